Source: an optimization exercise on an open RTL-to-GDS flow (aim: small area, a short achievable clock period and few clock cycles per item). Production flows keep margins and buffers that such runs may drop.
RTL that was checked went through simulation tests only; none was proved equivalent to the original.
The runs stand in the order in which they began. Some may have run side by side, so a run need not build on the results above it, and the first need not be the original design.
Some runs may be left out. An edit can pass the tests and still lose a function that they never use.
Function not checked in runs 2 to 8, 10, 12 to 15 and 24: the RTL went through the layout flow alone.

### flow/config.mk
export PLATFORM = sky130hd
export DESIGN_NAME = fm_decoder
export DESIGN_NICKNAME = fm_decoder
export VERILOG_FILES = /design/flow/design.v
export SDC_FILE = /design/flow/constraint.sdc
export NUM_CORES = 4
export LEC_CHECK = 0
export CAP_MARGIN = 30
export CORE_MARGIN = 2
export CORE_UTILIZATION = 25
export PLACE_DENSITY = 0.45
export SLEW_MARGIN = 30
### flow/constraint.sdc
create_clock -name core_clock -period 22.0 [get_ports {clk}]
set_input_delay 4.4000 -clock core_clock [delete_from_list [all_inputs] [get_ports {clk}]]
set_output_delay 4.4000 -clock core_clock [all_outputs]
set_load 0.01 [all_outputs]
### flow/design.v
module fm_decoder (
    input  wire         clk,
    input  wire         rst_n,
    input  wire         cmd_valid,
    output wire         cmd_ready,
    input  wire [31:0]  cmd_data,
    output reg          res_valid,
    input  wire         res_ready,
    output reg  [15:0]  res_head,
    output reg  [103:0] res_payload,
    output wire [31:0]  dstat
);
    localparam MAX_BARS = 132;
    localparam [1:0] C_NOBAR  = 2'd0,
                     C_NOPROG = 2'd1,
                     C_CSERR  = 2'd2,
                     C_PROG   = 2'd3;
    localparam [3:0] R_OK       = 4'd0,
                     R_EMPTY    = 4'd1,
                     R_LEFT     = 4'd2,
                     R_RIGHT    = 4'd3,
                     R_BARCOUNT = 4'd4,
                     R_SHORT    = 4'd5,
                     R_LONG     = 4'd6,
                     R_GAP      = 4'd7,
                     R_SIG      = 4'd8,
                     R_HTYPE    = 4'd9,
                     R_HINDEX   = 4'd10,
                     R_DIRECT   = 4'd11,
                     R_CSUM     = 4'd12;
    localparam [2:0] S_IDLE   = 3'd0,
                     S_GEO    = 3'd1,
                     S_MEDIAN = 3'd2,
                     S_CLASS  = 3'd3,
                     S_CSUM   = 3'd4,
                     S_DONE   = 3'd5,
                     S_RESP   = 3'd6;
    reg  [7:0]  last_csum;
    reg  [15:0] row_index;
    reg         aborted;
    reg         err;
    reg         line_open;
    reg  [13:0] left_b, right_b, x;
    reg         seen_fg, prev_fg;
    reg  [13:0] first_x, last_x;
    reg  [7:0]  n_black;           
    reg  [13:0] cur_black;         
    reg  [13:0] cur_white, gap_min, gap_max;
    reg  [13:0] bw [0:MAX_BARS-1];
    assign dstat = {5'd0, line_open, err, aborted, last_csum, row_index};
    reg [2:0] state;
    assign cmd_ready = (state == S_IDLE);
    wire        cmd_fire = cmd_valid && cmd_ready;
    wire [3:0]  op       = cmd_data[31:28];
    wire is_scan_start = (cmd_data == 32'h8000_0000);
    wire is_line_begin = (op == 4'h9);
    wire is_pix        = (cmd_data[31:1] == 31'h5000_0000);
    wire is_line_end   = (cmd_data == 32'hB000_0000);
    wire is_run        = (cmd_data[31:15] == 17'h1_8000);
    wire [13:0] lb_left  = cmd_data[13:0];
    wire [13:0] lb_right = cmd_data[27:14];
    wire        run_fg    = is_pix ? cmd_data[0] : cmd_data[14];
    wire [13:0] run_count = is_pix ? 14'd1 : cmd_data[13:0];
    wire [14:0] run_end   = {1'b0, x} + {1'b0, run_count};
    wire lb_ok  = !aborted && !line_open && (lb_left < lb_right);
    wire run_ok = line_open && (run_end <= {1'b0, right_b});
    wire le_ok  = line_open && (x == right_b);
    reg  [7:0]   med_i;            
    reg  [13:0]  t_lo, t_up;       
    reg          pass2;            
    reg  [127:0] row_bytes;            
    reg  [4:0]   k_bytes;          
    reg  [4:0]   cs_j;             
    reg  [7:0]   sum_chain, sum_zero;
    reg  [1:0]   r1_class;
    reg  [3:0]   r1_reason;
    reg  [1:0]   p_class;
    reg  [3:0]   p_reason;
    wire [13:0] ref_w = (state == S_MEDIAN) ? bw[med_i] : (pass2 ? t_up : t_lo);
    reg  [MAX_BARS-1:0] cmp_lt, cmp_gt;
    integer ci;
    always @* begin
        for (ci = 0; ci < MAX_BARS; ci = ci + 1) begin
            cmp_lt[ci] = (ci < n_black) && (bw[ci] < ref_w);
            cmp_gt[ci] = (ci < n_black) && (bw[ci] > ref_w);
        end
    end
    reg [7:0] cnt_lt, cnt_gt;
    integer pi;
    always @* begin
        cnt_lt = 8'd0;
        cnt_gt = 8'd0;
        for (pi = 0; pi < MAX_BARS; pi = pi + 1) begin
            cnt_lt = cnt_lt + {7'd0, cmp_lt[pi]};
            cnt_gt = cnt_gt + {7'd0, cmp_gt[pi]};
        end
    end
    wire [7:0] cnt_le = n_black - cnt_gt;
    wire [7:0] m_lo   = {1'b0, n_black[7:1]} - 8'd1;
    wire [7:0] m_up   = {1'b0, n_black[7:1]};
    wire [MAX_BARS-1:0] cls = cmp_gt;
    wire [7:0]  n_m1 = n_black - 8'd1;
    wire [7:0]  n_m2 = n_black - 8'd2;
    wire sig_ok = !cls[0] && !cls[1] && cls[n_m2] && !cls[n_m1];
    reg [127:0] pk_bytes;
    integer bi;
    always @* begin
        for (bi = 0; bi < 128; bi = bi + 1)
            pk_bytes[127-bi] = cls[2+bi];
    end
    wire [17:0] first_x10 = first_x * 4'd10;
    wire [17:0] left_13   = left_b  * 4'd13;
    wire [17:0] last_x10  = last_x  * 4'd10;
    wire [17:0] right_7   = right_b * 3'd7;
    wire [15:0] gap_min3  = gap_min * 2'd3;
    wire [7:0] cs_byte = row_bytes[127 - 8*cs_j -: 8];
    wire [8:0] chain_t = sum_chain + cs_byte;
    wire [8:0] zero_t  = sum_zero + cs_byte;
    wire [7:0] chain_n = (chain_t > 9'd255) ? chain_t[7:0] + 8'd1 : chain_t[7:0];
    wire [7:0] zero_n  = (zero_t  > 9'd255) ? zero_t[7:0]  + 8'd1 : zero_t[7:0];
    wire [4:0] payload_len = k_bytes - 5'd3;
    reg          geo_fail;
    wire         take_p     = !geo_fail && (!pass2 || p_class == C_PROG);
    wire [1:0]   out_class  = take_p ? p_class  : r1_class;
    wire [3:0]   out_reason = take_p ? p_reason : r1_reason;
    wire [3:0]   out_len    = (out_class == C_PROG) ? payload_len[3:0] : 4'd0;
    reg  [103:0] out_payload;
    integer oi;
    always @* begin
        for (oi = 0; oi < 13; oi = oi + 1)
            out_payload[8*oi +: 8] = (oi < out_len) ? row_bytes[103-8*oi -: 8] : 8'd0;
    end
    wire pix_fire = cmd_fire && (is_pix || is_run) && run_ok &&
                    (run_count != 14'd0) && run_fg;
    reg         bw_we;
    reg  [7:0]  bw_idx;
    reg  [13:0] bw_wd;
    always @* begin
        bw_we  = 1'b0;
        bw_idx = 8'd0;
        bw_wd  = run_count;
        if (pix_fire) begin
            if (!seen_fg) begin
                bw_we  = 1'b1;
                bw_idx = 8'd0;
            end else if (prev_fg) begin
                bw_we  = (n_black <= 8'd132);
                bw_idx = n_black - 8'd1;
                bw_wd  = cur_black + run_count;
            end else begin
                bw_we  = (n_black <= 8'd131);
                bw_idx = n_black;
            end
        end
    end
    integer wi;
    always @(posedge clk) begin
        for (wi = 0; wi < MAX_BARS; wi = wi + 1)
            if (bw_we && bw_idx == wi[7:0])
                bw[wi] <= bw_wd;
    end
    always @(posedge clk or negedge rst_n) begin
        if (!rst_n) begin
            state      <= S_IDLE;
            last_csum  <= 8'd0;
            row_index  <= 16'd0;
            aborted    <= 1'b0;
            err        <= 1'b0;
            line_open  <= 1'b0;
            seen_fg    <= 1'b0;
            prev_fg    <= 1'b0;
            n_black    <= 8'd0;
            res_valid  <= 1'b0;
            res_head   <= 16'd0;
            res_payload <= 104'd0;
            left_b     <= 14'd0;
            right_b    <= 14'd0;
            x          <= 14'd0;
            first_x    <= 14'd0;
            last_x     <= 14'd0;
            cur_black  <= 14'd0;
            cur_white  <= 14'd0;
            gap_min    <= 14'd0;
            gap_max    <= 14'd0;
            med_i      <= 8'd0;
            t_lo       <= 14'd0;
            t_up       <= 14'd0;
            pass2      <= 1'b0;
            row_bytes      <= 128'd0;
            k_bytes    <= 5'd0;
            cs_j       <= 5'd0;
            sum_chain  <= 8'd0;
            sum_zero   <= 8'd0;
            r1_class   <= 2'd0;
            r1_reason  <= 4'd0;
            p_class    <= 2'd0;
            p_reason   <= 4'd0;
            geo_fail   <= 1'b0;
        end else begin
            case (state)
            S_IDLE: if (cmd_fire) begin
                if (cmd_data[31] == 1'b0) begin
                end else if (is_scan_start) begin
                    last_csum <= 8'd0;
                    row_index <= 16'd0;
                    aborted   <= 1'b0;
                    err       <= 1'b0;
                    line_open <= 1'b0;
                    seen_fg   <= 1'b0;
                    prev_fg   <= 1'b0;
                    n_black   <= 8'd0;
                end else if (is_line_begin) begin
                    if (lb_ok) begin
                        left_b    <= lb_left;
                        right_b   <= lb_right;
                        x         <= lb_left;
                        seen_fg   <= 1'b0;
                        prev_fg   <= 1'b0;
                        n_black   <= 8'd0;
                        cur_white <= 14'd0;
                        gap_min   <= 14'h3FFF;
                        gap_max   <= 14'd0;
                        line_open <= 1'b1;
                    end else
                        err <= 1'b1;
                end else if (is_pix || is_run) begin
                    if (!run_ok)
                        err <= 1'b1;
                    else if (run_count != 14'd0) begin
                        if (run_fg) begin
                            if (!seen_fg) begin
                                seen_fg   <= 1'b1;
                                first_x   <= x;
                                n_black   <= 8'd1;
                                cur_black <= run_count;
                            end else if (prev_fg) begin
                                cur_black <= cur_black + run_count;
                            end else begin
                                if (cur_white < gap_min) gap_min <= cur_white;
                                if (cur_white > gap_max) gap_max <= cur_white;
                                cur_white <= 14'd0;
                                cur_black <= run_count;
                                if (n_black != 8'd133)
                                    n_black <= n_black + 8'd1;
                            end
                            last_x <= run_end[13:0] - 14'd1;
                        end else begin
                            if (seen_fg)
                                cur_white <= cur_white + run_count;
                        end
                        prev_fg <= run_fg;
                        x       <= run_end[13:0];
                    end
                end else if (is_line_end) begin
                    if (le_ok) begin
                        line_open <= 1'b0;
                        state     <= S_GEO;
                    end else
                        err <= 1'b1;
                end else
                    err <= 1'b1;     
            end
            S_GEO: begin
                pass2    <= 1'b0;
                med_i    <= 8'd0;
                geo_fail <= 1'b1;
                if (!seen_fg) begin
                    r1_class <= C_NOBAR; r1_reason <= R_EMPTY; state <= S_DONE;
                end else if (first_x10 > left_13) begin
                    r1_class <= C_NOBAR; r1_reason <= R_LEFT; state <= S_DONE;
                end else if (last_x10 < right_7) begin
                    r1_class <= C_NOBAR; r1_reason <= R_RIGHT; state <= S_DONE;
                end else if (n_black > 8'd132) begin
                    r1_class <= C_NOBAR; r1_reason <= R_LONG; state <= S_DONE;
                end else if (n_black < 8'd12 || n_black[2:0] != 3'd4) begin
                    r1_class <= C_NOBAR; r1_reason <= R_BARCOUNT; state <= S_DONE;
                end else if (n_black < 8'd36) begin
                    r1_class <= C_NOBAR; r1_reason <= R_SHORT; state <= S_DONE;
                end else if ({2'b0, gap_max} > gap_min3) begin
                    r1_class <= C_NOBAR; r1_reason <= R_GAP; state <= S_DONE;
                end else begin
                    geo_fail <= 1'b0;
                    state    <= S_MEDIAN;
                end
            end
            S_MEDIAN: begin
                if (cnt_lt <= m_lo && m_lo < cnt_le) t_lo <= bw[med_i];
                if (cnt_lt <= m_up && m_up < cnt_le) t_up <= bw[med_i];
                if (med_i == n_black - 8'd1)
                    state <= S_CLASS;
                med_i <= med_i + 8'd1;
            end
            S_CLASS: begin
                row_bytes     <= pk_bytes;
                k_bytes   <= n_black[7:3];           
                cs_j      <= 5'd1;
                sum_chain <= last_csum;
                sum_zero  <= 8'd0;
                if (!sig_ok) begin
                    p_class <= C_NOBAR; p_reason <= R_SIG; state <= S_DONE;
                end else if (pk_bytes[119:116] != 4'd1) begin
                    p_class <= C_NOPROG; p_reason <= R_HTYPE; state <= S_DONE;
                end else if (pk_bytes[115:112] != row_index[3:0]) begin
                    p_class <= C_NOPROG; p_reason <= R_HINDEX; state <= S_DONE;
                end else
                    state <= S_CSUM;
            end
            S_CSUM: begin
                sum_chain <= chain_n;
                sum_zero  <= zero_n;
                cs_j      <= cs_j + 5'd1;
                if (cs_j == k_bytes - 5'd1) begin
                    state <= S_DONE;
                    if (chain_n == row_bytes[127:120]) begin
                        p_class <= C_PROG; p_reason <= R_OK;
                    end else if (payload_len < 5'd10 && zero_n == row_bytes[127:120]) begin
                        p_class <= C_NOPROG; p_reason <= R_DIRECT;
                    end else begin
                        p_class <= C_CSERR; p_reason <= R_CSUM;
                    end
                end
            end
            S_DONE: begin
                if (!pass2 && p_class == C_CSERR && !geo_fail) begin
                    r1_class  <= p_class;
                    r1_reason <= p_reason;
                    pass2     <= 1'b1;
                    state     <= S_CLASS;
                end else begin
                    res_valid   <= 1'b1;
                    res_head    <= {5'd0, out_len, pass2, out_reason, out_class};
                    res_payload <= out_payload;
                    if (out_class == C_PROG) begin
                        last_csum <= row_bytes[127:120];
                        row_index <= row_index + 16'd1;
                    end
                    if (out_class == C_CSERR)
                        aborted <= 1'b1;
                    state <= S_RESP;
                end
            end
            S_RESP: begin
                if (res_ready) begin
                    res_valid <= 1'b0;
                    state     <= S_IDLE;
                end
            end
            default: state <= S_IDLE;
            endcase
        end
    end
endmodule
### flow/run.sh
#!/bin/bash
# synth_recipe.tcl (not shown) runs the flow's synth.tcl, then flattens the netlist and writes it again
# the make line also repeats each setting of config.mk as NAME=value (left out here)
make -C /OpenROAD-flow-scripts/flow DESIGN_CONFIG=/design/flow/config.mk WORK_HOME=/design/flow/orfs CLKGATE_MAP_FILE= SYNTH_SCRIPT=/design/flow/synth_recipe.tcl finish
==> impl_metrics.toml, run 1 <==
[timing]
setup_viol = 0
finalCriticalPeriod_ns = 19.20
post-route-period-util_pct = 87.3
tns_ns = 0
hold_violations = 0
finClkSkew_ns = 0.0782
max-slew-margin-rel_pct = 12.3
slew_viol_final = 0
rsz0062_at_grt = "false"
fmax_ghz = 0.0521
worst_slew_pin_slew_ns = 1.32

[grt]
grt_busiest_layer = "met2"
grt-ovfl-total = 0
grt_pass1_vias = 129000
track_usage_pct = 49.3
grt_max_degree = 153
grt_first_pass_wirelength_microns = 1850000
grtUsageMet3_pct = 20.6
antenna_found_initial = 494
met1_usage_pct = 56.7
met2_usage_pct = 67.5

[floorplan]
core_sq_mm = 0.606
die_y_microns = 783
chipWidth_microns = 783
die_area_sq_mm = 0.613
rows = 286
io_pins = 190
start_util_pct = 25.1

[clock_network]
path_clk_slew_ns = 0.06
cts_inserted_buffers = 329
post_cts_resized = 0
cts_buffer_depth = 4
clkSinkCount = 2334
clk-insertion-delay-late_ns = 1.08
cts_root_buf = "clkbuf_16"
htree_levels = 5
tritoncts = "built"
hold_buffers = 0
cts_setup_buffers = 0

[setup_path]
cp-end-kind = "flop"
start_kind = "flop"
max_stage_delay_ns = 0.97
required_ns = 22.89
cp_slowest_cell = "nor4_1"
cp_common_cell = "fa_1"
worstSetupPathType = "flop to flop"
cp.arrival_ns = 20.09
cp_max_fo = 29

[final_layout]
layoutNonFillerInstCount = 23200
mostFrequentLayoutCell = "ha_1"
layout_common_cells = "2326 x ha_1, 1848 x edfxtp_1, 931 x buf_4"
fin_nets = 17200
layout-drive-gt1-share_pct = 15.5
post-route-util_pct = 30.7
area_delta_synth_final_pct = 22.7
fin_area_sq_mm = 0.186

[placed_design]
post_dp_cell_area_sq_mm = 0.174
dp_cells = 22200
gp_congestion = 1.17
io_buffers = 179
dp_hpwl_microns = 1280000

[synthesis]
synth-seq-area-share_pct = 44.6
syn_inst = 13300
synthArstFlopShare_pct = 20.8
avgSynthCellArea_sq_um = 11.4
ys_types = 101
syn-cell-area_sq_mm = 0.152
synth_seq_cells = 2334
yosys_warnings = 2
synthFlopType = "edfxtp_1"
synth-edff-count = 1848

[route]
wire_per_inst_microns = 67.3
wirelength_microns = 1560000
drc = 0
via_per_inst = 6.37
vias = 148000
final_antenna_net_count = 0
drt-initial-drc-count = 25200
firstDrtPassIters = 8

[run_status]
status = "no timing/DRC/antenna violations"

[job]
maxCapViolations = 0

[min_path]
hold_path.class = "flop to flop"
[worst paths after layout]
check                                      startpoint                    endpoint  slack (ns)  depth (start not counted)
setup / recovery                 med_i[4]$_DFFE_PN0P_         t_up[3]$_DFFE_PN0P_        2.80                         50
hold / removal             row_bytes[118]$_DFFE_PN0P_  row_bytes[118]$_DFFE_PN0P_        0.48                          2
setup reg to reg                 med_i[4]$_DFFE_PN0P_         t_up[3]$_DFFE_PN0P_        2.80                         50
hold reg to reg            row_bytes[118]$_DFFE_PN0P_  row_bytes[118]$_DFFE_PN0P_        0.48                          2
max in group asynchronous                       rst_n   row_bytes[69]$_DFFE_PN0P_       15.98                          4
min in group asynchronous                       rst_n       last_x[4]$_DFFE_PN0P_        3.21                          1
[kinds of logic (layout without fill, tap and decap cells)]
group,Yosys count,count (layout),share of synthesized area (%)
buffers and inverters,1213,2664,3.07
DFF,2334,2334,44.6
muxes,212,212,1.87
and+or+nand+nor,3273,3273,10.6
adders and majority gates,2603,2603,22.8
other,1,304,0.00247
AOI/OAI and AO/OA,3498,3498,15.8
xor gates and xnor gates,215,215,1.25
[routing by layer]
layer / vias to the layer above / share of wire, %
li1: 54500 / -
met1: 77000 / 37
met2: 12500 / 40
met3: 3555 / 12
met4: 84 / 12
met5: - / 0.070
[registers in the layout, indices dropped and copies added, names as in the netlist, 11 cells and up]
name,cells
cur_white,14
res_payload,104
right_b,14
cur_black,14
last_x,14
gap_max,14
t_up,14
res_head,11
gap_min,14
first_x,14
row_bytes,128
x,14
left_b,14
bw,1848
row_index,16
t_lo,14
[layout make-up]
cell class / instances / area (sq um)
Fill cell: 61700 / 420000
Multi-Input combinational cell: 9811 / 82500
Sequential cell: 2334 / 67700
Timing Repair Buffer: 1234 / 11100
Tap cell: 8064 / 10100
Clock buffer: 402 / 8790
Inverter: 831 / 3120
Clock inverter: 197 / 2210
Antenna cell: 294 / 736
[critical path: cells and delay by family, from the launching register on]
family                   cells  cell delay (ns)
buffers and inverters       11             2.68
XOR/XNOR                     1             0.33
adder cells (fa/ha/maj)     14             6.71
AO/OA/AOI/OAI               10             2.60
multiplexers                 1             0.36
AND/OR/NAND/NOR             13             5.39
flip-flops                   1             0.52
[cells in the mapped netlist, types with 24 or more instances]
| master | instances | area, sq um |
|---|---|---|
| a21boi_0 | 43 | 323 |
| nor3_1 | 163 | 816 |
| nor2b_1 | 136 | 851 |
| xnor2_1 | 136 | 1190 |
| edfxtp_1 | 1848 | 55500 |
| mux2_2 | 83 | 935 |
| buf_1 | 25 | 93.8 |
| clkbuf_1 | 316 | 1190 |
| a22oi_1 | 477 | 3580 |
| nand3_1 | 437 | 2190 |
| dfrtp_1 | 486 | 12200 |
| o21ai_0 | 549 | 2750 |
| or4_1 | 29 | 218 |
| mux2i_1 | 77 | 771 |
| ha_1 | 2327 | 29100 |
| or3_1 | 42 | 263 |
| a21o_1 | 273 | 2050 |
| or2_2 | 25 | 156 |
| o211ai_1 | 72 | 541 |
| inv_1 | 827 | 3100 |
| a31oi_1 | 43 | 269 |
| nor4_1 | 108 | 676 |
| nand2b_1 | 84 | 526 |
| a211o_1 | 50 | 438 |
| xor2_1 | 78 | 683 |
| a221o_1 | 31 | 310 |
| a22o_1 | 340 | 2980 |
| fa_1 | 276 | 5530 |
| and4_1 | 63 | 552 |
| and3_1 | 65 | 407 |
| a221oi_1 | 270 | 2360 |
| nand3b_1 | 24 | 180 |
| o31ai_1 | 50 | 375 |
| o21bai_1 | 68 | 510 |
| a2111oi_0 | 35 | 307 |
| and2_1 | 25 | 156 |
| nor2_1 | 732 | 2750 |
| a211oi_1 | 118 | 886 |
| nand4_1 | 405 | 2530 |
| o21a_1 | 69 | 518 |
| mux4_2 | 47 | 1060 |
| nand2_1 | 880 | 3300 |
| a21oi_1 | 814 | 4070 |
[through the flow]
stage / worst slack, ns / hold slack (ns)
final: 2.80 / 0.477
after detailed placement: 3.75 / 0.467
after CTS: 3.70 / 0.479
after floorplan: 2.31 / 0.445
after global routing: 2.88 / 0.497
after global placement: 3.09 / 0.459
Testbench counts, summed over its fixed seeds: cycles 277,689, lines 888.
Power of run 1 is not shown: the default activity estimate is doubtful for this run.
==> run 2, diff against run 1 <==
==> flow/design.v (replaced) <==
module fm_decoder (
    input  wire         clk,
    input  wire         rst_n,
    input  wire         cmd_valid,
    output reg          cmd_ready,
    input  wire [31:0]  cmd_data,
    output reg          res_valid,
    input  wire         res_ready,
    output reg  [15:0]  res_head,
    output reg  [103:0] res_payload,
    output wire [31:0]  dstat
);
    localparam [1:0] C_NOBAR  = 2'd0,
                     C_NOPROG = 2'd1,
                     C_CSERR  = 2'd2,
                     C_PROG   = 2'd3;
    localparam [3:0] R_OK       = 4'd0,
                     R_EMPTY    = 4'd1,
                     R_LEFT     = 4'd2,
                     R_RIGHT    = 4'd3,
                     R_BARCOUNT = 4'd4,
                     R_SHORT    = 4'd5,
                     R_LONG     = 4'd6,
                     R_GAP      = 4'd7,
                     R_SIG      = 4'd8,
                     R_HTYPE    = 4'd9,
                     R_HINDEX   = 4'd10,
                     R_DIRECT   = 4'd11,
                     R_CSUM     = 4'd12;
    localparam [2:0] E_IDLE  = 3'd0,    
                     E_WAIT  = 3'd1,    
                     E_SRCH  = 3'd2,    
                     E_CLASS = 3'd3,    
                     E_SUM   = 3'd4,    
                     E_DEC   = 3'd5;    
    reg  [7:0]  last_csum;
    reg  [15:0] row_index;
    reg         aborted;
    reg         err;
    reg         line_open;
    assign dstat = {5'd0, line_open, err, aborted, last_csum, row_index};
    reg  [13:0] rem;               
    wire        cmd_fire = cmd_valid && cmd_ready;
    wire [3:0]  op       = cmd_data[31:28];
    wire is_scan  = (cmd_data == 32'h8000_0000);
    wire is_lb    = (op == 4'h9);
    wire is_pix   = (cmd_data[31:1] == 31'h5000_0000);
    wire is_le    = (cmd_data == 32'hB000_0000);
    wire is_run   = (cmd_data[31:15] == 17'h1_8000);
    wire [13:0] a_count  = is_pix ? 14'd1 : cmd_data[13:0];
    wire [14:0] a_rem    = {1'b0, rem} - {1'b0, a_count};
    wire [14:0] a_span   = {1'b0, cmd_data[27:14]} - {1'b0, cmd_data[13:0]};
    wire lb_ok  = !aborted && !line_open && !a_span[14] && (a_span[13:0] != 14'd0);
    wire run_ok = line_open && !a_rem[14];
    wire le_ok  = line_open && (rem == 14'd0);
    wire a_refuse = cmd_data[31] && !is_scan &&
                    !(is_lb && lb_ok) && !((is_pix || is_run) && run_ok) && !(is_le && le_ok);
    reg  [27:0] q_data;
    reg         q_begin, q_run, q_pix, q_end;
    reg  [2:0]  est;
    always @(posedge clk) begin
        if (cmd_fire && is_lb && lb_ok)
            rem <= a_span[13:0];
        else if (cmd_fire && (is_pix || is_run) && run_ok)
            rem <= a_rem[13:0];
    end
    always @(posedge clk or negedge rst_n) begin
        if (!rst_n) begin
            q_begin <= 1'b0;
            q_run   <= 1'b0;
            q_pix   <= 1'b0;
            q_end   <= 1'b0;
        end else begin
            q_begin <= cmd_fire && is_lb && lb_ok;
            q_run   <= cmd_fire && is_run && run_ok;
            q_pix   <= cmd_fire && is_pix && run_ok;
            q_end   <= cmd_fire && is_le && le_ok;
        end
    end
    always @(posedge clk)
        q_data <= cmd_data[27:0];
    reg  [13:0] left_b, right_b, x;
    reg         seen_fg, prev_fg;
    reg         left_fail;         
    reg  [13:0] last_end;          
    reg  [7:0]  n_black;           
    reg  [9:0]  cur_black;         
    reg  [13:0] cur_white, gap_min, gap_max;
    reg  [9:0]  orw;               
    reg  [9:0]  bw [0:131];
    wire [13:0] b_count = q_pix ? 14'd1 : {q_data[13:0]};
    wire        b_fg    = q_pix ? q_data[0] : q_data[14];
    wire        b_act   = (q_run || q_pix) && (b_count != 14'd0);
    wire [13:0] b_xend  = x + b_count;
    wire [14:0] b_grow  = {5'd0, cur_black} + {1'b0, b_count};
    wire [9:0]  b_wnew  = (b_count >= 14'd1023) ? 10'd1023 : b_count[9:0];
    wire [9:0]  b_wgrow = (b_grow >= 15'd1023) ? 10'd1023 : b_grow[9:0];
    wire [17:0] b_x10   = {x, 3'b000} + {3'b000, x, 1'b0};
    wire [17:0] b_l13   = {left_b, 3'b000} + {1'b0, left_b, 2'b00} + {4'd0, left_b};
    reg         bw_we;
    reg  [7:0]  bw_idx;
    reg  [9:0]  bw_wd;
    always @* begin
        bw_we  = 1'b0;
        bw_idx = n_black;
        bw_wd  = b_wnew;
        if (b_act && b_fg) begin
            if (!seen_fg) begin
                bw_we  = 1'b1;
                bw_idx = 8'd0;
            end else if (prev_fg) begin
                bw_we  = (n_black <= 8'd132);
                bw_idx = n_black - 8'd1;
                bw_wd  = b_wgrow;
            end else begin
                bw_we  = (n_black <= 8'd131);
                bw_idx = n_black;
            end
        end
    end
    integer wi;
    always @(posedge clk) begin
        for (wi = 0; wi < 132; wi = wi + 1)
            if (bw_we && bw_idx == wi[7:0])
                bw[wi] <= bw_wd;
    end
    always @(posedge clk) begin
        if (q_begin) begin
            left_b    <= q_data[13:0];
            right_b   <= q_data[27:14];
            x         <= q_data[13:0];
            seen_fg   <= 1'b0;
            prev_fg   <= 1'b0;
            n_black   <= 8'd0;
            cur_white <= 14'd0;
            gap_min   <= 14'h3FFF;
            gap_max   <= 14'd0;
            orw       <= 10'd0;
        end else if (b_act) begin
            if (b_fg) begin
                if (!seen_fg) begin
                    seen_fg   <= 1'b1;
                    left_fail <= (b_x10 > b_l13);
                    n_black   <= 8'd1;
                    cur_black <= b_wnew;
                end else if (prev_fg) begin
                    cur_black <= b_wgrow;
                end else begin
                    if (cur_white < gap_min) gap_min <= cur_white;
                    if (cur_white > gap_max) gap_max <= cur_white;
                    cur_white <= 14'd0;
                    cur_black <= b_wnew;
                    if (n_black != 8'd133)
                        n_black <= n_black + 8'd1;
                end
                last_end <= b_xend;
            end else begin
                if (seen_fg)
                    cur_white <= cur_white + b_count;
            end
            prev_fg <= b_fg;
            x       <= b_xend;
            if (bw_we)
                orw <= orw | bw_wd;
        end
    end
    wire [17:0] g_last10 = {last_end, 3'b000} + {3'b000, last_end, 1'b0};
    wire [17:0] g_r7p10  = {1'b0, right_b, 3'b000} - {4'd0, right_b} + 18'd10;
    wire [15:0] g_min3   = {1'b0, gap_min, 1'b0} + {2'd0, gap_min};
    reg  [3:0] g_reason;
    always @* begin
        if (!seen_fg)                                   g_reason = R_EMPTY;
        else if (left_fail)                             g_reason = R_LEFT;
        else if (g_last10 < g_r7p10)                    g_reason = R_RIGHT;
        else if (n_black > 8'd132)                      g_reason = R_LONG;
        else if (n_black < 8'd12 || n_black[2:0] != 3'd4) g_reason = R_BARCOUNT;
        else if (n_black < 8'd36)                       g_reason = R_SHORT;
        else if ({2'b0, gap_max} > g_min3)              g_reason = R_GAP;
        else                                            g_reason = R_OK;
    end
    reg [3:0] g_msb;
    integer mi;
    always @* begin
        g_msb = 4'd0;
        for (mi = 0; mi < 10; mi = mi + 1)
            if (orw[mi]) g_msb = mi[3:0];
    end
    reg  [9:0]   cmp_v;            
    reg  [11:0]  vblk;             
    wire [131:0] valid = {{8{vblk[11]}}, {8{vblk[10]}}, {8{vblk[9]}}, {8{vblk[8]}},
                          {8{vblk[7]}},  {8{vblk[6]}},  {8{vblk[5]}}, {8{vblk[4]}},
                          {8{vblk[3]}},  {8{vblk[2]}},  {8{vblk[1]}}, {8{vblk[0]}},
                          36'hF_FFFF_FFFF};
    reg  [131:0] le;               
    integer ci;
    always @* begin
        for (ci = 0; ci < 132; ci = ci + 1)
            le[ci] = (bw[ci] <= cmp_v);
    end
    wire [131:0] le_v = le & valid;
    wire [5:0] pc0, pc1, pc2, pc3;
    fm_pc33 u_pc0 (.b(le_v[32:0]),    .s(pc0));
    fm_pc33 u_pc1 (.b(le_v[65:33]),   .s(pc1));
    fm_pc33 u_pc2 (.b(le_v[98:66]),   .s(pc2));
    fm_pc33 u_pc3 (.b(le_v[131:99]),  .s(pc3));
    reg  [5:0]  part0, part1, part2, part3;
    reg         part_ok;           
    reg         part_up;           
    reg  [9:0]  p_lo, p_up;        
    reg  [3:0]  bit_lo, bit_up;    
    wire [7:0]  cnt   = {2'd0, part0} + {2'd0, part1} + {2'd0, part2} + {2'd0, part3};
    wire [6:0]  half  = n_black[7:1];
    wire        enough = part_up ? (cnt > {1'b0, half}) : (cnt >= {1'b0, half});
    wire [3:0]  rbit   = part_up ? bit_up : bit_lo;
    wire [9:0]  rpre   = part_up ? p_up : p_lo;
    wire [9:0]  rbitm  = 10'd1 << rbit;
    wire [9:0]  rnew   = enough ? rpre : (rpre | rbitm);
    wire [9:0]  rnext  = rnew | ((rbitm >> 1) - 10'd1) ;
    wire [131:0] cls = ~le;        
    reg  [127:0] pk;
    integer bi;
    always @* begin
        for (bi = 0; bi < 128; bi = bi + 1)
            pk[127-bi] = cls[2+bi];
    end
    wire [15:0] byte_ok = {vblk, 4'hF};
    wire [127:0] pk_m;
    genvar gj;
    generate
        for (gj = 0; gj < 16; gj = gj + 1) begin : g_mask
            assign pk_m[127-8*gj -: 8] = pk[127-8*gj -: 8] & {8{byte_ok[gj]}};
        end
    endgenerate
    reg c_sig;
    always @* begin
        case (n_black[7:3])
            5'd4:  c_sig = cls[34]  && !cls[35];
            5'd5:  c_sig = cls[42]  && !cls[43];
            5'd6:  c_sig = cls[50]  && !cls[51];
            5'd7:  c_sig = cls[58]  && !cls[59];
            5'd8:  c_sig = cls[66]  && !cls[67];
            5'd9:  c_sig = cls[74]  && !cls[75];
            5'd10: c_sig = cls[82]  && !cls[83];
            5'd11: c_sig = cls[90]  && !cls[91];
            5'd12: c_sig = cls[98]  && !cls[99];
            5'd13: c_sig = cls[106] && !cls[107];
            5'd14: c_sig = cls[114] && !cls[115];
            5'd15: c_sig = cls[122] && !cls[123];
            default: c_sig = cls[130] && !cls[131];
        endcase
        c_sig = c_sig && !cls[0] && !cls[1];
    end
    reg  [7:0]  row0, row1, row2;
    reg         sig_ok;
    reg  [11:0] bsum;              
    wire [11:0] s_sum = {4'd0, row1} + {4'd0, row2} +
                        {4'd0, res_payload[7:0]}   + {4'd0, res_payload[15:8]} +
                        {4'd0, res_payload[23:16]} + {4'd0, res_payload[31:24]} +
                        {4'd0, res_payload[39:32]} + {4'd0, res_payload[47:40]} +
                        {4'd0, res_payload[55:48]} + {4'd0, res_payload[63:56]} +
                        {4'd0, res_payload[71:64]} + {4'd0, res_payload[79:72]} +
                        {4'd0, res_payload[87:80]} + {4'd0, res_payload[95:88]} +
                        {4'd0, res_payload[103:96]};
    function [7:0] fold;
        input [11:0] t;
        reg [8:0] y;
        begin
            y = {5'd0, t[11:8]} + {1'b0, t[7:0]};
            fold = y[8] ? (y[7:0] + 8'd1) : y[7:0];
        end
    endfunction
    wire [11:0] d_tchain = bsum + {4'd0, last_csum};
    wire [7:0]  d_chain  = fold(d_tchain);
    wire [7:0]  d_zero   = fold(bsum);
    wire [4:0]  d_k      = n_black[7:3];
    wire [4:0]  d_len    = d_k - 5'd3;
    reg  [1:0]  d_class;
    reg  [3:0]  d_reason;
    always @* begin
        if (!sig_ok) begin
            d_class = C_NOBAR;  d_reason = R_SIG;
        end else if (row1[7:4] != 4'd1) begin
            d_class = C_NOPROG; d_reason = R_HTYPE;
        end else if (row1[3:0] != row_index[3:0]) begin
            d_class = C_NOPROG; d_reason = R_HINDEX;
        end else if (d_chain == row0) begin
            d_class = C_PROG;   d_reason = R_OK;
        end else if (d_len < 5'd10 && d_zero == row0) begin
            d_class = C_NOPROG; d_reason = R_DIRECT;
        end else begin
            d_class = C_CSERR;  d_reason = R_CSUM;
        end
    end
    reg         pass2;
    reg         own_up;            
    wire        res_free   = !res_valid || res_ready;
    wire        geo_go     = (est == E_WAIT || q_end) && res_free;
    wire        geo_fail   = (g_reason != R_OK);
    wire        dec_retry  = (est == E_DEC) && !pass2 && (d_class == C_CSERR);
    wire        dec_commit = ((est == E_DEC) && !dec_retry) || (geo_go && geo_fail);
    wire        dec_take2  = pass2 && (d_class != C_PROG);
    wire [1:0]  out_class  = (est == E_DEC) ? (dec_take2 ? C_CSERR : d_class)  : C_NOBAR;
    wire [3:0]  out_reason = (est == E_DEC) ? (dec_take2 ? R_CSUM  : d_reason) : g_reason;
    wire [3:0]  out_len    = (out_class == C_PROG) ? d_len[3:0] : 4'd0;
    wire        out_upper  = (est == E_DEC) && pass2;
    wire        lo_last    = (est == E_SRCH) && part_ok && !part_up && (bit_lo == 4'd0);
    always @(posedge clk or negedge rst_n) begin
        if (!rst_n) begin
            est       <= E_IDLE;
            cmd_ready <= 1'b1;
            res_valid <= 1'b0;
        end else begin
            if (res_valid && res_ready)
                res_valid <= 1'b0;
            if (cmd_fire && is_le && le_ok)
                cmd_ready <= 1'b0;
            if (dec_commit) begin
                res_valid <= 1'b1;
                cmd_ready <= 1'b1;
                est       <= E_IDLE;
            end else if (geo_go) begin
                est <= E_SRCH;
            end else if (q_end) begin
                est <= E_WAIT;
            end else begin
                case (est)
                E_SRCH:  if (lo_last) est <= E_CLASS;
                E_CLASS: est <= E_SUM;
                E_SUM:   est <= E_DEC;
                E_DEC:   if (dec_retry) est <= E_CLASS;
                default: ;
                endcase
            end
        end
    end
    always @(posedge clk) begin
        part0 <= pc0; part1 <= pc1; part2 <= pc2; part3 <= pc3;
        if (geo_go) begin
            vblk[0]  <= (n_black >= 8'd44);
            vblk[1]  <= (n_black >= 8'd52);
            vblk[2]  <= (n_black >= 8'd60);
            vblk[3]  <= (n_black >= 8'd68);
            vblk[4]  <= (n_black >= 8'd76);
            vblk[5]  <= (n_black >= 8'd84);
            vblk[6]  <= (n_black >= 8'd92);
            vblk[7]  <= (n_black >= 8'd100);
            vblk[8]  <= (n_black >= 8'd108);
            vblk[9]  <= (n_black >= 8'd116);
            vblk[10] <= (n_black >= 8'd124);
            vblk[11] <= (n_black >= 8'd132);
            p_lo    <= 10'd0;
            p_up    <= 10'd0;
            bit_lo  <= g_msb;
            bit_up  <= g_msb;
            cmp_v   <= (10'd1 << g_msb) - 10'd1;
            part_ok <= 1'b0;
            own_up  <= 1'b0;
            pass2   <= 1'b0;
        end else if (est == E_SRCH) begin
            part_ok <= 1'b1;
            part_up <= own_up;
            own_up  <= !own_up;
            if (part_ok) begin
                if (part_up) begin
                    p_up   <= rnew;
                    bit_up <= bit_up - 4'd1;
                    cmp_v  <= rnext;
                end else begin
                    p_lo   <= rnew;
                    bit_lo <= bit_lo - 4'd1;
                    cmp_v  <= (bit_lo == 4'd0) ? rnew : rnext;
                end
            end
        end else if (est == E_CLASS) begin
            part_ok <= 1'b0;
            if (part_ok && part_up)
                p_up <= rnew;
        end else if (dec_retry) begin
            cmp_v <= p_up;
            pass2 <= 1'b1;
        end
    end
    always @(posedge clk) begin
        if (est == E_CLASS) begin
            row0        <= pk_m[127:120];
            row1        <= pk_m[119:112];
            row2        <= pk_m[111:104];
            res_payload <= {pk_m[7:0],   pk_m[15:8],  pk_m[23:16], pk_m[31:24],
                            pk_m[39:32], pk_m[47:40], pk_m[55:48], pk_m[63:56],
                            pk_m[71:64], pk_m[79:72], pk_m[87:80], pk_m[95:88],
                            pk_m[103:96]};
            sig_ok      <= c_sig;
        end
        if (est == E_SUM)
            bsum <= s_sum;
        if (dec_commit) begin
            res_head <= {5'd0, out_len, out_upper, out_reason, out_class};
            if (out_class != C_PROG)
                res_payload <= 104'd0;
        end
    end
    always @(posedge clk or negedge rst_n) begin
        if (!rst_n) begin
            last_csum <= 8'd0;
            row_index <= 16'd0;
            aborted   <= 1'b0;
            err       <= 1'b0;
            line_open <= 1'b0;
        end else begin
            if (cmd_fire) begin
                if (is_scan) begin
                    last_csum <= 8'd0;
                    row_index <= 16'd0;
                    aborted   <= 1'b0;
                    err       <= 1'b0;
                    line_open <= 1'b0;
                end else begin
                    if (a_refuse) err <= 1'b1;
                    if (is_lb && lb_ok) line_open <= 1'b1;
                    if (is_le && le_ok) line_open <= 1'b0;
                end
            end
            if (dec_commit) begin
                if (out_class == C_PROG) begin
                    last_csum <= row0;
                    row_index <= row_index + 16'd1;
                end
                if (out_class == C_CSERR)
                    aborted <= 1'b1;
            end
        end
    end
endmodule
module fm_pc33 (input wire [32:0] b, output wire [5:0] s);
    wire t1, t2, t3, t4, t5, t6, t7, t8, t9, t10, t11, t12, t13, t14, t15, t16, t17, t18, t19, t20, t21, t22, t23, t24, t25, t26, t27, t28, t29, t30, t31, t32, t33, t34, t35, t36, t37, t38, t39, t40, t41, t42, t43, t44, t45, t46, t47, t48, t49, t50, t51, t52, t53, t54, t55, t56, t57, t58;
    assign t1 = b[0] ^ b[1] ^ b[2];
    assign t2 = (b[0] & b[1]) | (b[0] & b[2]) | (b[1] & b[2]);
    assign t3 = b[3] ^ b[4] ^ b[5];
    assign t4 = (b[3] & b[4]) | (b[3] & b[5]) | (b[4] & b[5]);
    assign t5 = b[6] ^ b[7] ^ b[8];
    assign t6 = (b[6] & b[7]) | (b[6] & b[8]) | (b[7] & b[8]);
    assign t7 = b[9] ^ b[10] ^ b[11];
    assign t8 = (b[9] & b[10]) | (b[9] & b[11]) | (b[10] & b[11]);
    assign t9 = b[12] ^ b[13] ^ b[14];
    assign t10 = (b[12] & b[13]) | (b[12] & b[14]) | (b[13] & b[14]);
    assign t11 = b[15] ^ b[16] ^ b[17];
    assign t12 = (b[15] & b[16]) | (b[15] & b[17]) | (b[16] & b[17]);
    assign t13 = b[18] ^ b[19] ^ b[20];
    assign t14 = (b[18] & b[19]) | (b[18] & b[20]) | (b[19] & b[20]);
    assign t15 = b[21] ^ b[22] ^ b[23];
    assign t16 = (b[21] & b[22]) | (b[21] & b[23]) | (b[22] & b[23]);
    assign t17 = b[24] ^ b[25] ^ b[26];
    assign t18 = (b[24] & b[25]) | (b[24] & b[26]) | (b[25] & b[26]);
    assign t19 = b[27] ^ b[28] ^ b[29];
    assign t20 = (b[27] & b[28]) | (b[27] & b[29]) | (b[28] & b[29]);
    assign t21 = b[30] ^ b[31] ^ b[32];
    assign t22 = (b[30] & b[31]) | (b[30] & b[32]) | (b[31] & b[32]);
    assign t23 = t1 ^ t3 ^ t5;
    assign t24 = (t1 & t3) | (t1 & t5) | (t3 & t5);
    assign t25 = t7 ^ t9 ^ t11;
    assign t26 = (t7 & t9) | (t7 & t11) | (t9 & t11);
    assign t27 = t13 ^ t15 ^ t17;
    assign t28 = (t13 & t15) | (t13 & t17) | (t15 & t17);
    assign t29 = t19 ^ t21;
    assign t30 = t19 & t21;
    assign t31 = t2 ^ t4 ^ t6;
    assign t32 = (t2 & t4) | (t2 & t6) | (t4 & t6);
    assign t33 = t8 ^ t10 ^ t12;
    assign t34 = (t8 & t10) | (t8 & t12) | (t10 & t12);
    assign t35 = t14 ^ t16 ^ t18;
    assign t36 = (t14 & t16) | (t14 & t18) | (t16 & t18);
    assign t37 = t20 ^ t22;
    assign t38 = t20 & t22;
    assign t39 = t23 ^ t25 ^ t27;
    assign t40 = (t23 & t25) | (t23 & t27) | (t25 & t27);
    assign t41 = t24 ^ t26 ^ t28;
    assign t42 = (t24 & t26) | (t24 & t28) | (t26 & t28);
    assign t43 = t30 ^ t31 ^ t33;
    assign t44 = (t30 & t31) | (t30 & t33) | (t31 & t33);
    assign t45 = t35 ^ t37;
    assign t46 = t35 & t37;
    assign t47 = t32 ^ t34 ^ t36;
    assign t48 = (t32 & t34) | (t32 & t36) | (t34 & t36);
    assign t49 = t40 ^ t41 ^ t43;
    assign t50 = (t40 & t41) | (t40 & t43) | (t41 & t43);
    assign t51 = t42 ^ t44 ^ t46;
    assign t52 = (t42 & t44) | (t42 & t46) | (t44 & t46);
    assign t53 = t47 ^ t38;
    assign t54 = t47 & t38;
    assign t55 = t50 ^ t51 ^ t53;
    assign t56 = (t50 & t51) | (t50 & t53) | (t51 & t53);
    assign t57 = t52 ^ t54 ^ t48;
    assign t58 = (t52 & t54) | (t52 & t48) | (t54 & t48);
    assign s = {1'b0, t58, t56, t55, t49, t39} + {1'b0, 1'b0, t57, 1'b0, t45, t29};
endmodule
--- a/flow/config.mk
+++ b/flow/config.mk
@@ -6,4 +6,5 @@
 export NUM_CORES = 4
 export LEC_CHECK = 0
+export ABC_CLOCK_PERIOD_IN_PS = 5000
 export CAP_MARGIN = 30
 export CORE_MARGIN = 2
==> run 2 against run 1 <==
Still clean. Sequential share of layout area is 6.0 points higher. Flip-flop and latch count decreased by 578. Worst setup slack better by 11 ns. Largest cell class is now flip-flops and latches.
==> impl_metrics.toml, run 2 <==
[run_status]
status = "no timing/DRC/antenna violations"

[timing]
slew_viol_final = 0
hold_violations = 0
max-slew-margin-rel_pct = 31.2
finalCriticalPeriod_ns = 8.24
finClkSkew_ns = 0.106
post-route-period-util_pct = 37.4
tns_ns = 0
fmax_ghz = 0.121
rsz0062_at_grt = "false"
setup_viol = 0
worst_slew_pin_slew_ns = 1.01

[floorplan]
die_area_sq_mm = 0.414
start_util_pct = 25.1
die_y_microns = 643
rows = 234
core_sq_mm = 0.407
io_pins = 190
chipWidth_microns = 643

[final_layout]
area_delta_synth_final_pct = 16.0
seqCellArea_sq_mm = 0.0502
layout_common_cells = "1632 x ha_1, 1480 x edfxtp_1, 627 x nor2_1"
fin_nets = 10700
layout-drive-gt1-share_pct = 5.86
mostFrequentLayoutCell = "ha_1"
fillers = 41000
post-route-util_pct = 29.1
multiInputGateArea_sq_mm = 0.0496
largest_reg_flops = 1320
largestRegisters = "bw x1320, res_payload x104, q_data x28"
regMostFlops = "bw"

[synthesis]
syn-cell-area_sq_mm = 0.102
post-synth-top-count-cell = "ha_1"
yosys_warnings = 2
synth_seq_cells = 1756
yosysTopAreaCell = "edfxtp_1"
avgSynthCellArea_sq_um = 12.1
syn_inst = 8443
ys_types = 89
synth_common_cells = "1632 x ha_1, 1480 x edfxtp_1, 639 x nor2_1, 574 x inv_1, 522 x a21oi_1"
synthFlopType = "edfxtp_1"
ys_top_cells_by_area = "edfxtp_1 43%, ha_1 20%, dfxtp_1 4.7%"
synth-edff-count = 1480
yosys.area.top_type_share_pct = 43.5
synthArstFlopShare_pct = 2.05
synth-seq-area-share_pct = 49.1

[setup_path]
path_cells = "clkdlybuf4s50_1, nor4_1, nand4_1, nor4_1, or2_2, ha_1, fa_1, nand2b_1, a21oi_1, o211ai_1, a21o_1, a31o_2, o21bai_1, a21o_1, o211ai_1, o21a_1, nor2_2"
worstSetupPathType = "input port to flop"
required_ns = 22.44
cp_slowest_cell = "clkdlybuf4s50_1"
reg2reg_to = "part0[4]$_DFF_P_"
cp_top_family = "simple AND/OR/NAND/NOR gates"
cp_num_buf_inv = 1
max_stage_delay_ns = 0.68
cp-end-kind = "flop"
start_kind = "input port"
cp.arrival_ns = 8.67
r2r_start = "cmp_v[0]$_DFFE_PP_"
reg2reg_depth = 23
cp_max_fo = 14
reg2reg_setup_slack_ns = 14.62

[route]
drc = 0
firstDrtPassIters = 5
wirelength_microns = 349000
wire_per_inst_microns = 24.2
vias = 69800
via_per_inst = 4.84
drt-initial-drc-count = 5249
final_antenna_net_count = 0

[min_path]
hold_path.class = "flop to flop"
min-delay-start = "q_data[27]$_DFF_P_"
hold_path_end = "right_b[13]$_DFFE_PP_"
min_path_cells = 0

[grt]
grt_max_degree = 97
track_usage_pct = 16.5
grt-ovfl-total = 0
grt_pass1_vias = 71200
antenna_found_initial = 29
grt_first_pass_wirelength_microns = 501000

[clock_network]
post_cts_resized = 0
cts_setup_buffers = 0
tritoncts = "built"
clk-insertion-delay-late_ns = 0.92
path_clk_slew_ns = 0.06
clkSinkCount = 1756
cts_buffer_depth = 4
cts_inserted_buffers = 211
cts_root_buf = "clkbuf_16"
htree_levels = 4
hold_buffers = 0

[placed_design]
gp_congestion = 0.851
dp_hpwl_microns = 231000
io_buffers = 179

[job]
maxCapViolations = 0
run 2: cell count changes after synthesis, moves of 135 or more:
cell and change:
inv_1 -253, ha_1 -695, edfxtp_1 -368, nand2_1 -580, clkbuf_1 -239, o21ai_0 -189, nand3_1 -299, dfxtp_1 +240
dfrtp_1 -451, a221oi_1 -251, a21oi_1 -292, nand4_1 -135, a22o_1 -327, a22oi_1 -406
run 2: cell families after synthesis:
logic type,after synthesis,synth area share [%]
AO/OA/AOI/OAI,1793,11.2
XOR/XNOR,186,1.62
adder cells (fa/ha/maj),1872,24.7
buffers and inverters,698,2.64
flip-flops,1756,49.1
multiplexers,55,0.562
other,1,0.00367
AND/OR/NAND/NOR,2082,10.2
run 2: how the worst max path moves through the flow:
| stage | slack [ns] | cells past startpoint | end | from |
|---|---|---|---|---|
| after floorplan | 14.15 | 17 | rem[0]$_DFFE_PP_ | cmd_data[30] |
| after global placement | 12.57 | 17 | rem[0]$_DFFE_PP_ | cmd_data[1] |
| after detailed placement | 12.90 | 17 | rem[1]$_DFFE_PP_ | cmd_data[1] |
| after CTS | 13.80 | 17 | rem[1]$_DFFE_PP_ | cmd_data[1] |
| after global routing | 13.59 | 17 | rem[0]$_DFFE_PP_ | cmd_data[1] |
| final | 13.76 | 17 | rem[1]$_DFFE_PP_ | cmd_data[1] |
run 2: layout make-up:
class / instances / share of cell area (%)
Timing Repair Buffer: 283 / 2.32
Clock inverter: 110 / 1.06
Multi-Input combinational cell: 5998 / 41.9
Inverter: 577 / 1.88
Antenna cell: 9 / 0.0190
Clock buffer: 271 / 4.79
Tap cell: 5428 / 5.73
Sequential cell: 1756 / 42.3
run 2: layer usage:
metal / vias to the layer above / global-route usage (%) / share of wire (%)
met5: - / 0 / 0
met2: 1638 / 27.5 / 47
met4: 0 / 5.87 / 3.9
met1: 35200 / 22.0 / 45
li1: 32500 / - / -
met3: 499 / 1.92 / 4.6
run 2: worst register-to-register path: stages, from the launching register on:
cell	delay, ns
edfxtp_1	0.69
buf_12	0.51
buf_4	0.60
buf_4	0.79
ha_1	0.31
nor2b_1	0.05
o21a_1	0.17
o21a_1	0.17
o21a_1	0.16
o21ai_0	0.13
nand2b_1	0.07
a21oi_1	0.15
nor2b_1	0.06
o21ai_0	0.13
a21oi_1	0.23
fa_1	0.56
fa_1	0.52
inv_1	0.05
fa_1	0.39
fa_1	0.46
fa_1	0.43
ha_1	0.33
a31oi_1	0.23
xnor2_1	0.13
run 2: stage by stage:
step                worst slack (ns)  instance area [sq um]  instances  hold WS, ns
floorplan                      14.15                 102000       8452        0.386
global placement               12.57                 111000      14000        0.438
detailed placement             12.90                 112000      14000        0.447
CTS                            13.80                 118000      14400        0.461
global route                   13.59                 119000      14400        0.458
finish                         13.76                 119000      14400        0.447
Power of run 2 is not shown: the default activity estimate is doubtful for this run.
==> run 3, diff against run 2 <==
--- a/flow/design.v
+++ b/flow/design.v
@@ -48,10 +48,12 @@
     wire is_le    = (cmd_data == 32'hB000_0000);
     wire is_run   = (cmd_data[31:15] == 17'h1_8000);
-    wire [13:0] a_count  = is_pix ? 14'd1 : cmd_data[13:0];
-    wire [14:0] a_rem    = {1'b0, rem} - {1'b0, a_count};
+    wire [13:0] rem_m1   = rem - 14'd1;
+    wire        rem_nz   = (rem != 14'd0);
+    wire [14:0] a_remrun = {1'b0, rem} - {1'b0, cmd_data[13:0]};
+    wire [13:0] a_rem    = is_pix ? rem_m1 : a_remrun[13:0];
     wire [14:0] a_span   = {1'b0, cmd_data[27:14]} - {1'b0, cmd_data[13:0]};
     wire lb_ok  = !aborted && !line_open && !a_span[14] && (a_span[13:0] != 14'd0);
-    wire run_ok = line_open && !a_rem[14];
-    wire le_ok  = line_open && (rem == 14'd0);
+    wire run_ok = line_open && (is_pix ? rem_nz : !a_remrun[14]);
+    wire le_ok  = line_open && !rem_nz;
     wire a_refuse = cmd_data[31] && !is_scan &&
                     !(is_lb && lb_ok) && !((is_pix || is_run) && run_ok) && !(is_le && le_ok);
@@ -63,5 +65,5 @@
             rem <= a_span[13:0];
         else if (cmd_fire && (is_pix || is_run) && run_ok)
-            rem <= a_rem[13:0];
+            rem <= a_rem;
     end
     always @(posedge clk or negedge rst_n) begin
@@ -80,25 +82,25 @@
     always @(posedge clk)
         q_data <= cmd_data[27:0];
-    reg  [13:0] left_b, right_b, x;
+    reg  [13:0] left_b, right_b;
     reg         seen_fg, prev_fg;
     reg         left_fail;         
-    reg  [13:0] last_end;          
+    reg  [13:0] rem_last;          
     reg  [7:0]  n_black;           
     reg  [9:0]  cur_black;         
-    reg  [13:0] cur_white, gap_min, gap_max;
+    reg  [10:0] cur_white, gap_min, gap_max;
     reg  [9:0]  orw;               
-    reg  [9:0]  bw [0:131];
     wire [13:0] b_count = q_pix ? 14'd1 : {q_data[13:0]};
     wire        b_fg    = q_pix ? q_data[0] : q_data[14];
     wire        b_act   = (q_run || q_pix) && (b_count != 14'd0);
-    wire [13:0] b_xend  = x + b_count;
+    wire [13:0] b_fx    = right_b - rem - b_count;    
     wire [14:0] b_grow  = {5'd0, cur_black} + {1'b0, b_count};
     wire [9:0]  b_wnew  = (b_count >= 14'd1023) ? 10'd1023 : b_count[9:0];
     wire [9:0]  b_wgrow = (b_grow >= 15'd1023) ? 10'd1023 : b_grow[9:0];
-    wire [17:0] b_x10   = {x, 3'b000} + {3'b000, x, 1'b0};
+    wire [17:0] b_x10   = {1'b0, b_fx, 3'b000} + {3'b000, b_fx, 1'b0};
+    wire [11:0] b_white = {1'b0, cur_white} + {1'b0, b_count[10:0]};
     wire [17:0] b_l13   = {left_b, 3'b000} + {1'b0, left_b, 2'b00} + {4'd0, left_b};
     reg         bw_we;
     reg  [7:0]  bw_idx;
-    reg  [9:0]  bw_wd;
+    reg  [9:0]  bw_wd;              
     always @* begin
         bw_we  = 1'b0;
@@ -119,21 +121,17 @@
         end
     end
-    integer wi;
-    always @(posedge clk) begin
-        for (wi = 0; wi < 132; wi = wi + 1)
-            if (bw_we && bw_idx == wi[7:0])
-                bw[wi] <= bw_wd;
-    end
+    wire [8:0]  bw_wd9 = (bw_wd >= 10'd511) ? 9'd511 : bw_wd[8:0];
+    wire [7:0]  bw_wd8 = (bw_wd >= 10'd255) ? 8'd255 : bw_wd[7:0];
+    wire        bw_wr  = bw_we;
     always @(posedge clk) begin
         if (q_begin) begin
             left_b    <= q_data[13:0];
             right_b   <= q_data[27:14];
-            x         <= q_data[13:0];
             seen_fg   <= 1'b0;
             prev_fg   <= 1'b0;
             n_black   <= 8'd0;
-            cur_white <= 14'd0;
-            gap_min   <= 14'h3FFF;
-            gap_max   <= 14'd0;
+            cur_white <= 11'd0;
+            gap_min   <= 11'h7FF;
+            gap_max   <= 11'd0;
             orw       <= 10'd0;
         end else if (b_act) begin
@@ -149,28 +147,27 @@
                     if (cur_white < gap_min) gap_min <= cur_white;
                     if (cur_white > gap_max) gap_max <= cur_white;
-                    cur_white <= 14'd0;
+                    cur_white <= 11'd0;
                     cur_black <= b_wnew;
                     if (n_black != 8'd133)
                         n_black <= n_black + 8'd1;
                 end
-                last_end <= b_xend;
+                rem_last <= rem;
             end else begin
                 if (seen_fg)
-                    cur_white <= cur_white + b_count;
+                    cur_white <= (b_count >= 14'd2047 || b_white[11]) ? 11'h7FF : b_white[10:0];
             end
             prev_fg <= b_fg;
-            x       <= b_xend;
             if (bw_we)
                 orw <= orw | bw_wd;
         end
     end
-    wire [17:0] g_last10 = {last_end, 3'b000} + {3'b000, last_end, 1'b0};
-    wire [17:0] g_r7p10  = {1'b0, right_b, 3'b000} - {4'd0, right_b} + 18'd10;
-    wire [15:0] g_min3   = {1'b0, gap_min, 1'b0} + {2'd0, gap_min};
+    wire [17:0] g_rem10  = {1'b0, rem_last, 3'b000} + {3'b000, rem_last, 1'b0} + 18'd10;
+    wire [17:0] g_r3     = {3'b000, right_b, 1'b0} + {4'd0, right_b};
+    wire [12:0] g_min3   = {1'b0, gap_min, 1'b0} + {2'd0, gap_min};
     reg  [3:0] g_reason;
     always @* begin
         if (!seen_fg)                                   g_reason = R_EMPTY;
         else if (left_fail)                             g_reason = R_LEFT;
-        else if (g_last10 < g_r7p10)                    g_reason = R_RIGHT;
+        else if (g_r3 < g_rem10)                        g_reason = R_RIGHT;
         else if (n_black > 8'd132)                      g_reason = R_LONG;
         else if (n_black < 8'd12 || n_black[2:0] != 3'd4) g_reason = R_BARCOUNT;
@@ -192,10 +189,37 @@
                           {8{vblk[3]}},  {8{vblk[2]}},  {8{vblk[1]}}, {8{vblk[0]}},
                           36'hF_FFFF_FFFF};
-    reg  [131:0] le;               
-    integer ci;
-    always @* begin
-        for (ci = 0; ci < 132; ci = ci + 1)
-            le[ci] = (bw[ci] <= cmp_v);
-    end
+    function le10;
+        input [9:0] a, b;
+        integer k;
+        reg c;
+        begin
+            c = 1'b1;
+            for (k = 0; k < 10; k = k + 1)
+                c = (~a[k] & b[k]) | (~a[k] & c) | (b[k] & c);
+            le10 = c;
+        end
+    endfunction
+    wire [131:0] le;               
+    genvar gi;
+    generate
+        for (gi = 0; gi < 132; gi = gi + 1) begin : g_bw
+            if (gi < 60) begin : g10
+                reg [9:0] w;
+                always @(posedge clk)
+                    if (bw_wr && bw_idx == gi) w <= bw_wd;
+                assign le[gi] = le10(w, cmp_v);
+            end else if (gi < 124) begin : g9
+                reg [8:0] w;
+                always @(posedge clk)
+                    if (bw_wr && bw_idx == gi) w <= bw_wd9;
+                assign le[gi] = cmp_v[9] | le10({1'b0, w}, {1'b0, cmp_v[8:0]});
+            end else begin : g8
+                reg [7:0] w;
+                always @(posedge clk)
+                    if (bw_wr && bw_idx == gi) w <= bw_wd8;
+                assign le[gi] = (cmp_v[9:8] != 2'b00) | le10({2'b00, w}, {2'b00, cmp_v[7:0]});
+            end
+        end
+    endgenerate
     wire [131:0] le_v = le & valid;
     wire [5:0] pc0, pc1, pc2, pc3;
==> run 3 against run 2 <==
Register-to-register slack got worse by 0.37 ns. Routed wire length fell by 15%. Die area fell by 15%. Critical path depth fell by 3. Highest routed layer unchanged. Synthesized cell count fell by 16%. Design area fell by 15%.
==> impl_metrics.toml, run 3 <==
[synthesis]
synth_seq_cells = 1653
syn_inst = 7107
yosys.area.top_type_share_pct = 47.7
synth_common_cells = "1386 x edfxtp_1, 580 x inv_1, 439 x maj3_1, 389 x nor2_1, 361 x nand2_1"
ys_top_cells_by_area = "edfxtp_1 48%, fa_1 5.8%, dfxtp_1 5.3%"
avgSynthCellArea_sq_um = 12.3
syn-cell-area_sq_mm = 0.0873
synthFlopType = "edfxtp_1"
ys_types = 93
yosys_warnings = 1
synthArstFlopShare_pct = 2.18
post-synth-top-count-cell = "edfxtp_1"
synth-seq-area-share_pct = 54.0
yosysTopAreaCell = "edfxtp_1"
synth-edff-count = 1386

[grt]
grt_max_degree = 127
grt_pass1_vias = 58000
track_usage_pct = 16.3
grt_first_pass_wirelength_microns = 422000
grt-ovfl-total = 0
antenna_found_initial = 18

[timing]
rsz0062_at_grt = "false"
max-slew-margin-rel_pct = 30.4
finalCriticalPeriod_ns = 7.97
worst_slew_pin_slew_ns = 1.04
post-route-period-util_pct = 36.2
finClkSkew_ns = 0.0367
slew_viol_final = 0
hold_violations = 0
setup_viol = 0
fmax_ghz = 0.126
tns_ns = 0

[floorplan]
die_y_microns = 595
die_area_sq_mm = 0.354
start_util_pct = 25.2
core_sq_mm = 0.347
io_pins = 190
rows = 216
chipWidth_microns = 595

[min_path]
min_path_cells = 0
hold_path.class = "flop to flop"

[setup_path]
cp-end-kind = "flop"
worstSetupPathType = "input port to flop"
cp.arrival_ns = 8.58
required_ns = 22.61
start_kind = "input port"
cp_slowest_cell = "clkdlybuf4s50_1"
reg2reg_depth = 23
max_stage_delay_ns = 0.65
cp_common_cell = "o21ai_0"
path_cells = "clkdlybuf4s50_1, inv_1, ha_1, nor2b_1, o21ai_0, a21boi_0, o21ai_0, a21oi_1, a2111o_1, o311ai_0, nand4_1, o41ai_2, buf_4, mux2_2"
cp_max_fo = 11

[route]
final_antenna_net_count = 0
wl_met1_microns = 127000
vias = 58600
firstDrtPassIters = 8
dr_wl_met3_microns = 14600
via_per_inst = 4.87
highest_layer = "met4"
wire_per_inst_microns = 24.6
drt-initial-drc-count = 4710
wirelength_microns = 296000
drc = 0
wl_met2_microns = 139000

[final_layout]
mostFrequentLayoutCell = "edfxtp_1"
largestRegisters = "g_bw.g10.w x600, g_bw.genblk1.g9.w x576, res_payload x104"
fillers = 35100
layout_common_cells = "1386 x edfxtp_1, 565 x inv_1, 439 x maj3_1"
largest_reg_flops = 600
fin_nets = 7869
area_delta_synth_final_pct = 15.9
regMostFlops = "g_bw.g10.w"
layout-drive-gt1-share_pct = 11.3
post-route-util_pct = 29.2

[placed_design]
io_buffers = 179
dp_hpwl_microns = 199000
gp_congestion = 0.869

[clock_network]
cts_inserted_buffers = 191
cts_setup_buffers = 0
hold_buffers = 0
cts_root_buf = "clkbuf_16"
htree_levels = 4
tritoncts = "built"
clkSinkCount = 1653
path_clk_slew_ns = 0.06
post_cts_resized = 0
clk-insertion-delay-late_ns = 0.87
cts_buffer_depth = 3

[job]
maxCapViolations = 0

[run_status]
status = "no timing/DRC/antenna violations"
==> run 3: cell types whose count changed in the layout (fill, tap and decap cells not counted), moves of 120 or more <==
| cell | before | now |
|---|---|---|
| ha_1 | 1632 | 303 |
| maj3_1 | 0 | 439 |
| maj3_2 | 0 | 304 |
| nor2_1 | 627 | 373 |
| nand4_1 | 270 | 44 |
| a21oi_1 | 517 | 314 |
| o21ai_0 | 358 | 183 |
| a21o_1 | 250 | 80 |
| o21a_1 | 146 | 26 |
==> run 3: critical path, delay by kind of cell <==
| family | cells | cell delay, ns |
|---|---|---|
| simple gates | 2 | 0.37 |
| mux | 1 | 0.36 |
| compound gates | 7 | 2.03 |
| fa+ha+maj | 1 | 0.30 |
| buf+inv | 3 | 1.11 |
==> run 3: final cells by class <==
cell class | instances | area (sq um) | share of cell area [%]
diodes | 7 | 17.5 | 0.0173
repair buffers | 291 | 2760 | 2.73
multi-input cells | 4553 | 36900 | 36.5
clock buffers | 268 | 5340 | 5.28
well taps | 4578 | 5730 | 5.66
flip-flops and latches | 1653 | 47100 | 46.6
clock inverters | 88 | 993 | 0.982
inverters | 589 | 2250 | 2.23
==> run 3: final timing paths <==
| kind | start | to | slack [ns] |
|---|---|---|---|
| min in group asynchronous | rst_n | res_valid$_DFFE_PN0P_ | 3.52 |
| hold / removal | q_data[15]$_DFF_P_ | right_b[1]$_DFFE_PP_ | 0.42 |
| setup / recovery | cmd_data[1] | rem[3]$_DFFE_PP_ | 14.03 |
| max in group asynchronous | rst_n | q_begin$_DFF_PN0_ | 18.10 |
| hold reg to reg | q_data[15]$_DFF_P_ | right_b[1]$_DFFE_PP_ | 0.42 |
| setup reg to reg | cmp_v[1]$_DFFE_PP_ | part0[4]$_DFF_P_ | 14.25 |
==> run 3: kinds of logic after synthesis <==
| family | count (synthesis) | synth area share (%) |
|---|---|---|
| buffers and inverters | 910 | 4.07 |
| xor gates and xnor gates | 181 | 1.87 |
| other | 1 | 0.00430 |
| DFF | 1653 | 54.0 |
| adders and majority gates | 1297 | 19.1 |
| and+or+nand+nor | 1618 | 9.23 |
| muxes | 53 | 0.622 |
| AOI/OAI and AO/OA | 1394 | 11.1 |
==> run 3: per-layer routing <==
layer,global-route usage (%),vias up
met5,0,-
met2,27.0,1776
met4,7.43,0
li1,-,26600
met3,2.00,423
met1,21.3,29800
==> run 3: through the flow <==
step / std cells / setup WS (ns) / hold slack [ns] / area, sq um
floorplan: 7116 / 14.34 / 0.386 / 87300
global placement: 11700 / 13.11 / 0.426 / 94500
detailed placement: 11700 / 13.11 / 0.414 / 94700
CTS: 12000 / 14.04 / 0.439 / 101000
global route: 12000 / 13.69 / 0.452 / 101000
finish: 12000 / 14.03 / 0.424 / 101000
Power of run 3 is not shown: the default activity estimate is doubtful for this run.
==> run 4, diff against run 3 <==
==> flow/flow/run.sh (new file) <==
#!/bin/bash
# The standard layout (standard.sh: ORFS synth .. finish, unchanged scripts),
# with the resizer's setup repair asked to keep a larger slack margin so that it
# works on paths the 22 ns clock alone would leave untouched. The SDC, clock
# period and all other settings are the design's.
set -euo pipefail
export SETUP_SLACK_MARGIN=16
bash standard.sh > standard_flow.log 2>&1
==> flow/standard.sh (new file) <==
#!/bin/bash
# synth_recipe.tcl (not shown) runs the flow's synth.tcl, then flattens the netlist and writes it again
# the make line also repeats each setting of config.mk as NAME=value (left out here)
make -C /OpenROAD-flow-scripts/flow DESIGN_CONFIG=/design/flow/config.mk WORK_HOME=/design/flow/orfs CLKGATE_MAP_FILE= SYNTH_SCRIPT=/design/flow/synth_recipe.tcl "${@:-finish}"
removed: flow/run.sh
==> run 4 against run 3 <==
Maximum frequency grew 19%. Via count grew 2.6%. Hold slack gained 0.025 ns. Global-route usage grew 0.62 points. Non-clock buffer count grew 222. Core utilization grew 1.2 points. Worst setup slack gained 1.3 ns. Routed wire length grew 4.7%. Synthesized area is the same. Clock skew grew 0.013 ns. Critical endpoint is now rem[7]$_DFFE_PP_.
==> impl_metrics.toml, run 4 <==
[floorplan]
start_util_pct = 25.2
die_area_sq_mm = 0.354
rows = 216
die_y_microns = 595
core_sq_mm = 0.347
io_pins = 190
chipWidth_microns = 595

[setup_path]
worstSetupPathType = "input port to flop"
start_kind = "input port"
cp_max_fo = 6
cp.arrival_ns = 7.27
cp-end-kind = "flop"
required_ns = 22.57

[grt]
track_usage_pct = 17.0
grt_busiest_layer = "met2"
grt_first_pass_wirelength_microns = 438000
grt-ovfl-total = 0
grt_max_degree = 98
met1_usage_pct = 21.9
antenna_found_initial = 21
grt_pass1_vias = 59900
grtUsageMet3_pct = 2.20
met2_usage_pct = 27.9

[synthesis]
post-synth-top-count-cell = "edfxtp_1"
yosysTopAreaCell = "edfxtp_1"
ys_top_cells_by_area = "edfxtp_1 48%, fa_1 5.8%, dfxtp_1 5.3%"
synthFlopType = "edfxtp_1"
synth-seq-area-share_pct = 54.0
avgSynthCellArea_sq_um = 12.3
yosys.area.top_type_share_pct = 47.7
synthArstFlopShare_pct = 2.18
synth-edff-count = 1386
ys_types = 93
syn-cell-area_sq_mm = 0.0873
synth_common_cells = "1386 x edfxtp_1, 580 x inv_1, 439 x maj3_1, 389 x nor2_1, 361 x nand2_1"
syn_inst = 7107
yosys_warnings = 1
synth_seq_cells = 1653

[run_status]
status = "no timing/DRC/antenna violations"

[clock_network]
path_clk_slew_ns = 0.05
clk-insertion-delay-late_ns = 0.87
tritoncts = "built"
cts_root_buf = "clkbuf_16"
htree_levels = 4
cts_buffer_depth = 3
cts_inserted_buffers = 189
clkSinkCount = 1653

[timing]
worst_slew_pin_slew_ns = 1.07
fmax_ghz = 0.149
slew_viol_final = 0
hold_violations = 0
tns_ns = 0
rsz0062_at_grt = "true"
finalCriticalPeriod_ns = 6.70
finClkSkew_ns = 0.0499
post-route-period-util_pct = 30.5
worst_slack_ns = 15.30
max-slew-margin-rel_pct = 28.3
setup_viol = 0

[final_layout]
area_delta_synth_final_pct = 20.8
fin_nets = 8093
regMostFlops = "g_bw.g10.w"
largestRegisters = "g_bw.g10.w x600, g_bw.genblk1.g9.w x576, res_payload x104"
layout_common_cells = "1386 x edfxtp_1, 514 x inv_1, 410 x maj3_2"
post-route-util_pct = 30.4
largest_reg_flops = 600
mostFrequentLayoutCell = "edfxtp_1"
layout-drive-gt1-share_pct = 20.8

[route]
wirelength_microns = 310000
final_antenna_net_count = 0
firstDrtPassIters = 5
via_per_inst = 4.91
wire_per_inst_microns = 25.3
drc = 0
vias = 60100
drt-initial-drc-count = 4999

[job]
maxCapViolations = 0

[placed_design]
io_buffers = 179
gp_congestion = 0.876
dp_hpwl_microns = 199000
detailedPlace.worstSlack_ns = 13.33

[min_path]
hold_path.class = "flop to flop"
## run 4: cell counts after synthesis
Identical to the previous run, type by type.
## run 4: cell families (layout without fill, tap and decap cells)
| logic type | Yosys count | in the layout | synth area share [%] |
|---|---|---|---|
| XOR/XNOR | 181 | 181 | 1.87 |
| other | 1 | 15 | 0.00430 |
| flip-flops | 1653 | 1653 | 54.0 |
| multiplexers | 53 | 53 | 0.622 |
| AO/OA/AOI/OAI | 1394 | 1394 | 11.1 |
| AND/OR/NAND/NOR | 1618 | 1620 | 9.23 |
| adder cells (fa/ha/maj) | 1297 | 1297 | 19.1 |
| buffers and inverters | 910 | 1449 | 4.07 |
## run 4: through the flow
step	instances	hold slack (ns)	cell area, sq um
2_1_floorplan	7116	0.386	87700
3_3_place_gp	11700	0.438	94900
3_5_place_dp	11700	0.448	95000
4_1_cts	12200	0.455	104000
5_1_grt	12200	0.481	105000
6_report	12200	0.449	105000
## run 4: path summary, 6_finish.rpt
path / start / endpoint / slack (ns) / cells after the start
setup reg to reg: cmp_v[7]$_DFFE_PP_ / part3[4]$_DFF_P_ / 15.42 / 19
max in group asynchronous: rst_n / row_index[3]$_DFF_PN0_ / 18.06 / 1
min in group asynchronous: rst_n / row_index[5]$_DFF_PN0_ / 3.54 / 1
hold / removal: orw[1]$_SDFFE_PP0P_ / orw[1]$_SDFFE_PP0P_ / 0.45 / 2
hold reg to reg: orw[1]$_SDFFE_PP0P_ / orw[1]$_SDFFE_PP0P_ / 0.45 / 2
setup / recovery: cmd_data[14] / rem[7]$_DFFE_PP_ / 15.30 / 15
## run 4: metal layers
layer | up-vias | routed length (microns)
met3 | 506 | 16300
met2 | 1854 | 145000
met4 | 2 | 17100
met5 | - | 13
li1 | 27000 | -
met1 | 30700 | 131000
## run 4: final cells by class
class	instances	area, sq um
Clock buffer	274	5410
Sequential cell	1653	47400
Antenna cell	5	12.5
Multi-Input combinational cell	4555	38500
Tap cell	4578	5730
Clock inverter	71	657
Timing Repair inverter	2	20.0
Fill cell	34900	241000
Inverter	589	2300
Timing Repair Buffer	513	5430
## run 4: critical path: stages
cell and delay [ns]:
buf_12 0.11, inv_12 0.04, ha_4 0.12, fa_2 0.22, nor2b_4 0.04, o21ai_2 0.18
a21boi_2 0.08, o21ai_2 0.21, a21oi_2 0.10, a311oi_2 0.29, xor2_1 0.26, nand4_1 0.21
o41ai_4 0.47, buf_6 0.21, mux2_4 0.30
## run 4: timing repair
item                       in CTS  in global routing
setup buffers                 133                 57
hold buffers                    0                  0
pin swaps                     210                118
gates resized for setup       863                150
setup endpoints to repair    1453                544
cloned                         21                  5
Power of run 4 is not shown: the default activity estimate is doubtful for this run.
==> run 5, diff against run 4 <==
--- a/flow/design.v
+++ b/flow/design.v
@@ -40,5 +40,7 @@
     reg         line_open;
     assign dstat = {5'd0, line_open, err, aborted, last_csum, row_index};
-    reg  [13:0] rem;               
+    reg  [13:0] rem, rem_prev;
+    reg         q_ref;
+    wire [13:0] rem_eff  = q_ref ? rem_prev : rem;
     wire        cmd_fire = cmd_valid && cmd_ready;
     wire [3:0]  op       = cmd_data[31:28];
@@ -48,8 +50,7 @@
     wire is_le    = (cmd_data == 32'hB000_0000);
     wire is_run   = (cmd_data[31:15] == 17'h1_8000);
-    wire [13:0] rem_m1   = rem - 14'd1;
-    wire        rem_nz   = (rem != 14'd0);
-    wire [14:0] a_remrun = {1'b0, rem} - {1'b0, cmd_data[13:0]};
-    wire [13:0] a_rem    = is_pix ? rem_m1 : a_remrun[13:0];
+    wire [13:0] rem_m1   = rem_eff - 14'd1;
+    wire        rem_nz   = (rem_eff != 14'd0);
+    wire [14:0] a_remrun = {1'b0, rem_eff} - {1'b0, cmd_data[13:0]};
     wire [14:0] a_span   = {1'b0, cmd_data[27:14]} - {1'b0, cmd_data[13:0]};
     wire lb_ok  = !aborted && !line_open && !a_span[14] && (a_span[13:0] != 14'd0);
@@ -62,8 +63,13 @@
     reg  [2:0]  est;
     always @(posedge clk) begin
-        if (cmd_fire && is_lb && lb_ok)
+        rem_prev <= rem_eff;
+        if (cmd_fire && op == 4'h9)
             rem <= a_span[13:0];
-        else if (cmd_fire && (is_pix || is_run) && run_ok)
-            rem <= a_rem;
+        else if (cmd_fire && op == 4'hA)
+            rem <= rem_m1;
+        else if (cmd_fire && op == 4'hC)
+            rem <= a_remrun[13:0];
+        else
+            rem <= rem_eff;
     end
     always @(posedge clk or negedge rst_n) begin
@@ -73,5 +79,7 @@
             q_pix   <= 1'b0;
             q_end   <= 1'b0;
+            q_ref   <= 1'b0;
         end else begin
+            q_ref   <= cmd_fire && a_refuse;
             q_begin <= cmd_fire && is_lb && lb_ok;
             q_run   <= cmd_fire && is_run && run_ok;
@@ -223,15 +231,20 @@
     endgenerate
     wire [131:0] le_v = le & valid;
-    wire [5:0] pc0, pc1, pc2, pc3;
-    fm_pc33 u_pc0 (.b(le_v[32:0]),    .s(pc0));
-    fm_pc33 u_pc1 (.b(le_v[65:33]),   .s(pc1));
-    fm_pc33 u_pc2 (.b(le_v[98:66]),   .s(pc2));
-    fm_pc33 u_pc3 (.b(le_v[131:99]),  .s(pc3));
-    reg  [5:0]  part0, part1, part2, part3;
+    wire [47:0] pc;
+    genvar gp;
+    generate
+        for (gp = 0; gp < 12; gp = gp + 1) begin : g_pc
+            fm_pc11 u_pc (.b(le_v[11*gp+10:11*gp]), .s(pc[4*gp+3:4*gp]));
+        end
+    endgenerate
+    reg  [47:0] part;
     reg         part_ok;           
     reg         part_up;           
     reg  [9:0]  p_lo, p_up;        
     reg  [3:0]  bit_lo, bit_up;    
-    wire [7:0]  cnt   = {2'd0, part0} + {2'd0, part1} + {2'd0, part2} + {2'd0, part3};
+    wire [7:0]  cnt   = {4'd0, part[3:0]}   + {4'd0, part[7:4]}   + {4'd0, part[11:8]}  +
+                        {4'd0, part[15:12]} + {4'd0, part[19:16]} + {4'd0, part[23:20]} +
+                        {4'd0, part[27:24]} + {4'd0, part[31:28]} + {4'd0, part[35:32]} +
+                        {4'd0, part[39:36]} + {4'd0, part[43:40]} + {4'd0, part[47:44]};
     wire [6:0]  half  = n_black[7:1];
     wire        enough = part_up ? (cnt > {1'b0, half}) : (cnt >= {1'b0, half});
@@ -359,5 +372,5 @@
     end
     always @(posedge clk) begin
-        part0 <= pc0; part1 <= pc1; part2 <= pc2; part3 <= pc3;
+        part <= pc;
         if (geo_go) begin
             vblk[0]  <= (n_black >= 8'd44);
@@ -456,6 +469,6 @@
     end
 endmodule
-module fm_pc33 (input wire [32:0] b, output wire [5:0] s);
-    wire t1, t2, t3, t4, t5, t6, t7, t8, t9, t10, t11, t12, t13, t14, t15, t16, t17, t18, t19, t20, t21, t22, t23, t24, t25, t26, t27, t28, t29, t30, t31, t32, t33, t34, t35, t36, t37, t38, t39, t40, t41, t42, t43, t44, t45, t46, t47, t48, t49, t50, t51, t52, t53, t54, t55, t56, t57, t58;
+module fm_pc11 (input wire [10:0] b, output wire [3:0] s);
+    wire t1, t2, t3, t4, t5, t6, t7, t8, t9, t10, t11, t12, t13, t14;
     assign t1 = b[0] ^ b[1] ^ b[2];
     assign t2 = (b[0] & b[1]) | (b[0] & b[2]) | (b[1] & b[2]);
@@ -464,56 +477,12 @@
     assign t5 = b[6] ^ b[7] ^ b[8];
     assign t6 = (b[6] & b[7]) | (b[6] & b[8]) | (b[7] & b[8]);
-    assign t7 = b[9] ^ b[10] ^ b[11];
-    assign t8 = (b[9] & b[10]) | (b[9] & b[11]) | (b[10] & b[11]);
-    assign t9 = b[12] ^ b[13] ^ b[14];
-    assign t10 = (b[12] & b[13]) | (b[12] & b[14]) | (b[13] & b[14]);
-    assign t11 = b[15] ^ b[16] ^ b[17];
-    assign t12 = (b[15] & b[16]) | (b[15] & b[17]) | (b[16] & b[17]);
-    assign t13 = b[18] ^ b[19] ^ b[20];
-    assign t14 = (b[18] & b[19]) | (b[18] & b[20]) | (b[19] & b[20]);
-    assign t15 = b[21] ^ b[22] ^ b[23];
-    assign t16 = (b[21] & b[22]) | (b[21] & b[23]) | (b[22] & b[23]);
-    assign t17 = b[24] ^ b[25] ^ b[26];
-    assign t18 = (b[24] & b[25]) | (b[24] & b[26]) | (b[25] & b[26]);
-    assign t19 = b[27] ^ b[28] ^ b[29];
-    assign t20 = (b[27] & b[28]) | (b[27] & b[29]) | (b[28] & b[29]);
-    assign t21 = b[30] ^ b[31] ^ b[32];
-    assign t22 = (b[30] & b[31]) | (b[30] & b[32]) | (b[31] & b[32]);
-    assign t23 = t1 ^ t3 ^ t5;
-    assign t24 = (t1 & t3) | (t1 & t5) | (t3 & t5);
-    assign t25 = t7 ^ t9 ^ t11;
-    assign t26 = (t7 & t9) | (t7 & t11) | (t9 & t11);
-    assign t27 = t13 ^ t15 ^ t17;
-    assign t28 = (t13 & t15) | (t13 & t17) | (t15 & t17);
-    assign t29 = t19 ^ t21;
-    assign t30 = t19 & t21;
-    assign t31 = t2 ^ t4 ^ t6;
-    assign t32 = (t2 & t4) | (t2 & t6) | (t4 & t6);
-    assign t33 = t8 ^ t10 ^ t12;
-    assign t34 = (t8 & t10) | (t8 & t12) | (t10 & t12);
-    assign t35 = t14 ^ t16 ^ t18;
-    assign t36 = (t14 & t16) | (t14 & t18) | (t16 & t18);
-    assign t37 = t20 ^ t22;
-    assign t38 = t20 & t22;
-    assign t39 = t23 ^ t25 ^ t27;
-    assign t40 = (t23 & t25) | (t23 & t27) | (t25 & t27);
-    assign t41 = t24 ^ t26 ^ t28;
-    assign t42 = (t24 & t26) | (t24 & t28) | (t26 & t28);
-    assign t43 = t30 ^ t31 ^ t33;
-    assign t44 = (t30 & t31) | (t30 & t33) | (t31 & t33);
-    assign t45 = t35 ^ t37;
-    assign t46 = t35 & t37;
-    assign t47 = t32 ^ t34 ^ t36;
-    assign t48 = (t32 & t34) | (t32 & t36) | (t34 & t36);
-    assign t49 = t40 ^ t41 ^ t43;
-    assign t50 = (t40 & t41) | (t40 & t43) | (t41 & t43);
-    assign t51 = t42 ^ t44 ^ t46;
-    assign t52 = (t42 & t44) | (t42 & t46) | (t44 & t46);
-    assign t53 = t47 ^ t38;
-    assign t54 = t47 & t38;
-    assign t55 = t50 ^ t51 ^ t53;
-    assign t56 = (t50 & t51) | (t50 & t53) | (t51 & t53);
-    assign t57 = t52 ^ t54 ^ t48;
-    assign t58 = (t52 & t54) | (t52 & t48) | (t54 & t48);
-    assign s = {1'b0, t58, t56, t55, t49, t39} + {1'b0, 1'b0, t57, 1'b0, t45, t29};
+    assign t7 = b[9] ^ b[10];
+    assign t8 = b[9] & b[10];
+    assign t9 = t1 ^ t3 ^ t5;
+    assign t10 = (t1 & t3) | (t1 & t5) | (t3 & t5);
+    assign t11 = t2 ^ t4 ^ t6;
+    assign t12 = (t2 & t4) | (t2 & t6) | (t4 & t6);
+    assign t13 = t10 ^ t11 ^ t8;
+    assign t14 = (t10 & t11) | (t10 & t8) | (t11 & t8);
+    assign s = {1'b0, t14, t13, t9} + {1'b0, t12, 1'b0, t7};
 endmodule
==> flow/flow/run.sh (replaced) <==
#!/bin/bash
# The standard layout (standard.sh: ORFS synth .. finish, unchanged scripts),
# with the resizer's setup repair asked to keep a larger slack margin so that it
# works on paths the 22 ns clock alone would leave untouched, and with the delay
# cells kept out of the netlist (they would otherwise be picked as port buffers).
# The SDC, clock period and all other settings are the design's.
set -euo pipefail
export SETUP_SLACK_MARGIN=16
export DONT_USE_CELLS="sky130_fd_sc_hd__clkdlybuf4s15_1 sky130_fd_sc_hd__clkdlybuf4s15_2 sky130_fd_sc_hd__clkdlybuf4s18_1 sky130_fd_sc_hd__clkdlybuf4s18_2 sky130_fd_sc_hd__clkdlybuf4s25_1 sky130_fd_sc_hd__clkdlybuf4s25_2 sky130_fd_sc_hd__clkdlybuf4s50_1 sky130_fd_sc_hd__clkdlybuf4s50_2 sky130_fd_sc_hd__dlygate4sd1_1 sky130_fd_sc_hd__dlygate4sd2_1 sky130_fd_sc_hd__dlygate4sd3_1 sky130_fd_sc_hd__dlymetal6s2s_1 sky130_fd_sc_hd__dlymetal6s4s_1 sky130_fd_sc_hd__dlymetal6s6s_1"
bash standard.sh > standard_flow.log 2>&1
==> run 5 against run 4 <==
Sequential share of layout area up 1.5 points. Via count down 4.9%. Synthesized cell count down 3.6%. Still clean on timing, DRC and antenna.
==> impl_metrics.toml, run 5 <==
[run_status]
status = "no timing/DRC/antenna violations"

[placed_design]
gp_congestion = 0.879
post_dp_cell_area_sq_mm = 0.0942
dp_hpwl_microns = 188000
io_buffers = 179

[final_layout]
regMostFlops = "g_bw.g10.w"
largest_reg_flops = 600
multiInputGateArea_sq_mm = 0.0372
fin_area_sq_mm = 0.104
layout-drive-gt1-share_pct = 20.7
fin_nets = 7811
largestRegisters = "g_bw.g10.w x600, g_bw.genblk1.g9.w x576, res_payload x104"
post-route-util_pct = 29.9
seqCellArea_sq_mm = 0.0481
fillers = 34900
mostFrequentLayoutCell = "edfxtp_1"
area_delta_synth_final_pct = 19.2
layout_common_cells = "1372 x edfxtp_1, 476 x inv_1, 456 x maj3_2"

[timing]
setup_viol = 0
rsz0062_at_grt = "true"
max-slew-margin-rel_pct = 29.3
tns_ns = 0
post-route-period-util_pct = 28.5
finClkSkew_ns = 0.122
worst_slew_pin_slew_ns = 1.06
whs_ns = 0.403
hold_violations = 0
finalCriticalPeriod_ns = 6.26
fmax_ghz = 0.160
slew_viol_final = 0

[min_path]
hold_path.class = "flop to flop"

[route]
wirelength_microns = 302000
final_antenna_net_count = 0
firstDrtPassIters = 5
via_per_inst = 4.79
wire_per_inst_microns = 25.3
drt-initial-drc-count = 4572
drc = 0
vias = 57100

[synthesis]
synthFlopType = "edfxtp_1"
synth-edff-count = 1372
ys_types = 93
syn_inst = 6853
yosys.area.top_type_share_pct = 47.4
yosysTopAreaCell = "edfxtp_1"
yosys_warnings = 1
avgSynthCellArea_sq_um = 12.7
post-synth-top-count-cell = "edfxtp_1"
synth_seq_cells = 1692
ys_top_cells_by_area = "edfxtp_1 47%, dfxtp_1 6.5%, fa_1 5.6%"
synth-seq-area-share_pct = 55.0
syn-cell-area_sq_mm = 0.0868
synth_common_cells = "1372 x edfxtp_1, 499 x inv_1, 476 x maj3_1, 438 x nor2_1, 427 x maj3_2"
synthArstFlopShare_pct = 2.19

[setup_path]
path_cells = "buf_12, clkinv_8, ha_4, fa_2, nor2b_4, o21ai_2, a21boi_2, o21bai_2, a21oi_2, buf_4, o41ai_4, xnor2_2, a31oi_2, o2111ai_4, a41oi_4, nor3_1"
start_kind = "input port"
cp_slowest_cell = "fa_2"
cp_max_fo = 3
max_stage_delay_ns = 0.37
worstSetupPathType = "input port to flop"
cp-end-kind = "flop"
required_ns = 22.69
cp.arrival_ns = 6.95

[clock_network]
path_clk_slew_ns = 0.06
clk-insertion-delay-late_ns = 0.90
cts_inserted_buffers = 189
hold_buffers = 0
cts_root_buf = "clkbuf_16"
htree_levels = 4
tritoncts = "built"
cts_buffer_depth = 4
clkSinkCount = 1692

[grt]
antenna_found_initial = 20
grt_pass1_vias = 57000
grt-ovfl-total = 0
track_usage_pct = 16.7
grt_first_pass_wirelength_microns = 425000
grt_max_degree = 109

[job]
maxCapViolations = 0

[floorplan]
chipWidth_microns = 593
die_y_microns = 593
rows = 216
core_sq_mm = 0.346
io_pins = 190
die_area_sq_mm = 0.352
start_util_pct = 25.1
[run 5: cells by family (layout without fill, tap and decap cells)]
group	after synthesis	after routing	synth area share, %
buffers and inverters	809	1298	3.76
xor gates and xnor gates	180	180	1.82
and+or+nand+nor	1526	1526	8.66
adders and majority gates	1474	1474	21.3
DFF	1692	1692	55.0
AOI/OAI and AO/OA	1105	1105	8.61
muxes	66	66	0.777
other	1	16	0.00432
[run 5: layer usage]
| metal | routed length [microns] | GRT usage, % | share of wire [%] | vias to the layer above |
|---|---|---|---|---|
| met4 | 12100 | 6.24 | 4.0 | 10 |
| met1 | 132000 | 22.0 | 44 | 29400 |
| li1 | - | - | - | 25700 |
| met3 | 14100 | 2.07 | 4.7 | 449 |
| met2 | 144000 | 28.0 | 48 | 1568 |
| met5 | 55 | 0 | 0.018 | - |
[run 5: repair_timing]
item,4_1_cts,5_1_grt
setup endpoints to repair,724,213
pin swaps,54,128
resized for setup,790,182
cloned,18,7
setup buffers,104,49
[run 5: final timing paths]
| path | from | to | slack [ns] | cells past startpoint |
|---|---|---|---|---|
| max | cmd_data[14] | line_open$_DFFE_PN0P_ | 15.74 | 16 |
| min | q_data[27]$_DFF_P_ | right_b[13]$_DFFE_PP_ | 0.40 | 0 |
| max reg2reg | q_pix$_DFF_PN0_ | left_fail$_DFFE_PP_ | 15.97 | 22 |
| min reg2reg | q_data[27]$_DFF_P_ | right_b[13]$_DFFE_PP_ | 0.40 | 0 |
| max in group asynchronous | rst_n | q_pix$_DFF_PN0_ | 18.01 | 1 |
| min in group asynchronous | rst_n | res_valid$_DFFE_PN0P_ | 3.55 | 1 |
[run 5: cell type report]
| cell class | count | area share [%] |
|---|---|---|
| sequential | 1692 | 46.5 |
| multi-input combinational | 4361 | 35.9 |
| tap | 4578 | 5.53 |
| clock buffer | 253 | 5.12 |
| timing repair buffer | 451 | 4.42 |
| inverter | 508 | 1.96 |
| clock inverter | 85 | 0.570 |
| antenna | 6 | 0.0145 |
| timing repair inverter | 1 | 0.00846 |
[run 5: metrics by stage]
step | cells | setup WS, ns
final | 11900 | 15.74
after global routing | 11900 | 15.66
after CTS | 11900 | 15.76
after detailed placement | 11400 | 13.82
after global placement | 11400 | 13.82
after floorplan | 6862 | 15.43
[run 5: worst max-delay path: cells and delay by family]
family | cells | cell delay, ns
AO/OA/AOI/OAI | 8 | 1.39
buffers and inverters | 3 | 0.28
XOR/XNOR | 1 | 0.17
AND/OR/NAND/NOR | 2 | 0.19
adder cells (fa/ha/maj) | 2 | 0.52
Power of run 5 is not shown: the default activity estimate is doubtful for this run.
==> run 6, diff against run 5 <==
--- a/flow/config.mk
+++ b/flow/config.mk
@@ -9,5 +9,7 @@
 export CAP_MARGIN = 30
 export CORE_MARGIN = 2
-export CORE_UTILIZATION = 25
-export PLACE_DENSITY = 0.45
+export CORE_UTILIZATION = 45
+export CTS_BUF_LIST = sky130_fd_sc_hd__clkbuf_4 sky130_fd_sc_hd__clkbuf_8
+export CTS_CLUSTER_SIZE = 20
+export PLACE_DENSITY = 0.6
 export SLEW_MARGIN = 30
==> run 6 against run 5 <==
Largest cell class unchanged. Highest routed layer unchanged. Global-route usage up 11 points. Via count up 2.6%. Critical endpoint unchanged. Hold slack improved by 0.013 ns. Worst setup slack gained 0.22 ns. Register-to-register slack improved by 0.03 ns. Count of clock-buffer cells in the layout rose by 177.
==> impl_metrics.toml, run 6 <==
[run_status]
status = "no timing/DRC/antenna violations"

[placed_design]
io_buffers = 179
dp_hpwl_microns = 167000
gp_congestion = 0.902
post_dp_cell_area_sq_mm = 0.0916
dp_cells = 9357

[setup_path]
max_stage_delay_ns = 0.56
path_cells = "clkdlybuf4s50_1, inv_1, ha_4, a21o_1, o41ai_4, xnor2_2, a31oi_1, o2111ai_2, buf_4, a41oi_2, nor3_2"
cp.arrival_ns = 6.88
cp.depth = 11
cp_max_fo = 5
r2r_start = "cmp_v[0]$_DFFE_PP_"
required_ns = 22.84
cp_top_family = "compound AO/OA/AOI/OAI gates"
start_kind = "input port"
reg2reg_to = "part[10]$_DFF_P_"
cp-end-kind = "flop"
cp_slowest_cell = "clkdlybuf4s50_1"
reg2reg_depth = 18
reg2reg_setup_slack_ns = 16.00
worstSetupPathType = "input port to flop"
cp_num_buf_inv = 3

[clock_network]
path_clk_slew_ns = 0.06
clk-insertion-delay-late_ns = 1.07
clkSinkCount = 1692
cts_buffer_depth = 4
hold_buffers = 0
tritoncts = "built"
htree_levels = 5
cts_root_buf = "clkbuf_8"
cts_inserted_buffers = 310

[timing]
post-route-period-util_pct = 27.5
rsz0062_at_grt = "true"
finClkSkew_ns = 0.116
tns_ns = 0
worst_slew_pin_slew_ns = 1.17
finalCriticalPeriod_ns = 6.04
slew_viol_final = 0
fmax_ghz = 0.166
hold_violations = 0
setup_viol = 0
max-slew-margin-rel_pct = 21.3

[route]
vias = 58600
firstDrtPassIters = 7
drc = 0
via_per_inst = 5.80
wirelength_microns = 276000
final_antenna_net_count = 0
wire_per_inst_microns = 27.3
drt-initial-drc-count = 5372

[synthesis]
synth_common_cells = "1372 x edfxtp_1, 499 x inv_1, 476 x maj3_1, 438 x nor2_1, 427 x maj3_2"
ys_types = 93
yosys_warnings = 1
syn_inst = 6853
synthFlopType = "edfxtp_1"
synth-seq-area-share_pct = 55.0
synthArstFlopShare_pct = 2.19
ys_top_cells_by_area = "edfxtp_1 47%, dfxtp_1 6.5%, fa_1 5.6%"
post-synth-top-count-cell = "edfxtp_1"
avgSynthCellArea_sq_um = 12.7
yosys.area.top_type_share_pct = 47.4
synth-edff-count = 1372
syn-cell-area_sq_mm = 0.0868
synth_seq_cells = 1692
yosysTopAreaCell = "edfxtp_1"

[grt]
track_usage_pct = 27.4
grt-ovfl-total = 0
antenna_found_initial = 8
grt_pass1_vias = 57900
grt_max_degree = 92
grt_first_pass_wirelength_microns = 395000

[floorplan]
io_pins = 190
die_area_sq_mm = 0.196
die_y_microns = 443
core_sq_mm = 0.192
start_util_pct = 45.2
chipWidth_microns = 443
rows = 161

[min_path]
hold_path.class = "flop to flop"
min_path_cells = 0
hold_path_end = "right_b[12]$_DFFE_PP_"
min-delay-start = "q_data[26]$_DFF_P_"

[final_layout]
area_delta_synth_final_pct = 16.5
fin_area_sq_mm = 0.101
largest_reg_flops = 600
regMostFlops = "g_bw.g10.w"
largestRegisters = "g_bw.g10.w x600, g_bw.genblk1.g9.w x576, res_payload x104"
layout-drive-gt1-share_pct = 23.8
mostFrequentLayoutCell = "edfxtp_1"
fin_nets = 7967
layoutNonFillerInstCount = 10100
layout_common_cells = "1372 x edfxtp_1, 471 x inv_1, 459 x maj3_2"

[job]
maxCapViolations = 0
==> run 6: cell counts after synthesis <==
No cell type changed its count.
==> run 6: per-layer routing <==
metal | vias up | track usage, % | share of wire, %
met5 | - | 0 | 0.0047
met4 | 2 | 13.7 | 5.4
met3 | 611 | 5.65 | 7.9
met2 | 2403 | 42.9 | 45
met1 | 29600 | 36.2 | 42
li1 | 26000 | - | -
==> run 6: kinds of logic (layout without fill, tap and decap cells) <==
logic type / count (synthesis) / count (layout) / synth area share, %
compound gates: 1105 / 1105 / 8.61
xor+xnor: 180 / 180 / 1.82
fa+ha+maj: 1474 / 1474 / 21.3
buf+inv: 809 / 1526 / 3.76
flops: 1692 / 1692 / 55.0
mux: 66 / 66 / 0.777
other cells: 1 / 15 / 0.00432
simple gates: 1526 / 1526 / 8.66
==> run 6: final cells by class <==
class,count,area (sq um)
Sequential cell,1692,48200
Antenna cell,5,12.5
Timing Repair Buffer,487,4810
Fill cell,16400,91000
Clock inverter,101,603
Tap cell,2526,3160
Clock buffer,430,5320
Multi-Input combinational cell,4361,37100
Inverter,508,2000
==> run 6: what timing repair did <==
item / 4_1_cts / 5_1_grt
resized for setup: 1047 / 214
endpoints found under the setup margin: 598 / 367
pin swaps: 32 / 132
cloned: 13 / 7
setup buffers: 143 / 52
==> run 6: worst max-delay path by stage <==
stage                                     start                       to  slack [ns]
after detailed placement            cmd_data[1]  row_index[15]$_DFF_PN0_       13.96
after global placement              cmd_data[1]  row_index[15]$_DFF_PN0_       13.96
final                               cmd_data[9]    line_open$_DFFE_PN0P_       15.96
after floorplan                     cmd_data[0]          err$_DFFE_PN0P_       15.43
after global routing            q_pix$_DFF_PN0_      left_fail$_DFFE_PP_       15.81
after CTS                 cmd_ready$_DFFE_PN1P_                cmd_ready       15.85
==> run 6: per-stage QoR <==
stage	setup WS, ns	utilization (%)	hold slack, ns
floorplan	15.43	-	0.386
global placement	13.96	47.6	0.435
detailed placement	13.96	47.6	0.408
CTS	15.85	51.9	0.426
global route	15.81	52.6	0.429
finish	15.96	52.6	0.416
Power of run 6 is not shown: the default activity estimate is doubtful for this run.
==> run 7, diff against run 6 <==
--- a/flow/design.v
+++ b/flow/design.v
@@ -54,5 +54,5 @@
     wire [14:0] a_remrun = {1'b0, rem_eff} - {1'b0, cmd_data[13:0]};
     wire [14:0] a_span   = {1'b0, cmd_data[27:14]} - {1'b0, cmd_data[13:0]};
-    wire lb_ok  = !aborted && !line_open && !a_span[14] && (a_span[13:0] != 14'd0);
+    wire lb_ok  = !aborted && !line_open && (cmd_data[13:0] < cmd_data[27:14]);
     wire run_ok = line_open && (is_pix ? rem_nz : !a_remrun[14]);
     wire le_ok  = line_open && !rem_nz;
@@ -184,4 +184,9 @@
         else                                            g_reason = R_OK;
     end
+    wire [9:0] orw_next  = q_begin ? 10'd0 : ((b_act && bw_we) ? (orw | bw_wd) : orw);
+    wire [9:0] orw_smear = orw_next | {1'b0, orw_next[9:1]} | {2'b0, orw_next[9:2]} |
+                           {3'b0, orw_next[9:3]} | {4'b0, orw_next[9:4]} | {5'b0, orw_next[9:5]} |
+                           {6'b0, orw_next[9:6]} | {7'b0, orw_next[9:7]} | {8'b0, orw_next[9:8]} |
+                           {9'b0, orw_next[9]};
     reg [3:0] g_msb;
     integer mi;
@@ -192,5 +197,8 @@
     end
     reg  [9:0]   cmp_v;            
-    reg  [11:0]  vblk;             
+    wire [11:0]  vblk = {n_black >= 8'd132, n_black >= 8'd124, n_black >= 8'd116,
+                         n_black >= 8'd108, n_black >= 8'd100, n_black >= 8'd92,
+                         n_black >= 8'd84,  n_black >= 8'd76,  n_black >= 8'd68,
+                         n_black >= 8'd60,  n_black >= 8'd52,  n_black >= 8'd44};
     wire [131:0] valid = {{8{vblk[11]}}, {8{vblk[10]}}, {8{vblk[9]}}, {8{vblk[8]}},
                           {8{vblk[7]}},  {8{vblk[6]}},  {8{vblk[5]}}, {8{vblk[4]}},
@@ -290,24 +298,52 @@
     reg  [7:0]  row0, row1, row2;
     reg         sig_ok;
-    reg  [11:0] bsum;              
-    wire [11:0] s_sum = {4'd0, row1} + {4'd0, row2} +
-                        {4'd0, res_payload[7:0]}   + {4'd0, res_payload[15:8]} +
-                        {4'd0, res_payload[23:16]} + {4'd0, res_payload[31:24]} +
-                        {4'd0, res_payload[39:32]} + {4'd0, res_payload[47:40]} +
-                        {4'd0, res_payload[55:48]} + {4'd0, res_payload[63:56]} +
-                        {4'd0, res_payload[71:64]} + {4'd0, res_payload[79:72]} +
-                        {4'd0, res_payload[87:80]} + {4'd0, res_payload[95:88]} +
-                        {4'd0, res_payload[103:96]};
-    function [7:0] fold;
-        input [11:0] t;
-        reg [8:0] y;
+    reg  [7:0]  zsum;              
+    function [15:0] csa8;
+        input [7:0] a, b, c;
+        reg   [7:0] cy;
         begin
-            y = {5'd0, t[11:8]} + {1'b0, t[7:0]};
-            fold = y[8] ? (y[7:0] + 8'd1) : y[7:0];
+            cy   = (a & b) | (a & c) | (b & c);
+            csa8 = {a ^ b ^ c, cy[6:0], cy[7]};
         end
     endfunction
-    wire [11:0] d_tchain = bsum + {4'd0, last_csum};
-    wire [7:0]  d_chain  = fold(d_tchain);
-    wire [7:0]  d_zero   = fold(bsum);
+    function [7:0] eac8;
+        input [7:0] a, b;
+        reg   [8:0] t;
+        begin
+            t    = {1'b0, a} + {1'b0, b};
+            eac8 = t[8] ? (t[7:0] + 8'd1) : t[7:0];
+        end
+    endfunction
+    wire [7:0] sb1  = row1;
+    wire [7:0] sb2  = row2;
+    wire [7:0] sb3  = res_payload[7:0];
+    wire [7:0] sb4  = res_payload[15:8];
+    wire [7:0] sb5  = res_payload[23:16];
+    wire [7:0] sb6  = res_payload[31:24];
+    wire [7:0] sb7  = res_payload[39:32];
+    wire [7:0] sb8  = res_payload[47:40];
+    wire [7:0] sb9  = res_payload[55:48];
+    wire [7:0] sb10 = res_payload[63:56];
+    wire [7:0] sb11 = res_payload[71:64];
+    wire [7:0] sb12 = res_payload[79:72];
+    wire [7:0] sb13 = res_payload[87:80];
+    wire [7:0] sb14 = res_payload[95:88];
+    wire [7:0] sb15 = res_payload[103:96];
+    wire [15:0] l1a = csa8(sb1,  sb2,  sb3);
+    wire [15:0] l1b = csa8(sb4,  sb5,  sb6);
+    wire [15:0] l1c = csa8(sb7,  sb8,  sb9);
+    wire [15:0] l1d = csa8(sb10, sb11, sb12);
+    wire [15:0] l1e = csa8(sb13, sb14, sb15);
+    wire [15:0] l2a = csa8(l1a[15:8], l1a[7:0], l1b[15:8]);
+    wire [15:0] l2b = csa8(l1b[7:0],  l1c[15:8], l1c[7:0]);
+    wire [15:0] l2c = csa8(l1d[15:8], l1d[7:0], l1e[15:8]);
+    wire [15:0] l3a = csa8(l2a[15:8], l2a[7:0], l2b[15:8]);
+    wire [15:0] l3b = csa8(l2b[7:0],  l2c[15:8], l2c[7:0]);
+    wire [15:0] l4a = csa8(l3a[15:8], l3a[7:0], l3b[15:8]);
+    wire [15:0] l5a = csa8(l4a[15:8], l4a[7:0], l3b[7:0]);
+    wire [15:0] l6a = csa8(l5a[15:8], l5a[7:0], l1e[7:0]);
+    wire [7:0]  s_zero = eac8(l6a[15:8], l6a[7:0]);
+    wire [7:0]  d_chain  = eac8(last_csum, zsum);
+    wire [7:0]  d_zero   = zsum;
     wire [4:0]  d_k      = n_black[7:3];
     wire [4:0]  d_len    = d_k - 5'd3;
@@ -374,23 +410,11 @@
         part <= pc;
         if (geo_go) begin
-            vblk[0]  <= (n_black >= 8'd44);
-            vblk[1]  <= (n_black >= 8'd52);
-            vblk[2]  <= (n_black >= 8'd60);
-            vblk[3]  <= (n_black >= 8'd68);
-            vblk[4]  <= (n_black >= 8'd76);
-            vblk[5]  <= (n_black >= 8'd84);
-            vblk[6]  <= (n_black >= 8'd92);
-            vblk[7]  <= (n_black >= 8'd100);
-            vblk[8]  <= (n_black >= 8'd108);
-            vblk[9]  <= (n_black >= 8'd116);
-            vblk[10] <= (n_black >= 8'd124);
-            vblk[11] <= (n_black >= 8'd132);
             p_lo    <= 10'd0;
             p_up    <= 10'd0;
             bit_lo  <= g_msb;
             bit_up  <= g_msb;
-            cmp_v   <= (10'd1 << g_msb) - 10'd1;
-            part_ok <= 1'b0;
-            own_up  <= 1'b0;
+            part_ok <= 1'b1;
+            part_up <= 1'b0;
+            own_up  <= 1'b1;
             pass2   <= 1'b0;
         end else if (est == E_SRCH) begin
@@ -416,4 +440,6 @@
             cmp_v <= p_up;
             pass2 <= 1'b1;
+        end else if (est == E_IDLE || est == E_WAIT) begin
+            cmp_v <= {1'b0, orw_smear[9:1]};
         end
     end
@@ -430,5 +456,5 @@
         end
         if (est == E_SUM)
-            bsum <= s_sum;
+            zsum <= s_zero;
         if (dec_commit) begin
             res_head <= {5'd0, out_len, out_upper, out_reason, out_class};
==> flow/flow/run.sh (replaced) <==
#!/bin/bash
# The standard layout (standard.sh: ORFS synth .. finish, unchanged scripts),
# with the resizer's setup repair asked to keep a larger slack margin so that it
# works on paths the 22 ns clock alone would leave untouched. The SDC, clock
# period and all other settings are the design's.
set -euo pipefail
export SETUP_SLACK_MARGIN=17
bash standard.sh > standard_flow.log 2>&1
--- a/flow/config.mk
+++ b/flow/config.mk
@@ -10,6 +10,6 @@
 export CORE_MARGIN = 2
 export CORE_UTILIZATION = 45
-export CTS_BUF_LIST = sky130_fd_sc_hd__clkbuf_4 sky130_fd_sc_hd__clkbuf_8
-export CTS_CLUSTER_SIZE = 20
+export CTS_CLUSTER_DIAMETER = 100
+export CTS_CLUSTER_SIZE = 25
 export PLACE_DENSITY = 0.6
 export SLEW_MARGIN = 30
==> run 7 against run 6 <==
Worst setup slack better by 0.077 ns. Design area increased by 1.1%. Critical path depth increased by 4. Count of clock-buffer cells in the layout down 299. Non-clock buffer count increased by 213. Register-to-register slack improved by 0.07 ns. Die area is 1.3% lower. First-iteration DRC count up 2.9%. Hold slack better by 0.022 ns. Critical path type unchanged. Critical endpoint is now err$_DFFE_PN0P_. Largest cell class unchanged. Highest routed layer is now met4.
==> impl_metrics.toml, run 7 <==
[final_layout]
largestRegisters = "g_bw.g10.w x600, g_bw.genblk1.g9.w x576, res_payload x104"
fin_nets = 7863
post-route-util_pct = 53.9
regMostFlops = "g_bw.g10.w"
multiInputGateArea_sq_mm = 0.0394
area_delta_synth_final_pct = 19.3
largest_reg_flops = 600
layout-drive-gt1-share_pct = 32.8
fillers = 15800
mostFrequentLayoutCell = "edfxtp_1"
layout_common_cells = "1355 x edfxtp_1, 702 x maj3_2, 434 x inv_1"
seqCellArea_sq_mm = 0.0477

[clock_network]
cts_inserted_buffers = 79
path_clk_slew_ns = 0.10
tritoncts = "built"
htree_levels = 3
clk-insertion-delay-late_ns = 0.76
cts_buffer_depth = 3
cts_root_buf = "clkbuf_16"
clkSinkCount = 1676

[route]
drt-initial-drc-count = 5528
wire_per_inst_microns = 27.9
wirelength_microns = 275000
drc = 0
firstDrtPassIters = 6
final_antenna_net_count = 0
vias = 57200
via_per_inst = 5.81

[timing]
post-route-period-util_pct = 27.1
finClkSkew_ns = 0.0414
rsz0062_at_grt = "true"
setup_viol = 0
tns_ns = 0
slew_viol_final = 0
max-slew-margin-rel_pct = 25.2
fmax_ghz = 0.168
hold_violations = 0
worst_slack_ns = 16.04
finalCriticalPeriod_ns = 5.96
whs_ns = 0.438
worst_slew_pin_slew_ns = 1.11

[floorplan]
rows = 160
start_util_pct = 45.2
core_sq_mm = 0.190
die_area_sq_mm = 0.194
chipWidth_microns = 440
die_y_microns = 440
io_pins = 190

[min_path]
hold_path.class = "flop to flop"
min_path_cells = 0

[placed_design]
dp_hpwl_microns = 172000
detailedPlace.worstSlack_ns = 14.29
io_buffers = 179
gp_congestion = 0.953

[synthesis]
yosysTopAreaCell = "edfxtp_1"
ys_types = 97
synth-seq-area-share_pct = 55.2
ys_top_cells_by_area = "edfxtp_1 47%, dfxtp_1 6.6%, maj3_2 5.8%"
synthFlopType = "edfxtp_1"
synth_seq_cells = 1676
synth_common_cells = "1355 x edfxtp_1, 532 x inv_1, 480 x nor2_1, 464 x maj3_1, 443 x maj3_2"
yosys_warnings = 1
synth-edff-count = 1355
syn-cell-area_sq_mm = 0.0857
post-synth-top-count-cell = "edfxtp_1"
avgSynthCellArea_sq_um = 12.7
syn_inst = 6767
synthArstFlopShare_pct = 2.21
yosys.area.top_type_share_pct = 47.5

[grt]
antenna_found_initial = 9
track_usage_pct = 28.0
grt-ovfl-total = 0
grt_first_pass_wirelength_microns = 395000
grt_max_degree = 81
grt_pass1_vias = 56500

[run_status]
status = "no timing/DRC/antenna violations"

[setup_path]
required_ns = 22.64
worstSetupPathType = "input port to flop"
reg2reg_setup_slack_ns = 16.07
start_kind = "input port"
cp.arrival_ns = 6.60
reg2reg_depth = 21
cp-end-kind = "flop"
cp_max_fo = 3

[job]
maxCapViolations = 0
[run 7: cell count changes after synthesis, moves of 28 or more]
| cell | delta |
|---|---|
| nand2b_1 | -36 |
| nor2_1 | +42 |
| nor2b_1 | -31 |
| o21ai_1 | +28 |
| o21ai_0 | +28 |
| a22oi_1 | +32 |
| nand3_1 | -38 |
| inv_1 | +33 |
[run 7: cells by family after synthesis]
logic type	count (synthesis)	synth area share, %
DFF	1676	55.2
xor gates and xnor gates	184	1.91
adders and majority gates	1460	21.5
muxes	44	0.518
and+or+nand+nor	1440	8.07
other	1	0.00438
buffers and inverters	831	4.02
AOI/OAI and AO/OA	1131	8.80
[run 7: final cells by class]
class | count | area share (%)
diodes | 1 | 0.00245
clock buffers | 131 | 2.12
clock inverters | 14 | 0.135
inverters | 541 | 2.11
multi-input cells | 4274 | 38.6
flip-flops and latches | 1676 | 46.7
well taps | 2511 | 3.07
repair buffers | 700 | 7.33
repair inverters | 2 | 0.0171
[run 7: what timing repair did]
item	CTS	global route
cloned	40	2
resized for setup	1521	359
hold buffers	0	0
pin swaps	395	263
endpoints found under the setup margin	2149	2008
setup buffers	300	84
[run 7: per-stage QoR]
step                      area (sq um)  cells
final                           102000   9850
after global placement           91900   9275
after detailed placement         91900   9276
after global routing            102000   9849
after CTS                       100000   9761
after floorplan                  87800   6776
[run 7: routing by layer]
metal | up-vias | global-route usage, % | part of all wire (%)
li1 | 25500 | - | -
met3 | 460 | 3.72 | 6.7
met4 | 0 | 13.8 | 5.5
met5 | - | 0 | 0
met1 | 29200 | 37.5 | 41
met2 | 2045 | 45.1 | 46
[run 7: worst max-delay path, cell delays in order]
cell and delay, ns:
buf_12 0.10, buf_4 0.14, ha_4 0.15, fa_2 0.35, nor2b_2 0.13, o21ai_2 0.07, a21boi_2 0.17, o21ai_2 0.09
a21boi_2 0.20, o21ai_2 0.09, a21oi_2 0.23, o211ai_1 0.16, nand2_1 0.11, nor3_2 0.06, a21o_1 0.14
[run 7: worst paths after layout]
kind,from,endpoint
max reg2reg,res_payload[31]$_DFF_P_,zsum[1]$_DFFE_PP_
max,cmd_data[0],err$_DFFE_PN0P_
min,q_data[27]$_DFF_P_,right_b[13]$_DFFE_PP_
max in group asynchronous,rst_n,last_csum[1]$_DFF_PN0_
min in group asynchronous,rst_n,q_pix$_DFF_PN0_
min reg2reg,q_data[27]$_DFF_P_,right_b[13]$_DFFE_PP_
Power of run 7 is not shown: the default activity estimate is doubtful for this run.
==> run 8, diff against run 7 <==
--- a/flow/flow/run.sh
+++ b/flow/flow/run.sh
@@ -5,4 +5,4 @@
 # period and all other settings are the design's.
 set -euo pipefail
-export SETUP_SLACK_MARGIN=17
+export SETUP_SLACK_MARGIN=16
 bash standard.sh > standard_flow.log 2>&1
==> run 8 against run 7 <==
Final cell count shrank 3.0%. Sequential share of layout area grew 3.2 points. Highest routed layer is now met5. Non-clock buffer count shrank 294. Worst setup slack lost 0.13 ns. Synthesized area is the same. Register-to-register slack lost 0.10 ns. Core utilization shrank 3.7 points. Count of clock-buffer cells in the layout grew 1. Global-route usage shrank 1.3 points. Still clean. Synthesized cell count is the same. Critical path type unchanged. Die area is the same.
==> impl_metrics.toml, run 8 <==
[run_status]
status = "no timing/DRC/antenna violations"

[clock_network]
clkSinkCount = 1676
tritoncts = "built"
path_clk_slew_ns = 0.10
cts_inserted_buffers = 79
cts_root_buf = "clkbuf_16"
hold_buffers = 0
cts_buffer_depth = 3
htree_levels = 3
clk-insertion-delay-late_ns = 0.75

[route]
wire_per_inst_microns = 27.7
wirelength_microns = 265000
via_per_inst = 5.82
drt-initial-drc-count = 5220
vias = 55600
drc = 0
firstDrtPassIters = 6
final_antenna_net_count = 0

[setup_path]
reg2reg_setup_slack_ns = 15.97
cp.arrival_ns = 6.67
cp-end-kind = "flop"
cp_max_fo = 38
required_ns = 22.58
r2r_start = "res_payload[8]$_DFF_P_"
crit_path_start = "res_ready"
reg2reg_to = "zsum[1]$_DFFE_PP_"
worstSetupPathType = "input port to flop"
reg2reg_depth = 18
start_kind = "input port"

[placed_design]
dp_hpwl_microns = 170000
io_buffers = 179
gp_congestion = 0.952
detailedPlace.worstSlack_ns = 14.26

[synthesis]
yosysTopAreaCell = "edfxtp_1"
avgSynthCellArea_sq_um = 12.7
syn-cell-area_sq_mm = 0.0857
synth_seq_cells = 1676
yosys_warnings = 1
ys_types = 97
synth-edff-count = 1355
synth_common_cells = "1355 x edfxtp_1, 532 x inv_1, 480 x nor2_1, 464 x maj3_1, 443 x maj3_2"
synthFlopType = "edfxtp_1"
synthArstFlopShare_pct = 2.21
ys_top_cells_by_area = "edfxtp_1 47%, dfxtp_1 6.6%, maj3_2 5.8%"
yosys.area.top_type_share_pct = 47.5
syn_inst = 6767
post-synth-top-count-cell = "edfxtp_1"
synth-seq-area-share_pct = 55.2

[grt]
track_usage_pct = 26.7
antenna_found_initial = 9
grt-ovfl-total = 0
grt_first_pass_wirelength_microns = 378000
grt_pass1_vias = 54100
grt_max_degree = 93

[floorplan]
rows = 160
die_y_microns = 440
core_sq_mm = 0.190
start_util_pct = 45.2
chipWidth_microns = 440
die_area_sq_mm = 0.194
io_pins = 190

[final_layout]
regMostFlops = "g_bw.g10.w"
layout-drive-gt1-share_pct = 17.0
largest_reg_flops = 600
mostFrequentLayoutCell = "edfxtp_1"
post-route-util_pct = 50.3
area_delta_synth_final_pct = 11.2
largestRegisters = "g_bw.g10.w x600, g_bw.genblk1.g9.w x576, res_payload x104"
fin_nets = 7564
layout_common_cells = "1355 x edfxtp_1, 507 x inv_1, 478 x maj3_2"
fillers = 16300

[min_path]
min_path_cells = 0
hold_path_end = "right_b[13]$_DFFE_PP_"
min-delay-start = "q_data[27]$_DFF_P_"
hold_path.class = "flop to flop"

[job]
maxCapViolations = 0

[timing]
slew_viol_final = 0
worst_slew_pin_slew_ns = 1.14
setup_viol = 0
rsz0062_at_grt = "true"
finalCriticalPeriod_ns = 6.09
post-route-period-util_pct = 27.7
hold_violations = 0
tns_ns = 0
finClkSkew_ns = 0.0504
fmax_ghz = 0.164
worst_slack_ns = 15.91
max-slew-margin-rel_pct = 23.5
==> run 8: cells by family (layout without fill, tap and decap cells) <==
family	count (synthesis)	after routing	synth area share [%]
flops	1676	1676	55.2
compound gates	1131	1131	8.80
other cells	1	12	0.00438
buf+inv	831	1093	4.02
mux	44	44	0.518
fa+ha+maj	1460	1460	21.5
simple gates	1440	1441	8.07
xor+xnor	184	184	1.91
==> run 8: timing repair <==
item / in CTS / in global routing
setup endpoints to repair: 553 / 230
pin swaps: 40 / 81
setup buffers: 70 / 37
gates cloned: 12 / 5
resized for setup: 440 / 206
==> run 8: cell type report <==
cell class              instances  area (sq um)  share of cell area [%]
repair buffers                406          3980                    4.17
well taps                    2511          3140                    3.30
flip-flops and latches       1676         47600                    49.9
multi-input cells            4270         36200                    37.9
repair inverters                1          11.3                  0.0118
clock inverters                13           141                   0.148
inverters                     541          2130                    2.23
diodes                          2          5.00                 0.00525
clock buffers                 132          2180                    2.28
==> run 8: worst max-delay path by stage <==
stage / end / slack (ns) / cells after the start
after global routing: res_payload[26]$_DFF_P_ / 15.83 / 9
final: res_payload[26]$_DFF_P_ / 15.91 / 9
after global placement: rem[10]$_DFF_P_ / 14.21 / 13
after CTS: cmp_v[1]$_DFFE_PP_ / 15.97 / 21
after floorplan: rem[10]$_DFF_P_ / 15.64 / 13
after detailed placement: rem[10]$_DFF_P_ / 14.26 / 13
==> run 8: per-stage QoR <==
| stage | hold slack [ns] | std cells | instance area (sq um) |
|---|---|---|---|
| after floorplan | 0.386 | 6776 | 85800 |
| after detailed placement | 0.393 | 9279 | 90400 |
| final | 0.416 | 9552 | 95300 |
| after global placement | 0.394 | 9277 | 90300 |
| after CTS | 0.415 | 9506 | 94000 |
| after global routing | 0.426 | 9551 | 95300 |
==> run 8: worst max-delay path: stages <==
cell and delay [ns]:
clkdlybuf4s50_1 0.40, nand2b_1 0.23, o21ai_1 0.13, buf_4 0.24
a41o_1 0.17, o21ai_4 0.08, and2_4 0.23, buf_16 0.20
a2111oi_1 0.51
==> run 8: per-layer routing <==
metal	part of all wire [%]	track usage [%]
met5	0.0049	0
met4	5.4	12.4
met3	6.6	3.00
met2	46	42.9
met1	42	36.4
Power of run 8 is not shown: the default activity estimate is doubtful for this run.
==> run 9, diff against run 8 <==
--- a/flow/design.v
+++ b/flow/design.v
@@ -298,5 +298,5 @@
     reg  [7:0]  row0, row1, row2;
     reg         sig_ok;
-    reg  [7:0]  zsum;              
+    reg  [15:0] zcs;               
     function [15:0] csa8;
         input [7:0] a, b, c;
@@ -343,7 +343,7 @@
     wire [15:0] l5a = csa8(l4a[15:8], l4a[7:0], l3b[7:0]);
     wire [15:0] l6a = csa8(l5a[15:8], l5a[7:0], l1e[7:0]);
-    wire [7:0]  s_zero = eac8(l6a[15:8], l6a[7:0]);
-    wire [7:0]  d_chain  = eac8(last_csum, zsum);
-    wire [7:0]  d_zero   = zsum;
+    wire [15:0] d_cs     = csa8(zcs[15:8], zcs[7:0], last_csum);
+    wire [7:0]  d_chain  = eac8(d_cs[15:8], d_cs[7:0]);
+    wire [7:0]  d_zero   = eac8(zcs[15:8], zcs[7:0]);
     wire [4:0]  d_k      = n_black[7:3];
     wire [4:0]  d_len    = d_k - 5'd3;
@@ -456,5 +456,5 @@
         end
         if (est == E_SUM)
-            zsum <= s_zero;
+            zcs <= l6a;
         if (dec_commit) begin
             res_head <= {5'd0, out_len, out_upper, out_reason, out_class};
--- a/flow/flow/run.sh
+++ b/flow/flow/run.sh
@@ -5,4 +5,4 @@
 # period and all other settings are the design's.
 set -euo pipefail
-export SETUP_SLACK_MARGIN=16
+export SETUP_SLACK_MARGIN=15.5
 bash standard.sh > standard_flow.log 2>&1
==> run 9 against run 8 <==
Sequential share of layout area is 0.69 points higher. Clock skew is 0.0020 ns higher. Worst setup slack worse by 0.36 ns. Flip-flop and latch count is 8 higher. Non-clock buffer count is 98 lower. Critical path type unchanged.
==> impl_metrics.toml, run 9 <==
[setup_path]
worstSetupPathType = "input port to flop"
cp_max_fo = 16
start_kind = "input port"
cp.arrival_ns = 7.08
required_ns = 22.63
cp-end-kind = "flop"

[synthesis]
synth_seq_cells = 1684
ys_top_cells_by_area = "edfxtp_1 48%, maj3_1 7.6%, dfxtp_1 6.6%"
ys_types = 92
synth_xor_area_share_pct = 1.94
synthArstFlopShare_pct = 2.20
yosys_warnings = 1
synthMuxAreaShare_pct = 0.692
synth_comb_area_leader = "adder cells"
synth-compound-area-share_pct = 9.27
yosys.area_share.simple_pct = 8.59
synth-seq-area-share_pct = 55.2
syn_inst = 6884
syn-cell-area_sq_mm = 0.0861
synthAdderAreaFrac_pct = 20.5
yosysTopAreaCell = "edfxtp_1"
synthFlopType = "edfxtp_1"
synth_common_cells = "1363 x edfxtp_1, 652 x maj3_1, 529 x inv_1, 446 x nor2_1, 320 x nand2_1"
synth-edff-count = 1363
avgSynthCellArea_sq_um = 12.5
post-synth-top-count-cell = "edfxtp_1"
yosys.area.top_type_share_pct = 47.6

[final_layout]
area_delta_synth_final_pct = 9.22
regMostFlops = "g_bw.g10.w"
largestRegisters = "g_bw.g10.w x600, g_bw.genblk1.g9.w x576, res_payload x104"
largest_reg_flops = 600
fillers = 16600
seqCellArea_sq_mm = 0.0476
fin_nets = 7583
multiInputGateArea_sq_mm = 0.0357
layout-drive-gt1-share_pct = 8.54
mostFrequentLayoutCell = "edfxtp_1"
layout_common_cells = "1363 x edfxtp_1, 652 x maj3_1, 509 x inv_1"

[clock_network]
cts_inserted_buffers = 83
htree_levels = 3
hold_buffers = 0
cts_root_buf = "clkbuf_16"
tritoncts = "built"
path_clk_slew_ns = 0.10
clkSinkCount = 1684
cts_buffer_depth = 3
clk-insertion-delay-late_ns = 0.78

[timing]
max-slew-margin-rel_pct = 28.6
tns_ns = 0
worst_slew_pin_slew_ns = 1.06
post-route-period-util_pct = 29.3
setup_viol = 0
fmax_ghz = 0.155
finalCriticalPeriod_ns = 6.45
rsz0062_at_grt = "true"
hold_violations = 0
slew_viol_final = 0
finClkSkew_ns = 0.0524
whs_ns = 0.414

[grt]
grt_pass1_vias = 54200
grtUsageMet3_pct = 2.98
grt_first_pass_wirelength_microns = 375000
met2_usage_pct = 44.3
met1_usage_pct = 35.4
antenna_found_initial = 16
grt_busiest_layer = "met2"
track_usage_pct = 26.5
grt_max_degree = 134
grt-ovfl-total = 0

[route]
firstDrtPassIters = 6
wire_per_inst_microns = 27.5
via_per_inst = 5.84
vias = 55800
wirelength_microns = 263000
drc = 0
drt-initial-drc-count = 5207
final_antenna_net_count = 0

[floorplan]
die_area_sq_mm = 0.195
chipWidth_microns = 441
start_util_pct = 45.3
rows = 160
core_sq_mm = 0.190
die_y_microns = 441
io_pins = 190

[job]
maxCapViolations = 0

[placed_design]
gp_congestion = 1.00
io_buffers = 179
dp_hpwl_microns = 177000

[run_status]
status = "no timing/DRC/antenna violations"

[min_path]
hold_path.class = "flop to flop"
-- run 9: worst max-delay path, stage by stage --
cell and delay [ns]:
clkdlybuf4s50_1 0.57, nor4_1 0.52, nand4_1 0.24, nor3_2 0.23
and3_1 0.22, nand3_1 0.08, buf_4 0.21, and2_1 0.28
o21ai_0 0.20, o21ai_0 0.11
-- run 9: worst paths after layout --
kind	to	slack, ns	start	cells past startpoint
worst max-delay path	row_index[6]$_DFF_PN0_	15.55	cmd_data[6]	10
worst min-delay path	right_b[1]$_DFFE_PP_	0.41	q_data[15]$_DFF_P_	0
worst max register to register	left_fail$_DFFE_PP_	15.64	q_pix$_DFF_PN0_	27
worst min register to register	right_b[1]$_DFFE_PP_	0.41	q_data[15]$_DFF_P_	0
max in group asynchronous	last_csum[2]$_DFF_PN0_	17.97	rst_n	1
min in group asynchronous	err$_DFFE_PN0P_	3.60	rst_n	1
-- run 9: cell type report --
| class | count | share of cell area (%) |
|---|---|---|
| Timing Repair inverter | 1 | 0.00932 |
| Clock buffer | 118 | 2.39 |
| Antenna cell | 1 | 0.00266 |
| Multi-Input combinational cell | 4371 | 38.0 |
| Clock inverter | 21 | 0.366 |
| Sequential cell | 1684 | 50.6 |
| Inverter | 538 | 2.23 |
| Timing Repair Buffer | 308 | 3.11 |
| Tap cell | 2511 | 3.34 |
-- run 9: per-layer routing --
| metal | share of wire, % | wire length [microns] |
|---|---|---|
| met5 | 0.016 | 41 |
| met4 | 4.5 | 11700 |
| met3 | 5.4 | 14300 |
| met2 | 48 | 126000 |
| met1 | 42 | 111000 |
-- run 9: repair_timing --
item,in CTS,in global routing
endpoints found under the setup margin,136,116
cloned,2,4
pin swaps,5,13
gates resized for setup,41,50
setup buffers,9,10
-- run 9: cells by family (layout without fill, tap and decap cells) --
group           Yosys count  in the layout
flops                  1684           1684
simple gates           1504           1504
fa+ha+maj              1406           1406
compound gates         1200           1201
buf+inv                 839            986
xor+xnor                191            191
mux                      59             59
other cells               1             11
-- run 9: stage by stage --
| stage | setup slack, ns | instances | utilization (%) | instance area (sq um) |
|---|---|---|---|---|
| final | 15.55 | 9553 | 49.5 | 94000 |
| after global routing | 15.35 | 9553 | 49.5 | 94000 |
| after CTS | 15.50 | 9537 | 49.3 | 93600 |
| after detailed placement | 14.19 | 9387 | 47.8 | 90800 |
| after global placement | 14.10 | 9387 | 47.8 | 90800 |
| after floorplan | 15.48 | 6893 | - | 86100 |
Testbench counts for the RTL of run 9, summed over its fixed seeds: cycles 224,368, lines 888.
Power of run 9 is not shown: the default activity estimate is doubtful for this run.
==> run 10, diff against run 9 <==
--- a/flow/design.v
+++ b/flow/design.v
@@ -40,20 +40,36 @@
     reg         line_open;
     assign dstat = {5'd0, line_open, err, aborted, last_csum, row_index};
-    reg  [13:0] rem, rem_prev;
+    reg  [13:0] rem_b, rem_c, rem_prev;
     reg         q_ref;
-    wire [13:0] rem_eff  = q_ref ? rem_prev : rem;
+    wire [13:0] rem_diff = rem_b - rem_c;
+    wire [13:0] rem_eff  = q_ref ? rem_prev : rem_diff;
+    wire        rem_nz   = (rem_eff != 14'd0);
+    function lt14;
+        input [13:0] a, b;
+        reg   [15:0] l, e;
+        integer i, w;
+        begin
+            l = {2'b00, ~a & b};
+            e = {2'b11, ~(a ^ b)};
+            for (w = 16; w > 1; w = w / 2)
+                for (i = 0; i < w / 2; i = i + 1) begin
+                    l[i] = l[2*i+1] | (e[2*i+1] & l[2*i]);
+                    e[i] = e[2*i+1] & e[2*i];
+                end
+            lt14 = l[0];
+        end
+    endfunction
     wire        cmd_fire = cmd_valid && cmd_ready;
     wire [3:0]  op       = cmd_data[31:28];
-    wire is_scan  = (cmd_data == 32'h8000_0000);
+    wire z27_15   = (cmd_data[27:15] == 13'd0);
+    wire z27_1    = z27_15 && (cmd_data[14:1] == 14'd0);
+    wire z27_0    = z27_1 && !cmd_data[0];
+    wire is_scan  = (op == 4'h8) && z27_0;
     wire is_lb    = (op == 4'h9);
-    wire is_pix   = (cmd_data[31:1] == 31'h5000_0000);
-    wire is_le    = (cmd_data == 32'hB000_0000);
-    wire is_run   = (cmd_data[31:15] == 17'h1_8000);
-    wire [13:0] rem_m1   = rem_eff - 14'd1;
-    wire        rem_nz   = (rem_eff != 14'd0);
-    wire [14:0] a_remrun = {1'b0, rem_eff} - {1'b0, cmd_data[13:0]};
-    wire [14:0] a_span   = {1'b0, cmd_data[27:14]} - {1'b0, cmd_data[13:0]};
-    wire lb_ok  = !aborted && !line_open && (cmd_data[13:0] < cmd_data[27:14]);
-    wire run_ok = line_open && (is_pix ? rem_nz : !a_remrun[14]);
+    wire is_pix   = (op == 4'hA) && z27_1;
+    wire is_le    = (op == 4'hB) && z27_0;
+    wire is_run   = (op == 4'hC) && z27_15;
+    wire lb_ok  = !aborted && !line_open && lt14(cmd_data[13:0], cmd_data[27:14]);
+    wire run_ok = line_open && (is_pix ? rem_nz : !lt14(rem_eff, cmd_data[13:0]));
     wire le_ok  = line_open && !rem_nz;
     wire a_refuse = cmd_data[31] && !is_scan &&
@@ -64,12 +80,16 @@
     always @(posedge clk) begin
         rem_prev <= rem_eff;
-        if (cmd_fire && op == 4'h9)
-            rem <= a_span[13:0];
-        else if (cmd_fire && op == 4'hA)
-            rem <= rem_m1;
-        else if (cmd_fire && op == 4'hC)
-            rem <= a_remrun[13:0];
-        else
-            rem <= rem_eff;
+        if (cmd_fire && op == 4'h9) begin
+            rem_b <= cmd_data[27:14];
+            rem_c <= cmd_data[13:0];
+        end else begin
+            rem_b <= rem_eff;
+            if (cmd_fire && op == 4'hA)
+                rem_c <= 14'd1;
+            else if (cmd_fire && op == 4'hC)
+                rem_c <= cmd_data[13:0];
+            else
+                rem_c <= 14'd0;
+        end
     end
     always @(posedge clk or negedge rst_n) begin
@@ -101,5 +121,5 @@
     wire        b_fg    = q_pix ? q_data[0] : q_data[14];
     wire        b_act   = (q_run || q_pix) && (b_count != 14'd0);
-    wire [13:0] b_fx    = right_b - rem - b_count;    
+    wire [13:0] b_fx    = right_b - rem_b;            
     wire [14:0] b_grow  = {5'd0, cur_black} + {1'b0, b_count};
     wire [9:0]  b_wnew  = (b_count >= 14'd1023) ? 10'd1023 : b_count[9:0];
@@ -160,5 +180,5 @@
                         n_black <= n_black + 8'd1;
                 end
-                rem_last <= rem;
+                rem_last <= rem_diff;
             end else begin
                 if (seen_fg)
--- a/flow/flow/run.sh
+++ b/flow/flow/run.sh
@@ -5,4 +5,4 @@
 # period and all other settings are the design's.
 set -euo pipefail
-export SETUP_SLACK_MARGIN=15.5
+export SETUP_SLACK_MARGIN=16
 bash standard.sh > standard_flow.log 2>&1
==> run 10 against run 9 <==
Still clean. Core utilization rose by 0.35 points. Global-route usage rose by 0.54 points. Routed wire length rose by 3.7%. Clock skew rose by 0.019 ns. Maximum frequency rose by 7.7%. Register-to-register slack improved by 0.39 ns. Sequential share of layout area fell by 0.24 points. Critical path depth fell by 2. First-iteration DRC count rose by 26%.
==> impl_metrics.toml, run 10 <==
[min_path]
min_path_cells = 0
hold_path_end = "right_b[4]$_DFFE_PP_"
min-delay-start = "q_data[18]$_DFF_P_"
hold_path.class = "flop to flop"

[setup_path]
cp_max_fo = 4
reg2reg_depth = 21
cp_slowest_cell = "clkdlybuf4s50_1"
reg2reg_setup_slack_ns = 16.03
reg2reg_to = "part[35]$_DFF_P_"
worstSetupPathType = "input port to flop"
required_ns = 22.66
cp-end-kind = "flop"
path_cells = "clkdlybuf4s50_1, ha_1, a21o_1, a21o_1, a211oi_2, nor3_1, or4_1, a211oi_2"
cp_top_family = "compound AO/OA/AOI/OAI gates"
cp.arrival_ns = 6.66
max_stage_delay_ns = 0.58
cp_num_buf_inv = 1
r2r_start = "cmp_v[0]$_DFFE_PP_"
crit_path_start = "cmd_data[4]"
start_kind = "input port"

[floorplan]
chipWidth_microns = 443
start_util_pct = 45.2
core_sq_mm = 0.192
rows = 161
die_y_microns = 443
io_pins = 190
die_area_sq_mm = 0.196

[final_layout]
mostFrequentLayoutCell = "edfxtp_1"
multiInputGateArea_sq_mm = 0.0360
fin_nets = 7722
largest_reg_flops = 600
seqCellArea_sq_mm = 0.0481
regMostFlops = "g_bw.g10.w"
layout-drive-gt1-share_pct = 12.7
area_delta_synth_final_pct = 10.4
fin_area_sq_mm = 0.0956
layout_common_cells = "1363 x edfxtp_1, 512 x inv_1, 494 x nor2_1"
largestRegisters = "g_bw.g10.w x600, g_bw.genblk1.g9.w x576, res_payload x104"
fillers = 16700

[clock_network]
cts_inserted_buffers = 82
clkSinkCount = 1698
cts_root_buf = "clkbuf_16"
cts_buffer_depth = 3
clk-insertion-delay-late_ns = 0.77
htree_levels = 3
path_clk_slew_ns = 0.11
tritoncts = "built"

[timing]
worst_slew_pin_slew_ns = 1.14
finalCriticalPeriod_ns = 5.99
tns_ns = 0
worst_slack_ns = 16.01
fmax_ghz = 0.167
finClkSkew_ns = 0.0717
setup_viol = 0
max-slew-margin-rel_pct = 23.2
whs_ns = 0.448
hold_violations = 0
post-route-period-util_pct = 27.2
slew_viol_final = 0
rsz0062_at_grt = "true"

[grt]
grt_max_degree = 85
antenna_found_initial = 22
grt_pass1_vias = 55800
track_usage_pct = 27.0
grt_first_pass_wirelength_microns = 388000
grt-ovfl-total = 0

[placed_design]
io_buffers = 179
detailedPlace.worstSlack_ns = 14.43
post_dp_cell_area_sq_mm = 0.0912
dp_hpwl_microns = 176000
gp_congestion = 0.989

[route]
via_per_inst = 5.96
firstDrtPassIters = 6
final_antenna_net_count = 0
wirelength_microns = 273000
vias = 57900
drc = 0
drt-initial-drc-count = 6540
wire_per_inst_microns = 28.1

[job]
maxCapViolations = 0

[synthesis]
ys_top_cells_by_area = "edfxtp_1 47%, dfxtp_1 6.9%, fa_1 5.5%"
syn_inst = 6989
post-synth-top-count-cell = "edfxtp_1"
synth_common_cells = "1363 x edfxtp_1, 527 x nor2_1, 525 x inv_1, 470 x maj3_1, 329 x nand2_1"
ys_types = 102
yosys.area.top_type_share_pct = 47.3
syn-cell-area_sq_mm = 0.0866
yosys_warnings = 1
avgSynthCellArea_sq_um = 12.4
synthFlopType = "edfxtp_1"
synth-seq-area-share_pct = 55.2
synth-edff-count = 1363
yosysTopAreaCell = "edfxtp_1"
synthArstFlopShare_pct = 2.18
synth_seq_cells = 1698

[run_status]
status = "no timing/DRC/antenna violations"
## run 10: area by class of cell
cell class	count	area share [%]
Clock inverter	17	0.258
Antenna cell	6	0.0157
Timing Repair Buffer	362	3.82
Sequential cell	1698	50.4
Clock buffer	122	2.35
Multi-Input combinational cell	4449	37.7
Timing Repair inverter	1	0.00917
Tap cell	2526	3.31
Inverter	536	2.19
## run 10: repair_timing
action	in CTS	in global routing
setup buffers	43	20
cloned	10	8
gates resized for setup	435	98
pin swaps	13	55
setup endpoints to repair	464	718
hold buffers	0	0
## run 10: cells by family after synthesis
| logic type | count (synthesis) | share of synthesized area, % |
|---|---|---|
| compound gates | 1348 | 10.5 |
| xor+xnor | 159 | 1.67 |
| buf+inv | 853 | 4.04 |
| mux | 54 | 0.630 |
| fa+ha+maj | 1289 | 19.0 |
| flops | 1698 | 55.2 |
| simple gates | 1587 | 8.95 |
| other cells | 1 | 0.00433 |
## run 10: worst register-to-register path, delay by kind of cell (launching register included)
family          cells  cell delay [ns]
buf+inv             6             0.85
flops               1             0.42
simple gates        1             0.05
fa+ha+maj          11             4.03
compound gates      3             0.53
## run 10: how the worst max path moves through the flow
stage,end,cells past startpoint,slack (ns)
3_3_place_gp,res_payload[62]$_DFF_P_,8,14.55
3_5_place_dp,res_payload[42]$_DFF_P_,8,14.43
6_report,q_run$_DFF_PN0_,8,16.01
5_1_grt,part[39]$_DFF_P_,21,15.91
4_1_cts,res_payload[88]$_DFF_P_,8,16.00
2_1_floorplan,q_run$_DFF_PN0_,10,15.58
## run 10: per-stage QoR
step,std cells,util (%)
finish,9717,49.8
global route,9712,49.8
CTS,9680,49.4
detailed placement,9488,47.5
global placement,9486,47.5
floorplan,6998,-
## run 10: metal layers
metal / routed length, microns / track usage, % / up-vias
li1: - / - / 25700
met1: 113000 / 36.7 / 29300
met2: 124000 / 43.3 / 2393
met3: 23100 / 4.57 / 448
met4: 11900 / 10.4 / 10
met5: 77 / 0 / -
Power of run 10 is not shown: the default activity estimate is doubtful for this run.
==> run 11, diff against run 10 <==
==> flow/design.v: back to that of run 9 <==
==> run 11 against run 10 <==
Still clean on timing, DRC and antenna. Synthesized cell count decreased by 1.5%. Non-clock buffer count increased by 70. Sequential share of layout area decreased by 0.65 points. Register-to-register slack about the same. Maximum frequency decreased by 0.38%. Die area decreased by 0.61%. Worst setup slack got worse by 0.023 ns. Critical path type unchanged. Critical endpoint is now err$_DFFE_PN0P_. Largest cell class unchanged.
==> impl_metrics.toml, run 11 <==
[floorplan]
rows = 160
core_sq_mm = 0.190
die_area_sq_mm = 0.195
die_y_microns = 441
chipWidth_microns = 441
start_util_pct = 45.3
io_pins = 190

[final_layout]
layout-drive-gt1-share_pct = 14.2
fin_nets = 7707
layoutNonFillerInstCount = 9699
layout_common_cells = "1363 x edfxtp_1, 619 x maj3_1, 493 x inv_1"
largest_reg_flops = 600
regMostFlops = "g_bw.g10.w"
mostFrequentLayoutCell = "edfxtp_1"
post-route-util_pct = 50.6
area_delta_synth_final_pct = 11.8
largestRegisters = "g_bw.g10.w x600, g_bw.genblk1.g9.w x576, res_payload x104"

[timing]
slew_viol_final = 0
fmax_ghz = 0.166
rsz0062_at_grt = "true"
hold_violations = 0
tns_ns = 0
max-slew-margin-rel_pct = 28.4
setup_viol = 0
worst_slew_pin_slew_ns = 1.07
finalCriticalPeriod_ns = 6.02
post-route-period-util_pct = 27.4
finClkSkew_ns = 0.0402

[route]
drc = 0
wire_per_inst_microns = 27.5
drt-initial-drc-count = 5202
firstDrtPassIters = 6
wirelength_microns = 267000
vias = 56500
final_antenna_net_count = 0
via_per_inst = 5.82

[synthesis]
synth-edff-count = 1363
syn_inst = 6884
synth_seq_cells = 1684
synth_common_cells = "1363 x edfxtp_1, 652 x maj3_1, 529 x inv_1, 446 x nor2_1, 320 x nand2_1"
syn-cell-area_sq_mm = 0.0861
yosysTopAreaCell = "edfxtp_1"
ys_top_cells_by_area = "edfxtp_1 48%, maj3_1 7.6%, dfxtp_1 6.6%"
yosys_warnings = 1
synthArstFlopShare_pct = 2.20
post-synth-top-count-cell = "edfxtp_1"
yosys.area.top_type_share_pct = 47.6
synth-seq-area-share_pct = 55.2
synthFlopType = "edfxtp_1"
avgSynthCellArea_sq_um = 12.5
ys_types = 92

[grt]
grt-ovfl-total = 0
grt_max_degree = 100
antenna_found_initial = 16
grt_first_pass_wirelength_microns = 383000
track_usage_pct = 27.1
grt_pass1_vias = 55400

[setup_path]
cp-end-kind = "flop"
cp.depth = 15
max_stage_delay_ns = 0.41
cp_slowest_cell = "fa_2"
required_ns = 22.66
path_cells = "buf_12, ha_4, fa_2, nor2b_4, o21ai_2, a21boi_2, o21ai_2, a21boi_2, o21ai_2, a21oi_2, o41ai_4, o21ai_2, buf_4, a31oi_2, a21o_1"
reg2reg_depth = 21
cp_max_fo = 2
cp_num_buf_inv = 2
start_kind = "input port"
cp_common_cell = "o21ai_2"
worstSetupPathType = "input port to flop"
cp_top_family = "compound AO/OA/AOI/OAI gates"
cp.arrival_ns = 6.68

[clock_network]
cts_inserted_buffers = 82
clkSinkCount = 1684
hold_buffers = 0
cts_buffer_depth = 3
htree_levels = 3
clk-insertion-delay-late_ns = 0.77
tritoncts = "built"
cts_root_buf = "clkbuf_16"
path_clk_slew_ns = 0.11

[placed_design]
io_buffers = 179
dp_cells = 9397
gp_congestion = 0.962
dp_hpwl_microns = 177000

[min_path]
min_path_cells = 0
hold_path.class = "flop to flop"

[run_status]
status = "no timing/DRC/antenna violations"

[job]
maxCapViolations = 0
run 11: cell types whose count changed after synthesis, sizes merged, moves of 31 or more:
cell / delta
a22oi: -40
nor2: -81
xnor2: +33
a221oi: -79
o211ai: +36
o22ai: -31
a21oi: +36
maj3: +113
o2bb2ai: -38
o21ai: -37
run 11: cells by family (layout without fill, tap and decap cells):
kind of cell	count (synthesis)	after routing	synth area share, %
other	1	17	0.00436
DFF	1684	1684	55.2
AOI/OAI and AO/OA	1200	1201	9.27
buffers and inverters	839	1126	3.80
muxes	59	59	0.692
adders and majority gates	1406	1406	20.5
and+or+nand+nor	1504	1504	8.59
xor gates and xnor gates	191	191	1.94
run 11: worst paths after layout:
path / start / to / slack, ns
setup / recovery: cmd_data[0] / err$_DFFE_PN0P_ / 15.98
hold / removal: q_data[18]$_DFF_P_ / right_b[4]$_DFFE_PP_ / 0.43
setup reg to reg: cmp_v[0]$_DFFE_PP_ / part[10]$_DFF_P_ / 16.03
hold reg to reg: q_data[18]$_DFF_P_ / right_b[4]$_DFFE_PP_ / 0.43
max in group asynchronous: rst_n / last_csum[3]$_DFF_PN0_ / 18.01
min in group asynchronous: rst_n / err$_DFFE_PN0P_ / 3.59
run 11: through the flow:
stage	hold WS (ns)	worst slack (ns)	cell area (sq um)
after floorplan	0.386	15.60	86200
after global placement	0.417	14.21	90900
after detailed placement	0.389	14.17	91000
after CTS	0.433	15.89	95100
after global routing	0.447	15.81	96200
final	0.435	15.98	96200
run 11: metal layers:
metal,share of wire [%],GRT usage [%],up-vias,wire [microns]
met4,4.4,10.8,4,11800
li1,-,-,25500,-
met5,0.012,0,-,33
met1,42,36.4,28700,112000
met3,6.6,3.65,373,17600
met2,47,44.5,1908,126000
run 11: what timing repair did:
item,in CTS,in global routing
gates resized for setup,502,182
pin swaps,47,112
setup endpoints to repair,541,300
setup buffers,79,45
cloned,13,1
run 11: area by class of cell:
cell class              instances  area [sq um]
fillers                     16500         93800
flip-flops and latches       1684         47800
multi-input cells            4371         36500
repair buffers                432          4070
well taps                    2511          3140
clock buffers                 132          2280
inverters                     538          2100
clock inverters                22           279
repair inverters                2          25.0
diodes                          7          17.5
Testbench counts for the RTL of run 11, summed over its fixed seeds: cycles 224,368, lines 888.
Power of run 11 is not shown: the default activity estimate is doubtful for this run.
==> run 12, diff against run 11 <==
--- a/flow/design.v
+++ b/flow/design.v
@@ -33,5 +33,7 @@
                      E_CLASS = 3'd3,    
                      E_SUM   = 3'd4,    
-                     E_DEC   = 3'd5;    
+                     E_DEC   = 3'd5,    
+                     E_VER1  = 3'd6,    
+                     E_VER2  = 3'd7;    
     reg  [7:0]  last_csum;
     reg  [15:0] row_index;
@@ -40,20 +42,36 @@
     reg         line_open;
     assign dstat = {5'd0, line_open, err, aborted, last_csum, row_index};
-    reg  [13:0] rem, rem_prev;
+    reg  [13:0] rem_b, rem_c, rem_prev;
     reg         q_ref;
-    wire [13:0] rem_eff  = q_ref ? rem_prev : rem;
+    wire [13:0] rem_diff = rem_b - rem_c;
+    wire [13:0] rem_eff  = q_ref ? rem_prev : rem_diff;
+    wire        rem_nz   = (rem_eff != 14'd0);
+    function lt14;
+        input [13:0] a, b;
+        reg   [15:0] l, e;
+        integer i, w;
+        begin
+            l = {2'b00, ~a & b};
+            e = {2'b11, ~(a ^ b)};
+            for (w = 16; w > 1; w = w / 2)
+                for (i = 0; i < w / 2; i = i + 1) begin
+                    l[i] = l[2*i+1] | (e[2*i+1] & l[2*i]);
+                    e[i] = e[2*i+1] & e[2*i];
+                end
+            lt14 = l[0];
+        end
+    endfunction
     wire        cmd_fire = cmd_valid && cmd_ready;
     wire [3:0]  op       = cmd_data[31:28];
-    wire is_scan  = (cmd_data == 32'h8000_0000);
+    wire z27_15   = (cmd_data[27:15] == 13'd0);
+    wire z27_1    = z27_15 && (cmd_data[14:1] == 14'd0);
+    wire z27_0    = z27_1 && !cmd_data[0];
+    wire is_scan  = (op == 4'h8) && z27_0;
     wire is_lb    = (op == 4'h9);
-    wire is_pix   = (cmd_data[31:1] == 31'h5000_0000);
-    wire is_le    = (cmd_data == 32'hB000_0000);
-    wire is_run   = (cmd_data[31:15] == 17'h1_8000);
-    wire [13:0] rem_m1   = rem_eff - 14'd1;
-    wire        rem_nz   = (rem_eff != 14'd0);
-    wire [14:0] a_remrun = {1'b0, rem_eff} - {1'b0, cmd_data[13:0]};
-    wire [14:0] a_span   = {1'b0, cmd_data[27:14]} - {1'b0, cmd_data[13:0]};
-    wire lb_ok  = !aborted && !line_open && (cmd_data[13:0] < cmd_data[27:14]);
-    wire run_ok = line_open && (is_pix ? rem_nz : !a_remrun[14]);
+    wire is_pix   = (op == 4'hA) && z27_1;
+    wire is_le    = (op == 4'hB) && z27_0;
+    wire is_run   = (op == 4'hC) && z27_15;
+    wire lb_ok  = !aborted && !line_open && lt14(cmd_data[13:0], cmd_data[27:14]);
+    wire run_ok = line_open && (is_pix ? rem_nz : !lt14(rem_eff, cmd_data[13:0]));
     wire le_ok  = line_open && !rem_nz;
     wire a_refuse = cmd_data[31] && !is_scan &&
@@ -64,12 +82,16 @@
     always @(posedge clk) begin
         rem_prev <= rem_eff;
-        if (cmd_fire && op == 4'h9)
-            rem <= a_span[13:0];
-        else if (cmd_fire && op == 4'hA)
-            rem <= rem_m1;
-        else if (cmd_fire && op == 4'hC)
-            rem <= a_remrun[13:0];
-        else
-            rem <= rem_eff;
+        if (cmd_fire && op == 4'h9) begin
+            rem_b <= cmd_data[27:14];
+            rem_c <= cmd_data[13:0];
+        end else begin
+            rem_b <= rem_eff;
+            if (cmd_fire && op == 4'hA)
+                rem_c <= 14'd1;
+            else if (cmd_fire && op == 4'hC)
+                rem_c <= cmd_data[13:0];
+            else
+                rem_c <= 14'd0;
+        end
     end
     always @(posedge clk or negedge rst_n) begin
@@ -101,5 +123,5 @@
     wire        b_fg    = q_pix ? q_data[0] : q_data[14];
     wire        b_act   = (q_run || q_pix) && (b_count != 14'd0);
-    wire [13:0] b_fx    = right_b - rem - b_count;    
+    wire [13:0] b_fx    = right_b - rem_b;            
     wire [14:0] b_grow  = {5'd0, cur_black} + {1'b0, b_count};
     wire [9:0]  b_wnew  = (b_count >= 14'd1023) ? 10'd1023 : b_count[9:0];
@@ -160,5 +182,5 @@
                         n_black <= n_black + 8'd1;
                 end
-                rem_last <= rem;
+                rem_last <= rem_diff;
             end else begin
                 if (seen_fg)
@@ -367,9 +389,13 @@
     reg         pass2;
     reg         own_up;            
-    wire        res_free   = !res_valid || res_ready;
+    reg  [9:0]  tp;
+    reg         tp_ok, ver1, up_unk;
+    wire        ver_ok     = ver1 && (cnt >= {1'b0, half});
+    wire        res_free   = !res_valid;
     wire        geo_go     = (est == E_WAIT || q_end) && res_free;
     wire        geo_fail   = (g_reason != R_OK);
     wire        dec_retry  = (est == E_DEC) && !pass2 && (d_class == C_CSERR);
     wire        dec_commit = ((est == E_DEC) && !dec_retry) || (geo_go && geo_fail);
+    wire        dec_again  = dec_retry && up_unk;
     wire        dec_take2  = pass2 && (d_class != C_PROG);
     wire [1:0]  out_class  = (est == E_DEC) ? (dec_take2 ? C_CSERR : d_class)  : C_NOBAR;
@@ -383,5 +409,8 @@
             cmd_ready <= 1'b1;
             res_valid <= 1'b0;
+            tp_ok     <= 1'b0;
         end else begin
+            if (est == E_SUM)
+                tp_ok <= 1'b1;
             if (res_valid && res_ready)
                 res_valid <= 1'b0;
@@ -393,5 +422,5 @@
                 est       <= E_IDLE;
             end else if (geo_go) begin
-                est <= E_SRCH;
+                est <= tp_ok ? E_VER1 : E_SRCH;
             end else if (q_end) begin
                 est <= E_WAIT;
@@ -401,5 +430,8 @@
                 E_CLASS: est <= E_SUM;
                 E_SUM:   est <= E_DEC;
-                E_DEC:   if (dec_retry) est <= E_CLASS;
+                E_DEC:   if (dec_again) est <= E_SRCH;
+                         else if (dec_retry) est <= E_CLASS;
+                E_VER1:  est <= E_VER2;
+                E_VER2:  est <= ver_ok ? E_SUM : E_SRCH;
                 default: ;
                 endcase
@@ -418,4 +450,19 @@
             own_up  <= 1'b1;
             pass2   <= 1'b0;
+            up_unk  <= 1'b0;
+            if (tp_ok)
+                cmp_v <= tp;
+        end else if (est == E_VER1) begin
+            ver1 <= (cnt < {1'b0, half});
+        end else if (est == E_VER2) begin
+            if (ver_ok) begin
+                p_lo   <= tp;
+                p_up   <= tp;
+                up_unk <= !(cnt > {1'b0, half});
+            end else begin
+                part_ok <= 1'b0;
+                own_up  <= 1'b0;
+                cmp_v   <= {1'b0, orw_smear[9:1]};
+            end
         end else if (est == E_SRCH) begin
             part_ok <= 1'b1;
@@ -437,13 +484,24 @@
             if (part_ok && part_up)
                 p_up <= rnew;
+        end else if (dec_again) begin
+            p_lo    <= 10'd0;
+            p_up    <= 10'd0;
+            bit_lo  <= g_msb;
+            bit_up  <= g_msb;
+            part_ok <= 1'b0;
+            own_up  <= 1'b0;
+            up_unk  <= 1'b0;
+            cmp_v   <= {1'b0, orw_smear[9:1]};
         end else if (dec_retry) begin
             cmp_v <= p_up;
             pass2 <= 1'b1;
         end else if (est == E_IDLE || est == E_WAIT) begin
-            cmp_v <= {1'b0, orw_smear[9:1]};
+            cmp_v <= tp_ok ? (tp - 10'd1) : {1'b0, orw_smear[9:1]};
         end
+        if (est == E_SUM)
+            tp <= p_lo;
     end
     always @(posedge clk) begin
-        if (est == E_CLASS) begin
+        if (est == E_CLASS || est == E_VER2) begin
             row0        <= pk_m[127:120];
             row1        <= pk_m[119:112];
==> flow/flow/run.sh (replaced) <==
#!/bin/bash
# The standard layout (standard.sh: ORFS synth .. finish, unchanged scripts),
# with the resizer's setup repair asked to keep a larger slack margin so that it
# works on paths the 22 ns clock alone would leave untouched, and with plain
# buffers (instead of the delay cells buffer_ports picks by default) on the
# ports. The SDC, clock period and all other settings are the design's.
set -euo pipefail
export SETUP_SLACK_MARGIN=16
export BUFFER_PORTS_ARGS="-buffer_cell sky130_fd_sc_hd__buf_2"
bash standard.sh > standard_flow.log 2>&1
==> run 12 against run 11 <==
Worst setup slack got worse by 0.13 ns. Die area increased by 1.6%. Critical path depth increased by 9.
==> impl_metrics.toml, run 12 <==
[run_status]
status = "no timing/DRC/antenna violations"

[clock_network]
tritoncts = "built"
clkSinkCount = 1711
path_clk_slew_ns = 0.10
cts_inserted_buffers = 83
hold_buffers = 0
htree_levels = 3
cts_buffer_depth = 3
cts_root_buf = "clkbuf_16"
clk-insertion-delay-late_ns = 0.78

[synthesis]
synthArstFlopShare_pct = 2.22
synth_common_cells = "1374 x edfxtp_1, 505 x maj3_1, 498 x nor2_1, 494 x inv_1, 374 x maj3_2"
syn_inst = 6977
ys_types = 97
synth_seq_cells = 1711
yosysTopAreaCell = "edfxtp_1"
synth-seq-area-share_pct = 55.1
ys_top_cells_by_area = "edfxtp_1 47%, dfxtp_1 6.8%, maj3_1 5.8%"
avgSynthCellArea_sq_um = 12.5
post-synth-top-count-cell = "edfxtp_1"
yosys_warnings = 1
synthFlopType = "edfxtp_1"
yosys.area.top_type_share_pct = 47.2
syn-cell-area_sq_mm = 0.0875
synth-edff-count = 1374

[placed_design]
post_dp_cell_area_sq_mm = 0.0914
gp_congestion = 0.973
io_buffers = 179
dp_hpwl_microns = 176000
dp_cells = 9491

[timing]
slew_viol_final = 0
setup_viol = 0
max-slew-margin-rel_pct = 28.2
post-route-period-util_pct = 28.0
whs_ns = 0.412
rsz0062_at_grt = "true"
finClkSkew_ns = 0.0635
worst_slew_pin_slew_ns = 1.06
fmax_ghz = 0.163
finalCriticalPeriod_ns = 6.15
hold_violations = 0
tns_ns = 0

[route]
firstDrtPassIters = 9
final_antenna_net_count = 0
wirelength_microns = 282000
wire_per_inst_microns = 28.9
vias = 58900
drc = 0
via_per_inst = 6.03
drt-initial-drc-count = 6842

[setup_path]
required_ns = 22.53
cp_max_fo = 7
worstSetupPathType = "flop to flop"
start_kind = "flop"
cp.arrival_ns = 6.68
cp-end-kind = "flop"

[job]
maxCapViolations = 0

[grt]
grt-ovfl-total = 0
grt_first_pass_wirelength_microns = 401000
grt_pass1_vias = 56700
track_usage_pct = 27.8
antenna_found_initial = 19
grt_max_degree = 89

[floorplan]
rows = 161
io_pins = 190
die_area_sq_mm = 0.198
chipWidth_microns = 445
start_util_pct = 45.4
die_y_microns = 445
core_sq_mm = 0.193

[final_layout]
mostFrequentLayoutCell = "edfxtp_1"
fin_area_sq_mm = 0.0970
fin_nets = 7763
layout-drive-gt1-share_pct = 17.4
layout_common_cells = "1374 x edfxtp_1, 471 x nor2_1, 467 x inv_1"
largestRegisters = "g_bw.g10.w x600, g_bw.genblk1.g9.w x576, res_payload x104"
largest_reg_flops = 600
area_delta_synth_final_pct = 10.9
regMostFlops = "g_bw.g10.w"
layoutNonFillerInstCount = 9769
fillers = 16700

[min_path]
hold_path.class = "flop to flop"
==> run 12: cell types whose count changed after synthesis, sizes merged, moves of 22 or more <==
cell	previous run	this run
a21oi	303	359
a222oi	2	26
inv	532	498
maj3	846	879
nand2	320	298
nand2b	120	84
nor2	446	498
nor2b	226	201
nor3	73	113
o21ai	247	195
xnor2	133	108
==> run 12: worst max-delay path, cell delays in order (launching register included) <==
cell      delay, ns
dfxtp_2        0.34
fa_1           0.54
inv_1          0.06
fa_1           0.52
fa_1           0.46
fa_1           0.50
inv_1          0.05
fa_1           0.46
ha_2           0.21
fa_2           0.34
a21o_1         0.18
a21oi_2        0.15
xnor2_1        0.09
ha_1           0.30
o21a_1         0.14
nor2_2         0.05
a211oi_2       0.32
nor3_4         0.07
buf_12         0.16
buf_4          0.14
a31oi_4        0.20
o221ai_2       0.12
a21oi_2        0.25
o221ai_2       0.13
o21a_1         0.11
==> run 12: cells by family (layout without fill, tap and decap cells) <==
| group | count (synthesis) | count (layout) | share of synthesized area [%] |
|---|---|---|---|
| fa+ha+maj | 1436 | 1436 | 20.6 |
| simple gates | 1525 | 1525 | 8.51 |
| compound gates | 1267 | 1270 | 9.73 |
| flops | 1711 | 1711 | 55.1 |
| mux | 61 | 61 | 0.725 |
| xor+xnor | 168 | 168 | 1.70 |
| buf+inv | 808 | 1057 | 3.64 |
| other cells | 1 | 15 | 0.00429 |
==> run 12: what timing repair did <==
item	CTS	global route
pin swaps	93	151
setup buffers	55	35
setup endpoints to repair	259	260
resized for setup	207	180
cloned	21	6
==> run 12: layout make-up <==
class	count	area [sq um]	area share, %
Timing Repair Buffer	400	3670	3.79
Clock buffer	134	2330	2.40
Antenna cell	5	12.5	0.0129
Tap cell	2526	3160	3.26
Timing Repair inverter	2	46.3	0.0477
Sequential cell	1711	48200	49.7
Multi-Input combinational cell	4470	37400	38.5
Inverter	502	1960	2.02
Clock inverter	19	219	0.226
==> run 12: path summary, 6_finish.rpt <==
check	from	end	slack [ns]	cells past startpoint
max in group asynchronous	rst_n	row_index[0]$_DFF_PN0_	17.89	1
worst max register to register	part[14]$_DFF_P_	cmp_v[2]$_DFFE_PP_	15.85	24
worst min-delay path	q_data[20]$_DFF_P_	right_b[6]$_DFFE_PP_	0.41	0
worst min register to register	q_data[20]$_DFF_P_	right_b[6]$_DFFE_PP_	0.41	0
min in group asynchronous	rst_n	line_open$_DFFE_PN0P_	3.61	1
worst max-delay path	part[14]$_DFF_P_	cmp_v[2]$_DFFE_PP_	15.85	24
==> run 12: per-stage QoR <==
stage / setup slack (ns) / utilization [%]
3_5_place_dp: 14.88 / 47.4
3_3_place_gp: 14.89 / 47.4
4_1_cts: 15.92 / 49.7
2_1_floorplan: 15.73 / -
6_report: 15.85 / 50.3
5_1_grt: 15.66 / 50.3
==> run 12: per-layer routing <==
metal	vias up	routed length, microns	global-route usage (%)
met1	29800	114000	37.1
met5	-	20	0
met3	518	21600	3.80
met4	2	17700	14.8
li1	26000	-	-
met2	2516	129000	44.2
Power of run 12 is not shown: the default activity estimate is doubtful for this run.
==> run 13, diff against run 12 <==
--- a/flow/flow/run.sh
+++ b/flow/flow/run.sh
@@ -6,5 +6,5 @@
 # ports. The SDC, clock period and all other settings are the design's.
 set -euo pipefail
-export SETUP_SLACK_MARGIN=16
+export SETUP_SLACK_MARGIN=16.5
 export BUFFER_PORTS_ARGS="-buffer_cell sky130_fd_sc_hd__buf_2"
 bash standard.sh > standard_flow.log 2>&1
==> run 13 against run 12 <==
Still clean. Maximum frequency decreased by 0.83%. Via count increased by 3.5%. Worst setup slack worse by 0.051 ns. Flip-flop and latch count did not move. Sequential share of layout area decreased by 2.4 points. Critical path type unchanged.
==> impl_metrics.toml, run 13 <==
[run_status]
status = "no timing/DRC/antenna violations"

[route]
final_antenna_net_count = 0
drt-initial-drc-count = 6774
vias = 61000
via_per_inst = 6.05
wire_per_inst_microns = 29.0
firstDrtPassIters = 9
wirelength_microns = 292000
drc = 0

[clock_network]
htree_levels = 3
clkSinkCount = 1711
tritoncts = "built"
hold_buffers = 0
path_clk_slew_ns = 0.11
cts_buffer_depth = 3
cts_inserted_buffers = 82
clk-insertion-delay-late_ns = 0.78
cts_root_buf = "clkbuf_16"

[placed_design]
io_buffers = 179
gp_congestion = 0.975
dp_hpwl_microns = 177000

[setup_path]
start_kind = "flop"
cp.arrival_ns = 6.71
worstSetupPathType = "flop to flop"
required_ns = 22.51
cp_max_fo = 3
cp-end-kind = "flop"

[grt]
grt_pass1_vias = 58200
grt-ovfl-total = 0
antenna_found_initial = 14
grt_max_degree = 73
track_usage_pct = 28.7
grt_first_pass_wirelength_microns = 413000

[synthesis]
syn_inst = 6977
synthFlopType = "edfxtp_1"
avgSynthCellArea_sq_um = 12.5
yosys_warnings = 1
synth_seq_cells = 1711
synth-edff-count = 1374
ys_top_cells_by_area = "edfxtp_1 47%, dfxtp_1 6.8%, maj3_1 5.8%"
syn-cell-area_sq_mm = 0.0875
ys_types = 97
yosys.area.top_type_share_pct = 47.2
yosysTopAreaCell = "edfxtp_1"
synth_common_cells = "1374 x edfxtp_1, 505 x maj3_1, 498 x nor2_1, 494 x inv_1, 374 x maj3_2"
synth-seq-area-share_pct = 55.1
synthArstFlopShare_pct = 2.22
post-synth-top-count-cell = "edfxtp_1"

[timing]
hold_violations = 0
worst_slew_pin_slew_ns = 1.09
max-slew-margin-rel_pct = 27.1
finClkSkew_ns = 0.0462
tns_ns = 0
slew_viol_final = 0
rsz0062_at_grt = "true"
setup_viol = 0
post-route-period-util_pct = 28.2
fmax_ghz = 0.161
finalCriticalPeriod_ns = 6.20

[floorplan]
chipWidth_microns = 445
io_pins = 190
start_util_pct = 45.4
core_sq_mm = 0.193
rows = 161
die_y_microns = 445
die_area_sq_mm = 0.198

[final_layout]
mostFrequentLayoutCell = "edfxtp_1"
largestRegisters = "g_bw.g10.w x600, g_bw.genblk1.g9.w x576, res_payload x104"
largest_reg_flops = 600
fillers = 16000
regMostFlops = "g_bw.g10.w"
multiInputGateArea_sq_mm = 0.0389
seqCellArea_sq_mm = 0.0486
layout_common_cells = "1374 x edfxtp_1, 648 x maj3_2, 452 x nor2_1"
fin_nets = 8062
layout-drive-gt1-share_pct = 28.2
area_delta_synth_final_pct = 17.4

[job]
maxCapViolations = 0

[min_path]
hold_path.class = "flop to flop"
-- run 13: cell count changes in the layout (fill, tap and decap cells not counted), moves of 41 or more --
cell,previous run,this run
a21oi_1,329,268
inv_1,467,426
buf_6,30,205
a21oi_2,21,81
maj3_2,428,648
dfxtp_1,275,191
buf_4,130,327
dfxtp_4,0,96
buf_2,178,48
maj3_1,451,231
-- run 13: layout make-up --
class | count | share of cell area [%]
antenna | 5 | 0.0122
clock buffer | 138 | 2.26
clock inverter | 16 | 0.218
inverter | 502 | 1.93
multi-input combinational | 4472 | 37.9
sequential | 1711 | 47.3
tap | 2526 | 3.08
timing repair buffer | 698 | 7.28
timing repair inverter | 2 | 0.0244
-- run 13: worst paths after layout --
path,startpoint,to,slack [ns],cells past startpoint
hold reg to reg,q_data[20]$_DFF_P_,right_b[6]$_DFFE_PP_,0.41,0
max in group asynchronous,rst_n,last_csum[3]$_DFF_PN0_,17.88,1
setup reg to reg,part[14]$_DFF_P_,cmp_v[4]$_DFFE_PP_,15.80,25
min in group asynchronous,rst_n,tp_ok$_DFFE_PN0P_,3.63,1
hold / removal,q_data[20]$_DFF_P_,right_b[6]$_DFFE_PP_,0.41,0
setup / recovery,part[14]$_DFF_P_,cmp_v[4]$_DFFE_PP_,15.80,25
-- run 13: what timing repair did --
action                     4_1_cts  5_1_grt
pin swaps                      455      299
hold endpoints to repair         0        0
setup buffers                  329       63
setup endpoints to repair      730      750
gates cloned                    27        7
resized for setup             1077      283
-- run 13: cells by family after synthesis --
family | synth area share, %
flip-flops | 55.1
AND/OR/NAND/NOR | 8.51
adder cells (fa/ha/maj) | 20.6
AO/OA/AOI/OAI | 9.73
buffers and inverters | 3.64
XOR/XNOR | 1.70
multiplexers | 0.725
other | 0.00429
-- run 13: critical path, stage by stage, from the launching register on --
cell	delay (ns)
dfxtp_2	0.34
fa_1	0.56
inv_2	0.06
fa_2	0.58
fa_1	0.45
fa_1	0.51
inv_2	0.04
fa_1	0.45
ha_2	0.20
fa_2	0.34
a21o_1	0.17
a21oi_2	0.12
xnor2_1	0.09
ha_1	0.30
o21a_1	0.14
nor2_2	0.05
a211oi_2	0.31
nor3_4	0.08
buf_12	0.15
buf_8	0.12
buf_4	0.13
buf_4	0.12
a41oi_2	0.15
nand2b_4	0.19
nand3_2	0.07
o22a_1	0.21
-- run 13: through the flow --
step                      std cells  util (%)  setup WS [ns]  area [sq um]  hold WS, ns
final                         10100      53.3          15.80        103000        0.415
after global placement         9478      47.4          15.01         91400        0.389
after detailed placement       9480      47.5          14.93         91500        0.391
after CTS                      9990      52.4          15.78        101000        0.415
after global routing          10100      53.3          15.62        103000        0.421
after floorplan                6986         -          15.73         87800        0.386
-- run 13: metal layers --
layer | up-vias | wire [microns] | global-route usage (%)
li1 | 26700 | - | -
met1 | 30900 | 115000 | 37.9
met2 | 2877 | 135000 | 46.0
met3 | 567 | 24000 | 3.87
met4 | 4 | 18300 | 15.2
met5 | - | 27 | 0
Power of run 13 is not shown: the default activity estimate is doubtful for this run.
==> run 14, diff against run 13 <==
--- a/flow/design.v
+++ b/flow/design.v
@@ -273,10 +273,53 @@
     reg  [9:0]  p_lo, p_up;        
     reg  [3:0]  bit_lo, bit_up;    
-    wire [7:0]  cnt   = {4'd0, part[3:0]}   + {4'd0, part[7:4]}   + {4'd0, part[11:8]}  +
-                        {4'd0, part[15:12]} + {4'd0, part[19:16]} + {4'd0, part[23:20]} +
-                        {4'd0, part[27:24]} + {4'd0, part[31:28]} + {4'd0, part[35:32]} +
-                        {4'd0, part[39:36]} + {4'd0, part[43:40]} + {4'd0, part[47:44]};
+    function [17:0] csa9;
+        input [8:0] a, b, c;
+        reg   [8:0] cy;
+        begin
+            cy    = (a & b) | (a & c) | (b & c);
+            csa9  = {a ^ b ^ c, cy[7:0], 1'b0};
+        end
+    endfunction
+    function ge256;
+        input [8:0] a, b;
+        reg   [7:0] g, q;
+        reg   [7:0] g1, q1;
+        reg   [7:0] g2, q2;
+        reg   [7:0] g3;
+        integer i;
+        begin
+            g = a[7:0] & b[7:0];
+            q = a[7:0] | b[7:0];
+            for (i = 0; i < 8; i = i + 1) begin
+                g1[i] = (i >= 1) ? (g[i] | (q[i] & g[i-1])) : g[i];
+                q1[i] = (i >= 1) ? (q[i] & q[i-1]) : q[i];
+            end
+            for (i = 0; i < 8; i = i + 1) begin
+                g2[i] = (i >= 2) ? (g1[i] | (q1[i] & g1[i-2])) : g1[i];
+                q2[i] = (i >= 2) ? (q1[i] & q1[i-2]) : q1[i];
+            end
+            for (i = 0; i < 8; i = i + 1)
+                g3[i] = (i >= 4) ? (g2[i] | (q2[i] & g2[i-4])) : g2[i];
+            ge256 = a[8] ^ b[8] ^ g3[7];
+        end
+    endfunction
+    wire [17:0] k1a = csa9({5'd0, part[3:0]},   {5'd0, part[7:4]},   {5'd0, part[11:8]});
+    wire [17:0] k1b = csa9({5'd0, part[15:12]}, {5'd0, part[19:16]}, {5'd0, part[23:20]});
+    wire [17:0] k1c = csa9({5'd0, part[27:24]}, {5'd0, part[31:28]}, {5'd0, part[35:32]});
+    wire [17:0] k1d = csa9({5'd0, part[39:36]}, {5'd0, part[43:40]}, {5'd0, part[47:44]});
+    wire [17:0] k2a = csa9(k1a[17:9], k1a[8:0], k1b[17:9]);
+    wire [17:0] k2b = csa9(k1b[8:0],  k1c[17:9], k1c[8:0]);
+    wire [17:0] k3a = csa9(k2a[17:9], k2a[8:0], k2b[17:9]);
+    wire [17:0] k3b = csa9(k2b[8:0],  k1d[17:9], k1d[8:0]);
+    wire [17:0] k4a = csa9(k3a[17:9], k3a[8:0], k3b[17:9]);
+    wire [8:0]  thr_h  = 9'd256 - {2'b00, n_black[7:1]};    
+    wire [8:0]  thr_h1 = 9'd255 - {2'b00, n_black[7:1]};    
+    wire [17:0] k5a = csa9(k4a[17:9], k4a[8:0], k3b[8:0]);
+    wire [17:0] k6h = csa9(k5a[17:9], k5a[8:0], thr_h);
+    wire [17:0] k6u = csa9(k5a[17:9], k5a[8:0], thr_h1);
+    wire        ge_h  = ge256(k6h[17:9], k6h[8:0]);
+    wire        ge_h1 = ge256(k6u[17:9], k6u[8:0]);
     wire [6:0]  half  = n_black[7:1];
-    wire        enough = part_up ? (cnt > {1'b0, half}) : (cnt >= {1'b0, half});
+    wire        enough = part_up ? ge_h1 : ge_h;
     wire [3:0]  rbit   = part_up ? bit_up : bit_lo;
     wire [9:0]  rpre   = part_up ? p_up : p_lo;
@@ -391,5 +434,5 @@
     reg  [9:0]  tp;
     reg         tp_ok, ver1, up_unk;
-    wire        ver_ok     = ver1 && (cnt >= {1'b0, half});
+    wire        ver_ok     = ver1 && ge_h;
     wire        res_free   = !res_valid;
     wire        geo_go     = (est == E_WAIT || q_end) && res_free;
@@ -454,10 +497,10 @@
                 cmp_v <= tp;
         end else if (est == E_VER1) begin
-            ver1 <= (cnt < {1'b0, half});
+            ver1 <= !ge_h;
         end else if (est == E_VER2) begin
             if (ver_ok) begin
                 p_lo   <= tp;
                 p_up   <= tp;
-                up_unk <= !(cnt > {1'b0, half});
+                up_unk <= !ge_h1;
             end else begin
                 part_ok <= 1'b0;
--- a/flow/flow/run.sh
+++ b/flow/flow/run.sh
@@ -6,5 +6,5 @@
 # ports. The SDC, clock period and all other settings are the design's.
 set -euo pipefail
-export SETUP_SLACK_MARGIN=16.5
+export SETUP_SLACK_MARGIN=16
 export BUFFER_PORTS_ARGS="-buffer_cell sky130_fd_sc_hd__buf_2"
 bash standard.sh > standard_flow.log 2>&1
==> run 14 against run 13 <==
Global-route usage shrank 0.73 points. Core utilization decreased by 3.3 points. Synthesized area increased by 0.13%. First-iteration DRC count fell by 9.8%. Still clean. Final cell count fell by 3.3%. Flip-flop and latch count unchanged. Critical path depth is 4 lower. Synthesized cell count decreased by 0.19%. Non-clock buffer count is 312 lower.
==> impl_metrics.toml, run 14 <==
[final_layout]
fin_nets = 7735
layout_common_cells = "1374 x edfxtp_1, 469 x inv_1, 461 x maj3_1"
largest_reg_flops = 600
regMostFlops = "g_bw.g10.w"
area_delta_synth_final_pct = 10.2
largestRegisters = "g_bw.g10.w x600, g_bw.genblk1.g9.w x576, res_payload x104"
mostFrequentLayoutCell = "edfxtp_1"
layout-drive-gt1-share_pct = 17.2
fin_area_sq_mm = 0.0965

[route]
wire_per_inst_microns = 29.1
vias = 58000
via_per_inst = 5.96
firstDrtPassIters = 6
wirelength_microns = 283000
drc = 0
final_antenna_net_count = 0
drt-initial-drc-count = 6113

[setup_path]
reg2reg_setup_slack_ns = 15.80
cp_top_family = "adder cells"
max_stage_delay_ns = 0.57
required_ns = 22.53
cp_num_buf_inv = 4
cp_max_fo = 5
worstSetupPathType = "flop to flop"
cp-end-kind = "flop"
cp_common_cell = "fa_1"
path_cells = "fa_1, fa_1, inv_2, fa_1, fa_1, inv_1, fa_1, inv_1, fa_1, nand2b_4, a31oi_2, a21oi_2, or3_1, a222oi_1, buf_4, o21a_1, o211ai_1, a21oi_1, o31a_1, o21ai_1, o221a_2"
cp.arrival_ns = 6.73
start_kind = "flop"
cp_slowest_cell = "fa_1"

[synthesis]
yosysTopAreaCell = "edfxtp_1"
syn_inst = 6964
synth_common_cells = "1374 x edfxtp_1, 495 x maj3_1, 494 x inv_1, 450 x nor2_1, 424 x maj3_2"
yosys.area.top_type_share_pct = 47.1
post-synth-top-count-cell = "edfxtp_1"
synth_seq_cells = 1711
synth-seq-area-share_pct = 55.0
ys_top_cells_by_area = "edfxtp_1 47%, dfxtp_1 6.8%, fa_1 5.7%"
yosys_warnings = 1
syn-cell-area_sq_mm = 0.0876
ys_types = 92
avgSynthCellArea_sq_um = 12.6
synth-edff-count = 1374
synthFlopType = "edfxtp_1"
synthArstFlopShare_pct = 2.22

[clock_network]
cts_inserted_buffers = 82
clkSinkCount = 1711
htree_levels = 3
cts_root_buf = "clkbuf_16"
tritoncts = "built"
path_clk_slew_ns = 0.11
clk-insertion-delay-late_ns = 0.77
cts_buffer_depth = 3

[timing]
hold_violations = 0
max-slew-margin-rel_pct = 26.8
rsz0062_at_grt = "true"
worst_slew_pin_slew_ns = 1.10
finalCriticalPeriod_ns = 6.20
fmax_ghz = 0.161
finClkSkew_ns = 0.0364
post-route-period-util_pct = 28.2
setup_viol = 0
slew_viol_final = 0
tns_ns = 0

[placed_design]
io_buffers = 179
dp_hpwl_microns = 180000
post_dp_cell_area_sq_mm = 0.0916
gp_congestion = 0.943

[job]
maxCapViolations = 0

[min_path]
hold_path.class = "flop to flop"

[floorplan]
die_y_microns = 445
start_util_pct = 45.4
chipWidth_microns = 445
io_pins = 190
core_sq_mm = 0.193
rows = 161
die_area_sq_mm = 0.198

[grt]
track_usage_pct = 27.9
grt_first_pass_wirelength_microns = 401000
grt_pass1_vias = 56000
grt_max_degree = 94
antenna_found_initial = 11
grt-ovfl-total = 0

[run_status]
status = "no timing/DRC/antenna violations"
## run 14: changes by cell type in the layout (fill, tap and decap cells not counted), sizes merged, moves of 22 or more
cell / change
buf: -311
nand2: +61
a21oi: -59
nor2: -47
o21ai: +41
maj3: +40
a221oi: +29
nor3: -28
a222oi: -23
a31oi: -23
mux2i: +22
## run 14: timing repair
item,in CTS,in global routing
hold buffers,0,0
cloned,18,7
resized for setup,139,154
endpoints found under the setup margin,456,542
setup buffers,38,30
pin swaps,47,75
endpoints found under the hold margin,0,0
## run 14: cell type report
cell class | instances | area, sq um
clock buffers | 134 | 2350
inverters | 500 | 1950
clock inverters | 16 | 213
repair buffers | 386 | 3370
flip-flops and latches | 1711 | 48200
well taps | 2526 | 3160
fillers | 16700 | 96500
multi-input cells | 4460 | 37200
repair inverters | 1 | 8.76
diodes | 5 | 12.5
## run 14: per-layer routing
layer	up-vias	part of all wire [%]	wire (microns)	GRT usage, %
met5	-	0.0025	7	0
met4	2	5.2	14800	12.7
met3	461	7.4	21000	4.01
met2	2230	46	130000	44.4
met1	29600	42	118000	38.0
li1	25800	-	-	-
## run 14: path summary, 6_finish.rpt
path                               startpoint                endpoint  cells after the start
setup / recovery             part[15]$_DFF_P_      cmp_v[3]$_DFFE_PP_                     21
hold / removal             q_data[24]$_DFF_P_   right_b[10]$_DFFE_PP_                      0
setup reg to reg             part[15]$_DFF_P_      cmp_v[3]$_DFFE_PP_                     21
hold reg to reg            q_data[24]$_DFF_P_   right_b[10]$_DFFE_PP_                      0
max in group asynchronous               rst_n  row_index[2]$_DFF_PN0_                      1
min in group asynchronous               rst_n         q_run$_DFF_PN0_                      1
## run 14: per-stage QoR
stage                     cells  utilization [%]  worst slack [ns]  hold slack [ns]
after floorplan            6973                -             15.83            0.386
after global placement     9482             47.4             14.72            0.390
after detailed placement   9486             47.5             15.03            0.389
after CTS                  9692             49.4             15.81            0.414
after global routing       9735             50.0             15.63            0.421
final                      9739             50.0             15.80            0.412
## run 14: logic make-up (layout without fill, tap and decap cells)
family	count (synthesis)	in the layout	share of synthesized area, %
DFF	1711	1711	55.0
and+or+nand+nor	1559	1562	8.71
adders and majority gates	1476	1476	21.2
AOI/OAI and AO/OA	1180	1180	8.94
buffers and inverters	805	1037	3.67
xor gates and xnor gates	161	161	1.64
muxes	71	71	0.821
other	1	15	0.00428
Power of run 14 is not shown: the default activity estimate is doubtful for this run.
==> run 15, diff against run 14 <==
--- a/flow/flow/run.sh
+++ b/flow/flow/run.sh
@@ -6,5 +6,5 @@
 # ports. The SDC, clock period and all other settings are the design's.
 set -euo pipefail
-export SETUP_SLACK_MARGIN=16
+export SETUP_SLACK_MARGIN=16.5
 export BUFFER_PORTS_ARGS="-buffer_cell sky130_fd_sc_hd__buf_2"
 bash standard.sh > standard_flow.log 2>&1
==> run 15 against run 14 <==
Still clean. Synthesized area is the same. Critical path depth grew 1. Clock skew shrank 0.0079 ns. Count of clock-buffer cells in the layout grew 1. Routed wire length grew 1.6%. Critical endpoint unchanged. Highest routed layer unchanged.
==> impl_metrics.toml, run 15 <==
[synthesis]
synth-edff-count = 1374
synth_seq_cells = 1711
synth_common_cells = "1374 x edfxtp_1, 495 x maj3_1, 494 x inv_1, 450 x nor2_1, 424 x maj3_2"
synth-seq-area-share_pct = 55.0
yosysTopAreaCell = "edfxtp_1"
yosys.area.top_type_share_pct = 47.1
synthFlopType = "edfxtp_1"
ys_top_cells_by_area = "edfxtp_1 47%, dfxtp_1 6.8%, fa_1 5.7%"
synthArstFlopShare_pct = 2.22
ys_types = 92
avgSynthCellArea_sq_um = 12.6
syn-cell-area_sq_mm = 0.0876
syn_inst = 6964
yosys_warnings = 1
post-synth-top-count-cell = "edfxtp_1"

[grt]
grt_first_pass_wirelength_microns = 407000
grt_pass1_vias = 58100
grt-ovfl-total = 0
antenna_found_initial = 8
track_usage_pct = 28.2
grt_max_degree = 81

[placed_design]
dp_hpwl_microns = 177000
io_buffers = 179
post_dp_cell_area_sq_mm = 0.0916
gp_congestion = 0.965

[route]
via_per_inst = 5.93
vias = 59800
firstDrtPassIters = 6
final_antenna_net_count = 0
wirelength_microns = 288000
drc = 0
wire_per_inst_microns = 28.5
drt-initial-drc-count = 6207

[min_path]
min_path_cells = 0
hold_path.class = "flop to flop"

[setup_path]
cp_slowest_cell = "fa_1"
cp_common_cell = "fa_1"
start_kind = "flop"
path_cells = "inv_2, fa_1, inv_1, fa_1, inv_1, fa_1, fa_1, fa_1, inv_2, fa_1, o2111ai_2, o2111ai_2, a31oi_2, or3_1, a222oi_1, buf_4, o21a_1, o211ai_1, a21oi_1, o31a_1, o21ai_1, o221a_2"
max_stage_delay_ns = 0.58
required_ns = 22.48
worstSetupPathType = "flop to flop"
cp-end-kind = "flop"
cp.arrival_ns = 6.91
cp_max_fo = 5
reg2reg_depth = 22

[final_layout]
regMostFlops = "g_bw.g10.w"
layout-drive-gt1-share_pct = 30.8
post-route-util_pct = 53.6
fin_nets = 8089
area_delta_synth_final_pct = 18.2
fin_area_sq_mm = 0.104
layout_common_cells = "1374 x edfxtp_1, 655 x maj3_2, 438 x inv_1"
largestRegisters = "g_bw.g10.w x600, g_bw.genblk1.g9.w x576, res_payload x104"
largest_reg_flops = 600
mostFrequentLayoutCell = "edfxtp_1"

[timing]
post-route-period-util_pct = 29.2
rsz0062_at_grt = "true"
slew_viol_final = 0
hold_violations = 0
worst_slew_pin_slew_ns = 1.35
finalCriticalPeriod_ns = 6.43
finClkSkew_ns = 0.0285
fmax_ghz = 0.156
max-slew-margin-rel_pct = 9.68
tns_ns = 0
setup_viol = 0

[floorplan]
die_area_sq_mm = 0.198
start_util_pct = 45.4
die_y_microns = 445
core_sq_mm = 0.193
chipWidth_microns = 445
rows = 161
io_pins = 190

[clock_network]
tritoncts = "built"
cts_buffer_depth = 3
htree_levels = 3
cts_inserted_buffers = 80
clkSinkCount = 1711
cts_root_buf = "clkbuf_16"
path_clk_slew_ns = 0.11
clk-insertion-delay-late_ns = 0.75

[run_status]
status = "no timing/DRC/antenna violations"

[job]
maxCapViolations = 0
-- run 15: cell count changes in the layout (fill, tap and decap cells not counted), sizes merged --
cell | previous run | this run
buf | 376 | 729
diode | 5 | 1
bufbuf | 3 | 2
nor2 | 451 | 453
clkbuf | 141 | 142
nor2b | 210 | 211
bufinv | 1 | 2
inv | 500 | 494
-- run 15: worst paths after layout --
path	startpoint	to	slack [ns]
min in group asynchronous	rst_n	q_ref$_DFF_PN0_	3.66
worst min register to register	q_data[25]$_DFF_P_	right_b[11]$_DFFE_PP_	0.42
worst min-delay path	q_data[25]$_DFF_P_	right_b[11]$_DFFE_PP_	0.42
worst max-delay path	part[18]$_DFF_P_	cmp_v[3]$_DFFE_PP_	15.57
worst max register to register	part[18]$_DFF_P_	cmp_v[3]$_DFFE_PP_	15.57
max in group asynchronous	rst_n	last_csum[1]$_DFF_PN0_	17.82
-- run 15: what timing repair did --
action / 4_1_cts / 5_1_grt
gates cloned: 32 / 8
setup buffers: 325 / 94
gates resized for setup: 1004 / 490
hold buffers: 0 / 0
pin swaps: 381 / 373
endpoints found under the setup margin: 599 / 2036
-- run 15: layout make-up --
| class | instances | area [sq um] |
|---|---|---|
| Clock inverter | 10 | 129 |
| Inverter | 500 | 1980 |
| Timing Repair Buffer | 738 | 7620 |
| Sequential cell | 1711 | 48600 |
| Clock buffer | 135 | 2280 |
| Antenna cell | 1 | 2.50 |
| Tap cell | 2526 | 3160 |
| Fill cell | 16000 | 89500 |
| Multi-Input combinational cell | 4463 | 39800 |
| Timing Repair inverter | 2 | 20.0 |
-- run 15: layer usage --
metal	global-route usage [%]	part of all wire [%]	up-vias
met4	13.9	5.7	4
met5	0	0.013	-
met2	45.0	46	2374
li1	-	-	26500
met3	4.33	7.5	514
met1	37.5	41	30400
-- run 15: through the flow --
stage / hold WS [ns] / std cells / setup WS (ns)
after global placement: 0.395 / 9474 / 14.83
after global routing: 0.433 / 10100 / 15.39
after CTS: 0.419 / 9980 / 15.65
after floorplan: 0.386 / 6973 / 15.83
final: 0.416 / 10100 / 15.57
after detailed placement: 0.393 / 9478 / 14.79
-- run 15: critical path, delay by kind of cell (launching register included) --
family	cells	cell delay, ns
compound gates	10	1.85
fa+ha+maj	6	3.08
buf+inv	5	0.45
flops	1	0.38
simple gates	1	0.37
-- run 15: cells by family after synthesis --
family | share of synthesized area [%]
other cells | 0.00428
simple gates | 8.71
mux | 0.821
compound gates | 8.94
flops | 55.0
fa+ha+maj | 21.2
buf+inv | 3.67
xor+xnor | 1.64
Power of run 15 is not shown: the default activity estimate is doubtful for this run.
==> run 16, diff against run 15 <==
--- a/flow/design.v
+++ b/flow/design.v
@@ -269,6 +269,4 @@
     endgenerate
     reg  [47:0] part;
-    reg         part_ok;           
-    reg         part_up;           
     reg  [9:0]  p_lo, p_up;        
     reg  [3:0]  bit_lo, bit_up;    
@@ -320,8 +318,10 @@
     wire        ge_h  = ge256(k6h[17:9], k6h[8:0]);
     wire        ge_h1 = ge256(k6u[17:9], k6u[8:0]);
-    wire [6:0]  half  = n_black[7:1];
-    wire        enough = part_up ? ge_h1 : ge_h;
-    wire [3:0]  rbit   = part_up ? bit_up : bit_lo;
-    wire [9:0]  rpre   = part_up ? p_up : p_lo;
+    reg  [1:0]  ph;
+    reg         en_q, skip_up, up_pend;
+    wire        rsel_up = (ph == 2'd0) || (est == E_CLASS);
+    wire        enough = en_q;
+    wire [3:0]  rbit   = rsel_up ? bit_up : bit_lo;
+    wire [9:0]  rpre   = rsel_up ? p_up : p_lo;
     wire [9:0]  rbitm  = 10'd1 << rbit;
     wire [9:0]  rnew   = enough ? rpre : (rpre | rbitm);
@@ -431,5 +431,4 @@
     end
     reg         pass2;
-    reg         own_up;            
     reg  [9:0]  tp;
     reg         tp_ok, ver1, up_unk;
@@ -446,5 +445,5 @@
     wire [3:0]  out_len    = (out_class == C_PROG) ? d_len[3:0] : 4'd0;
     wire        out_upper  = (est == E_DEC) && pass2;
-    wire        lo_last    = (est == E_SRCH) && part_ok && !part_up && (bit_lo == 4'd0);
+    wire        lo_last    = (est == E_SRCH) && (ph == 2'd2) && (bit_lo == 4'd0);
     always @(posedge clk or negedge rst_n) begin
         if (!rst_n) begin
@@ -489,7 +488,7 @@
             bit_lo  <= g_msb;
             bit_up  <= g_msb;
-            part_ok <= 1'b1;
-            part_up <= 1'b0;
-            own_up  <= 1'b1;
+            ph      <= 2'd1;
+            skip_up <= 1'b0;
+            up_pend <= 1'b0;
             pass2   <= 1'b0;
             up_unk  <= 1'b0;
@@ -504,26 +503,35 @@
                 up_unk <= !ge_h1;
             end else begin
-                part_ok <= 1'b0;
-                own_up  <= 1'b0;
+                ph      <= 2'd0;
+                skip_up <= 1'b1;
                 cmp_v   <= {1'b0, orw_smear[9:1]};
             end
         end else if (est == E_SRCH) begin
-            part_ok <= 1'b1;
-            part_up <= own_up;
-            own_up  <= !own_up;
-            if (part_ok) begin
-                if (part_up) begin
+            case (ph)
+            2'd0: begin
+                if (!skip_up) begin
                     p_up   <= rnew;
                     bit_up <= bit_up - 4'd1;
                     cmp_v  <= rnext;
-                end else begin
-                    p_lo   <= rnew;
-                    bit_lo <= bit_lo - 4'd1;
-                    cmp_v  <= (bit_lo == 4'd0) ? rnew : rnext;
                 end
+                skip_up <= 1'b0;
+                ph      <= 2'd1;
             end
+            2'd1: begin
+                en_q <= ge_h;
+                ph   <= 2'd2;
+            end
+            default: begin
+                p_lo    <= rnew;
+                bit_lo  <= bit_lo - 4'd1;
+                cmp_v   <= (bit_lo == 4'd0) ? rnew : rnext;
+                en_q    <= ge_h1;
+                up_pend <= (bit_lo == 4'd0);
+                ph      <= 2'd0;
+            end
+            endcase
         end else if (est == E_CLASS) begin
-            part_ok <= 1'b0;
-            if (part_ok && part_up)
+            up_pend <= 1'b0;
+            if (up_pend)
                 p_up <= rnew;
         end else if (dec_again) begin
@@ -532,6 +540,6 @@
             bit_lo  <= g_msb;
             bit_up  <= g_msb;
-            part_ok <= 1'b0;
-            own_up  <= 1'b0;
+            ph      <= 2'd0;
+            skip_up <= 1'b1;
             up_unk  <= 1'b0;
             cmp_v   <= {1'b0, orw_smear[9:1]};
==> run 16 against run 15 <==
Synthesized cell count increased by 2.1%. Global-route usage up 0.47 points. Hold slack improved by 0.0089 ns. Die area grew 0.79%. Non-clock buffer count down 138. First-iteration DRC count rose by 0.60%. Critical endpoint is now cmp_v[1]$_DFFE_PP_. Largest cell class unchanged.
==> impl_metrics.toml, run 16 <==
[synthesis]
post-synth-top-count-cell = "edfxtp_1"
synth-edff-count = 1375
yosysTopAreaCell = "edfxtp_1"
syn-cell-area_sq_mm = 0.0883
synth_seq_cells = 1713
ys_types = 99
synth_common_cells = "1375 x edfxtp_1, 557 x inv_1, 515 x nor2_1, 500 x maj3_1, 422 x maj3_2"
ys_top_cells_by_area = "edfxtp_1 47%, dfxtp_1 6.8%, maj3_1 5.7%"
synthArstFlopShare_pct = 2.22
synthFlopType = "edfxtp_1"
yosys_warnings = 1
yosys.area.top_type_share_pct = 46.8
avgSynthCellArea_sq_um = 12.4
syn_inst = 7108
synth-seq-area-share_pct = 54.6

[clock_network]
tritoncts = "built"
cts_root_buf = "clkbuf_16"
clkSinkCount = 1713
htree_levels = 3
cts_inserted_buffers = 81
cts_buffer_depth = 3
clk-insertion-delay-late_ns = 0.77
path_clk_slew_ns = 0.10

[min_path]
min-delay-start = "q_data[23]$_DFF_P_"
hold_path.class = "flop to flop"

[grt]
met1_usage_pct = 37.8
grt_busiest_layer = "met2"
track_usage_pct = 28.7
grt_max_degree = 93
grtUsageMet3_pct = 4.16
grt_pass1_vias = 58100
grt-ovfl-total = 0
grt_first_pass_wirelength_microns = 415000
met2_usage_pct = 45.9
antenna_found_initial = 12

[timing]
tns_ns = 0
setup_viol = 0
finalCriticalPeriod_ns = 5.99
worst_slew_pin_slew_ns = 1.06
hold_violations = 0
worst_slack_ns = 16.01
post-route-period-util_pct = 27.2
finClkSkew_ns = 0.0433
slew_viol_final = 0
fmax_ghz = 0.167
rsz0062_at_grt = "true"
max-slew-margin-rel_pct = 29.2

[floorplan]
die_area_sq_mm = 0.200
core_sq_mm = 0.195
die_y_microns = 447
rows = 162
io_pins = 190
chipWidth_microns = 447
start_util_pct = 45.3

[final_layout]
layout-drive-gt1-share_pct = 24.7
layout_common_cells = "1375 x edfxtp_1, 531 x maj3_2, 500 x inv_1"
largestRegisters = "g_bw.g10.w x600, g_bw.genblk1.g9.w x576, res_payload x104"
largest_reg_flops = 600
fillers = 16500
mostFrequentLayoutCell = "edfxtp_1"
post-route-util_pct = 52.4
fin_nets = 8088
regMostFlops = "g_bw.g10.w"
area_delta_synth_final_pct = 15.7
fin_area_sq_mm = 0.102

[placed_design]
io_buffers = 179
gp_congestion = 1.01
dp_hpwl_microns = 185000
detailedPlace.worstSlack_ns = 15.20
post_dp_cell_area_sq_mm = 0.0925

[route]
wirelength_microns = 295000
drc = 0
vias = 60600
wire_per_inst_microns = 29.0
final_antenna_net_count = 0
firstDrtPassIters = 8
via_per_inst = 5.95
drt-initial-drc-count = 6244

[setup_path]
cp-end-kind = "flop"
cp_common_cell = "fa_1"
path_cells = "inv_1, fa_2, fa_1, fa_1, fa_1, fa_1, inv_2, fa_1, o2111ai_2, o2111ai_1, a32oi_1, o2bb2ai_2, a221oi_2, nand3_2, o311ai_4, a31o_2, o2111ai_4, nand2_2, buf_6"
cp_slowest_cell = "fa_1"
cp_num_buf_inv = 3
start_kind = "flop"
cp_max_fo = 4
required_ns = 22.48
r2r_start = "part[17]$_DFF_P_"
worstSetupPathType = "flop to flop"
crit_path_start = "part[17]$_DFF_P_"
cp_top_family = "adder cells"
cp.arrival_ns = 6.48
max_stage_delay_ns = 0.56

[job]
maxCapViolations = 0

[run_status]
status = "no timing/DRC/antenna violations"
run 16: changes by cell type after synthesis, sizes merged, moves of 14 or more:
| cell | change |
|---|---|
| a2111oi | -23 |
| a211oi | +17 |
| a21oi | +16 |
| a22oi | -14 |
| a2bb2oi | +18 |
| a31oi | +37 |
| inv | +66 |
| nand2 | -22 |
| nor2 | +65 |
| nor2b | -14 |
| o2111ai | +23 |
| o211ai | -40 |
run 16: worst register-to-register path, stage by stage (launching register included):
cell and delay, ns:
dfxtp_1 0.46, inv_1 0.10, fa_2 0.46, fa_1 0.55
fa_1 0.57, fa_1 0.45, fa_1 0.51, inv_2 0.05
fa_1 0.48, o2111ai_2 0.19, o2111ai_1 0.13, a32oi_1 0.28
o2bb2ai_2 0.12, a221oi_2 0.28, nand3_2 0.14, o311ai_4 0.21
a31o_2 0.27, o2111ai_4 0.20, nand2_2 0.15, buf_6 0.15
run 16: worst paths after layout:
path / end / slack [ns] / cells past startpoint
max in group asynchronous: last_csum[1]$_DFF_PN0_ / 17.89 / 1
worst max register to register: cmp_v[1]$_DFFE_PP_ / 16.01 / 19
worst min register to register: right_b[9]$_DFFE_PP_ / 0.43 / 0
min in group asynchronous: q_pix$_DFF_PN0_ / 3.63 / 1
worst min-delay path: right_b[9]$_DFFE_PP_ / 0.43 / 0
worst max-delay path: cmp_v[1]$_DFFE_PP_ / 16.01 / 19
run 16: cell families after synthesis:
kind of cell,after synthesis,share of synthesized area [%]
other,1,0.00425
AO/OA/AOI/OAI,1230,9.29
flip-flops,1713,54.6
XOR/XNOR,170,1.75
adder cells (fa/ha/maj),1479,21.1
buffers and inverters,884,3.91
AND/OR/NAND/NOR,1567,8.62
multiplexers,64,0.733
run 16: metal layers:
metal,part of all wire [%],vias to the layer above
li1,-,26700
met5,0.011,-
met1,39,30600
met3,8.2,623
met2,46,2771
met4,6.3,4
run 16: per-stage QoR:
step | hold slack [ns] | instances
after floorplan | 0.386 | 7117
after global placement | 0.391 | 9720
after detailed placement | 0.390 | 9722
after CTS | 0.424 | 10100
after global routing | 0.432 | 10200
final | 0.425 | 10200
run 16: cell type report:
cell class,count,area (sq um),share of cell area [%]
Antenna cell,1,2.50,0.00245
Clock buffer,137,2300,2.25
Clock inverter,15,199,0.195
Inverter,571,2260,2.21
Multi-Input combinational cell,4526,39000,38.2
Sequential cell,1713,48600,47.6
Tap cell,2624,3280,3.21
Timing Repair Buffer,600,6380,6.25
Timing Repair inverter,2,31.3,0.0306
run 16: repair_timing:
item / 4_1_cts / 5_1_grt
setup buffers: 215 / 63
hold buffers: 0 / 0
gates cloned: 20 / 15
pin swaps: 270 / 244
gates resized for setup: 731 / 404
endpoints found under the setup margin: 1211 / 1311
Testbench counts for the RTL of run 16, summed over its fixed seeds: cycles 223,144, lines 888.
Power of run 16 is not shown: the default activity estimate is doubtful for this run.
==> run 17, diff against run 16 <==
--- a/flow/flow/run.sh
+++ b/flow/flow/run.sh
@@ -6,5 +6,5 @@
 # ports. The SDC, clock period and all other settings are the design's.
 set -euo pipefail
-export SETUP_SLACK_MARGIN=16.5
+export SETUP_SLACK_MARGIN=16
 export BUFFER_PORTS_ARGS="-buffer_cell sky130_fd_sc_hd__buf_2"
 bash standard.sh > standard_flow.log 2>&1
==> run 17 against run 16 <==
Still clean. Flip-flop and latch count did not move. Critical path type is now flop to output port. Synthesized area did not move. Sequential share of layout area rose by 2.6 points.
==> impl_metrics.toml, run 17 <==
[route]
wire_per_inst_microns = 28.0
vias = 58600
firstDrtPassIters = 8
via_per_inst = 5.90
wl_met2_microns = 128000
dr_wl_met3_microns = 20500
drt-initial-drc-count = 5814
highest_layer = "met4"
wl_met1_microns = 113000
wirelength_microns = 278000
drc = 0
final_antenna_net_count = 0

[grt]
antenna_found_initial = 11
grt-ovfl-total = 0
grt_first_pass_wirelength_microns = 392000
track_usage_pct = 26.9
grt_pass1_vias = 56200
grt_max_degree = 87

[timing]
worst_slew_pin_slew_ns = 1.16
slew_viol_final = 0
post-route-period-util_pct = 27.2
fmax_ghz = 0.167
finClkSkew_ns = 0.0430
hold_violations = 0
tns_ns = 0
setup_viol = 0
max-slew-margin-rel_pct = 22.4
finalCriticalPeriod_ns = 5.98
rsz0062_at_grt = "true"

[final_layout]
fin_nets = 7829
post-route-util_pct = 49.3
regMostFlops = "g_bw.g10.w"
layout-drive-gt1-share_pct = 14.7
fin_area_sq_mm = 0.0961
multiInputGateArea_sq_mm = 0.0372
mostFrequentLayoutCell = "edfxtp_1"
seqCellArea_sq_mm = 0.0483
area_delta_synth_final_pct = 8.83
layout_common_cells = "1375 x edfxtp_1, 537 x inv_1, 489 x nor2_1"
layoutNonFillerInstCount = 9935
largest_reg_flops = 600
fillers = 17100
largestRegisters = "g_bw.g10.w x600, g_bw.genblk1.g9.w x576, res_payload x104"

[setup_path]
cp_max_fo = 3
cp_top_family = "flip-flops"
r2r_start = "q_data[11]$_DFF_P_"
cp-end-kind = "output port"
crit_path_start = "res_payload[98]$_DFF_P_"
reg2reg_depth = 9
cp_slowest_cell = "dfxtp_1"
start_kind = "flop"
cp.arrival_ns = 1.58
max_stage_delay_ns = 0.62
required_ns = 17.60
worstSetupPathType = "flop to output port"
cp_num_buf_inv = 1
cp.depth = 1
path_cells = "buf_2"

[floorplan]
core_sq_mm = 0.195
chipWidth_microns = 447
die_area_sq_mm = 0.200
io_pins = 190
rows = 162
die_y_microns = 447
start_util_pct = 45.3

[synthesis]
synth_seq_cells = 1713
syn-cell-area_sq_mm = 0.0883
yosys_warnings = 1
synthArstFlopShare_pct = 2.22
synth-edff-count = 1375
synthFlopType = "edfxtp_1"
ys_types = 99
synth-seq-area-share_pct = 54.6
yosys.area.top_type_share_pct = 46.8
avgSynthCellArea_sq_um = 12.4
yosysTopAreaCell = "edfxtp_1"
synth_common_cells = "1375 x edfxtp_1, 557 x inv_1, 515 x nor2_1, 500 x maj3_1, 422 x maj3_2"
post-synth-top-count-cell = "edfxtp_1"
ys_top_cells_by_area = "edfxtp_1 47%, dfxtp_1 6.8%, maj3_1 5.7%"
syn_inst = 7108

[placed_design]
dp_hpwl_microns = 180000
dp_cells = 9718
io_buffers = 179
post_dp_cell_area_sq_mm = 0.0923
gp_congestion = 0.971

[clock_network]
hold_buffers = 0
clkSinkCount = 1713
cts_inserted_buffers = 80
cts_root_buf = "clkbuf_16"
path_clk_slew_ns = 0.10
cts_buffer_depth = 3
tritoncts = "built"
htree_levels = 3
clk-insertion-delay-late_ns = 0.75

[run_status]
status = "no timing/DRC/antenna violations"

[min_path]
hold_path.class = "flop to flop"
min-delay-start = "q_data[18]$_DFF_P_"
min_path_cells = 0

[job]
maxCapViolations = 0
run 17: cell types whose count changed in the layout (fill, tap and decap cells not counted), sizes merged:
cell	change
and2	+2
clkbuf	-1
bufbuf	-4
and4bb	-1
a22o	-2
diode	+10
bufinv	-1
inv	-8
buf	-249
run 17: worst reg2reg max path: stages (launching register included):
cell,delay [ns]
dfxtp_1,0.62
nor4_1,0.10
nor2_1,0.54
o221a_2,0.58
nand2_1,0.28
nor3b_1,0.44
xnor2_1,0.14
o21ai_1,0.84
nand3_2,0.91
nor2_1,1.09
run 17: kinds of logic (layout without fill, tap and decap cells):
| kind of cell | Yosys count | after routing | synth area share, % |
|---|---|---|---|
| and+or+nand+nor | 1567 | 1572 | 8.62 |
| buffers and inverters | 884 | 1062 | 3.91 |
| other | 1 | 21 | 0.00425 |
| muxes | 64 | 64 | 0.733 |
| adders and majority gates | 1479 | 1479 | 21.1 |
| AOI/OAI and AO/OA | 1230 | 1230 | 9.29 |
| DFF | 1713 | 1713 | 54.6 |
| xor gates and xnor gates | 170 | 170 | 1.75 |
run 17: cell type report:
class / count / share of cell area, %
repair buffers: 345 / 2.81
clock buffers: 138 / 2.36
clock inverters: 8 / 0.108
diodes: 11 / 0.0286
well taps: 2624 / 3.42
flip-flops and latches: 1713 / 50.2
inverters: 571 / 2.31
multi-input cells: 4525 / 38.7
run 17: worst paths after layout:
path | endpoint | slack, ns
worst max-delay path | res_payload[98] | 16.02
worst min-delay path | right_b[4]$_DFFE_PP_ | 0.42
worst max register to register | g_bw[81].genblk1.g9.w[2]$_DFFE_PP_ | 16.04
worst min register to register | right_b[4]$_DFFE_PP_ | 0.42
max in group asynchronous | q_begin$_DFF_PN0_ | 17.97
min in group asynchronous | q_pix$_DFF_PN0_ | 3.64
run 17: metrics by stage:
stage / hold WS (ns) / setup slack, ns
after global routing: 0.424 / 15.95
after detailed placement: 0.395 / 14.95
after floorplan: 0.386 / 15.72
after CTS: 0.421 / 16.00
after global placement: 0.392 / 15.03
final: 0.418 / 16.02
run 17: repair_timing:
item                                    CTS  global route
endpoints found under the setup margin  293           468
gates resized for setup                  53           104
setup buffers                            10            28
pin swaps                                 4            27
cloned                                    7            13
run 17: per-layer routing:
layer	vias up	track usage, %
met1	29400	35.4
met5	-	0
met2	2468	43.5
met4	0	13.3
li1	26200	-
met3	543	4.13
Power of run 17 is not shown: the default activity estimate is doubtful for this run.
==> run 18, diff against run 17 <==
--- a/flow/design.v
+++ b/flow/design.v
@@ -302,4 +302,5 @@
         end
     endfunction
+    wire [8:0]  thr_h  = 9'd256 - {2'b00, n_black[7:1]};    
     wire [17:0] k1a = csa9({5'd0, part[3:0]},   {5'd0, part[7:4]},   {5'd0, part[11:8]});
     wire [17:0] k1b = csa9({5'd0, part[15:12]}, {5'd0, part[19:16]}, {5'd0, part[23:20]});
@@ -308,12 +309,10 @@
     wire [17:0] k2a = csa9(k1a[17:9], k1a[8:0], k1b[17:9]);
     wire [17:0] k2b = csa9(k1b[8:0],  k1c[17:9], k1c[8:0]);
+    wire [17:0] k2c = csa9(k1d[17:9], k1d[8:0], thr_h);
     wire [17:0] k3a = csa9(k2a[17:9], k2a[8:0], k2b[17:9]);
-    wire [17:0] k3b = csa9(k2b[8:0],  k1d[17:9], k1d[8:0]);
+    wire [17:0] k3b = csa9(k2b[8:0],  k2c[17:9], k2c[8:0]);
     wire [17:0] k4a = csa9(k3a[17:9], k3a[8:0], k3b[17:9]);
-    wire [8:0]  thr_h  = 9'd256 - {2'b00, n_black[7:1]};    
-    wire [8:0]  thr_h1 = 9'd255 - {2'b00, n_black[7:1]};    
-    wire [17:0] k5a = csa9(k4a[17:9], k4a[8:0], k3b[8:0]);
-    wire [17:0] k6h = csa9(k5a[17:9], k5a[8:0], thr_h);
-    wire [17:0] k6u = csa9(k5a[17:9], k5a[8:0], thr_h1);
+    wire [17:0] k6h = csa9(k4a[17:9], k4a[8:0], k3b[8:0]);
+    wire [17:0] k6u = csa9(k6h[17:9], k6h[8:0], 9'h1FF);
     wire        ge_h  = ge256(k6h[17:9], k6h[8:0]);
     wire        ge_h1 = ge256(k6u[17:9], k6u[8:0]);
@@ -498,13 +497,10 @@
             ver1 <= !ge_h;
         end else if (est == E_VER2) begin
-            if (ver_ok) begin
-                p_lo   <= tp;
-                p_up   <= tp;
-                up_unk <= !ge_h1;
-            end else begin
-                ph      <= 2'd0;
-                skip_up <= 1'b1;
-                cmp_v   <= {1'b0, orw_smear[9:1]};
-            end
+            p_lo    <= tp;
+            p_up    <= tp;
+            up_unk  <= ver_ok && !ge_h1;
+            ph      <= 2'd0;
+            skip_up <= 1'b1;
+            cmp_v   <= {1'b0, orw_smear[9:1]};
         end else if (est == E_SRCH) begin
             case (ph)
@@ -514,4 +510,7 @@
                     bit_up <= bit_up - 4'd1;
                     cmp_v  <= rnext;
+                end else begin
+                    p_lo   <= 10'd0;
+                    p_up   <= 10'd0;
                 end
                 skip_up <= 1'b0;
--- a/flow/flow/run.sh
+++ b/flow/flow/run.sh
@@ -6,5 +6,5 @@
 # ports. The SDC, clock period and all other settings are the design's.
 set -euo pipefail
-export SETUP_SLACK_MARGIN=16
+export SETUP_SLACK_MARGIN=16.3
 export BUFFER_PORTS_ARGS="-buffer_cell sky130_fd_sc_hd__buf_2"
 bash standard.sh > standard_flow.log 2>&1
==> run 18 against run 17 <==
Core utilization increased by 1.8 points. Synthesized area decreased by 0.66%. Worst setup slack improved by 0.13 ns. Hold slack got worse by 0.013 ns. Synthesized cell count decreased by 1.7%. Non-clock buffer count increased by 239. Die area decreased by 0.65%. Critical path type unchanged. Largest cell class unchanged.
==> impl_metrics.toml, run 18 <==
[run_status]
status = "no timing/DRC/antenna violations"

[final_layout]
layoutNonFillerInstCount = 9960
largest_reg_flops = 600
area_delta_synth_final_pct = 13.3
mostFrequentLayoutCell = "edfxtp_1"
layout-drive-gt1-share_pct = 23.9
regMostFlops = "g_bw.g10.w"
fin_nets = 7949
largestRegisters = "g_bw.g10.w x600, g_bw.genblk1.g9.w x576, res_payload x104"
layout_common_cells = "1375 x edfxtp_1, 623 x maj3_2, 528 x inv_1"
fillers = 16500

[timing]
slew_viol_final = 0
max-slew-margin-rel_pct = 26.8
tns_ns = 0
post-route-period-util_pct = 26.6
finClkSkew_ns = 0.0465
setup_viol = 0
finalCriticalPeriod_ns = 5.86
rsz0062_at_grt = "true"
whs_ns = 0.405
hold_violations = 0
fmax_ghz = 0.171
worst_slew_pin_slew_ns = 1.09

[synthesis]
yosysTopAreaCell = "edfxtp_1"
yosys.area.top_type_share_pct = 47.1
synth-seq-area-share_pct = 55.0
ys_top_cells_by_area = "edfxtp_1 47%, dfxtp_1 6.8%, maj3_2 6.8%"
post-synth-top-count-cell = "edfxtp_1"
avgSynthCellArea_sq_um = 12.6
syn-cell-area_sq_mm = 0.0877
yosys_warnings = 1
synth-edff-count = 1375
synth_seq_cells = 1713
syn_inst = 6987
ys_types = 96
synthFlopType = "edfxtp_1"
synthArstFlopShare_pct = 2.22
synth_common_cells = "1375 x edfxtp_1, 572 x inv_1, 528 x maj3_2, 521 x nor2_1, 330 x maj3_1"

[route]
final_antenna_net_count = 0
firstDrtPassIters = 7
wire_per_inst_microns = 28.7
vias = 59000
drt-initial-drc-count = 6043
wirelength_microns = 286000
drc = 0
via_per_inst = 5.93

[clock_network]
path_clk_slew_ns = 0.11
cts_root_buf = "clkbuf_16"
clkSinkCount = 1713
cts_inserted_buffers = 80
cts_buffer_depth = 3
htree_levels = 3
clk-insertion-delay-late_ns = 0.76
tritoncts = "built"
hold_buffers = 0

[min_path]
hold_path.class = "flop to flop"
min_path_cells = 0
min-delay-start = "q_data[24]$_DFF_P_"
hold_path_end = "right_b[10]$_DFFE_PP_"

[placed_design]
gp_congestion = 0.978
io_buffers = 179
dp_cells = 9504
dp_hpwl_microns = 178000

[setup_path]
worstSetupPathType = "flop to output port"
cp_max_fo = 1
required_ns = 17.60
r2r_start = "cmp_v[0]$_DFFE_PP_"
cp_slowest_cell = "edfxtp_1"
cp_top_family = "flip-flops"
reg2reg_depth = 21
max_stage_delay_ns = 0.51
cp.arrival_ns = 1.46
path_cells = "buf_2"
start_kind = "flop"
reg2reg_setup_slack_ns = 16.17
cp_num_buf_inv = 1
cp-end-kind = "output port"
reg2reg_to = "part[10]$_DFF_P_"

[floorplan]
io_pins = 190
die_area_sq_mm = 0.198
chipWidth_microns = 445
rows = 162
core_sq_mm = 0.194
start_util_pct = 45.1
die_y_microns = 445

[grt]
grt-ovfl-total = 0
grt_max_degree = 75
track_usage_pct = 28.3
grt_first_pass_wirelength_microns = 406000
antenna_found_initial = 16
grt_pass1_vias = 56600

[job]
maxCapViolations = 0
run 18: cell count changes in the layout (fill, tap and decap cells not counted), sizes merged, moves of 18 or more:
cell,before,now
nor2b,196,221
a221oi,45,17
o2111ai,42,13
a2bb2oi,23,5
buf,335,580
a21oi,318,262
a222oi,1,21
a22oi,52,97
maj3,922,858
nand2,340,273
run 18: how the worst max path moves through the flow:
stage	startpoint	endpoint	slack, ns	cells after the start
floorplan	cmd_data[1]	err$_DFFE_PN0P_	15.96	13
global placement	right_b[1]$_DFFE_PP_	res_payload[80]$_DFF_P_	15.03	25
detailed placement	right_b[1]$_DFFE_PP_	res_payload[72]$_DFF_P_	15.01	25
CTS	res_head[2]$_DFFE_PN_	res_head[2]	16.10	1
global route	cmp_v[0]$_DFFE_PP_	part[22]$_DFF_P_	16.07	24
finish	res_head[2]$_DFFE_PN_	res_head[2]	16.14	1
run 18: cell type report:
| type | count | area, sq um | share of cell area, % |
|---|---|---|---|
| Timing Repair Buffer | 584 | 5470 | 5.51 |
| Clock buffer | 136 | 2300 | 2.31 |
| Sequential cell | 1713 | 48600 | 48.9 |
| Multi-Input combinational cell | 4386 | 37400 | 37.6 |
| Inverter | 580 | 2300 | 2.31 |
| Antenna cell | 5 | 12.5 | 0.0126 |
| Tap cell | 2542 | 3180 | 3.20 |
| Clock inverter | 12 | 104 | 0.104 |
| Timing Repair inverter | 2 | 28.8 | 0.0290 |
run 18: stage by stage:
stage	area, sq um	worst slack, ns	util, %
CTS	97900	16.10	50.3
detailed placement	91600	15.01	47.1
global placement	91600	15.03	47.1
global route	99400	16.07	51.1
finish	99400	16.14	51.1
floorplan	87900	15.96	-
run 18: metal layers:
metal | track usage, % | share of wire, % | up-vias | routed length [microns]
met5 | 0 | 0.0045 | - | 13
met4 | 14.0 | 5.7 | 2 | 16400
met3 | 4.17 | 7.3 | 488 | 21000
met2 | 45.6 | 46 | 2297 | 132000
met1 | 37.3 | 41 | 30100 | 116000
li1 | - | - | 26100 | -
run 18: kinds of logic after synthesis:
group / share of synthesized area (%)
AOI/OAI and AO/OA: 9.38
muxes: 0.625
and+or+nand+nor: 8.45
DFF: 55.0
xor gates and xnor gates: 1.80
adders and majority gates: 20.7
other: 0.00428
buffers and inverters: 4.03
run 18: repair_timing:
| item | in CTS | in global routing |
|---|---|---|
| setup buffers | 206 | 77 |
| resized for setup | 550 | 214 |
| setup endpoints to repair | 597 | 411 |
| gates cloned | 18 | 1 |
| pin swaps | 162 | 271 |
Testbench counts for the RTL of run 18, summed over its fixed seeds: cycles 223,144, lines 888.
Power of run 18 is not shown: the default activity estimate is doubtful for this run.
==> run 19, diff against run 18 <==
--- a/flow/config.mk
+++ b/flow/config.mk
@@ -7,5 +7,5 @@
 export LEC_CHECK = 0
 export ABC_CLOCK_PERIOD_IN_PS = 5000
-export CAP_MARGIN = 30
+export CAP_MARGIN = 10
 export CORE_MARGIN = 2
 export CORE_UTILIZATION = 45
@@ -13,3 +13,3 @@
 export CTS_CLUSTER_SIZE = 25
 export PLACE_DENSITY = 0.6
-export SLEW_MARGIN = 30
+export SLEW_MARGIN = 10
==> run 19 against run 18 <==
Core utilization down 0.39 points. Hold slack improved by 0.0080 ns. First-iteration DRC count increased by 7.9%. Count of clock-buffer cells in the layout did not move. Register-to-register slack improved by 0.02 ns. Non-clock buffer count shrank 39. Design area shrank 0.76%. Still clean on timing, DRC and antenna. Sequential share of layout area up 0.38 points. Synthesized cell count is the same. Worst setup slack worse by 0.010 ns. Die area unchanged. Via count down 0.26%.
==> impl_metrics.toml, run 19 <==
[run_status]
status = "no timing/DRC/antenna violations"

[clock_network]
clk-insertion-delay-late_ns = 0.77
hold_buffers = 0
cts_buffer_depth = 3
cts_root_buf = "clkbuf_16"
clkSinkCount = 1713
cts_inserted_buffers = 80
tritoncts = "built"
htree_levels = 3
path_clk_slew_ns = 0.11

[timing]
rsz0062_at_grt = "true"
worst_slew_pin_slew_ns = 1.25
setup_viol = 0
max-slew-margin-rel_pct = 16.6
hold_violations = 0
post-route-period-util_pct = 26.7
tns_ns = 0
finClkSkew_ns = 0.0375
finalCriticalPeriod_ns = 5.87
fmax_ghz = 0.170
slew_viol_final = 0
whs_ns = 0.413

[synthesis]
synth_comb_area_leader = "adder cells"
avgSynthCellArea_sq_um = 12.6
yosysTopAreaCell = "edfxtp_1"
yosys.area.top_type_share_pct = 47.1
synth-seq-area-share_pct = 55.0
ys_top_cells_by_area = "edfxtp_1 47%, dfxtp_1 6.8%, maj3_2 6.8%"
synthArstFlopShare_pct = 2.22
yosys_warnings = 1
yosys.area_share.simple_pct = 8.45
post-synth-top-count-cell = "edfxtp_1"
synth_common_cells = "1375 x edfxtp_1, 572 x inv_1, 528 x maj3_2, 521 x nor2_1, 330 x maj3_1"
synthMuxAreaShare_pct = 0.625
synth_xor_area_share_pct = 1.80
synthFlopType = "edfxtp_1"
ys_types = 96
synth_seq_cells = 1713
syn_inst = 6987
syn-cell-area_sq_mm = 0.0877
synthAdderAreaFrac_pct = 20.7
synth-edff-count = 1375
synth-compound-area-share_pct = 9.38

[final_layout]
regMostFlops = "g_bw.g10.w"
mostFrequentLayoutCell = "edfxtp_1"
area_delta_synth_final_pct = 12.4
largestRegisters = "g_bw.g10.w x600, g_bw.genblk1.g9.w x576, res_payload x104"
fin_nets = 7913
layout_common_cells = "1375 x edfxtp_1, 598 x maj3_2, 540 x inv_1"
fin_area_sq_mm = 0.0986
layout-drive-gt1-share_pct = 22.2
fillers = 16700
largest_reg_flops = 600

[route]
wire_per_inst_microns = 28.8
drt-initial-drc-count = 6523
drc = 0
vias = 58900
via_per_inst = 5.93
final_antenna_net_count = 0
firstDrtPassIters = 8
wirelength_microns = 285000

[placed_design]
post_dp_cell_area_sq_mm = 0.0916
gp_congestion = 0.978
dp_hpwl_microns = 178000
io_buffers = 179

[setup_path]
path_cells = "buf_2"
r2r_start = "cmp_v[0]$_DFFE_PP_"
cp_slowest_cell = "edfxtp_1"
reg2reg_setup_slack_ns = 16.19
cp_num_buf_inv = 1
cp-endpoint = "res_head[2]"
cp.arrival_ns = 1.47
worstSetupPathType = "flop to output port"
start_kind = "flop"
cp_max_fo = 1
crit_path_start = "res_head[2]$_DFFE_PN_"
reg2reg_depth = 21
cp.depth = 1
max_stage_delay_ns = 0.51
cp_top_family = "flip-flops"
reg2reg_to = "part[2]$_DFF_P_"
required_ns = 17.60
cp-end-kind = "output port"

[floorplan]
die_y_microns = 445
core_sq_mm = 0.194
chipWidth_microns = 445
io_pins = 190
rows = 162
start_util_pct = 45.1
die_area_sq_mm = 0.198

[grt]
grt_busiest_layer = "met2"
track_usage_pct = 28.1
grt_first_pass_wirelength_microns = 403000
grt_max_degree = 75
grt_pass1_vias = 56300
grt-ovfl-total = 0
met2_usage_pct = 45.1
antenna_found_initial = 13
grtUsageMet3_pct = 4.26
met1_usage_pct = 37.0

[job]
maxCapViolations = 0

[min_path]
hold_path.class = "flop to flop"
==> run 19: cell counts after synthesis <==
No cell type changed its count.
==> run 19: how the worst min path moves through the flow <==
stage | from | to | cells past startpoint
2_1_floorplan | q_data[24]$_DFF_P_ | right_b[10]$_DFFE_PP_ | 0
3_3_place_gp | q_data[18]$_DFF_P_ | right_b[4]$_DFFE_PP_ | 0
3_5_place_dp | q_data[21]$_DFF_P_ | right_b[7]$_DFFE_PP_ | 0
4_1_cts | q_data[26]$_DFF_P_ | right_b[12]$_DFFE_PP_ | 0
5_1_grt | q_data[18]$_DFF_P_ | right_b[4]$_DFFE_PP_ | 0
6_report | q_data[26]$_DFF_P_ | right_b[12]$_DFFE_PP_ | 0
==> run 19: kinds of logic after synthesis <==
family / count (synthesis)
adders and majority gates: 1424
buffers and inverters: 898
AOI/OAI and AO/OA: 1201
muxes: 54
DFF: 1713
other: 1
and+or+nand+nor: 1522
xor gates and xnor gates: 174
==> run 19: per-layer routing <==
| layer | vias to the layer above | wire length, microns | share of wire [%] |
|---|---|---|---|
| met2 | 2473 | 131000 | 46 |
| met3 | 494 | 22500 | 7.9 |
| met5 | - | 0 | 0 |
| li1 | 26000 | - | - |
| met4 | 0 | 17100 | 6.0 |
| met1 | 29900 | 114000 | 40 |
==> run 19: layout make-up <==
class	count	area (sq um)	share of cell area [%]
multi-input cells	4387	37000	37.5
repair inverters	4	47.5	0.0482
diodes	3	7.51	0.00761
repair buffers	545	5100	5.17
inverters	580	2300	2.34
well taps	2542	3180	3.22
flip-flops and latches	1713	48600	49.3
clock inverters	12	106	0.108
clock buffers	136	2300	2.33
==> run 19: repair_timing <==
action	in CTS	in global routing
setup buffers	168	75
resized for setup	458	253
hold endpoints to repair	0	0
setup endpoints to repair	773	691
pin swaps	33	225
cloned	15	8
==> run 19: metrics by stage <==
stage,setup WS [ns],util [%],std cells
global route,16.09,50.7,9920
finish,16.13,50.7,9922
detailed placement,15.00,47.1,9504
CTS,16.05,49.9,9835
global placement,15.03,47.1,9504
floorplan,15.96,-,6996
Power of run 19 is not shown: the default activity estimate is doubtful for this run.
==> run 20, diff against run 19 <==
--- a/flow/flow/run.sh
+++ b/flow/flow/run.sh
@@ -6,5 +6,5 @@
 # ports. The SDC, clock period and all other settings are the design's.
 set -euo pipefail
-export SETUP_SLACK_MARGIN=16.3
+export SETUP_SLACK_MARGIN=16
 export BUFFER_PORTS_ARGS="-buffer_cell sky130_fd_sc_hd__buf_2"
 bash standard.sh > standard_flow.log 2>&1
==> run 20 against run 19 <==
Synthesized area unchanged. Worst setup slack lost 0.13 ns. Flip-flop and latch count is the same. Highest routed layer is now met5. Register-to-register slack got worse by 0.18 ns. Critical path depth is the same. Sequential share of layout area rose by 1.5 points. Core utilization decreased by 1.9 points. Design area shrank 3.7%.
==> impl_metrics.toml, run 20 <==
[setup_path]
cp.arrival_ns = 1.60
max_stage_delay_ns = 0.61
worstSetupPathType = "flop to output port"
cp_top_family = "flip-flops"
path_cells = "buf_2"
cp-end-kind = "output port"
start_kind = "flop"
required_ns = 17.60
cp_slowest_cell = "dfxtp_1"
cp_max_fo = 3
cp_num_buf_inv = 1

[synthesis]
ys_top_cells_by_area = "edfxtp_1 47%, dfxtp_1 6.8%, maj3_2 6.8%"
yosys.area.top_type_share_pct = 47.1
avgSynthCellArea_sq_um = 12.6
synth_seq_cells = 1713
yosysTopAreaCell = "edfxtp_1"
yosys_warnings = 1
synthArstFlopShare_pct = 2.22
synth-seq-area-share_pct = 55.0
synth-edff-count = 1375
ys_types = 96
syn_inst = 6987
synthFlopType = "edfxtp_1"
post-synth-top-count-cell = "edfxtp_1"
synth_common_cells = "1375 x edfxtp_1, 572 x inv_1, 528 x maj3_2, 521 x nor2_1, 330 x maj3_1"
syn-cell-area_sq_mm = 0.0877

[timing]
finClkSkew_ns = 0.0444
slew_viol_final = 0
post-route-period-util_pct = 27.3
worst_slew_pin_slew_ns = 1.20
setup_viol = 0
tns_ns = 0
worst_slack_ns = 16.00
fmax_ghz = 0.167
finalCriticalPeriod_ns = 6.00
rsz0062_at_grt = "true"
hold_violations = 0
max-slew-margin-rel_pct = 19.7

[clock_network]
cts_inserted_buffers = 81
cts_root_buf = "clkbuf_16"
htree_levels = 3
tritoncts = "built"
path_clk_slew_ns = 0.11
clk-insertion-delay-late_ns = 0.78
cts_buffer_depth = 3
hold_buffers = 0
clkSinkCount = 1713

[grt]
antenna_found_initial = 8
grt_max_degree = 74
grt_first_pass_wirelength_microns = 386000
grt-ovfl-total = 0
track_usage_pct = 26.6
grt_pass1_vias = 55700

[min_path]
hold_path.class = "flop to flop"

[placed_design]
gp_congestion = 0.968
dp_cells = 9503
dp_hpwl_microns = 179000
detailedPlace.worstSlack_ns = 15.01
io_buffers = 179

[route]
vias = 57000
via_per_inst = 5.88
firstDrtPassIters = 8
drt-initial-drc-count = 5362
wirelength_microns = 274000
wire_per_inst_microns = 28.2
final_antenna_net_count = 0
drc = 0

[final_layout]
fin_nets = 7699
regMostFlops = "g_bw.g10.w"
mostFrequentLayoutCell = "edfxtp_1"
fillers = 16800
layoutNonFillerInstCount = 9702
area_delta_synth_final_pct = 8.33
largestRegisters = "g_bw.g10.w x600, g_bw.genblk1.g9.w x576, res_payload x104"
layout-drive-gt1-share_pct = 15.7
largest_reg_flops = 600
layout_common_cells = "1375 x edfxtp_1, 557 x inv_1, 530 x maj3_2"

[run_status]
status = "no timing/DRC/antenna violations"

[floorplan]
die_area_sq_mm = 0.198
io_pins = 190
rows = 162
start_util_pct = 45.1
die_y_microns = 445
chipWidth_microns = 445
core_sq_mm = 0.194

[job]
maxCapViolations = 0
==> run 20: layer usage <==
layer / vias to the layer above / GRT usage, % / routed length (microns)
li1: 25600 / - / -
met1: 28900 / 34.5 / 111000
met2: 2036 / 44.0 / 130000
met3: 470 / 2.97 / 15800
met4: 4 / 14.1 / 17100
met5: - / 0 / 223
==> run 20: stage by stage <==
step                      util (%)  area [sq um]  hold slack (ns)
after CTS                     48.5         94200            0.412
after global routing          48.9         95000            0.423
after global placement        47.0         91500            0.388
after detailed placement      47.0         91500            0.389
final                         48.9         95000            0.411
after floorplan                  -         87800            0.386
==> run 20: kinds of logic after synthesis <==
logic type               count (synthesis)  share of synthesized area [%]
multiplexers                            54                          0.625
other                                    1                        0.00428
AND/OR/NAND/NOR                       1522                           8.45
XOR/XNOR                               174                           1.80
flip-flops                            1713                           55.0
AO/OA/AOI/OAI                         1201                           9.38
adder cells (fa/ha/maj)               1424                           20.7
buffers and inverters                  898                           4.03
==> run 20: cell type report <==
class	instances	area (sq um)	area share [%]
multi-input cells	4386	36300	38.2
clock inverters	17	246	0.259
clock buffers	126	2200	2.31
well taps	2542	3180	3.35
repair inverters	2	17.5	0.0184
diodes	3	7.51	0.00790
inverters	580	2270	2.39
flip-flops and latches	1713	48300	50.8
repair buffers	333	2530	2.66
==> run 20: repair_timing <==
action | 4_1_cts | 5_1_grt
gates resized for setup | 56 | 70
endpoints found under the setup margin | 351 | 835
pin swaps | 1 | 15
setup buffers | 6 | 31
cloned | 4 | 12
==> run 20: worst paths after layout <==
kind,to,slack (ns),cells past startpoint,start
max reg2reg,part[10]$_DFF_P_,16.01,20,cmp_v[0]$_DFFE_PP_
min,right_b[11]$_DFFE_PP_,0.41,0,q_data[25]$_DFF_P_
max in group asynchronous,q_begin$_DFF_PN0_,17.41,1,rst_n
min in group asynchronous,res_valid$_DFFE_PN0P_,3.84,1,rst_n
max,res_payload[70],16.00,1,res_payload[70]$_DFF_P_
min reg2reg,right_b[11]$_DFFE_PP_,0.41,0,q_data[25]$_DFF_P_
Power of run 20 is not shown: the default activity estimate is doubtful for this run.
==> run 21, diff against run 20 <==
--- a/flow/config.mk
+++ b/flow/config.mk
@@ -7,5 +7,5 @@
 export LEC_CHECK = 0
 export ABC_CLOCK_PERIOD_IN_PS = 5000
-export CAP_MARGIN = 10
+export CAP_MARGIN = 30
 export CORE_MARGIN = 2
 export CORE_UTILIZATION = 45
@@ -13,3 +13,3 @@
 export CTS_CLUSTER_SIZE = 25
 export PLACE_DENSITY = 0.6
-export SLEW_MARGIN = 10
+export SLEW_MARGIN = 30
==> run 21 against run 20 <==
Still clean. Count of clock-buffer cells in the layout is the same. Core utilization shrank 0.051 points. Synthesized area is the same. Clock skew shrank 0.0075 ns. Critical path type unchanged.
==> impl_metrics.toml, run 21 <==
[synthesis]
syn_inst = 6987
post-synth-top-count-cell = "edfxtp_1"
avgSynthCellArea_sq_um = 12.6
syn-cell-area_sq_mm = 0.0877
synth-edff-count = 1375
ys_top_cells_by_area = "edfxtp_1 47%, dfxtp_1 6.8%, maj3_2 6.8%"
synth_common_cells = "1375 x edfxtp_1, 572 x inv_1, 528 x maj3_2, 521 x nor2_1, 330 x maj3_1"
synthArstFlopShare_pct = 2.22
yosysTopAreaCell = "edfxtp_1"
yosys_warnings = 1
ys_types = 96
synthFlopType = "edfxtp_1"
synth_seq_cells = 1713
synth-seq-area-share_pct = 55.0
yosys.area.top_type_share_pct = 47.1

[setup_path]
reg2reg_to = "part[39]$_DFF_P_"
cp.arrival_ns = 1.60
worstSetupPathType = "flop to output port"
reg2reg_depth = 16
cp_slowest_cell = "dfxtp_1"
reg2reg_setup_slack_ns = 16.05
cp_max_fo = 3
cp_top_family = "flip-flops"
required_ns = 17.60
path_cells = "buf_2"
cp_num_buf_inv = 1
max_stage_delay_ns = 0.62
cp-end-kind = "output port"
start_kind = "flop"
r2r_start = "cmp_v[5]$_DFFE_PP_"

[clock_network]
hold_buffers = 0
clkSinkCount = 1713
htree_levels = 3
cts_root_buf = "clkbuf_16"
clk-insertion-delay-late_ns = 0.76
path_clk_slew_ns = 0.11
cts_buffer_depth = 3
cts_inserted_buffers = 80
tritoncts = "built"

[timing]
tns_ns = 0
hold_violations = 0
finalCriticalPeriod_ns = 6.00
setup_viol = 0
post-route-period-util_pct = 27.3
slew_viol_final = 0
fmax_ghz = 0.167
finClkSkew_ns = 0.0369
worst_slew_pin_slew_ns = 1.10
whs_ns = 0.408
rsz0062_at_grt = "true"
max-slew-margin-rel_pct = 26.0

[final_layout]
mostFrequentLayoutCell = "edfxtp_1"
regMostFlops = "g_bw.g10.w"
layout_common_cells = "1375 x edfxtp_1, 555 x inv_1, 530 x maj3_2"
largestRegisters = "g_bw.g10.w x600, g_bw.genblk1.g9.w x576, res_payload x104"
multiInputGateArea_sq_mm = 0.0363
seqCellArea_sq_mm = 0.0483
largest_reg_flops = 600
layout-drive-gt1-share_pct = 15.8
fin_nets = 7691
area_delta_synth_final_pct = 8.21
fillers = 16900

[placed_design]
dp_hpwl_microns = 180000
io_buffers = 179
gp_congestion = 0.968

[route]
wire_per_inst_microns = 28.0
wirelength_microns = 272000
drc = 0
drt-initial-drc-count = 5487
firstDrtPassIters = 6
final_antenna_net_count = 0
vias = 57000
via_per_inst = 5.88

[job]
maxCapViolations = 0

[min_path]
min_path_cells = 0
min-delay-start = "q_data[20]$_DFF_P_"
hold_path.class = "flop to flop"
hold_path_end = "right_b[6]$_DFFE_PP_"

[floorplan]
chipWidth_microns = 445
rows = 162
start_util_pct = 45.1
die_y_microns = 445
core_sq_mm = 0.194
die_area_sq_mm = 0.198
io_pins = 190

[grt]
grt-ovfl-total = 0
track_usage_pct = 26.6
grt_first_pass_wirelength_microns = 387000
grt_pass1_vias = 55500
grt_max_degree = 74
antenna_found_initial = 10

[run_status]
status = "no timing/DRC/antenna violations"
run 21: cell types whose count changed in the layout (fill, tap and decap cells not counted), sizes merged:
cell and delta:
buf -5, bufinv +1, clkbuf -2, clkinv -3, clkinvlp +1, diode +1, inv -1
run 21: worst max-delay path by stage:
stage | startpoint | endpoint | cells past startpoint
global placement | cmd_data[15] | row_index[11]$_DFF_PN0_ | 10
floorplan | cmd_data[1] | err$_DFFE_PN0P_ | 13
CTS | res_payload[37]$_DFF_P_ | res_payload[37] | 1
finish | res_payload[37]$_DFF_P_ | res_payload[37] | 1
global route | right_b[1]$_DFFE_PP_ | res_payload[38]$_DFF_P_ | 25
detailed placement | right_b[1]$_DFFE_PP_ | res_payload[75]$_DFF_P_ | 26
run 21: per-stage QoR:
stage	setup WS, ns	util, %	instance area, sq um	std cells
finish	16.00	48.8	94900	9694
CTS	16.01	48.5	94200	9655
detailed placement	15.01	47.1	91600	9506
global placement	15.06	47.0	91500	9503
global route	15.97	48.8	94900	9691
floorplan	15.95	-	87800	6996
run 21: logic make-up after synthesis:
group	count (synthesis)	share of synthesized area [%]
buffers and inverters	898	4.03
multiplexers	54	0.625
other	1	0.00428
flip-flops	1713	55.0
XOR/XNOR	174	1.80
AO/OA/AOI/OAI	1201	9.38
adder cells (fa/ha/maj)	1424	20.7
AND/OR/NAND/NOR	1522	8.45
run 21: metal layers:
layer	global-route usage, %	vias to the layer above	part of all wire, %
li1	-	25600	-
met1	34.3	28800	40
met2	44.4	2082	48
met3	3.15	444	6.3
met4	13.5	4	5.9
met5	0	-	0.010
run 21: repair_timing:
item / in CTS / in global routing
setup buffers: 4 / 23
gates resized for setup: 49 / 50
pin swaps: 2 / 8
hold endpoints to repair: 0 / 0
setup endpoints to repair: 328 / 455
gates cloned: 4 / 9
run 21: final cells by class:
cell class	count	share of cell area, %
Tap cell	2542	3.35
Inverter	580	2.39
Timing Repair inverter	2	0.0185
Clock inverter	15	0.189
Sequential cell	1713	50.9
Multi-Input combinational cell	4386	38.3
Timing Repair Buffer	326	2.58
Antenna cell	4	0.0105
Clock buffer	126	2.31
Power of run 21 is not shown: the default activity estimate is doubtful for this run.
==> run 22, diff against run 21 <==
--- a/flow/config.mk
+++ b/flow/config.mk
@@ -12,4 +12,5 @@
 export CTS_CLUSTER_DIAMETER = 100
 export CTS_CLUSTER_SIZE = 25
+export GPL_TIMING_DRIVEN = 1
 export PLACE_DENSITY = 0.6
 export SLEW_MARGIN = 30
==> run 22 against run 21 <==
Still clean. Via count did not move. Register-to-register slack barely moved. Non-clock buffer count stayed put. Global-route usage unchanged. Core utilization is the same. Clock skew did not move. Worst setup slack is the same. Sequential share of layout area stayed put. Hold slack did not move. Final cell count did not move. Critical path depth is the same. Critical endpoint unchanged. Largest cell class unchanged.
==> impl_metrics.toml, run 22 <==
[route]
highest_layer = "met5"
final_antenna_net_count = 0
wl_met2_microns = 130000
wl_met1_microns = 109000
drt-initial-drc-count = 5487
wire_per_inst_microns = 28.0
via_per_inst = 5.88
dr_wl_met3_microns = 17200
wirelength_microns = 272000
vias = 57000
firstDrtPassIters = 6
drc = 0

[timing]
slew_viol_final = 0
rsz0062_at_grt = "true"
finClkSkew_ns = 0.0369
max-slew-margin-rel_pct = 26.0
fmax_ghz = 0.167
hold_violations = 0
setup_viol = 0
tns_ns = 0
worst_slew_pin_slew_ns = 1.10
post-route-period-util_pct = 27.3
finalCriticalPeriod_ns = 6.00

[final_layout]
layout-drive-gt1-share_pct = 15.8
layoutNonFillerInstCount = 9694
layout_common_cells = "1375 x edfxtp_1, 555 x inv_1, 530 x maj3_2"
fin_area_sq_mm = 0.0949
regMostFlops = "g_bw.g10.w"
area_delta_synth_final_pct = 8.21
mostFrequentLayoutCell = "edfxtp_1"
fin_nets = 7691
largestRegisters = "g_bw.g10.w x600, g_bw.genblk1.g9.w x576, res_payload x104"
largest_reg_flops = 600
post-route-util_pct = 48.8

[synthesis]
synthFlopType = "edfxtp_1"
yosysTopAreaCell = "edfxtp_1"
syn-cell-area_sq_mm = 0.0877
ys_top_cells_by_area = "edfxtp_1 47%, dfxtp_1 6.8%, maj3_2 6.8%"
synth_common_cells = "1375 x edfxtp_1, 572 x inv_1, 528 x maj3_2, 521 x nor2_1, 330 x maj3_1"
ys_types = 96
yosys.area.top_type_share_pct = 47.1
synthArstFlopShare_pct = 2.22
synth-seq-area-share_pct = 55.0
post-synth-top-count-cell = "edfxtp_1"
synth-edff-count = 1375
syn_inst = 6987
synth_seq_cells = 1713
avgSynthCellArea_sq_um = 12.6
yosys_warnings = 1

[setup_path]
max_stage_delay_ns = 0.62
required_ns = 17.60
cp_max_fo = 3
path_cells = "buf_2"
reg2reg_depth = 16
cp_top_family = "flip-flops"
worstSetupPathType = "flop to output port"
reg2reg_setup_slack_ns = 16.05
cp_num_buf_inv = 1
start_kind = "flop"
cp.arrival_ns = 1.60
cp_slowest_cell = "dfxtp_1"
reg2reg_to = "part[39]$_DFF_P_"
r2r_start = "cmp_v[5]$_DFFE_PP_"
cp-end-kind = "output port"

[placed_design]
io_buffers = 179
post_dp_cell_area_sq_mm = 0.0916
dp_cells = 9506
dp_hpwl_microns = 180000
gp_congestion = 0.968

[clock_network]
cts_buffer_depth = 3
cts_root_buf = "clkbuf_16"
cts_inserted_buffers = 80
clkSinkCount = 1713
clk-insertion-delay-late_ns = 0.76
tritoncts = "built"
path_clk_slew_ns = 0.11
hold_buffers = 0
htree_levels = 3

[floorplan]
chipWidth_microns = 445
die_area_sq_mm = 0.198
rows = 162
io_pins = 190
core_sq_mm = 0.194
die_y_microns = 445
start_util_pct = 45.1

[min_path]
hold_path.class = "flop to flop"
hold_path_end = "right_b[6]$_DFFE_PP_"
min-delay-start = "q_data[20]$_DFF_P_"
min_path_cells = 0

[grt]
antenna_found_initial = 10
grt-ovfl-total = 0
grt_first_pass_wirelength_microns = 387000
track_usage_pct = 26.6
grt_pass1_vias = 55500
grt_max_degree = 74

[job]
maxCapViolations = 0

[run_status]
status = "no timing/DRC/antenna violations"
## run 22: worst max-delay path by stage
stage	start	endpoint	slack [ns]	depth (start not counted)
final	res_payload[37]$_DFF_P_	res_payload[37]	16.00	1
after global routing	right_b[1]$_DFFE_PP_	res_payload[38]$_DFF_P_	15.97	25
after CTS	res_payload[37]$_DFF_P_	res_payload[37]	16.01	1
after detailed placement	right_b[1]$_DFFE_PP_	res_payload[75]$_DFF_P_	15.01	26
after global placement	cmd_data[15]	row_index[11]$_DFF_PN0_	15.06	10
after floorplan	cmd_data[1]	err$_DFFE_PN0P_	15.95	13
## run 22: metrics by stage
stage | worst slack, ns | hold WS (ns)
3_3_place_gp | 15.06 | 0.388
5_1_grt | 15.97 | 0.410
3_5_place_dp | 15.01 | 0.389
6_report | 16.00 | 0.408
4_1_cts | 16.01 | 0.409
2_1_floorplan | 15.95 | 0.386
## run 22: timing repair
| item | in CTS | in global routing |
|---|---|---|
| setup buffers | 4 | 23 |
| setup endpoints to repair | 328 | 455 |
| endpoints found under the hold margin | 0 | 0 |
| gates cloned | 4 | 9 |
| pin swaps | 2 | 8 |
| resized for setup | 49 | 50 |
## run 22: layout make-up
type                            instances  area (sq um)
Timing Repair inverter                  2          17.5
Sequential cell                      1713         48300
Timing Repair Buffer                  326          2450
Antenna cell                            4          10.0
Clock inverter                         15           179
Multi-Input combinational cell       4386         36300
Fill cell                           16900         99500
Tap cell                             2542          3180
Clock buffer                          126          2200
Inverter                              580          2270
## run 22: layer usage
metal | GRT usage, % | vias to the layer above
met5 | 0 | -
li1 | - | 25600
met3 | 3.15 | 444
met2 | 44.4 | 2082
met4 | 13.5 | 4
met1 | 34.3 | 28800
## run 22: kinds of logic after synthesis
logic type | Yosys count | synth area share [%]
fa+ha+maj | 1424 | 20.7
compound gates | 1201 | 9.38
flops | 1713 | 55.0
buf+inv | 898 | 4.03
mux | 54 | 0.625
simple gates | 1522 | 8.45
xor+xnor | 174 | 1.80
other cells | 1 | 0.00428
Power of run 22 is not shown: the default activity estimate is doubtful for this run.
==> run 23, diff against run 22 <==
--- a/flow/config.mk
+++ b/flow/config.mk
@@ -9,8 +9,7 @@
 export CAP_MARGIN = 30
 export CORE_MARGIN = 2
-export CORE_UTILIZATION = 45
+export CORE_UTILIZATION = 55
 export CTS_CLUSTER_DIAMETER = 100
 export CTS_CLUSTER_SIZE = 25
-export GPL_TIMING_DRIVEN = 1
-export PLACE_DENSITY = 0.6
+export PLACE_DENSITY = 0.7
 export SLEW_MARGIN = 30
==> run 23 against run 22 <==
Core utilization is 11 points higher. Final cell count down 4.8%. Hold slack got worse by 0.0011 ns. Clock skew grew 0.0050 ns. Maximum frequency is 0.46% higher. Register-to-register slack improved by 0.02 ns. Count of clock-buffer cells in the layout is 13 higher. First-iteration DRC count grew 26%. Critical path depth stayed put. Critical path type unchanged. Highest routed layer unchanged.
==> impl_metrics.toml, run 23 <==
[timing]
whs_ns = 0.407
rsz0062_at_grt = "true"
fmax_ghz = 0.167
worst_slack_ns = 16.03
worst_slew_pin_slew_ns = 1.11
max-slew-margin-rel_pct = 24.9
hold_violations = 0
post-route-period-util_pct = 27.2
setup_viol = 0
slew_viol_final = 0
tns_ns = 0
finClkSkew_ns = 0.0420
finalCriticalPeriod_ns = 5.97

[run_status]
status = "no timing/DRC/antenna violations"

[setup_path]
path_cells = "buf_2"
reg2reg_depth = 19
max_stage_delay_ns = 0.61
cp.arrival_ns = 1.57
crit_path_start = "res_payload[37]$_DFF_P_"
cp-end-kind = "output port"
reg2reg_setup_slack_ns = 16.07
cp_num_buf_inv = 1
reg2reg_to = "part[3]$_DFF_P_"
cp-endpoint = "res_payload[37]"
cp_slowest_cell = "dfxtp_1"
r2r_start = "cmp_v[0]$_DFFE_PP_"
cp_max_fo = 3
required_ns = 17.60
cp.depth = 1
worstSetupPathType = "flop to output port"
cp_top_family = "flip-flops"
start_kind = "flop"

[synthesis]
avgSynthCellArea_sq_um = 12.6
synthFlopType = "edfxtp_1"
yosys.area.top_type_share_pct = 47.1
synth_seq_cells = 1713
syn_inst = 6987
synth-seq-area-share_pct = 55.0
synth_common_cells = "1375 x edfxtp_1, 572 x inv_1, 528 x maj3_2, 521 x nor2_1, 330 x maj3_1"
ys_top_cells_by_area = "edfxtp_1 47%, dfxtp_1 6.8%, maj3_2 6.8%"
synthArstFlopShare_pct = 2.22
synth-edff-count = 1375
yosys_warnings = 1
post-synth-top-count-cell = "edfxtp_1"
ys_types = 96
syn-cell-area_sq_mm = 0.0877
yosysTopAreaCell = "edfxtp_1"

[min_path]
min_path_cells = 0
hold_path.class = "flop to flop"

[route]
wirelength_microns = 265000
drc = 0
final_antenna_net_count = 0
via_per_inst = 6.34
firstDrtPassIters = 8
wire_per_inst_microns = 28.7
drt-initial-drc-count = 6920
vias = 58500

[final_layout]
mostFrequentLayoutCell = "edfxtp_1"
fin_nets = 7684
largestRegisters = "g_bw.g10.w x600, g_bw.genblk1.g9.w x576, res_payload x104"
area_delta_synth_final_pct = 7.67
regMostFlops = "g_bw.g10.w"
largest_reg_flops = 600
layout_common_cells = "1375 x edfxtp_1, 555 x inv_1, 533 x maj3_2"
layout-drive-gt1-share_pct = 15.8
fin_area_sq_mm = 0.0944

[grt]
grt-ovfl-total = 0
grt_first_pass_wirelength_microns = 380000
grt_pass1_vias = 56400
antenna_found_initial = 13
track_usage_pct = 31.9
grt_max_degree = 81

[floorplan]
chipWidth_microns = 403
core_sq_mm = 0.158
io_pins = 190
start_util_pct = 55.4
rows = 146
die_area_sq_mm = 0.163
die_y_microns = 403

[clock_network]
cts_inserted_buffers = 81
cts_root_buf = "clkbuf_16"
clkSinkCount = 1713
tritoncts = "built"
htree_levels = 3
cts_buffer_depth = 3
clk-insertion-delay-late_ns = 0.74
path_clk_slew_ns = 0.11
hold_buffers = 0

[placed_design]
detailedPlace.worstSlack_ns = 14.80
io_buffers = 179
dp_hpwl_microns = 173000
post_dp_cell_area_sq_mm = 0.0909
gp_congestion = 0.983

[job]
maxCapViolations = 0
==> run 23: cell counts after synthesis <==
Identical to the previous run, type by type.
==> run 23: worst min-delay path by stage <==
stage,from,end,slack (ns)
after floorplan,q_data[24]$_DFF_P_,right_b[10]$_DFFE_PP_,0.39
after global placement,q_data[22]$_DFF_P_,right_b[8]$_DFFE_PP_,0.39
after detailed placement,q_data[18]$_DFF_P_,right_b[4]$_DFFE_PP_,0.39
after CTS,q_data[25]$_DFF_P_,right_b[11]$_DFFE_PP_,0.41
after global routing,q_data[21]$_DFF_P_,right_b[7]$_DFFE_PP_,0.42
final,q_data[25]$_DFF_P_,right_b[11]$_DFFE_PP_,0.41
==> run 23: timing repair <==
item                                    CTS  global route
setup buffers                            12            19
pin swaps                                 3            11
endpoints found under the setup margin  276           268
gates resized for setup                  47            43
gates cloned                              7             5
==> run 23: final cells by class <==
cell class	count	area, sq um
diodes	7	17.5
well taps	2072	2590
clock inverters	11	209
repair buffers	320	2430
inverters	580	2260
fillers	12300	63900
clock buffers	139	2290
multi-input cells	4386	36400
flip-flops and latches	1713	48300
==> run 23: cells by family (layout without fill, tap and decap cells) <==
group,count (synthesis),after routing,synth area share (%)
muxes,54,54,0.625
other,1,17,0.00428
buffers and inverters,898,1050,4.03
DFF,1713,1713,55.0
xor gates and xnor gates,174,174,1.80
and+or+nand+nor,1522,1523,8.45
adders and majority gates,1424,1424,20.7
AOI/OAI and AO/OA,1201,1201,9.38
==> run 23: stage by stage <==
stage / instances / util [%]
floorplan: 6996 / -
global placement: 9023 / 57.3
detailed placement: 9025 / 57.4
CTS: 9194 / 59.3
global route: 9221 / 59.6
finish: 9228 / 59.6
==> run 23: routing by layer <==
metal / wire length (microns) / vias up / part of all wire, % / GRT usage (%)
li1: - / 25600 / - / -
met3: 26400 / 597 / 10 / 5.86
met1: 102000 / 29300 / 39 / 42.4
met5: 61 / - / 0.023 / 0
met2: 121000 / 3018 / 46 / 50.6
met4: 15200 / 10 / 5.7 / 15.8
Power of run 23 is not shown: the default activity estimate is doubtful for this run.
==> run 24, diff against run 23 <==
--- a/flow/design.v
+++ b/flow/design.v
@@ -77,5 +77,5 @@
     wire a_refuse = cmd_data[31] && !is_scan &&
                     !(is_lb && lb_ok) && !((is_pix || is_run) && run_ok) && !(is_le && le_ok);
-    reg  [27:0] q_data;
+    reg  [14:0] q_data;
     reg         q_begin, q_run, q_pix, q_end;
     reg  [2:0]  est;
@@ -111,6 +111,11 @@
     end
     always @(posedge clk)
-        q_data <= cmd_data[27:0];
+        q_data <= cmd_data[14:0];
     reg  [13:0] left_b, right_b;
+    always @(posedge clk)
+        if (cmd_fire && op == 4'h9 && !line_open && !aborted) begin
+            left_b  <= cmd_data[13:0];
+            right_b <= cmd_data[27:14];
+        end
     reg         seen_fg, prev_fg;
     reg         left_fail;         
@@ -156,6 +161,4 @@
     always @(posedge clk) begin
         if (q_begin) begin
-            left_b    <= q_data[13:0];
-            right_b   <= q_data[27:14];
             seen_fg   <= 1'b0;
             prev_fg   <= 1'b0;
==> run 24 against run 23 <==
Still clean. Count of clock-buffer cells in the layout is 3 lower. Global-route usage is 0.42 points higher. Via count is 1.5% higher. Non-clock buffer count is 11 higher. Critical path type is now input port to flop. Largest cell class unchanged.
==> impl_metrics.toml, run 24 <==
[floorplan]
die_y_microns = 403
start_util_pct = 55.4
die_area_sq_mm = 0.163
chipWidth_microns = 403
core_sq_mm = 0.158
rows = 146
io_pins = 190

[synthesis]
synth-compound-area-share_pct = 9.21
synth_seq_cells = 1700
yosys.area_share.simple_pct = 9.64
syn_inst = 7162
yosysTopAreaCell = "edfxtp_1"
syn-cell-area_sq_mm = 0.0878
synth_common_cells = "1375 x edfxtp_1, 567 x inv_1, 540 x maj3_1, 428 x nor2_1, 394 x nand2_1"
synth_xor_area_share_pct = 1.72
avgSynthCellArea_sq_um = 12.3
synth-edff-count = 1375
ys_top_cells_by_area = "edfxtp_1 47%, dfxtp_1 6.5%, maj3_1 6.2%"
post-synth-top-count-cell = "edfxtp_1"
yosys_warnings = 1
synth-seq-area-share_pct = 54.7
yosys.area.top_type_share_pct = 47.0
synthFlopType = "edfxtp_1"
synthMuxAreaShare_pct = 0.627
synthAdderAreaFrac_pct = 20.0
synth_comb_area_leader = "adder cells"
ys_types = 92
synthArstFlopShare_pct = 2.24

[final_layout]
largestRegisters = "g_bw.g10.w x600, g_bw.genblk1.g9.w x576, res_payload x104"
largest_reg_flops = 600
fin_nets = 7840
multiInputGateArea_sq_mm = 0.0367
mostFrequentLayoutCell = "edfxtp_1"
fillers = 12500
layout_common_cells = "1375 x edfxtp_1, 545 x inv_1, 527 x maj3_1"
seqCellArea_sq_mm = 0.0480
regMostFlops = "g_bw.g10.w"
area_delta_synth_final_pct = 7.74
layout-drive-gt1-share_pct = 13.2

[setup_path]
cp.arrival_ns = 6.70
required_ns = 22.69
cp_max_fo = 3
cp-end-kind = "flop"
worstSetupPathType = "input port to flop"
start_kind = "input port"

[clock_network]
cts_buffer_depth = 3
clk-insertion-delay-late_ns = 0.78
path_clk_slew_ns = 0.11
clkSinkCount = 1700
htree_levels = 3
tritoncts = "built"
cts_root_buf = "clkbuf_16"
hold_buffers = 0
cts_inserted_buffers = 81

[route]
vias = 59400
wire_per_inst_microns = 28.5
drc = 0
via_per_inst = 6.33
drt-initial-drc-count = 7237
wirelength_microns = 268000
final_antenna_net_count = 0
firstDrtPassIters = 8

[timing]
setup_viol = 0
finalCriticalPeriod_ns = 6.01
slew_viol_final = 0
post-route-period-util_pct = 27.3
rsz0062_at_grt = "true"
whs_ns = 0.474
hold_violations = 0
max-slew-margin-rel_pct = 20.3
fmax_ghz = 0.166
worst_slew_pin_slew_ns = 1.20
tns_ns = 0
finClkSkew_ns = 0.0655

[min_path]
hold_path.class = "flop to flop"

[grt]
grt_max_degree = 73
grt_pass1_vias = 56700
grt-ovfl-total = 0
grt_first_pass_wirelength_microns = 386000
track_usage_pct = 32.3
antenna_found_initial = 16

[placed_design]
io_buffers = 179
gp_congestion = 0.970
dp_hpwl_microns = 177000

[run_status]
status = "no timing/DRC/antenna violations"

[job]
maxCapViolations = 0
## run 24: layout make-up
cell class	instances	share of cell area, %
clock inverters	16	0.259
multi-input cells	4547	38.8
well taps	2072	2.74
repair inverters	2	0.0185
clock buffers	136	2.38
inverters	575	2.41
diodes	4	0.0106
flip-flops and latches	1700	50.8
repair buffers	331	2.64
## run 24: worst paths after layout
check	slack, ns	endpoint	cells after the start	start
max	15.99	err$_DFFE_PN0P_	14	cmd_data[1]
min	0.47	tp[6]$_DFFE_PP_	0	p_lo[6]$_SDFFE_PP0P_
max reg2reg	16.06	part[7]$_DFF_P_	19	cmp_v[0]$_DFFE_PP_
min reg2reg	0.47	tp[6]$_DFFE_PP_	0	p_lo[6]$_SDFFE_PP0P_
max in group asynchronous	17.94	row_index[3]$_DFF_PN0_	1	rst_n
min in group asynchronous	3.62	q_end$_DFF_PN0_	1	rst_n
## run 24: cell families (layout without fill, tap and decap cells)
group           Yosys count  after routing
fa+ha+maj              1392           1392
buf+inv                 924           1060
xor+xnor                171            171
flops                  1700           1700
mux                      54             54
compound gates         1214           1214
simple gates           1706           1706
other cells               1             14
## run 24: metrics by stage
stage          instances  util (%)  setup slack [ns]  cell area (sq um)
2_1_floorplan       7171         -             15.62              87900
3_3_place_gp        9167      57.3             14.72              90700
3_5_place_dp        9168      57.3             14.60              90800
4_1_cts             9348      59.3             16.00              93900
5_1_grt             9379      59.7             15.89              94600
6_report            9383      59.7             15.99              94600
## run 24: metal layers
layer,wire length [microns],share of wire [%],global-route usage [%],vias to the layer above
met5,34,0.013,0,-
li1,-,-,-,26200
met1,108000,41,45.2,29700
met2,119000,44,49.8,2992
met4,12300,4.6,13.3,6
met3,27900,10,6.19,475
## run 24: worst max-delay path, cell delays in order
cell      delay [ns]
buf_12          0.10
clkinv_8        0.04
ha_4            0.19
and3b_1         0.15
o21a_1          0.17
o21a_1          0.17
o21a_1          0.19
o21a_1          0.20
o211ai_1        0.24
a21boi_2        0.11
o31a_1          0.30
nor3_2          0.22
a22oi_1         0.10
a21oi_1         0.12
## run 24: timing repair
item / in CTS / in global routing
pin swaps: 13 / 38
resized for setup: 74 / 98
cloned: 6 / 5
endpoints found under the setup margin: 241 / 524
setup buffers: 22 / 25
Power of run 24 is not shown: the default activity estimate is doubtful for this run.

[afterwards: timing with drivers on the ports]
The results above use ideal ports. As a check the final layouts listed here were re-extracted and re-timed, cells and wires unchanged. Step 1, drivers: a clkbuf_16 drives clk and a buf_2 each remaining input, both assumed. Step 2 also shifts input and output timing later by t, the mid clock arrival at the registers, as if the neighbouring blocks saw the same clock. Three values: no drivers, after step 1, after step 2; two values: the first two.
run	t (ns)	slack for setup (ns)	worst register clock-pin slew, ns	pins driven straight from the clock port
run 1	1.200	2.803 / 2.803 / 2.803	0.07 / 0.07	1
run 2	0.975	13.764 / 13.845 / 12.870	0.07 / 0.07	1
run 3	0.953	14.033 / 14.103 / 13.151	0.07 / 0.07	1
run 4	0.940	15.299 / 15.347 / 14.408	0.07 / 0.07	1
run 5	0.948	15.736 / 15.771 / 14.823	0.07 / 0.07	1
run 6	1.093	15.960 / 15.881 / 14.917	0.07 / 0.07	1
run 7	0.823	16.037 / 16.016 / 15.250	0.11 / 0.11	1
run 8	0.819	15.905 / 15.916 / 15.153	0.11 / 0.11	1
run 9	0.842	15.546 / 15.499 / 14.763	0.11 / 0.11	1
run 10	0.826	16.005 / 15.955 / 15.242	0.11 / 0.11	1
run 11	0.848	15.982 / 15.971 / 15.180	0.11 / 0.11	1
run 12	0.838	15.851 / 15.851 / 15.282	0.11 / 0.11	1
run 13	0.851	15.800 / 15.800 / 15.385	0.11 / 0.11	1
run 14	0.843	15.800 / 15.800 / 15.313	0.11 / 0.11	1
run 15	0.815	15.571 / 15.571 / 15.387	0.11 / 0.11	1
run 16	0.835	16.006 / 16.006 / 15.494	0.12 / 0.12	1
run 17	0.811	16.017 / 15.931 / 15.392	0.12 / 0.12	1
run 18	0.822	16.143 / 16.058 / 15.574	0.12 / 0.12	1
run 19	0.834	16.133 / 16.049 / 15.498	0.12 / 0.12	1
run 20	0.847	16.003 / 15.917 / 15.416	0.11 / 0.11	1
run 21	0.830	15.998 / 15.914 / 15.379	0.11 / 0.11	1
run 22	0.830	15.998 / 15.914 / 15.379	0.11 / 0.11	1
run 23	0.818	16.026 / 15.932 / 15.415	0.11 / 0.11	1
run 24	0.838	15.987 / 15.895 / 15.179	0.12 / 0.12	1
After both steps setup and hold are still met in every run listed. The setup slack of run 6, which loses most, moves by -0.079 ns with the drivers and by -1.043 ns with both steps.
